Background: an optimization exercise with open tools, aiming at small area. Do not read the settings as production practice.
Only simulation tests tie the RTL to the original design; equivalence was not proved.
Order is by start time. A run may have started before the one above it ended, and the first run may already hold edits.
The series may have gaps, and a smaller design here may also do less where the tests do not look.
Power is estimated from default activity; no workload was simulated.

## config.mk

```make
export PLATFORM = sky130hd
export DESIGN_NAME = fsx
export DESIGN_NICKNAME = fsx
export VERILOG_FILES = /design/flow/design.v
export SDC_FILE = /design/flow/constraint.sdc
export NUM_CORES = 8
export LEC_CHECK = 0
export CAP_MARGIN = 20
export CORE_MARGIN = 2
export CORE_UTILIZATION = 25
export SLEW_MARGIN = 20
```

## constraint.sdc

```tcl
create_clock -name core_clock -period 10.0 [get_ports {clk}]
set_input_delay 2.0000 -clock core_clock [delete_from_list [all_inputs] [get_ports {clk}]]
set_output_delay 2.0000 -clock core_clock [all_outputs]
set_load 0.01 [all_outputs]
```

## design.v

```verilog
module fsx #(
    parameter integer F_CLK_HZ = 400
) (
    input  wire        clk,
    input  wire        rst,
    input  wire        rx_valid,
    input  wire [7:0]  rx_data,
    input  wire        chan_fail,
    output reg         tx_valid,
    output reg  [7:0]  tx_data,
    input  wire        tx_ready,
    input  wire        h_we,
    input  wire [4:0]  h_addr,
    input  wire [15:0] h_wdata,
    output reg  [15:0] h_rdata,
    output wire        irq,
    output wire        link_fail,
    input  wire [31:0] cfg_preamble,         
    input  wire [7:0]  cfg_addr_main,
    input  wire [7:0]  cfg_addr_remote,
    input  wire [7:0]  cfg_addr_pump,
    input  wire [7:0]  cfg_cmd_set,
    input  wire [7:0]  cfg_cmd_telem,
    input  wire [8:0]  cfg_telem_frame_len,  
    input  wire [7:0]  cfg_off_pwatt,
    input  wire [7:0]  cfg_off_prpm,
    input  wire [3:0]  cfg_off_eq1,          
    input  wire [3:0]  cfg_off_eq2,          
    input  wire [3:0]  cfg_off_hour,         
    input  wire [3:0]  cfg_off_min,          
    input  wire [7:0]  cfg_off_wtemp,        
    input  wire [7:0]  cfg_off_atemp,        
    input  wire [71:0] cfg_feature_id        
);
    localparam integer TIMEOUT_TICKS = 5 * F_CLK_HZ;
    function [10:0] lfsr_step(input [10:0] s);
        lfsr_step = {s[9:0], s[10] ^ s[8]};
    endfunction
    function [10:0] lfsr_after(input integer n);
        integer i;
        reg [10:0] s;
        begin
            s = 11'h001;
            for (i = 0; i < n; i = i + 1)
                s = lfsr_step(s);
            lfsr_after = s;
        end
    endfunction
    localparam [10:0] T_SEED = 11'h001;
    localparam [10:0] T_END  = lfsr_after(TIMEOUT_TICKS + 1);
    localparam [1:0] RS_HUNT = 2'd0, RS_HDR = 2'd1, RS_PAY = 2'd2, RS_CK = 2'd3;
    localparam [1:0] DS_IDLE = 2'd0, DS_TX = 2'd1, DS_WAIT = 2'd2;
    reg        rx_en, ie_done, ie_err;
    reg        lfail;                       
    reg [1:0]  rs;
    reg        m1, m2, m3;                  
    reg [7:0]  cnt;                         
    reg [7:0]  f_dst, f_src, f_cmd, f_len;
    reg [15:0] sum;
    reg [7:0]  c_eq1;
    reg        c_eq2;
    reg [7:0]  c_a, c_b, c_c, c_d;          
    reg        nx_pw, nx_rp;
    reg        got_wt, got_at;
    reg [8:0]  equip;
    reg [7:0]  hour, minute, wtemp, atemp, s_src, s_dst;
    reg [15:0] pwatt, prpm;
    reg [31:0] ts;
    reg        v_st, v_wtemp, v_atemp, v_pump;
    reg        fresh;
    reg [15:0] seq;
    reg [15:0] ck_rx, ck_calc, cnt_ok, cnt_ckerr;
    reg        v_ck;
    reg [7:0]  lf_dst, lf_src, lf_cmd, lf_len;
    reg        v_lf;
    reg [31:0] now;
    reg [1:0]  dstate;
    reg [3:0]  c_feat;
    reg        c_st;
    reg [2:0]  att;
    reg [3:0]  txidx;
    reg [10:0] tmr;
    reg        done, result, cause, aborted;
    reg        illegal_op, cmd_overrun;
    wire        wr_ctrl = h_we && (h_addr == 5'h00);
    wire        wr_cmd  = h_we && (h_addr == 5'h01);
    wire [3:0]  op      = h_wdata[15:12];
    reg cmd_illegal;
    always @(*) begin
        case (op)
            4'h0:    cmd_illegal = (h_wdata[11:0] != 12'h000);
            4'h1:    cmd_illegal = (h_wdata[11:5] != 7'h00) || (h_wdata[3:0] > 4'd8);
            4'h2:    cmd_illegal = (h_wdata[11:3] != 9'h000);
            default: cmd_illegal = 1'b1;
        endcase
    end
    wire idle      = (dstate == DS_IDLE);
    wire busy      = !idle;
    wire do_setf   = wr_cmd && !cmd_illegal && (op == 4'h1);
    wire do_clr    = wr_cmd && !cmd_illegal && (op == 4'h2);
    wire start     = do_setf && idle;
    wire overrun   = do_setf && busy;
    wire clr_done  = do_clr && h_wdata[0];
    wire clr_err   = do_clr && h_wdata[1];
    wire clr_cnt   = do_clr && h_wdata[2];
    wire rx_live = !chan_fail && !lfail;
    wire rx_off  = rx_live && !rx_en;
    wire rx_byte = rx_live && rx_en && rx_valid;
    wire [7:0] b = rx_data;
    wire in_hunt = (rs == RS_HUNT);
    wire in_hdr  = (rs == RS_HDR);
    wire in_pay  = (rs == RS_PAY);
    wire in_ck   = (rs == RS_CK);
    wire pre_hit = m3 && (b == cfg_preamble[7:0]);
    wire hdr_last = (cnt[1:0] == 2'd3);
    wire [7:0] cnt_inc = cnt + 8'd1;
    wire pay_last = (cnt_inc == f_len);
    wire ck1    = rx_byte && in_ck && m1;
    wire [15:0] ckr = {cnt, b};
    wire ck_ok  = (ckr == sum);
    wire accept = ck1 && ck_ok;
    wire reject = ck1 && !ck_ok;
    wire is_telem  = (f_src == cfg_addr_pump) && (f_cmd == cfg_cmd_telem) &&
                     (({1'b0, f_len} + 9'd10) == cfg_telem_frame_len);
    wire is_status = !is_telem && (f_len > 8'd8);
    wire upd_telem  = accept && is_telem;
    wire upd_status = accept && is_status;
    wire store_upd  = upd_telem || upd_status;
    wire pay_byte = rx_byte && in_pay;
    wire hit_eq1  = (cnt == {4'h0, cfg_off_eq1});
    wire hit_eq2  = (cnt == {4'h0, cfg_off_eq2});
    wire hit_hour = (cnt == {4'h0, cfg_off_hour});
    wire hit_min  = (cnt == {4'h0, cfg_off_min});
    wire hit_wt   = (cnt == cfg_off_wtemp);
    wire hit_at   = (cnt == cfg_off_atemp);
    wire hit_pw   = (cnt == cfg_off_pwatt);
    wire hit_rp   = (cnt == cfg_off_prpm);
    wire in_tx   = (dstate == DS_TX);
    wire in_wait = (dstate == DS_WAIT);
    wire tmo     = (tmr == T_END);
    wire match   = v_st && (equip[c_feat] == c_st);
    wire [7:0] c_fid  = cfg_feature_id[c_feat*8 +: 8];
    wire [9:0] c_csum = {2'b00, cfg_addr_remote} + {2'b00, cfg_addr_main} +
                        {2'b00, cfg_cmd_set} + {2'b00, c_fid} + {8'h00, 1'b1, c_st};
    reg [7:0] frame_byte;
    always @(*) begin
        case (txidx)
            4'd0:    frame_byte = cfg_preamble[31:24];
            4'd1:    frame_byte = cfg_preamble[23:16];
            4'd2:    frame_byte = cfg_preamble[15:8];
            4'd3:    frame_byte = cfg_preamble[7:0];
            4'd4:    frame_byte = cfg_addr_remote;
            4'd5:    frame_byte = cfg_addr_main;
            4'd6:    frame_byte = cfg_cmd_set;
            4'd7:    frame_byte = 8'h02;
            4'd8:    frame_byte = c_fid;
            4'd9:    frame_byte = {7'h00, c_st};
            4'd10:   frame_byte = {6'h00, c_csum[9:8]};
            default: frame_byte = c_csum[7:0];
        endcase
    end
    wire tx_on  = in_tx && !tmo;
    wire tx_end = tx_on && tx_ready && (txidx == 4'd11);
    always @(*) begin
        if (!rst && tx_on) begin
            tx_valid = 1'b1;
            tx_data  = frame_byte;
        end else begin
            tx_valid = 1'b0;
            tx_data  = 8'h00;
        end
    end
    wire       cmd_seen = (att != 3'd0);
    wire [2:0] rstate_o = lfail ? 3'd4 : {1'b0, rs};
    always @(*) begin
        case (h_addr)
            5'h00: h_rdata = {13'h0000, ie_err, ie_done, rx_en};
            5'h02: h_rdata = {1'b0, att, cmd_seen ? c_feat : 4'h0, 2'b00, cmd_seen & c_st,
                              aborted, cause, result, done, busy};
            5'h03: h_rdata = {13'h0000, lfail, cmd_overrun, illegal_op};
            5'h04: h_rdata = {10'h000, dstate, fresh, rstate_o};
            5'h05: h_rdata = {9'h000, v_st, v_pump, v_st, v_atemp, v_wtemp, v_st, v_st};
            5'h06: h_rdata = v_st ? {7'h00, equip} : 16'h0000;
            5'h07: h_rdata = v_st ? {hour, minute} : 16'h0000;
            5'h08: h_rdata = {v_atemp ? atemp : 8'h00, v_wtemp ? wtemp : 8'h00};
            5'h09: h_rdata = v_st ? {s_src, s_dst} : 16'h0000;
            5'h0A: h_rdata = v_pump ? pwatt : 16'h0000;
            5'h0B: h_rdata = v_pump ? prpm : 16'h0000;
            5'h0C: h_rdata = v_st ? ts[15:0] : 16'h0000;
            5'h0D: h_rdata = v_st ? ts[31:16] : 16'h0000;
            5'h0E: h_rdata = seq;
            5'h0F: h_rdata = v_ck ? ck_rx : 16'h0000;
            5'h10: h_rdata = v_ck ? ck_calc : 16'h0000;
            5'h11: h_rdata = cnt_ok;
            5'h12: h_rdata = cnt_ckerr;
            5'h13: h_rdata = now[15:0];
            5'h14: h_rdata = now[31:16];
            5'h15: h_rdata = v_lf ? {lf_src, lf_dst} : 16'h0000;
            5'h16: h_rdata = v_lf ? {lf_cmd, lf_len} : 16'h0000;
            default: h_rdata = 16'h0000;
        endcase
    end
    assign irq       = (ie_done && done) || (ie_err && (illegal_op || cmd_overrun || lfail));
    assign link_fail = lfail;
    always @(posedge clk) begin
        if (rx_byte) begin
            if (in_hunt || (in_hdr && hdr_last))
                cnt <= 8'd0;
            else if (in_ck)
                cnt <= b;
            else
                cnt <= cnt_inc;
            if (in_hdr)
                {f_dst, f_src, f_cmd, f_len} <= {f_src, f_cmd, f_len, b};
            if (in_hunt)
                sum <= 16'h0000;
            else if (!in_ck)
                sum <= sum + {8'h00, b};
        end
        if (pay_byte) begin
            nx_pw <= hit_pw;
            nx_rp <= hit_rp;
            if (hit_eq1) c_eq1 <= b;
            if (hit_eq2) c_eq2 <= b[0];
            if (is_telem) begin
                if (hit_pw) c_a <= b;
                if (nx_pw)  c_b <= b;
                if (hit_rp) c_c <= b;
                if (nx_rp)  c_d <= b;
            end else begin
                if (hit_hour) c_a <= b;
                if (hit_min)  c_b <= b;
                if (hit_wt)   c_c <= b;
                if (hit_at)   c_d <= b;
            end
        end
        if (rx_byte && in_hdr) begin
            got_wt <= 1'b0;
            got_at <= 1'b0;
        end else if (pay_byte) begin
            if (hit_wt) got_wt <= 1'b1;
            if (hit_at) got_at <= 1'b1;
        end
        if (upd_telem) begin
            pwatt <= {c_a, c_b};
            prpm  <= {c_c, c_d};
        end
        if (upd_status) begin
            equip  <= {c_eq2, c_eq1};
            hour   <= c_a;
            minute <= c_b;
            s_src  <= f_src;
            s_dst  <= f_dst;
            ts     <= now;
            if (got_wt) wtemp <= c_c;
            if (got_at) atemp <= c_d;
        end
        if (accept) begin
            lf_dst <= f_dst;
            lf_src <= f_src;
            lf_cmd <= f_cmd;
            lf_len <= f_len;
        end
        if (reject) begin
            ck_rx   <= ckr;
            ck_calc <= sum;
        end
        if (start) begin
            c_feat <= h_wdata[3:0];
            c_st   <= h_wdata[4];
        end
        if (idle)
            txidx <= 4'd0;
        else if (tx_on && tx_ready)
            txidx <= (txidx == 4'd11) ? 4'd0 : txidx + 4'd1;
        tmr <= idle ? T_SEED : lfsr_step(tmr);
    end
    wire [15:0] cnt_ok_base    = clr_cnt ? 16'h0000 : cnt_ok;
    wire [15:0] cnt_ckerr_base = clr_cnt ? 16'h0000 : cnt_ckerr;
    always @(posedge clk) begin
        if (rst) begin
            rx_en   <= 1'b1;
            ie_done <= 1'b0;
            ie_err  <= 1'b0;
            lfail <= 1'b0;
            rs <= RS_HUNT;
            m1 <= 1'b0; m2 <= 1'b0; m3 <= 1'b0;
            v_st <= 1'b0; v_wtemp <= 1'b0; v_atemp <= 1'b0; v_pump <= 1'b0;
            fresh <= 1'b0;
            seq <= 16'h0000;
            cnt_ok <= 16'h0000; cnt_ckerr <= 16'h0000;
            v_ck <= 1'b0; v_lf <= 1'b0;
            now <= 32'h0;
            dstate <= DS_IDLE;
            att <= 3'd0;
            done <= 1'b0; result <= 1'b0; cause <= 1'b0; aborted <= 1'b0;
            illegal_op <= 1'b0; cmd_overrun <= 1'b0;
        end else begin
            if (wr_ctrl) begin
                rx_en   <= h_wdata[0];
                ie_done <= h_wdata[1];
                ie_err  <= h_wdata[2];
            end
            if (wr_cmd && cmd_illegal)
                illegal_op <= 1'b1;
            else if (clr_err)
                illegal_op <= 1'b0;
            if (overrun)
                cmd_overrun <= 1'b1;
            else if (clr_err)
                cmd_overrun <= 1'b0;
            if (chan_fail) begin
                lfail <= 1'b1;
            end else if (lfail) begin
            end else if (!rx_en) begin
                rs <= RS_HUNT;
                m1 <= 1'b0; m2 <= 1'b0; m3 <= 1'b0;
            end else if (rx_valid) begin
                m1 <= in_hunt ? (b == cfg_preamble[31:24]) : (in_ck && !m1);
                m2 <= in_hunt && m1 && (b == cfg_preamble[23:16]);
                m3 <= in_hunt && m2 && (b == cfg_preamble[15:8]);
                case (rs)
                    RS_HUNT: if (pre_hit) rs <= RS_HDR;
                    RS_HDR:  if (hdr_last) rs <= (b == 8'h00) ? RS_CK : RS_PAY;
                    RS_PAY:  if (pay_last) rs <= RS_CK;
                    default: if (m1) rs <= RS_HUNT;
                endcase
            end
            if (accept) v_lf <= 1'b1;
            if (reject) v_ck <= 1'b1;
            if (accept)
                cnt_ok <= (cnt_ok_base == 16'hFFFF) ? 16'hFFFF : cnt_ok_base + 16'd1;
            else
                cnt_ok <= cnt_ok_base;
            if (reject)
                cnt_ckerr <= (cnt_ckerr_base == 16'hFFFF) ? 16'hFFFF : cnt_ckerr_base + 16'd1;
            else
                cnt_ckerr <= cnt_ckerr_base;
            if (upd_telem)
                v_pump <= 1'b1;
            if (upd_status) begin
                v_st <= 1'b1;
                if (got_wt) v_wtemp <= 1'b1;
                if (got_at) v_atemp <= 1'b1;
            end
            if (store_upd)
                seq <= seq + 16'd1;
            if (store_upd)
                fresh <= 1'b1;
            else if (tx_end)
                fresh <= 1'b0;
            case (dstate)
                DS_IDLE: begin
                    if (start) begin
                        dstate  <= DS_TX;
                        att     <= 3'd1;
                        done    <= 1'b0;
                        result  <= 1'b0;
                        cause   <= 1'b0;
                        aborted <= 1'b0;
                    end else if (clr_done) begin
                        done    <= 1'b0;
                        result  <= 1'b0;
                        cause   <= 1'b0;
                        aborted <= 1'b0;
                    end
                end
                DS_TX: begin
                    if (tmo) begin
                        dstate  <= DS_IDLE;
                        done    <= 1'b1;
                        result  <= 1'b1;
                        cause   <= 1'b0;
                        aborted <= 1'b1;
                    end else begin
                        if (clr_done) begin
                            done    <= 1'b0;
                            result  <= 1'b0;
                            cause   <= 1'b0;
                            aborted <= 1'b0;
                        end
                        if (tx_ready && txidx == 4'd11)
                            dstate <= DS_WAIT;
                    end
                end
                DS_WAIT: begin
                    if (fresh && match) begin
                        dstate <= DS_IDLE;
                        done   <= 1'b1;
                        result <= 1'b0;
                        cause  <= 1'b0;
                    end else if (tmo) begin
                        dstate <= DS_IDLE;
                        done   <= 1'b1;
                        result <= 1'b1;
                        cause  <= 1'b0;
                    end else if (fresh && (att < 3'd5)) begin
                        att    <= att + 3'd1;
                        dstate <= DS_TX;
                    end else if (fresh) begin
                        dstate <= DS_IDLE;
                        done   <= 1'b1;
                        result <= 1'b1;
                        cause  <= 1'b1;
                    end else if (clr_done) begin
                        done    <= 1'b0;
                        result  <= 1'b0;
                        cause   <= 1'b0;
                        aborted <= 1'b0;
                    end
                end
                default: ;
            endcase
            now <= now + 32'd1;
        end
    end
endmodule
```

## run.sh

```bash
#!/bin/bash
# synth_recipe.tcl (not shown) runs the flow's synth.tcl, then flattens the netlist and writes it again
# the make line also repeats each setting of config.mk as NAME=value (left out here)
make -C /OpenROAD-flow-scripts/flow DESIGN_CONFIG=/design/flow/config.mk WORK_HOME=/design/flow/orfs CLKGATE_MAP_FILE= SYNTH_SCRIPT=/design/flow/synth_recipe.tcl finish
```

==> flow_results.xml, run 1 <==
<?xml version="1.0" encoding="UTF-8"?>
<metrics>
  <group name="cells_and_area">
    <metric name="finalNetCount" unit="">2425</metric>
    <metric name="post-route-cell-area" unit="µm²">26600</metric>
    <metric name="area_delta_synth_final" unit="%">26.0</metric>
    <metric name="drive_gt1_share" unit="%">7.51</metric>
    <metric name="final_cell_count_no_fill" unit="">3256</metric>
    <metric name="num-fill-cells" unit="">8470</metric>
  </group>
  <group name="synth">
    <metric name="async_flop_share" unit="%">0</metric>
    <metric name="synth_largest_type_area_fraction" unit="%">41.2</metric>
    <metric name="syn_area_per_cell" unit="µm²">11.2</metric>
    <metric name="synthesis.instances" unit="">1884</metric>
    <metric name="dominantRegCellSynth" unit="">edfxtp_1</metric>
    <metric name="synth_most_common_cell" unit="">edfxtp_1</metric>
    <metric name="count_of_warnings_emitted_by_yosys" unit="">1</metric>
    <metric name="netlist_top_cells_area" unit="">edfxtp_1 (41%), dfxtp_1 (12%), xnor2_1 (4.9%)</metric>
    <metric name="yosys_register_bits" unit="">413</metric>
    <metric name="synth-edff-count" unit="">289</metric>
    <metric name="mappedNetlistNets" unit="">2175</metric>
    <metric name="mappedNetlistArea" unit="µm²">21100</metric>
    <metric name="yosysUniqueCellTypes" unit="">87</metric>
    <metric name="netlist.top_cell.by_area" unit="">edfxtp_1</metric>
    <metric name="proportion_of_synthesized_chip_area_in_sequential_cells" unit="%">52.9</metric>
    <metric name="ys_top_cells_by_count" unit="">edfxtp_1 (289), nand2_1 (139), nor2_1 (138), dfxtp_1 (124), xnor2_1 (119)</metric>
  </group>
  <group name="critical_path">
    <metric name="timing.critical_path.fanout_max" unit="">3</metric>
    <metric name="worst_path_largest_cell_delay" unit="ps">610</metric>
    <metric name="cpLargestDelayFamily" unit="">compound AO/OA/AOI/OAI gates</metric>
    <metric name="crit_type" unit="">input port to primary output</metric>
    <metric name="worst_ep_required_time" unit="ps">8000</metric>
    <metric name="worst_ep_arrival_time" unit="ps">6460</metric>
    <metric name="cells_along_the_critical_path" unit="">clkdlybuf4s50_1, mux4_2, a2bb2oi_1, a22oi_1, fa_1, inv_1, ha_1, inv_1, a2111oi_0, a211o_1, a2111oi_2, nor3_1, a2111oi_0, nor3_1, clkdlybuf4s50_1</metric>
    <metric name="critical_path_buf_inv_count" unit="">4</metric>
    <metric name="critPathSlowestCell" unit="">clkdlybuf4s50_1</metric>
    <metric name="startpoint_type" unit="">input port</metric>
    <metric name="cp-end-kind" unit="">primary output</metric>
  </group>
  <group name="power">
    <metric name="power.total" unit="mW">4.02</metric>
    <metric name="switching_share" unit="%">22.4</metric>
    <metric name="clockPowerShare" unit="%">45.5</metric>
    <metric name="p_switching" unit="mW">0.903</metric>
    <metric name="vdd.ir_drop.worst" unit="mV">0.114</metric>
    <metric name="power.leakage" unit="nW">8.87</metric>
    <metric name="combinational_fraction_of_design_power" unit="%">8.9</metric>
    <metric name="cell_internal_pwr" unit="mW">3.12</metric>
    <metric name="p_seq_share" unit="%">45.5</metric>
    <metric name="power.density" unit="nW/µm²">151</metric>
  </group>
  <group name="place">
    <metric name="numPlacedInstances" unit="">3167</metric>
    <metric name="detailedPlacementHpwl" unit="µm">54100</metric>
    <metric name="port_buffers" unit="">262</metric>
    <metric name="dpl-instance-area" unit="µm²">24900</metric>
    <metric name="place.gp.congestion" unit="">0.943</metric>
  </group>
  <group name="clock_network">
    <metric name="worst_skew_pair_latency" unit="ps">590</metric>
    <metric name="tritoncts" unit="">built</metric>
    <metric name="holdBufCountCts" unit="">0</metric>
    <metric name="post_cts.repair.setup_buffers" unit="">0</metric>
    <metric name="clock_sink_count" unit="">413</metric>
    <metric name="cts_inserted_buffers" unit="">45</metric>
    <metric name="clock_tree.root_cell" unit="">clkbuf_16</metric>
    <metric name="clockBufferDepth" unit="">3</metric>
    <metric name="path_clk_slew" unit="ps">60</metric>
    <metric name="post_cts.resized_instances" unit="">0</metric>
    <metric name="htree_levels" unit="">2</metric>
  </group>
  <group name="grt">
    <metric name="grt_max_degree" unit="">81</metric>
    <metric name="overflow" unit="">0</metric>
    <metric name="grt.total_usage" unit="%">16.1</metric>
    <metric name="grt_pass1_wl" unit="µm">104000</metric>
    <metric name="grt_antenna_before_repair" unit="">11</metric>
    <metric name="first_global_vias" unit="">16000</metric>
  </group>
  <group name="detailed_routing">
    <metric name="routed-via-count" unit="">16400</metric>
    <metric name="iteration_0_drc_count_of_the_detailed_router" unit="">1912</metric>
    <metric name="drt_wl_total" unit="µm">72000</metric>
    <metric name="route.detailed.drc" unit="">0</metric>
    <metric name="vias_per_cell" unit="">5.05</metric>
    <metric name="number_of_optimization_iterations_in_the_first_detailed_route_pass" unit="">9</metric>
    <metric name="antenna_nets_post_route" unit="">0</metric>
    <metric name="wire_per_inst" unit="µm">22.1</metric>
  </group>
  <group name="die">
    <metric name="initial_utilization" unit="%">25.2</metric>
    <metric name="fp.dieW" unit="µm">294</metric>
    <metric name="fp.dieH" unit="µm">294</metric>
    <metric name="core_area" unit="µm²">83600</metric>
    <metric name="design.die.area" unit="µm²">86700</metric>
    <metric name="floorplan.io_pins" unit="">263</metric>
    <metric name="fp-row-count" unit="">106</metric>
  </group>
  <group name="timing">
    <metric name="maxClockFrequency" unit="MHz">118</metric>
    <metric name="layout_worst_path_cycle_share" unit="%">84.6</metric>
    <metric name="rsz0062_at_grt" unit="">no</metric>
    <metric name="hold_slack" unit="ps">412</metric>
    <metric name="timing.slew.headroom" unit="%">23.4</metric>
    <metric name="timing.setup.tns" unit="ps">0</metric>
    <metric name="drv_slew" unit="">0</metric>
    <metric name="setup_viol_count_final" unit="">0</metric>
    <metric name="finalHoldViolations" unit="">0</metric>
    <metric name="post_route_clock_skew" unit="ps">24.4</metric>
    <metric name="post-route-min-period" unit="ps">8460</metric>
    <metric name="worst_slew_pin_slew" unit="ps">1140</metric>
  </group>
  <group name="min_path">
    <metric name="hold_path_class" unit="">register to register</metric>
  </group>
  <group name="run_status">
    <metric name="run_status" unit="">finished clean</metric>
  </group>
  <group name="run">
    <metric name="cap_violations" unit="">0</metric>
  </group>
</metrics>
power by group through the flow:
stage               Sequential [mW]  Clock (mW)  Combinational, mW
floorplan                      1.86           0              0.191
global placement               1.87           0              0.358
detailed placement             1.87           0              0.357
CTS                            1.83        1.86              0.360
global route                   1.83        1.92              0.393
finish                         1.83        1.83              0.360
registers in the layout, summed over array words and instances, names as in the netlist, 11 cells and up:
register	flops
now	32
tmr	11
ts	32
prpm	16
pwatt	16
cnt_ckerr	16
ck_rx	16
ck_calc	16
seq	16
cnt_ok	16
sum	16
final timing paths:
| kind | end | slack [ps] | cells after the start | from |
|---|---|---|---|---|
| max | tx_data[1] | 1540 | 15 | cfg_feature_id[41] |
| min | equip[6] | 410 | 0 | c_eq1[6] |
| max reg2reg | equip[7] | 5510 | 9 | lfail |
| min reg2reg | equip[6] | 410 | 0 | c_eq1[6] |
metal layers:
layer,up-vias,routed length [µm],GRT usage (%)
met1,8077,30500,21.3
met2,643,34400,26.6
li1,7590,-,-
met4,8,2240,5.15
met5,-,57,0
met3,123,4800,2.84
worst register-to-register path, delay by kind of cell (launching register included):
kind,cells,cell delay [ps]
flops,1,410
buf+inv,3,2040
simple gates,6,1540
cell usage in the layout, fill, tap and decap left out, types with 37 or more instances in the layout:
cell / instances
nand4_1: 55
xnor2_1: 119
clkbuf_16: 46
buf_4: 44
nor2_1: 137
ha_1: 38
a22oi_1: 45
nand3_1: 61
nand2_1: 139
o21ai_0: 87
clkdlybuf4s50_1: 261
nor3_1: 40
a21oi_1: 70
inv_1: 63
xor2_1: 79
a22o_1: 51
edfxtp_1: 289
dfxtp_1: 124
mux2i_1: 37
kinds of logic (layout without fill, tap and decap cells):
logic type | count (synthesis) | after routing | synth area share, %
AND/OR/NAND/NOR | 595 | 595 | 14.3
XOR/XNOR | 199 | 199 | 8.33
AO/OA/AOI/OAI | 399 | 399 | 13.5
buffers and inverters | 167 | 454 | 3.36
adder cells (fa/ha/maj) | 55 | 55 | 3.87
flip-flops | 413 | 413 | 52.9
other | 0 | 5 | 0
multiplexers | 56 | 56 | 3.68
layout make-up:
class                      instances  area, µm²  area share (%)
timing repair buffer             306       2950            11.1
tap                             1080       1350            5.09
clock inverter                    29        444            1.67
antenna                            5       12.5          0.0471
multi-input combinational       1304       9230            34.7
inverter                          64        240           0.904
clock buffer                      55       1180            4.46
sequential                       413      11200            42.0
through the flow:
step	setup WS [ps]	util, %
after floorplan	2490	-
after CTS	1590	31.8
final	1540	31.8
after global routing	1380	31.8
after detailed placement	1630	29.8
after global placement	1680	29.8
==> run 2, diff against run 1 <==
==> flow/run.sh (new file) <==
#!/bin/bash
set -euo pipefail
export BUFFER_PORTS_ARGS="-buffer_cell sky130_fd_sc_hd__buf_1"
bash standard.sh finish > flow_make.log 2>&1
==> standard.sh (new file) <==
#!/bin/bash
# synth_recipe.tcl (not shown) runs the flow's synth.tcl, then flattens the netlist and writes it again
# the make line also repeats each setting of config.mk as NAME=value (left out here)
make -C /OpenROAD-flow-scripts/flow DESIGN_CONFIG=/design/flow/config.mk WORK_HOME=/design/flow/orfs CLKGATE_MAP_FILE= SYNTH_SCRIPT=/design/flow/synth_recipe.tcl "${@:-finish}"
removed: run.sh
==> run 2 against run 1 <==
Clock power down 11%. Highest routed layer unchanged. Via count fell by 0.31%. Cell count shrank 0.25%. Sequential cell count unchanged. Count of clock-buffer cells in the layout rose by 4. Worst setup slack improved by 730 ps. Utilization fell by 2.2 points. Wire length is 1.8% lower. Final area decreased by 7.0%. Synthesized cell count did not move. Largest cell class unchanged. Die area unchanged. Sequential share of layout area increased by 3.1 points.
==> flow_results.xml, run 2 <==
<?xml version="1.0" encoding="UTF-8"?>
<metrics>
  <group name="grt">
    <metric name="first_global_vias" unit="">15600</metric>
    <metric name="grt_antenna_before_repair" unit="">8</metric>
    <metric name="overflow" unit="">0</metric>
    <metric name="grt_max_degree" unit="">80</metric>
    <metric name="grt_pass1_wl" unit="µm">101000</metric>
    <metric name="grt.total_usage" unit="%">15.7</metric>
  </group>
  <group name="place">
    <metric name="place.gp.congestion" unit="">0.938</metric>
    <metric name="port_buffers" unit="">262</metric>
    <metric name="detailedPlace.worstSlack" unit="ps">2330</metric>
    <metric name="detailedPlacementHpwl" unit="µm">53100</metric>
    <metric name="dpl-instance-area" unit="µm²">23300</metric>
    <metric name="numPlacedInstances" unit="">3165</metric>
  </group>
  <group name="cells_and_area">
    <metric name="area_delta_synth_final" unit="%">17.2</metric>
    <metric name="reg.largest.list" unit="">now: 32 flops, ts: 32 flops</metric>
    <metric name="finish.utilization" unit="%">29.6</metric>
    <metric name="drive_gt1_share" unit="%">7.53</metric>
    <metric name="mostFrequentLayoutCells" unit="">edfxtp_1 (289), buf_1 (260), nand2_1 (139)</metric>
    <metric name="final_cell_count_no_fill" unit="">3248</metric>
    <metric name="finalNetCount" unit="">2422</metric>
    <metric name="layout_commonest_cell" unit="">edfxtp_1</metric>
    <metric name="post-route-cell-area" unit="µm²">24700</metric>
  </group>
  <group name="timing">
    <metric name="post_route_clock_skew" unit="ps">21.2</metric>
    <metric name="maxClockFrequency" unit="MHz">129</metric>
    <metric name="timing.slew.headroom" unit="%">20.9</metric>
    <metric name="worst_slew_pin_slew" unit="ps">1160</metric>
    <metric name="worst_slack" unit="ps">2280</metric>
    <metric name="finalHoldViolations" unit="">0</metric>
    <metric name="layout_worst_path_cycle_share" unit="%">77.2</metric>
    <metric name="post-route-min-period" unit="ps">7720</metric>
    <metric name="timing.setup.tns" unit="ps">0</metric>
    <metric name="rsz0062_at_grt" unit="">no</metric>
    <metric name="drv_slew" unit="">0</metric>
    <metric name="setup_viol_count_final" unit="">0</metric>
  </group>
  <group name="clock_network">
    <metric name="clockBufferDepth" unit="">3</metric>
    <metric name="worst_skew_pair_latency" unit="ps">590</metric>
    <metric name="cts_inserted_buffers" unit="">44</metric>
    <metric name="clock_tree.root_cell" unit="">clkbuf_16</metric>
    <metric name="tritoncts" unit="">built</metric>
    <metric name="post_cts.repair.setup_buffers" unit="">0</metric>
    <metric name="path_clk_slew" unit="ps">60</metric>
    <metric name="htree_levels" unit="">2</metric>
    <metric name="clock_sink_count" unit="">413</metric>
    <metric name="holdBufCountCts" unit="">0</metric>
    <metric name="post_cts.resized_instances" unit="">0</metric>
  </group>
  <group name="synth">
    <metric name="async_flop_share" unit="%">0</metric>
    <metric name="mappedNetlistNets" unit="">2175</metric>
    <metric name="netlist.top_cell.by_area" unit="">edfxtp_1</metric>
    <metric name="synth_largest_type_area_fraction" unit="%">41.2</metric>
    <metric name="synth_most_common_cell" unit="">edfxtp_1</metric>
    <metric name="proportion_of_synthesized_chip_area_in_sequential_cells" unit="%">52.9</metric>
    <metric name="ys_top_cells_by_count" unit="">edfxtp_1 (289), nand2_1 (139), nor2_1 (138), dfxtp_1 (124), xnor2_1 (119)</metric>
    <metric name="mappedNetlistArea" unit="µm²">21100</metric>
    <metric name="yosys_register_bits" unit="">413</metric>
    <metric name="count_of_warnings_emitted_by_yosys" unit="">1</metric>
    <metric name="synthesis.instances" unit="">1884</metric>
    <metric name="syn_area_per_cell" unit="µm²">11.2</metric>
    <metric name="dominantRegCellSynth" unit="">edfxtp_1</metric>
    <metric name="synth-edff-count" unit="">289</metric>
    <metric name="yosysUniqueCellTypes" unit="">87</metric>
    <metric name="netlist_top_cells_area" unit="">edfxtp_1 (41%), dfxtp_1 (12%), xnor2_1 (4.9%)</metric>
  </group>
  <group name="critical_path">
    <metric name="reg2reg_setup_slack" unit="ps">6090</metric>
    <metric name="crit_type" unit="">input port to primary output</metric>
    <metric name="r2r_cells" unit="">9</metric>
    <metric name="timing.rr.start" unit="">lfail</metric>
    <metric name="cp-end-kind" unit="">primary output</metric>
    <metric name="worst_ep_arrival_time" unit="ps">5720</metric>
    <metric name="startpoint_type" unit="">input port</metric>
    <metric name="timing.critical_path.fanout_max" unit="">3</metric>
    <metric name="timing.rr.end" unit="">ts[4]</metric>
    <metric name="worst_ep_required_time" unit="ps">8000</metric>
  </group>
  <group name="run_status">
    <metric name="run_status" unit="">finished clean</metric>
  </group>
  <group name="die">
    <metric name="design.die.area" unit="µm²">86700</metric>
    <metric name="fp.dieW" unit="µm">294</metric>
    <metric name="floorplan.io_pins" unit="">263</metric>
    <metric name="initial_utilization" unit="%">25.2</metric>
    <metric name="core_area" unit="µm²">83600</metric>
    <metric name="fp-row-count" unit="">106</metric>
    <metric name="fp.dieH" unit="µm">294</metric>
  </group>
  <group name="power">
    <metric name="cell_internal_pwr" unit="mW">2.88</metric>
    <metric name="power.density" unit="nW/µm²">152</metric>
    <metric name="power.leakage" unit="nW">8.10</metric>
    <metric name="p_switching" unit="mW">0.885</metric>
    <metric name="switching_share" unit="%">23.5</metric>
    <metric name="p_seq_share" unit="%">48.7</metric>
    <metric name="clockPowerShare" unit="%">43.3</metric>
    <metric name="combinational_fraction_of_design_power" unit="%">8.0</metric>
    <metric name="vdd.ir_drop.worst" unit="mV">0.117</metric>
  </group>
  <group name="detailed_routing">
    <metric name="vias_per_cell" unit="">5.05</metric>
    <metric name="wire_per_inst" unit="µm">21.8</metric>
    <metric name="routed-via-count" unit="">16400</metric>
    <metric name="drt_wl_total" unit="µm">70700</metric>
    <metric name="number_of_optimization_iterations_in_the_first_detailed_route_pass" unit="">8</metric>
    <metric name="route.detailed.drc" unit="">0</metric>
    <metric name="iteration_0_drc_count_of_the_detailed_router" unit="">1773</metric>
    <metric name="antenna_nets_post_route" unit="">0</metric>
  </group>
  <group name="min_path">
    <metric name="hold_path_class" unit="">register to register</metric>
    <metric name="hold_path_startpoint" unit="">c_eq1[3]</metric>
    <metric name="endpoint_worst_hold" unit="">equip[3]</metric>
    <metric name="worst_hold_path.num_cells" unit="">0</metric>
  </group>
  <group name="run">
    <metric name="cap_violations" unit="">0</metric>
  </group>
</metrics>
run 2: logic make-up (layout without fill, tap and decap cells):
logic type | count (synthesis) | after routing | share of synthesized area [%]
adder cells (fa/ha/maj) | 55 | 55 | 3.87
buffers and inverters | 167 | 449 | 3.36
multiplexers | 56 | 56 | 3.68
AO/OA/AOI/OAI | 399 | 399 | 13.5
XOR/XNOR | 199 | 199 | 8.33
other | 0 | 2 | 0
flip-flops | 413 | 413 | 52.9
AND/OR/NAND/NOR | 595 | 595 | 14.3
run 2: critical path, stage by stage:
cell	delay, ps
buf_1	70
mux4_2	470
a2bb2oi_1	200
a22oi_1	360
fa_1	530
nor2_1	130
nor2_1	70
fa_1	400
nor2b_1	130
o21ai_0	100
a21boi_0	260
o21a_1	180
o211ai_1	120
a211o_1	280
a31oi_1	240
buf_1	190
run 2: power groups by stage:
stage / logic, mW / registers (mW) / clock network [mW]
2_1_floorplan: 0.191 / 1.86 / 0
3_3_place_gp: 0.298 / 1.87 / 0
3_5_place_dp: 0.299 / 1.87 / 0
4_1_cts: 0.301 / 1.83 / 1.66
5_1_grt: 0.332 / 1.83 / 1.72
6_report: 0.302 / 1.83 / 1.63
run 2: worst max path at each step:
stage / start / to / slack [ps] / cells after the start
5_1_grt: cfg_feature_id[57] / tx_data[0] / 2080 / 16
2_1_floorplan: rx_data[7] / atemp[0] / 2490 / 8
6_report: cfg_feature_id[57] / tx_data[0] / 2280 / 16
3_5_place_dp: cfg_feature_id[57] / tx_data[0] / 2330 / 16
3_3_place_gp: cfg_feature_id[57] / tx_data[0] / 2380 / 16
4_1_cts: cfg_feature_id[57] / tx_data[0] / 2310 / 16
run 2: layout make-up:
class,count,area [µm²]
fillers,8606,58800
flip-flops and latches,413,11200
multi-input cells,1304,9240
well taps,1080,1350
repair buffers,304,1300
clock buffers,59,1200
inverters,64,240
clock inverters,22,218
diodes,2,5.00
run 2: per-stage QoR:
| step | hold slack [ps] | power [mW] |
|---|---|---|
| 2_1_floorplan | 400 | 2.05 |
| 3_3_place_gp | 404 | 2.17 |
| 3_5_place_dp | 405 | 2.17 |
| 4_1_cts | 410 | 3.79 |
| 5_1_grt | 417 | 3.88 |
| 6_report | 412 | 3.76 |
run 2: layer usage:
layer	vias up	share of wire (%)	global-route usage (%)	wire (µm)
met5	-	0.068	0	48
met4	8	3.5	5.77	2470
met3	139	7.4	3.02	5230
met2	652	47	25.6	33100
met1	8029	42	20.8	29900
li1	7562	-	-	-
==> run 3, diff against run 2 <==
--- a/config.mk
+++ b/config.mk
@@ -7,5 +7,6 @@
 export LEC_CHECK = 0
 export CAP_MARGIN = 20
 export CORE_MARGIN = 2
-export CORE_UTILIZATION = 25
+export CORE_UTILIZATION = 55
+export CTS_BUF_LIST = sky130_fd_sc_hd__clkbuf_8
 export SLEW_MARGIN = 20
==> run 3 against run 2 <==
Still clean. Final area down 3.6%. Worst setup slack worse by 3.1 ps. Count of clock-buffer cells in the layout rose by 19. Maximum frequency barely moved. Critical endpoint unchanged. Largest cell class unchanged.
==> flow_results.xml, run 3 <==
<?xml version="1.0" encoding="UTF-8"?>
<metrics>
  <group name="clock_network">
    <metric name="tritoncts" unit="">built</metric>
    <metric name="path_clk_slew" unit="ps">60</metric>
    <metric name="clock_tree.root_cell" unit="">clkbuf_8</metric>
    <metric name="holdBufCountCts" unit="">0</metric>
    <metric name="post_cts.repair.setup_buffers" unit="">0</metric>
    <metric name="cts_inserted_buffers" unit="">70</metric>
    <metric name="worst_skew_pair_latency" unit="ps">630</metric>
    <metric name="post_cts.resized_instances" unit="">0</metric>
    <metric name="clockBufferDepth" unit="">3</metric>
    <metric name="htree_levels" unit="">3</metric>
    <metric name="clock_sink_count" unit="">413</metric>
  </group>
  <group name="synth">
    <metric name="async_flop_share" unit="%">0</metric>
    <metric name="synth_largest_type_area_fraction" unit="%">41.2</metric>
    <metric name="dominantRegCellSynth" unit="">edfxtp_1</metric>
    <metric name="netlist_top_cells_area" unit="">edfxtp_1 (41%), dfxtp_1 (12%), xnor2_1 (4.9%)</metric>
    <metric name="proportion_of_synthesized_chip_area_in_sequential_cells" unit="%">52.9</metric>
    <metric name="yosys_register_bits" unit="">413</metric>
    <metric name="netlist.top_cell.by_area" unit="">edfxtp_1</metric>
    <metric name="syn_area_per_cell" unit="µm²">11.2</metric>
    <metric name="mappedNetlistArea" unit="µm²">21100</metric>
    <metric name="yosysUniqueCellTypes" unit="">87</metric>
    <metric name="mappedNetlistNets" unit="">2175</metric>
    <metric name="synthesis.instances" unit="">1884</metric>
    <metric name="count_of_warnings_emitted_by_yosys" unit="">1</metric>
    <metric name="synth-edff-count" unit="">289</metric>
    <metric name="synth_most_common_cell" unit="">edfxtp_1</metric>
    <metric name="ys_top_cells_by_count" unit="">edfxtp_1 (289), nand2_1 (139), nor2_1 (138), dfxtp_1 (124), xnor2_1 (119)</metric>
  </group>
  <group name="critical_path">
    <metric name="worst_ep_arrival_time" unit="ps">5730</metric>
    <metric name="timing.critical_path.fanout_max" unit="">3</metric>
    <metric name="timing.rr.start" unit="">lfail</metric>
    <metric name="worst_ep_required_time" unit="ps">8000</metric>
    <metric name="critical_path.startpoint" unit="">cfg_feature_id[41]</metric>
    <metric name="crit_type" unit="">input port to primary output</metric>
    <metric name="cp-end-kind" unit="">primary output</metric>
    <metric name="reg2reg_setup_slack" unit="ps">5870</metric>
    <metric name="startpoint_type" unit="">input port</metric>
    <metric name="r2r_cells" unit="">10</metric>
  </group>
  <group name="detailed_routing">
    <metric name="routed-wl-met2" unit="µm">30500</metric>
    <metric name="iteration_0_drc_count_of_the_detailed_router" unit="">1559</metric>
    <metric name="antenna_nets_post_route" unit="">0</metric>
    <metric name="routed-via-count" unit="">16700</metric>
    <metric name="number_of_optimization_iterations_in_the_first_detailed_route_pass" unit="">6</metric>
    <metric name="route.detailed.drc" unit="">0</metric>
    <metric name="wire_per_inst" unit="µm">24.2</metric>
    <metric name="drt_wl_total" unit="µm">65800</metric>
    <metric name="met3WireLength" unit="µm">5490</metric>
    <metric name="detail_route.wirelength.met1" unit="µm">26800</metric>
    <metric name="vias_per_cell" unit="">6.15</metric>
    <metric name="routed.top_layer" unit="">met5</metric>
  </group>
  <group name="cells_and_area">
    <metric name="insertedDiodeCount" unit="">0</metric>
    <metric name="reg.largest.list" unit="">now: 32 flops, ts: 32 flops</metric>
    <metric name="layout_commonest_cell" unit="">edfxtp_1</metric>
    <metric name="mostFrequentLayoutCells" unit="">edfxtp_1 (289), buf_1 (261), nand2_1 (139)</metric>
    <metric name="finish.utilization" unit="%">63.2</metric>
    <metric name="finalNetCount" unit="">2442</metric>
    <metric name="num-fill-cells" unit="">3139</metric>
    <metric name="drive_gt1_share" unit="%">8.17</metric>
    <metric name="area_delta_synth_final" unit="%">13.1</metric>
  </group>
  <group name="timing">
    <metric name="setup_viol_count_final" unit="">0</metric>
    <metric name="timing.slew.headroom" unit="%">27.7</metric>
    <metric name="worst_slew_pin_slew" unit="ps">1080</metric>
    <metric name="maxClockFrequency" unit="MHz">129</metric>
    <metric name="post-route-min-period" unit="ps">7730</metric>
    <metric name="post_route_clock_skew" unit="ps">42.8</metric>
    <metric name="drv_slew" unit="">0</metric>
    <metric name="timing.setup.tns" unit="ps">0</metric>
    <metric name="rsz0062_at_grt" unit="">no</metric>
    <metric name="layout_worst_path_cycle_share" unit="%">77.3</metric>
    <metric name="finalHoldViolations" unit="">0</metric>
  </group>
  <group name="min_path">
    <metric name="hold_path_class" unit="">register to register</metric>
    <metric name="worst_hold_path.num_cells" unit="">0</metric>
    <metric name="hold_path_startpoint" unit="">c_eq1[5]</metric>
  </group>
  <group name="run_status">
    <metric name="run_status" unit="">finished clean</metric>
  </group>
  <group name="grt">
    <metric name="grt.total_usage" unit="%">33.3</metric>
    <metric name="first_global_vias" unit="">16000</metric>
    <metric name="overflow" unit="">0</metric>
    <metric name="grt_max_degree" unit="">81</metric>
    <metric name="grt_pass1_wl" unit="µm">97400</metric>
    <metric name="grt_antenna_before_repair" unit="">3</metric>
  </group>
  <group name="place">
    <metric name="detailedPlacementHpwl" unit="µm">47800</metric>
    <metric name="place.gp.congestion" unit="">0.959</metric>
    <metric name="port_buffers" unit="">262</metric>
  </group>
  <group name="die">
    <metric name="fp.dieH" unit="µm">200</metric>
    <metric name="fp.dieW" unit="µm">200</metric>
    <metric name="design.die.area" unit="µm²">39900</metric>
    <metric name="fp-row-count" unit="">71</metric>
    <metric name="core_area" unit="µm²">37800</metric>
    <metric name="floorplan.io_pins" unit="">263</metric>
    <metric name="initial_utilization" unit="%">55.9</metric>
  </group>
  <group name="power">
    <metric name="vdd.ir_drop.worst" unit="mV">0.0718</metric>
    <metric name="power.density" unit="nW/µm²">149</metric>
    <metric name="power.leakage" unit="nW">8.09</metric>
  </group>
  <group name="run">
    <metric name="cap_violations" unit="">0</metric>
  </group>
</metrics>
## run 3: cell counts after synthesis
Identical to the previous run, type by type.
## run 3: report_power, final
part / switching [mW] / total [mW] / leakage, nW / internal, mW
Combinational: 0.175 / 0.302 / 3.73 / 0.127
Sequential: 0.0128 / 1.83 / 3.62 / 1.82
Clock: 0.683 / 1.43 / 0.741 / 0.743
Total: 0.870 / 3.56 / 8.09 / 2.69
## run 3: cell families (layout without fill, tap and decap cells)
family	count (synthesis)	count (layout)	synth area share, %
adder cells (fa/ha/maj)	55	55	3.87
AO/OA/AOI/OAI	399	399	13.5
AND/OR/NAND/NOR	595	595	14.3
XOR/XNOR	199	199	8.33
flip-flops	413	413	52.9
buffers and inverters	167	487	3.36
multiplexers	56	56	3.68
## run 3: path summary, 6_finish.rpt
kind,end
worst max-delay path,tx_data[0]
worst min-delay path,equip[5]
worst max register to register,atemp[5]
worst min register to register,equip[5]
## run 3: area by class of cell
type                            count  area (µm²)  area share, %
Inverter                           64         240           1.01
Tap cell                          511         639           2.68
Multi-Input combinational cell   1304        9240           38.7
Clock buffer                       78        1070           4.50
Clock inverter                     47         235          0.987
Sequential cell                   413       11200           46.8
Timing Repair Buffer              298        1250           5.26
## run 3: routing by layer
layer,up-vias,track usage (%)
li1,7628,-
met1,8086,44.5
met4,6,14.8
met2,813,53.0
met3,163,6.57
met5,-,0
## run 3: metrics by stage
| step | cell area, µm² | worst slack (ps) | hold slack [ps] | power [mW] | std cells |
|---|---|---|---|---|---|
| after floorplan | 21100 | 2490 | 400 | 2.05 | 1884 |
| after detailed placement | 22500 | 2390 | 405 | 2.16 | 2590 |
| after global routing | 23800 | 2040 | 400 | 3.68 | 2715 |
| final | 23800 | 2270 | 387 | 3.56 | 2715 |
| after CTS | 23800 | 2370 | 392 | 3.58 | 2715 |
| after global placement | 22500 | 2360 | 403 | 2.16 | 2590 |
## run 3: critical path: stages
cell and delay, ps:
buf_1 70, mux4_2 460, a2bb2oi_1 190, a22oi_1 310
fa_1 520, nor2_1 130, nor2_1 60, fa_1 410
nor2b_1 130, o21ai_0 100, a21boi_0 290, o21a_1 190
o211ai_1 120, a211o_1 270, a31oi_1 280, buf_1 200
==> run 4, diff against run 3 <==
==> config.mk (replaced) <==
export PLATFORM = sky130hd
export DESIGN_NAME = fsx
export DESIGN_NICKNAME = fsx
export VERILOG_FILES = /design/flow/design.v
export SDC_FILE = /design/flow/constraint.sdc
export NUM_CORES = 8
export LEC_CHECK = 0
export CAP_MARGIN = 0
export CORE_MARGIN = 2
export CORE_UTILIZATION = 55
export CTS_BUF_LIST = sky130_fd_sc_hd__clkbuf_4
export SLEW_MARGIN = 0
==> run 4 against run 3 <==
Register-to-register slack about the same. Clock power about the same. Worst hold slack improved by 15 ps. Clock skew increased by 45 ps. Cell count increased by 2.8%. Critical endpoint is now tx_data[1]. Non-clock buffer count unchanged. Largest power group unchanged. Synthesized cell count unchanged. Wire length increased by 0.49%. Combinational power about the same. Via count increased by 1.4%.
==> flow_results.xml, run 4 <==
<?xml version="1.0" encoding="UTF-8"?>
<metrics>
  <group name="die">
    <metric name="floorplan.io_pins" unit="">263</metric>
    <metric name="core_area" unit="µm²">37800</metric>
    <metric name="fp.dieW" unit="µm">200</metric>
    <metric name="fp.dieH" unit="µm">200</metric>
    <metric name="fp-row-count" unit="">71</metric>
    <metric name="design.die.area" unit="µm²">39900</metric>
    <metric name="initial_utilization" unit="%">55.9</metric>
  </group>
  <group name="synth">
    <metric name="synth-edff-count" unit="">289</metric>
    <metric name="synthSimpleGateAreaFrac" unit="%">14.3</metric>
    <metric name="count_of_warnings_emitted_by_yosys" unit="">1</metric>
    <metric name="proportion_of_synthesized_chip_area_in_sequential_cells" unit="%">52.9</metric>
    <metric name="mappedNetlistNets" unit="">2175</metric>
    <metric name="synth.area.mux_share" unit="%">3.68</metric>
    <metric name="dominant_combinational_cell_family_by_area_after_synthesis" unit="">simple AND/OR/NAND/NOR gates</metric>
    <metric name="synth_largest_type_area_fraction" unit="%">41.2</metric>
    <metric name="async_flop_share" unit="%">0</metric>
    <metric name="dominantRegCellSynth" unit="">edfxtp_1</metric>
    <metric name="synthesis.instances" unit="">1884</metric>
    <metric name="netlist.top_cell.by_area" unit="">edfxtp_1</metric>
    <metric name="xor_xnor_share_of_the_synthesized_area" unit="%">8.33</metric>
    <metric name="syn_area_per_cell" unit="µm²">11.2</metric>
    <metric name="synth_most_common_cell" unit="">edfxtp_1</metric>
    <metric name="yosys.area_share.adder" unit="%">3.87</metric>
    <metric name="yosysUniqueCellTypes" unit="">87</metric>
    <metric name="yosys_register_bits" unit="">413</metric>
    <metric name="synth_compound_area_share" unit="%">13.5</metric>
    <metric name="mappedNetlistArea" unit="µm²">21100</metric>
    <metric name="ys_top_cells_by_count" unit="">edfxtp_1 (289), nand2_1 (139), nor2_1 (138), dfxtp_1 (124), xnor2_1 (119)</metric>
    <metric name="netlist_top_cells_area" unit="">edfxtp_1 (41%), dfxtp_1 (12%), xnor2_1 (4.9%)</metric>
  </group>
  <group name="clock_network">
    <metric name="post_cts.resized_instances" unit="">0</metric>
    <metric name="tritoncts" unit="">built</metric>
    <metric name="cts_inserted_buffers" unit="">105</metric>
    <metric name="clock_tree.root_cell" unit="">clkbuf_4</metric>
    <metric name="clockBufferDepth" unit="">3</metric>
    <metric name="path_clk_slew" unit="ps">60</metric>
    <metric name="htree_levels" unit="">3</metric>
    <metric name="post_cts.repair.setup_buffers" unit="">0</metric>
    <metric name="holdBufCountCts" unit="">0</metric>
    <metric name="worst_skew_pair_latency" unit="ps">820</metric>
    <metric name="clock_sink_count" unit="">413</metric>
  </group>
  <group name="detailed_routing">
    <metric name="route.detailed.drc" unit="">0</metric>
    <metric name="vias_per_cell" unit="">6.07</metric>
    <metric name="wire_per_inst" unit="µm">23.7</metric>
    <metric name="number_of_optimization_iterations_in_the_first_detailed_route_pass" unit="">8</metric>
    <metric name="routed-via-count" unit="">16900</metric>
    <metric name="antenna_nets_post_route" unit="">0</metric>
    <metric name="iteration_0_drc_count_of_the_detailed_router" unit="">1634</metric>
    <metric name="drt_wl_total" unit="µm">66100</metric>
  </group>
  <group name="cells_and_area">
    <metric name="mostFrequentLayoutCells" unit="">edfxtp_1 (289), buf_1 (261), clkbuf_4 (157)</metric>
    <metric name="reg.largest.list" unit="">now: 32 flops, ts: 32 flops</metric>
    <metric name="final_cell_count_no_fill" unit="">2791</metric>
    <metric name="num-fill-cells" unit="">3143</metric>
    <metric name="layout_commonest_cell" unit="">edfxtp_1</metric>
    <metric name="area_delta_synth_final" unit="%">13.4</metric>
    <metric name="drive_gt1_share" unit="%">11.1</metric>
    <metric name="finalNetCount" unit="">2477</metric>
  </group>
  <group name="grt">
    <metric name="overflow" unit="">0</metric>
    <metric name="grt_pass1_wl" unit="µm">98100</metric>
    <metric name="grt_antenna_before_repair" unit="">4</metric>
    <metric name="grt.total_usage" unit="%">33.4</metric>
    <metric name="grt_max_degree" unit="">81</metric>
    <metric name="first_global_vias" unit="">16400</metric>
  </group>
  <group name="run_status">
    <metric name="run_status" unit="">finished clean</metric>
  </group>
  <group name="critical_path">
    <metric name="worst_ep_arrival_time" unit="ps">5700</metric>
    <metric name="critical_path.startpoint" unit="">cfg_feature_id[41]</metric>
    <metric name="reg2reg_setup_slack" unit="ps">5860</metric>
    <metric name="r2r_cells" unit="">7</metric>
    <metric name="timing.rr.start" unit="">f_len[2]</metric>
    <metric name="crit_type" unit="">input port to primary output</metric>
    <metric name="crit_end" unit="">tx_data[1]</metric>
    <metric name="timing.critical_path.fanout_max" unit="">3</metric>
    <metric name="cp-end-kind" unit="">primary output</metric>
    <metric name="timing.rr.end" unit="">c_b[3]</metric>
    <metric name="worst_ep_required_time" unit="ps">8000</metric>
    <metric name="startpoint_type" unit="">input port</metric>
  </group>
  <group name="timing">
    <metric name="post_route_clock_skew" unit="ps">87.8</metric>
    <metric name="maxClockFrequency" unit="MHz">130</metric>
    <metric name="rsz0062_at_grt" unit="">no</metric>
    <metric name="timing.slew.headroom" unit="%">17.3</metric>
    <metric name="finalHoldViolations" unit="">0</metric>
    <metric name="drv_slew" unit="">0</metric>
    <metric name="layout_worst_path_cycle_share" unit="%">77.0</metric>
    <metric name="timing.setup.tns" unit="ps">0</metric>
    <metric name="worst_slew_pin_slew" unit="ps">1240</metric>
    <metric name="post-route-min-period" unit="ps">7700</metric>
    <metric name="setup_viol_count_final" unit="">0</metric>
  </group>
  <group name="power">
    <metric name="power.leakage" unit="nW">8.17</metric>
    <metric name="vdd.ir_drop.worst" unit="mV">0.0707</metric>
    <metric name="power.density" unit="nW/µm²">150</metric>
  </group>
  <group name="place">
    <metric name="place.gp.congestion" unit="">0.959</metric>
    <metric name="detailedPlacementHpwl" unit="µm">47800</metric>
    <metric name="numPlacedInstances" unit="">2590</metric>
    <metric name="port_buffers" unit="">262</metric>
  </group>
  <group name="min_path">
    <metric name="hold_path_class" unit="">register to register</metric>
  </group>
  <group name="run">
    <metric name="cap_violations" unit="">0</metric>
  </group>
</metrics>
-- run 4: per-stage QoR --
step           area (µm²)  hold WS (ps)  util, %  setup WS (ps)  power [mW]
2_1_floorplan       21100           400        -           2490        2.05
3_3_place_gp        22500           403     59.7           2360        2.16
3_5_place_dp        22500           405     59.7           2390        2.16
4_1_cts             23900           415     63.3           2370        3.60
5_1_grt             23900           427     63.3           2040        3.72
6_report            23900           403     63.3           2300        3.59
-- run 4: power breakdown --
part           total [mW]  switching (mW)  internal, mW
sequential           1.83          0.0131          1.82
clock                1.46           0.706         0.750
combinational       0.301           0.174         0.127
-- run 4: worst min path at each step --
stage | startpoint | cells after the start | to
after floorplan | c_eq1[0] | 0 | equip[0]
after global placement | c_eq1[7] | 0 | equip[7]
after detailed placement | c_eq1[5] | 0 | equip[5]
after CTS | c_eq2 | 0 | equip[8]
after global routing | c_eq1[2] | 0 | equip[2]
final | c_eq1[3] | 0 | equip[3]
-- run 4: layout make-up --
| type | instances | area (µm²) | area share, % |
|---|---|---|---|
| Inverter | 64 | 240 | 1.00 |
| Antenna cell | 2 | 5.00 | 0.0209 |
| Clock buffer | 157 | 1180 | 4.93 |
| Sequential cell | 413 | 11200 | 46.7 |
| Multi-Input combinational cell | 1304 | 9230 | 38.6 |
| Timing Repair Buffer | 298 | 1250 | 5.25 |
| Clock inverter | 42 | 203 | 0.848 |
| Tap cell | 511 | 639 | 2.67 |
-- run 4: routing by layer --
layer / track usage [%] / up-vias / part of all wire, %
met5: 0 / - / 0.067
met4: 15.4 / 6 / 4.4
met3: 7.16 / 154 / 7.8
met2: 53.0 / 767 / 47
met1: 44.2 / 8238 / 41
li1: - / 7766 / -
-- run 4: logic make-up (layout without fill, tap and decap cells) --
kind of cell	count (synthesis)	after routing
flip-flops	413	413
other	0	2
multiplexers	56	56
XOR/XNOR	199	199
AO/OA/AOI/OAI	399	399
buffers and inverters	167	561
AND/OR/NAND/NOR	595	595
adder cells (fa/ha/maj)	55	55
-- run 4: critical path, stage by stage --
cell	delay [ps]
buf_1	70
mux4_2	460
a2bb2oi_1	190
a22oi_1	300
fa_1	290
inv_1	60
ha_1	320
inv_1	50
a2111oi_0	600
a211o_1	270
a2111oi_2	80
nor3_1	370
a2111oi_0	180
nor3_1	270
buf_1	190
==> run 5, diff against run 4 <==
==> config.mk (replaced) <==
export PLATFORM = sky130hd
export DESIGN_NAME = fsx
export DESIGN_NICKNAME = fsx
export VERILOG_FILES = /design/flow/design.v
export SDC_FILE = /design/flow/constraint.sdc
export NUM_CORES = 8
export LEC_CHECK = 0
export CAP_MARGIN = 20
export CORE_MARGIN = 2
export CORE_UTILIZATION = 55
export CTS_BUF_LIST = sky130_fd_sc_hd__clkbuf_16
export CTS_CLUSTER_DIAMETER = 60
export CTS_CLUSTER_SIZE = 30
export SLEW_MARGIN = 20
==> run 5 against run 4 <==
Still clean. Utilization fell by 0.71 points. Clock skew fell by 48 ps. Wire length fell by 1.7%. Sequential cell count did not move. Final area fell by 1.1%. Area after synthesis did not move.
==> flow_results.xml, run 5 <==
<?xml version="1.0" encoding="UTF-8"?>
<metrics>
  <group name="cells_and_area">
    <metric name="layout_commonest_cell" unit="">edfxtp_1</metric>
    <metric name="area_delta_synth_final" unit="%">12.2</metric>
    <metric name="finish.utilization" unit="%">62.6</metric>
    <metric name="finalNetCount" unit="">2403</metric>
    <metric name="drive_gt1_share" unit="%">6.69</metric>
    <metric name="final_cell_count_no_fill" unit="">2648</metric>
    <metric name="mostFrequentLayoutCells" unit="">edfxtp_1 (289), buf_1 (261), nand2_1 (139)</metric>
    <metric name="insertedDiodeCount" unit="">0</metric>
    <metric name="reg.largest.list" unit="">now: 32 flops, ts: 32 flops</metric>
  </group>
  <group name="critical_path">
    <metric name="critPathSlowestCell" unit="">a2111oi_0</metric>
    <metric name="timing.critical_path.fanout_max" unit="">3</metric>
    <metric name="critical_path_buf_inv_count" unit="">4</metric>
    <metric name="r2r_cells" unit="">10</metric>
    <metric name="timing.rr.start" unit="">lfail</metric>
    <metric name="crit_type" unit="">input port to primary output</metric>
    <metric name="cpLargestDelayFamily" unit="">compound AO/OA/AOI/OAI gates</metric>
    <metric name="timing.rr.end" unit="">atemp[3]</metric>
    <metric name="path_length_in_cells_of_the_critical_path" unit="">15</metric>
    <metric name="worst_ep_required_time" unit="ps">8000</metric>
    <metric name="worst_path_largest_cell_delay" unit="ps">610</metric>
    <metric name="worst_ep_arrival_time" unit="ps">5760</metric>
    <metric name="cp-end-kind" unit="">primary output</metric>
    <metric name="startpoint_type" unit="">input port</metric>
    <metric name="cells_along_the_critical_path" unit="">buf_1, mux4_2, a2bb2oi_1, a22oi_1, fa_1, inv_1, ha_1, inv_1, a2111oi_0, a211o_1, a2111oi_2, nor3_1, a2111oi_0, nor3_1, buf_1</metric>
    <metric name="reg2reg_setup_slack" unit="ps">5940</metric>
  </group>
  <group name="die">
    <metric name="design.die.area" unit="µm²">39900</metric>
    <metric name="fp-row-count" unit="">71</metric>
    <metric name="core_area" unit="µm²">37800</metric>
    <metric name="fp.dieW" unit="µm">200</metric>
    <metric name="fp.dieH" unit="µm">200</metric>
    <metric name="initial_utilization" unit="%">55.9</metric>
    <metric name="floorplan.io_pins" unit="">263</metric>
  </group>
  <group name="detailed_routing">
    <metric name="routed-via-count" unit="">16500</metric>
    <metric name="antenna_nets_post_route" unit="">0</metric>
    <metric name="number_of_optimization_iterations_in_the_first_detailed_route_pass" unit="">6</metric>
    <metric name="vias_per_cell" unit="">6.22</metric>
    <metric name="iteration_0_drc_count_of_the_detailed_router" unit="">1524</metric>
    <metric name="drt_wl_total" unit="µm">65000</metric>
    <metric name="wire_per_inst" unit="µm">24.5</metric>
    <metric name="route.detailed.drc" unit="">0</metric>
  </group>
  <group name="synth">
    <metric name="mappedNetlistNets" unit="">2175</metric>
    <metric name="async_flop_share" unit="%">0</metric>
    <metric name="yosysUniqueCellTypes" unit="">87</metric>
    <metric name="synth_most_common_cell" unit="">edfxtp_1</metric>
    <metric name="ys_top_cells_by_count" unit="">edfxtp_1 (289), nand2_1 (139), nor2_1 (138), dfxtp_1 (124), xnor2_1 (119)</metric>
    <metric name="synth_largest_type_area_fraction" unit="%">41.2</metric>
    <metric name="proportion_of_synthesized_chip_area_in_sequential_cells" unit="%">52.9</metric>
    <metric name="yosys_register_bits" unit="">413</metric>
    <metric name="synth-edff-count" unit="">289</metric>
    <metric name="syn_area_per_cell" unit="µm²">11.2</metric>
    <metric name="mappedNetlistArea" unit="µm²">21100</metric>
    <metric name="synthesis.instances" unit="">1884</metric>
    <metric name="netlist.top_cell.by_area" unit="">edfxtp_1</metric>
    <metric name="count_of_warnings_emitted_by_yosys" unit="">1</metric>
    <metric name="netlist_top_cells_area" unit="">edfxtp_1 (41%), dfxtp_1 (12%), xnor2_1 (4.9%)</metric>
    <metric name="dominantRegCellSynth" unit="">edfxtp_1</metric>
  </group>
  <group name="power">
    <metric name="p_switching" unit="mW">0.902</metric>
    <metric name="vdd.ir_drop.worst" unit="mV">0.144</metric>
    <metric name="switching_share" unit="%">25.9</metric>
    <metric name="clockPowerShare" unit="%">38.9</metric>
    <metric name="cell_internal_pwr" unit="mW">2.58</metric>
    <metric name="power.density" unit="nW/µm²">147</metric>
    <metric name="combinational_fraction_of_design_power" unit="%">8.6</metric>
    <metric name="power.leakage" unit="nW">7.90</metric>
    <metric name="p_seq_share" unit="%">52.5</metric>
  </group>
  <group name="timing">
    <metric name="maxClockFrequency" unit="MHz">129</metric>
    <metric name="rsz0062_at_grt" unit="">no</metric>
    <metric name="layout_worst_path_cycle_share" unit="%">77.6</metric>
    <metric name="finalHoldViolations" unit="">0</metric>
    <metric name="worst_slew_pin_slew" unit="ps">1050</metric>
    <metric name="drv_slew" unit="">0</metric>
    <metric name="timing.setup.tns" unit="ps">0</metric>
    <metric name="timing.slew.headroom" unit="%">29.5</metric>
    <metric name="post_route_clock_skew" unit="ps">40.1</metric>
    <metric name="setup_viol_count_final" unit="">0</metric>
    <metric name="post-route-min-period" unit="ps">7760</metric>
  </group>
  <group name="place">
    <metric name="port_buffers" unit="">262</metric>
    <metric name="place.gp.congestion" unit="">0.959</metric>
    <metric name="detailedPlacementHpwl" unit="µm">47800</metric>
    <metric name="numPlacedInstances" unit="">2590</metric>
  </group>
  <group name="clock_network">
    <metric name="clock_sink_count" unit="">413</metric>
    <metric name="path_clk_slew" unit="ps">90</metric>
    <metric name="cts_inserted_buffers" unit="">31</metric>
    <metric name="post_cts.resized_instances" unit="">0</metric>
    <metric name="holdBufCountCts" unit="">0</metric>
    <metric name="clockBufferDepth" unit="">3</metric>
    <metric name="clock_tree.root_cell" unit="">clkbuf_16</metric>
    <metric name="tritoncts" unit="">built</metric>
    <metric name="post_cts.repair.setup_buffers" unit="">0</metric>
    <metric name="worst_skew_pair_latency" unit="ps">630</metric>
    <metric name="htree_levels" unit="">1</metric>
  </group>
  <group name="grt">
    <metric name="grt.total_usage" unit="%">32.6</metric>
    <metric name="first_global_vias" unit="">15600</metric>
    <metric name="grt_util_met1" unit="%">45.2</metric>
    <metric name="grt.busiest_layer" unit="">met2</metric>
    <metric name="overflow" unit="">0</metric>
    <metric name="grt_antenna_before_repair" unit="">3</metric>
    <metric name="grt.met3_usage" unit="%">4.62</metric>
    <metric name="met2_usage_grt" unit="%">52.4</metric>
    <metric name="grt_max_degree" unit="">81</metric>
    <metric name="grt_pass1_wl" unit="µm">96200</metric>
  </group>
  <group name="min_path">
    <metric name="hold_path_class" unit="">register to register</metric>
    <metric name="worst_hold_path.num_cells" unit="">0</metric>
    <metric name="endpoint_worst_hold" unit="">equip[8]</metric>
    <metric name="hold_path_startpoint" unit="">c_eq2</metric>
  </group>
  <group name="run">
    <metric name="cap_violations" unit="">0</metric>
  </group>
  <group name="run_status">
    <metric name="run_status" unit="">finished clean</metric>
  </group>
</metrics>
[run 5: cell counts after synthesis]
No cell type changed its count.
[run 5: power groups by stage]
stage	combinational [mW]	sequential, mW	clock [mW]
after floorplan	0.191	1.86	0
after global placement	0.295	1.87	0
after detailed placement	0.296	1.87	0
after CTS	0.298	1.83	1.37
after global routing	0.330	1.83	1.42
final	0.301	1.83	1.36
[run 5: per-layer routing]
layer  wire, µm  vias up  share of wire [%]
li1           -     7527                  -
met1      26500     8039                 41
met2      30200      770                 47
met3       5370      139                8.3
met4       2890        6                4.4
met5         44        -              0.068
[run 5: worst max path at each step]
stage | from | end | slack, ps
global route | cfg_feature_id[57] | tx_data[1] | 2040
floorplan | rx_data[7] | atemp[0] | 2490
detailed placement | cfg_feature_id[41] | tx_data[0] | 2390
finish | cfg_feature_id[41] | tx_data[1] | 2240
global placement | cfg_feature_id[57] | tx_data[0] | 2360
CTS | cfg_feature_id[41] | tx_data[0] | 2370
[run 5: cell type report]
class | count | area, µm²
clock inverters | 26 | 314
inverters | 64 | 240
fillers | 3109 | 14100
repair buffers | 298 | 1250
flip-flops and latches | 413 | 11200
clock buffers | 32 | 801
multi-input cells | 1304 | 9240
well taps | 511 | 639
[run 5: kinds of logic (layout without fill, tap and decap cells)]
group                      after synthesis  after routing  synth area share [%]
and+or+nand+nor                        595            595                  14.3
DFF                                    413            413                  52.9
AOI/OAI and AO/OA                      399            399                  13.5
xor gates and xnor gates               199            199                  8.33
buffers and inverters                  167            420                  3.36
muxes                                   56             56                  3.68
adders and majority gates               55             55                  3.87
[run 5: metrics by stage]
step	hold WS [ps]	area (µm²)	worst slack, ps	total power [mW]
after global routing	415	23600	2040	3.59
after detailed placement	405	22500	2390	2.16
after CTS	413	23600	2370	3.49
final	411	23600	2240	3.49
after floorplan	400	21100	2490	2.05
after global placement	403	22500	2360	2.16
==> run 6, diff against run 5 <==
--- a/config.mk
+++ b/config.mk
@@ -8,7 +8,7 @@
 export CAP_MARGIN = 20
 export CORE_MARGIN = 2
 export CORE_UTILIZATION = 55
-export CTS_BUF_LIST = sky130_fd_sc_hd__clkbuf_16
+export CTS_BUF_LIST = sky130_fd_sc_hd__clkbuf_8
 export CTS_CLUSTER_DIAMETER = 60
-export CTS_CLUSTER_SIZE = 30
+export CTS_CLUSTER_SIZE = 16
 export SLEW_MARGIN = 20
==> run 6 against run 5 <==
Still clean. Via count up 0.61%. Worst setup slack better by 25 ps. Area after synthesis unchanged. Non-clock buffer count unchanged. Wire length up 0.49%. Worst hold slack better by 4.3 ps. Sequential share of layout area up 0.56 points. Combinational power about the same. Synthesized cell count unchanged. Utilization down 0.73 points. Die area unchanged. Final area down 1.2%.
==> flow_results.xml, run 6 <==
<?xml version="1.0" encoding="UTF-8"?>
<metrics>
  <group name="power">
    <metric name="vdd.ir_drop.worst" unit="mV">0.0805</metric>
    <metric name="power.leakage" unit="nW">7.81</metric>
    <metric name="power.density" unit="nW/µm²">139</metric>
  </group>
  <group name="detailed_routing">
    <metric name="route.detailed.drc" unit="">0</metric>
    <metric name="drt_wl_total" unit="µm">65300</metric>
    <metric name="number_of_optimization_iterations_in_the_first_detailed_route_pass" unit="">8</metric>
    <metric name="antenna_nets_post_route" unit="">0</metric>
    <metric name="wire_per_inst" unit="µm">24.6</metric>
    <metric name="iteration_0_drc_count_of_the_detailed_router" unit="">1630</metric>
    <metric name="routed-via-count" unit="">16600</metric>
    <metric name="vias_per_cell" unit="">6.24</metric>
  </group>
  <group name="critical_path">
    <metric name="cells_along_the_critical_path" unit="">buf_1, mux4_2, a2bb2oi_1, a22oi_1, fa_1, inv_1, ha_1, inv_1, a2111oi_0, a211o_1, a2111oi_2, nor3_1, a2111oi_0, nor3_1, buf_1</metric>
    <metric name="worst_ep_arrival_time" unit="ps">5740</metric>
    <metric name="crit_type" unit="">input port to primary output</metric>
    <metric name="critPathSlowestCell" unit="">a2111oi_0</metric>
    <metric name="timing.critical_path.fanout_max" unit="">3</metric>
    <metric name="reg2reg_setup_slack" unit="ps">5890</metric>
    <metric name="timing.rr.start" unit="">lfail</metric>
    <metric name="critical_path_buf_inv_count" unit="">4</metric>
    <metric name="worst_ep_required_time" unit="ps">8000</metric>
    <metric name="startpoint_type" unit="">input port</metric>
    <metric name="worst_path_largest_cell_delay" unit="ps">610</metric>
    <metric name="cpLargestDelayFamily" unit="">compound AO/OA/AOI/OAI gates</metric>
    <metric name="cp-end-kind" unit="">primary output</metric>
    <metric name="critical_path.startpoint" unit="">cfg_feature_id[41]</metric>
  </group>
  <group name="die">
    <metric name="fp-row-count" unit="">71</metric>
    <metric name="fp.dieH" unit="µm">200</metric>
    <metric name="floorplan.io_pins" unit="">263</metric>
    <metric name="core_area" unit="µm²">37800</metric>
    <metric name="design.die.area" unit="µm²">39900</metric>
    <metric name="initial_utilization" unit="%">55.9</metric>
    <metric name="fp.dieW" unit="µm">200</metric>
  </group>
  <group name="min_path">
    <metric name="hold_path_class" unit="">register to register</metric>
    <metric name="hold_path_startpoint" unit="">c_eq2</metric>
  </group>
  <group name="timing">
    <metric name="setup_viol_count_final" unit="">0</metric>
    <metric name="finalHoldViolations" unit="">0</metric>
    <metric name="timing.slew.headroom" unit="%">27.3</metric>
    <metric name="layout_worst_path_cycle_share" unit="%">77.4</metric>
    <metric name="rsz0062_at_grt" unit="">no</metric>
    <metric name="post-route-min-period" unit="ps">7740</metric>
    <metric name="post_route_clock_skew" unit="ps">78.9</metric>
    <metric name="maxClockFrequency" unit="MHz">129</metric>
    <metric name="worst_slew_pin_slew" unit="ps">1080</metric>
    <metric name="worst_slack" unit="ps">2260</metric>
    <metric name="drv_slew" unit="">0</metric>
    <metric name="timing.setup.tns" unit="ps">0</metric>
  </group>
  <group name="synth">
    <metric name="yosysUniqueCellTypes" unit="">87</metric>
    <metric name="synth_largest_type_area_fraction" unit="%">41.2</metric>
    <metric name="count_of_warnings_emitted_by_yosys" unit="">1</metric>
    <metric name="async_flop_share" unit="%">0</metric>
    <metric name="mappedNetlistNets" unit="">2175</metric>
    <metric name="ys_top_cells_by_count" unit="">edfxtp_1 (289), nand2_1 (139), nor2_1 (138), dfxtp_1 (124), xnor2_1 (119)</metric>
    <metric name="yosys_register_bits" unit="">413</metric>
    <metric name="synthesis.instances" unit="">1884</metric>
    <metric name="proportion_of_synthesized_chip_area_in_sequential_cells" unit="%">52.9</metric>
    <metric name="mappedNetlistArea" unit="µm²">21100</metric>
    <metric name="netlist_top_cells_area" unit="">edfxtp_1 (41%), dfxtp_1 (12%), xnor2_1 (4.9%)</metric>
    <metric name="synth-edff-count" unit="">289</metric>
    <metric name="dominantRegCellSynth" unit="">edfxtp_1</metric>
    <metric name="synth_most_common_cell" unit="">edfxtp_1</metric>
    <metric name="syn_area_per_cell" unit="µm²">11.2</metric>
    <metric name="netlist.top_cell.by_area" unit="">edfxtp_1</metric>
  </group>
  <group name="run_status">
    <metric name="run_status" unit="">finished clean</metric>
  </group>
  <group name="grt">
    <metric name="first_global_vias" unit="">15800</metric>
    <metric name="overflow" unit="">0</metric>
    <metric name="grt_pass1_wl" unit="µm">96600</metric>
    <metric name="grt.total_usage" unit="%">33.0</metric>
    <metric name="grt_antenna_before_repair" unit="">3</metric>
    <metric name="grt_max_degree" unit="">81</metric>
  </group>
  <group name="clock_network">
    <metric name="post_cts.repair.setup_buffers" unit="">0</metric>
    <metric name="clock_sink_count" unit="">413</metric>
    <metric name="post_cts.resized_instances" unit="">0</metric>
    <metric name="tritoncts" unit="">built</metric>
    <metric name="holdBufCountCts" unit="">0</metric>
    <metric name="htree_levels" unit="">2</metric>
    <metric name="path_clk_slew" unit="ps">100</metric>
    <metric name="cts_inserted_buffers" unit="">37</metric>
    <metric name="clock_tree.root_cell" unit="">clkbuf_8</metric>
    <metric name="clockBufferDepth" unit="">3</metric>
    <metric name="worst_skew_pair_latency" unit="ps">640</metric>
  </group>
  <group name="cells_and_area">
    <metric name="finalNetCount" unit="">2409</metric>
    <metric name="area_delta_synth_final" unit="%">10.8</metric>
    <metric name="layout_commonest_cell" unit="">edfxtp_1</metric>
    <metric name="insertedDiodeCount" unit="">0</metric>
    <metric name="drive_gt1_share" unit="%">6.80</metric>
    <metric name="mostFrequentLayoutCells" unit="">edfxtp_1 (289), buf_1 (261), nand2_1 (139)</metric>
    <metric name="reg.largest.list" unit="">now: 32 flops, ts: 32 flops</metric>
  </group>
  <group name="place">
    <metric name="detailedPlacementHpwl" unit="µm">47800</metric>
    <metric name="detailedPlace.worstSlack" unit="ps">2390</metric>
    <metric name="place.gp.congestion" unit="">0.959</metric>
    <metric name="port_buffers" unit="">262</metric>
  </group>
  <group name="run">
    <metric name="cap_violations" unit="">0</metric>
  </group>
</metrics>
[run 6: cell count changes in the layout (fill, tap and decap cells not counted), moves of 4 or more]
cell       before  now
clkbuf_16      32    0
inv_8           6    1
inv_1          64   74
clkbuf_8        0   40
inv_16          4    0
bufinv_16       0    4
[run 6: metal layers]
| layer | vias to the layer above | track usage (%) | wire length, µm |
|---|---|---|---|
| li1 | 7531 | - | - |
| met1 | 8079 | 45.0 | 26900 |
| met2 | 813 | 52.1 | 30300 |
| met3 | 153 | 5.49 | 4970 |
| met4 | 6 | 14.8 | 3060 |
| met5 | - | 0 | 44 |
[run 6: report_power, final]
| part | internal (mW) | switching, mW | leakage (nW) | total, mW |
|---|---|---|---|---|
| sequential | 1.82 | 0.0129 | 3.62 | 1.83 |
| clock | 0.496 | 0.613 | 0.463 | 1.11 |
| combinational | 0.127 | 0.175 | 3.73 | 0.301 |
| total | 2.44 | 0.800 | 7.81 | 3.24 |
[run 6: metrics by stage]
step / utilization [%] / instance area [µm²] / power [mW] / std cells / hold WS, ps
5_1_grt: 61.9 / 23400 / 3.34 / 2658 / 434
4_1_cts: 61.9 / 23400 / 3.25 / 2658 / 411
3_5_place_dp: 59.7 / 22500 / 2.16 / 2590 / 405
6_report: 61.9 / 23400 / 3.24 / 2658 / 415
3_3_place_gp: 59.7 / 22500 / 2.16 / 2590 / 403
2_1_floorplan: - / 21100 / 2.05 / 1884 / 400
[run 6: worst reg2reg max path: stages, from the launching register on]
cell and delay (ps):
dfxtp_1 450, nor2_1 230, nand3_1 140, inv_1 480, nand3_1 160, or4_4 570, inv_2 100, nand2_1 80
nor2_4 90, buf_4 790, and2_1 670
[run 6: cell families (layout without fill, tap and decap cells)]
| group | Yosys count | after routing | share of synthesized area (%) |
|---|---|---|---|
| DFF | 413 | 413 | 52.9 |
| AOI/OAI and AO/OA | 399 | 399 | 13.5 |
| adders and majority gates | 55 | 55 | 3.87 |
| and+or+nand+nor | 595 | 595 | 14.3 |
| xor gates and xnor gates | 199 | 199 | 8.33 |
| buffers and inverters | 167 | 430 | 3.36 |
| muxes | 56 | 56 | 3.68 |
[run 6: layout make-up]
type                       instances  area, µm²
sequential                       413      11200
multi-input combinational       1304       9240
tap                              511        639
fill                            3148      14400
clock inverter                    28        288
timing repair buffer             298       1250
clock buffer                      40        551
inverter                          64        240
[run 6: worst paths after layout]
path                end  depth (start not counted)
max          tx_data[1]                         15
min            equip[8]                          0
max reg2reg    atemp[3]                         10
min reg2reg    equip[8]                          0
==> run 7, diff against run 6 <==
--- a/design.v
+++ b/design.v
@@ -140,8 +140,7 @@
     wire tmo     = (tmr == T_END);
     wire match   = v_st && (equip[c_feat] == c_st);
     wire [7:0] c_fid  = cfg_feature_id[c_feat*8 +: 8];
-    wire [9:0] c_csum = {2'b00, cfg_addr_remote} + {2'b00, cfg_addr_main} +
-                        {2'b00, cfg_cmd_set} + {2'b00, c_fid} + {8'h00, 1'b1, c_st};
+    reg  [9:0] c_csum;    
     reg [7:0] frame_byte;
     always @(*) begin
         case (txidx)
@@ -274,6 +273,10 @@
         else if (tx_on && tx_ready)
             txidx <= (txidx == 4'd11) ? 4'd0 : txidx + 4'd1;
         tmr <= idle ? T_SEED : lfsr_step(tmr);
+        if (txidx[3:2] == 2'b00)
+            c_csum <= 10'd0;
+        else if (tx_on && tx_ready && !(txidx[3] && txidx[1]))
+            c_csum <= c_csum + {2'b00, frame_byte};
     end
     wire [15:0] cnt_ok_base    = clr_cnt ? 16'h0000 : cnt_ok;
     wire [15:0] cnt_ckerr_base = clr_cnt ? 16'h0000 : cnt_ckerr;
==> flow/run.sh (replaced) <==
#!/bin/bash
# Own layout flow: the standard ORFS flow (standard.sh) with three changes:
#  1. synthesis is synth_recipe.tcl unchanged, except that ORFS's single ABC call
#     gets an area-oriented ABC script (flow/area.abc) in place of the speed one;
#     registers are mapped before ABC, so they are the standard synthesis's;
#  2. port buffers use the smallest buffer cell (every port still gets one);
#  3. CTS without dummy clock loads.
# Every tool's output goes to logs in this folder (flow_make.log, ORFS logs under orfs/logs).
set -euo pipefail
W=$(pwd)
export BUFFER_PORTS_ARGS="-buffer_cell sky130_fd_sc_hd__buf_1"
export CTS_ARGS="-sink_clustering_enable -repair_clock_nets -sink_clustering_size ${FSX_CTS_SIZE:-16} -sink_clustering_max_diameter ${FSX_CTS_DIAM:-60} -buf_list sky130_fd_sc_hd__clkbuf_8 -dont_use_dummy_load"
cat > "$W/flow_synth.tcl" <<EOT
proc abc {args} {
  set i [lsearch -exact \$args -script]
  if {\$i >= 0} { set args [lreplace \$args [expr {\$i + 1}] [expr {\$i + 1}] {$W/flow/area.abc}] }
  yosys abc {*}\$args
}
source {$W/synth_recipe.tcl}
EOT
sed "s#SYNTH_SCRIPT=[^ ]*#SYNTH_SCRIPT=$W/flow_synth.tcl#" standard.sh > own_standard.sh
grep -q "SYNTH_SCRIPT=$W/flow_synth.tcl" own_standard.sh
bash own_standard.sh finish > flow_make.log 2>&1
==> flow/area.abc (new file) <==
strash
&get -n
&deepsyn -J 40 -T 600
&put
strash
&get -n
&dch -f
&nf -R 1000 -p -F 10 -C 32
&put
==> config.mk (replaced) <==
export PLATFORM = sky130hd
export DESIGN_NAME = fsx
export DESIGN_NICKNAME = fsx
export VERILOG_FILES = /design/flow/design.v
export SDC_FILE = /design/flow/constraint.sdc
export NUM_CORES = 8
export LEC_CHECK = 0
export CAP_MARGIN = 20
export CORE_MARGIN = 2
export CORE_UTILIZATION = 70
export GPL_TIMING_DRIVEN = 0
export PLACE_DENSITY = 0.8
export SLEW_MARGIN = 20
==> run 7 against run 6 <==
Still clean. Sequential cell count increased by 10. Sequential power increased by 3%. Critical path depth increased by 3. Via count about the same. Power decreased by 8.1%. Non-clock buffer count decreased by 21. Largest cell class unchanged. Highest routed layer is now met4.
==> flow_results.xml, run 7 <==
<?xml version="1.0" encoding="UTF-8"?>
<metrics>
  <group name="synth">
    <metric name="synth_compound_area_share" unit="%">16.8</metric>
    <metric name="mappedNetlistNets" unit="">1900</metric>
    <metric name="dominant_combinational_cell_family_by_area_after_synthesis" unit="">compound AO/OA/AOI/OAI gates</metric>
    <metric name="netlist_top_cells_area" unit="">edfxtp_1 (45%), dfxtp_1 (14%), a222oi_1 (3.5%)</metric>
    <metric name="synthSimpleGateAreaFrac" unit="%">15.1</metric>
    <metric name="yosys.area_share.adder" unit="%">2.57</metric>
    <metric name="syn_area_per_cell" unit="µm²">11.8</metric>
    <metric name="synth_most_common_cell" unit="">edfxtp_1</metric>
    <metric name="ys_top_cells_by_count" unit="">edfxtp_1 (289), dfxtp_1 (134), nand2_1 (105), a21oi_1 (101), nor2_1 (100)</metric>
    <metric name="synth-edff-count" unit="">289</metric>
    <metric name="netlist.top_cell.by_area" unit="">edfxtp_1</metric>
    <metric name="dominantRegCellSynth" unit="">edfxtp_1</metric>
    <metric name="mappedNetlistArea" unit="µm²">19100</metric>
    <metric name="yosysUniqueCellTypes" unit="">60</metric>
    <metric name="synthesis.instances" unit="">1626</metric>
    <metric name="synth.area.mux_share" unit="%">0.465</metric>
    <metric name="synth_largest_type_area_fraction" unit="%">45.4</metric>
    <metric name="yosys_register_bits" unit="">423</metric>
    <metric name="proportion_of_synthesized_chip_area_in_sequential_cells" unit="%">59.4</metric>
    <metric name="async_flop_share" unit="%">0</metric>
    <metric name="count_of_warnings_emitted_by_yosys" unit="">1</metric>
    <metric name="xor_xnor_share_of_the_synthesized_area" unit="%">4.40</metric>
  </group>
  <group name="grt">
    <metric name="overflow" unit="">0</metric>
    <metric name="grt_max_degree" unit="">75</metric>
    <metric name="grt_antenna_before_repair" unit="">1</metric>
    <metric name="grt_pass1_wl" unit="µm">90200</metric>
    <metric name="grt.total_usage" unit="%">42.1</metric>
    <metric name="first_global_vias" unit="">15700</metric>
  </group>
  <group name="die">
    <metric name="fp.dieW" unit="µm">169</metric>
    <metric name="design.die.area" unit="µm²">28600</metric>
    <metric name="floorplan.io_pins" unit="">263</metric>
    <metric name="core_area" unit="µm²">26900</metric>
    <metric name="fp.dieH" unit="µm">169</metric>
    <metric name="initial_utilization" unit="%">71.1</metric>
    <metric name="fp-row-count" unit="">60</metric>
  </group>
  <group name="place">
    <metric name="dpl-instance-area" unit="µm²">20800</metric>
    <metric name="port_buffers" unit="">262</metric>
    <metric name="detailedPlacementHpwl" unit="µm">44500</metric>
    <metric name="numPlacedInstances" unit="">2244</metric>
    <metric name="place.gp.congestion" unit="">1.00</metric>
  </group>
  <group name="detailed_routing">
    <metric name="vias_per_cell" unit="">7.27</metric>
    <metric name="antenna_nets_post_route" unit="">0</metric>
    <metric name="iteration_0_drc_count_of_the_detailed_router" unit="">2636</metric>
    <metric name="number_of_optimization_iterations_in_the_first_detailed_route_pass" unit="">10</metric>
    <metric name="routed-via-count" unit="">16600</metric>
    <metric name="wire_per_inst" unit="µm">26.8</metric>
    <metric name="route.detailed.drc" unit="">0</metric>
    <metric name="drt_wl_total" unit="µm">61200</metric>
  </group>
  <group name="cells_and_area">
    <metric name="area_of_the_multi_input_gates" unit="µm²">7580</metric>
    <metric name="finalNetCount" unit="">2214</metric>
    <metric name="drive_gt1_share" unit="%">3.87</metric>
    <metric name="mostFrequentLayoutCells" unit="">edfxtp_1 (289), buf_1 (261), dfxtp_1 (134)</metric>
    <metric name="area_delta_synth_final" unit="%">11.3</metric>
    <metric name="insertedDiodeCount" unit="">0</metric>
    <metric name="final_cell_count_no_fill" unit="">2279</metric>
    <metric name="layout_commonest_cell" unit="">edfxtp_1</metric>
    <metric name="num-fill-cells" unit="">1665</metric>
    <metric name="reg.largest.list" unit="">now: 32 flops, ts: 32 flops</metric>
    <metric name="ff_latch_area" unit="µm²">11400</metric>
    <metric name="post-route-cell-area" unit="µm²">21300</metric>
  </group>
  <group name="clock_network">
    <metric name="cts_inserted_buffers" unit="">35</metric>
    <metric name="path_clk_slew" unit="ps">100</metric>
    <metric name="clock_sink_count" unit="">423</metric>
    <metric name="clockBufferDepth" unit="">3</metric>
    <metric name="post_cts.resized_instances" unit="">0</metric>
    <metric name="tritoncts" unit="">built</metric>
    <metric name="clock_tree.root_cell" unit="">clkbuf_8</metric>
    <metric name="post_cts.repair.setup_buffers" unit="">0</metric>
    <metric name="htree_levels" unit="">2</metric>
    <metric name="worst_skew_pair_latency" unit="ps">590</metric>
    <metric name="holdBufCountCts" unit="">0</metric>
  </group>
  <group name="critical_path">
    <metric name="crit_type" unit="">input port to register</metric>
    <metric name="cp-end-kind" unit="">register</metric>
    <metric name="worst_ep_required_time" unit="ps">10480</metric>
    <metric name="timing.critical_path.fanout_max" unit="">18</metric>
    <metric name="startpoint_type" unit="">input port</metric>
    <metric name="worst_ep_arrival_time" unit="ps">8390</metric>
  </group>
  <group name="run">
    <metric name="cap_violations" unit="">0</metric>
  </group>
  <group name="min_path">
    <metric name="hold_path_class" unit="">register to register</metric>
  </group>
  <group name="timing">
    <metric name="post_route_clock_skew" unit="ps">72.3</metric>
    <metric name="maxClockFrequency" unit="MHz">126</metric>
    <metric name="drv_slew" unit="">0</metric>
    <metric name="rsz0062_at_grt" unit="">no</metric>
    <metric name="post-route-min-period" unit="ps">7910</metric>
    <metric name="finalHoldViolations" unit="">0</metric>
    <metric name="worst_slew_pin_slew" unit="ps">1320</metric>
    <metric name="timing.slew.headroom" unit="%">11.2</metric>
    <metric name="setup_viol_count_final" unit="">0</metric>
    <metric name="layout_worst_path_cycle_share" unit="%">79.1</metric>
  </group>
  <group name="power">
    <metric name="power.density" unit="nW/µm²">140</metric>
    <metric name="vdd.ir_drop.worst" unit="mV">0.109</metric>
    <metric name="power.leakage" unit="nW">6.96</metric>
    <metric name="power.total" unit="mW">2.98</metric>
  </group>
  <group name="run_status">
    <metric name="run_status" unit="">finished clean</metric>
  </group>
</metrics>
==> run 7: changes by cell type in the layout (fill, tap and decap cells not counted), sizes merged, moves of 46 or more <==
cell,change
nor3,+46
xnor2,-53
inv,-79
clkinv,+53
xor2,-49
a222oi,+47
==> run 7: final cells by class <==
| cell class | count | share of cell area (%) |
|---|---|---|
| Timing Repair Buffer | 277 | 5.59 |
| Clock buffer | 35 | 2.26 |
| Inverter | 61 | 1.11 |
| Sequential cell | 423 | 53.4 |
| Tap cell | 341 | 2.01 |
| Multi-Input combinational cell | 1142 | 35.6 |
==> run 7: per-layer routing <==
metal  vias to the layer above  GRT usage [%]  share of wire, %
met5                         -              0                 0
met4                         0           18.8               5.2
met3                       265           11.6                14
met2                      1460           67.6                46
met1                      7736           53.8                34
li1                       7107              -                 -
==> run 7: path summary, 6_finish.rpt <==
check                   from        to  slack, ps  cells past startpoint
setup / recovery  rx_data[7]   seq[15]       2090                     18
hold / removal      c_eq1[2]  equip[2]        410                      0
setup reg to reg      cnt[0]   seq[15]       4050                     16
hold reg to reg     c_eq1[2]  equip[2]        410                      0
==> run 7: per-stage QoR <==
stage	setup TNS [ps]	util, %	worst slack (ps)	hold WS (ps)
2_1_floorplan	0	-	3110	400
4_1_cts	0	79.1	2390	419
5_1_grt	0	79.2	1870	431
3_3_place_gp	-1000	76.4	-393	404
3_5_place_dp	0	77.4	1790	406
6_report	0	79.2	2090	415
==> run 7: report_power, final <==
| part | leakage [nW] | switching [mW] | total, mW | internal (mW) |
|---|---|---|---|---|
| logic | 3.01 | 0.156 | 0.251 | 0.0957 |
| clock network | 0.252 | 0.528 | 0.843 | 0.315 |
| registers | 3.70 | 0.0200 | 1.88 | 1.86 |
==> run 7: cells by family after synthesis <==
group / after synthesis
AOI/OAI and AO/OA: 445
xor gates and xnor gates: 96
adders and majority gates: 38
buffers and inverters: 61
DFF: 423
muxes: 5
and+or+nand+nor: 558
==> run 7: critical path: stages <==
cell     delay, ps
buf_1          860
ha_1           440
nor4_1         450
nand4_1        200
nor4_1         520
nand4_1        770
nor2_4         830
buf_16         240
nor2_1         170
nor2b_1        250
and4_1         300
and3_1         230
and3_1         210
and3_1         260
and3_1         220
and3_1         200
and3_1         160
nor3_1          50
==> run 8, diff against run 7 <==
--- a/config.mk
+++ b/config.mk
@@ -7,7 +7,5 @@
 export LEC_CHECK = 0
 export CAP_MARGIN = 20
 export CORE_MARGIN = 2
-export CORE_UTILIZATION = 70
-export GPL_TIMING_DRIVEN = 0
-export PLACE_DENSITY = 0.8
+export CORE_UTILIZATION = 55
 export SLEW_MARGIN = 20
==> run 8 against run 7 <==
Sequential cell count stayed put. Combinational power hardly changed. Clock skew is 9.6 ps lower. Non-clock buffer count is 14 higher. Critical path type is now input port to primary output. Critical endpoint is now h_rdata[10]. Highest routed layer unchanged.
==> flow_results.xml, run 8 <==
<?xml version="1.0" encoding="UTF-8"?>
<metrics>
  <group name="run_status">
    <metric name="run_status" unit="">finished clean</metric>
  </group>
  <group name="timing">
    <metric name="layout_worst_path_cycle_share" unit="%">69.3</metric>
    <metric name="finalHoldViolations" unit="">0</metric>
    <metric name="timing.setup.tns" unit="ps">0</metric>
    <metric name="post-route-min-period" unit="ps">6930</metric>
    <metric name="timing.slew.headroom" unit="%">23.0</metric>
    <metric name="post_route_clock_skew" unit="ps">62.7</metric>
    <metric name="rsz0062_at_grt" unit="">no</metric>
    <metric name="maxClockFrequency" unit="MHz">144</metric>
    <metric name="worst_slew_pin_slew" unit="ps">1150</metric>
    <metric name="worst_slack" unit="ps">3070</metric>
    <metric name="setup_viol_count_final" unit="">0</metric>
    <metric name="drv_slew" unit="">0</metric>
  </group>
  <group name="synth">
    <metric name="synth_largest_type_area_fraction" unit="%">45.4</metric>
    <metric name="async_flop_share" unit="%">0</metric>
    <metric name="netlist.top_cell.by_area" unit="">edfxtp_1</metric>
    <metric name="synthesis.instances" unit="">1626</metric>
    <metric name="mappedNetlistNets" unit="">1900</metric>
    <metric name="yosysUniqueCellTypes" unit="">60</metric>
    <metric name="mappedNetlistArea" unit="µm²">19100</metric>
    <metric name="dominantRegCellSynth" unit="">edfxtp_1</metric>
    <metric name="yosys_register_bits" unit="">423</metric>
    <metric name="ys_top_cells_by_count" unit="">edfxtp_1 (289), dfxtp_1 (134), nand2_1 (105), a21oi_1 (101), nor2_1 (100)</metric>
    <metric name="netlist_top_cells_area" unit="">edfxtp_1 (45%), dfxtp_1 (14%), a222oi_1 (3.5%)</metric>
    <metric name="synth-edff-count" unit="">289</metric>
    <metric name="count_of_warnings_emitted_by_yosys" unit="">1</metric>
    <metric name="synth_most_common_cell" unit="">edfxtp_1</metric>
    <metric name="proportion_of_synthesized_chip_area_in_sequential_cells" unit="%">59.4</metric>
    <metric name="syn_area_per_cell" unit="µm²">11.8</metric>
  </group>
  <group name="power">
    <metric name="power.leakage" unit="nW">7.00</metric>
    <metric name="power.density" unit="nW/µm²">139</metric>
    <metric name="vdd.ir_drop.worst" unit="mV">0.103</metric>
  </group>
  <group name="critical_path">
    <metric name="cpMostUsedCell" unit="">buf_1</metric>
    <metric name="cpLargestDelayFamily" unit="">simple AND/OR/NAND/NOR gates</metric>
    <metric name="startpoint_type" unit="">input port</metric>
    <metric name="cells_along_the_critical_path" unit="">buf_1, or3_1, nor2_1, clkinv_1, o21ai_0, a22oi_1, and4_1, nand3_1, buf_1</metric>
    <metric name="crit_type" unit="">input port to primary output</metric>
    <metric name="worst_ep_arrival_time" unit="ps">4930</metric>
    <metric name="worst_ep_required_time" unit="ps">8000</metric>
    <metric name="worst_path_largest_cell_delay" unit="ps">860</metric>
    <metric name="critPathSlowestCell" unit="">o21ai_0</metric>
    <metric name="critical_path_buf_inv_count" unit="">3</metric>
    <metric name="cp-end-kind" unit="">primary output</metric>
    <metric name="timing.critical_path.fanout_max" unit="">11</metric>
  </group>
  <group name="clock_network">
    <metric name="post_cts.resized_instances" unit="">0</metric>
    <metric name="worst_skew_pair_latency" unit="ps">580</metric>
    <metric name="cts_inserted_buffers" unit="">34</metric>
    <metric name="post_cts.repair.setup_buffers" unit="">0</metric>
    <metric name="clockBufferDepth" unit="">3</metric>
    <metric name="clock_sink_count" unit="">423</metric>
    <metric name="holdBufCountCts" unit="">0</metric>
    <metric name="clock_tree.root_cell" unit="">clkbuf_8</metric>
    <metric name="path_clk_slew" unit="ps">100</metric>
    <metric name="htree_levels" unit="">2</metric>
    <metric name="tritoncts" unit="">built</metric>
  </group>
  <group name="detailed_routing">
    <metric name="vias_per_cell" unit="">6.66</metric>
    <metric name="number_of_optimization_iterations_in_the_first_detailed_route_pass" unit="">10</metric>
    <metric name="routed.top_layer" unit="">met4</metric>
    <metric name="detail_route.wirelength.met1" unit="µm">24700</metric>
    <metric name="antenna_nets_post_route" unit="">0</metric>
    <metric name="drt_wl_total" unit="µm">63100</metric>
    <metric name="routed-wl-met2" unit="µm">29300</metric>
    <metric name="wire_per_inst" unit="µm">26.2</metric>
    <metric name="routed-via-count" unit="">16000</metric>
    <metric name="iteration_0_drc_count_of_the_detailed_router" unit="">2389</metric>
    <metric name="route.detailed.drc" unit="">0</metric>
    <metric name="met3WireLength" unit="µm">6660</metric>
  </group>
  <group name="place">
    <metric name="port_buffers" unit="">262</metric>
    <metric name="dpl-instance-area" unit="µm²">20900</metric>
    <metric name="detailedPlace.worstSlack" unit="ps">3170</metric>
    <metric name="place.gp.congestion" unit="">0.968</metric>
    <metric name="detailedPlacementHpwl" unit="µm">46200</metric>
  </group>
  <group name="cells_and_area">
    <metric name="post-route-cell-area" unit="µm²">21400</metric>
    <metric name="finalNetCount" unit="">2227</metric>
    <metric name="mostFrequentLayoutCells" unit="">edfxtp_1 (289), buf_1 (261), dfxtp_1 (134)</metric>
    <metric name="layout_commonest_cell" unit="">edfxtp_1</metric>
    <metric name="drive_gt1_share" unit="%">3.74</metric>
    <metric name="area_delta_synth_final" unit="%">11.8</metric>
    <metric name="insertedDiodeCount" unit="">0</metric>
    <metric name="reg.largest.list" unit="">now: 32 flops, ts: 32 flops</metric>
  </group>
  <group name="run">
    <metric name="cap_violations" unit="">0</metric>
  </group>
  <group name="grt">
    <metric name="grt.total_usage" unit="%">34.7</metric>
    <metric name="grt_pass1_wl" unit="µm">93000</metric>
    <metric name="grt_antenna_before_repair" unit="">0</metric>
    <metric name="first_global_vias" unit="">15000</metric>
    <metric name="overflow" unit="">0</metric>
    <metric name="grt_max_degree" unit="">71</metric>
  </group>
  <group name="min_path">
    <metric name="hold_path_class" unit="">register to register</metric>
  </group>
  <group name="die">
    <metric name="initial_utilization" unit="%">55.6</metric>
    <metric name="fp-row-count" unit="">68</metric>
    <metric name="fp.dieW" unit="µm">190</metric>
    <metric name="core_area" unit="µm²">34400</metric>
    <metric name="fp.dieH" unit="µm">190</metric>
    <metric name="design.die.area" unit="µm²">36300</metric>
    <metric name="floorplan.io_pins" unit="">263</metric>
  </group>
</metrics>
-- run 8: changes by cell type in the layout (fill, tap and decap cells not counted), moves of 3 or more --
cell,change
nor2_2,-8
buf_6,-7
buf_4,+26
buf_12,-3
nor2_1,+9
-- run 8: kinds of logic after synthesis --
logic type                 synth area share (%)
muxes                                     0.465
AOI/OAI and AO/OA                          16.8
buffers and inverters                      1.20
adders and majority gates                  2.57
xor gates and xnor gates                   4.40
DFF                                        59.4
and+or+nand+nor                            15.1
-- run 8: area by class of cell --
class                   instances  area [µm²]
clock buffers                  34         468
repair buffers                291        1200
multi-input cells            1142        7540
inverters                      61         229
fillers                      2808       13000
well taps                     455         569
flip-flops and latches        423       11400
-- run 8: metrics by stage --
| step | cells | hold slack [ps] | util [%] | total power [mW] |
|---|---|---|---|---|
| finish | 2406 | 433 | 62.2 | 2.97 |
| floorplan | 1626 | 400 | - | 2.05 |
| detailed placement | 2372 | 413 | 60.8 | 2.17 |
| global placement | 2372 | 405 | 60.8 | 2.17 |
| CTS | 2406 | 429 | 62.2 | 2.98 |
| global route | 2406 | 438 | 62.2 | 3.08 |
-- run 8: worst paths after layout --
path	to	start	slack, ps	depth (start not counted)
hold / removal	equip[6]	c_eq1[6]	430	0
setup / recovery	h_rdata[10]	h_addr[3]	3070	9
hold reg to reg	equip[6]	c_eq1[6]	430	0
setup reg to reg	seq[15]	cnt[0]	4910	16
-- run 8: routing by layer --
layer,track usage (%),vias up
li1,-,7123
met5,0,-
met4,12.4,0
met2,55.1,969
met1,48.2,7788
met3,6.07,140
-- run 8: worst register-to-register path: cells and delay by family, from the launching register on --
| kind | cells | cell delay [ps] |
|---|---|---|
| buf+inv | 2 | 820 |
| flops | 1 | 830 |
| simple gates | 13 | 2910 |
| compound gates | 1 | 410 |
-- run 8: power breakdown --
part,internal (mW),total [mW],switching [mW]
Combinational,0.0988,0.251,0.152
Clock,0.307,0.839,0.532
Sequential,1.86,1.88,0.0202
==> run 9, diff against run 8 <==
--- a/flow/run.sh
+++ b/flow/run.sh
@@ -9,7 +9,7 @@
 set -euo pipefail
 W=$(pwd)
 export BUFFER_PORTS_ARGS="-buffer_cell sky130_fd_sc_hd__buf_1"
-export CTS_ARGS="-sink_clustering_enable -repair_clock_nets -sink_clustering_size ${FSX_CTS_SIZE:-16} -sink_clustering_max_diameter ${FSX_CTS_DIAM:-60} -buf_list sky130_fd_sc_hd__clkbuf_8 -dont_use_dummy_load"
+export CTS_ARGS="-sink_clustering_enable -repair_clock_nets -sink_clustering_size ${FSX_CTS_SIZE:-28} -sink_clustering_max_diameter ${FSX_CTS_DIAM:-80} -buf_list sky130_fd_sc_hd__clkbuf_16 -dont_use_dummy_load"
 cat > "$W/flow_synth.tcl" <<EOT
 proc abc {args} {
   set i [lsearch -exact \$args -script]
==> run 9 against run 8 <==
Still clean on timing, DRC and antenna. Critical path depth stayed put. Sequential cell count stayed put. Non-clock buffer count stayed put. Die area stayed put. Final area is 0.27% higher. Critical path type unchanged. Largest cell class unchanged.
==> flow_results.xml, run 9 <==
<?xml version="1.0" encoding="UTF-8"?>
<metrics>
  <group name="clock_network">
    <metric name="post_cts.repair.setup_buffers" unit="">0</metric>
    <metric name="clockBufferDepth" unit="">3</metric>
    <metric name="holdBufCountCts" unit="">0</metric>
    <metric name="cts_inserted_buffers" unit="">21</metric>
    <metric name="clock_tree.root_cell" unit="">clkbuf_16</metric>
    <metric name="clock_sink_count" unit="">423</metric>
    <metric name="post_cts.resized_instances" unit="">0</metric>
    <metric name="tritoncts" unit="">built</metric>
    <metric name="path_clk_slew" unit="ps">100</metric>
    <metric name="htree_levels" unit="">1</metric>
    <metric name="worst_skew_pair_latency" unit="ps">550</metric>
  </group>
  <group name="die">
    <metric name="design.die.area" unit="µm²">36300</metric>
    <metric name="fp-row-count" unit="">68</metric>
    <metric name="initial_utilization" unit="%">55.6</metric>
    <metric name="core_area" unit="µm²">34400</metric>
    <metric name="fp.dieH" unit="µm">190</metric>
    <metric name="floorplan.io_pins" unit="">263</metric>
    <metric name="fp.dieW" unit="µm">190</metric>
  </group>
  <group name="synth">
    <metric name="count_of_warnings_emitted_by_yosys" unit="">1</metric>
    <metric name="yosys_register_bits" unit="">423</metric>
    <metric name="mappedNetlistArea" unit="µm²">19100</metric>
    <metric name="netlist_top_cells_area" unit="">edfxtp_1 (45%), dfxtp_1 (14%), a222oi_1 (3.5%)</metric>
    <metric name="synth_most_common_cell" unit="">edfxtp_1</metric>
    <metric name="proportion_of_synthesized_chip_area_in_sequential_cells" unit="%">59.4</metric>
    <metric name="synth_largest_type_area_fraction" unit="%">45.4</metric>
    <metric name="synthesis.instances" unit="">1626</metric>
    <metric name="mappedNetlistNets" unit="">1900</metric>
    <metric name="ys_top_cells_by_count" unit="">edfxtp_1 (289), dfxtp_1 (134), nand2_1 (105), a21oi_1 (101), nor2_1 (100)</metric>
    <metric name="dominantRegCellSynth" unit="">edfxtp_1</metric>
    <metric name="yosysUniqueCellTypes" unit="">60</metric>
    <metric name="synth-edff-count" unit="">289</metric>
    <metric name="syn_area_per_cell" unit="µm²">11.8</metric>
    <metric name="async_flop_share" unit="%">0</metric>
    <metric name="netlist.top_cell.by_area" unit="">edfxtp_1</metric>
  </group>
  <group name="min_path">
    <metric name="hold_path_class" unit="">register to register</metric>
  </group>
  <group name="cells_and_area">
    <metric name="mostFrequentLayoutCells" unit="">edfxtp_1 (289), buf_1 (261), dfxtp_1 (134)</metric>
    <metric name="num-fill-cells" unit="">2785</metric>
    <metric name="reg.largest.list" unit="">now: 32 flops, ts: 32 flops</metric>
    <metric name="layout_commonest_cell" unit="">edfxtp_1</metric>
    <metric name="insertedDiodeCount" unit="">0</metric>
    <metric name="finalNetCount" unit="">2214</metric>
    <metric name="drive_gt1_share" unit="%">3.10</metric>
    <metric name="post-route-cell-area" unit="µm²">21400</metric>
    <metric name="area_delta_synth_final" unit="%">12.1</metric>
  </group>
  <group name="timing">
    <metric name="worst_slack" unit="ps">3100</metric>
    <metric name="rsz0062_at_grt" unit="">no</metric>
    <metric name="maxClockFrequency" unit="MHz">145</metric>
    <metric name="worst_slew_pin_slew" unit="ps">1130</metric>
    <metric name="post-route-min-period" unit="ps">6900</metric>
    <metric name="drv_slew" unit="">0</metric>
    <metric name="timing.setup.tns" unit="ps">0</metric>
    <metric name="finalHoldViolations" unit="">0</metric>
    <metric name="setup_viol_count_final" unit="">0</metric>
    <metric name="layout_worst_path_cycle_share" unit="%">69.0</metric>
    <metric name="post_route_clock_skew" unit="ps">74.5</metric>
    <metric name="timing.slew.headroom" unit="%">24.9</metric>
  </group>
  <group name="power">
    <metric name="power.density" unit="nW/µm²">141</metric>
    <metric name="p_switching" unit="mW">0.689</metric>
    <metric name="power.leakage" unit="nW">7.02</metric>
    <metric name="power.total" unit="mW">3.03</metric>
    <metric name="combinational_fraction_of_design_power" unit="%">8.3</metric>
    <metric name="switching_share" unit="%">22.8</metric>
    <metric name="vdd.ir_drop.worst" unit="mV">0.142</metric>
    <metric name="cell_internal_pwr" unit="mW">2.34</metric>
    <metric name="p_seq_share" unit="%">62.2</metric>
    <metric name="clockPowerShare" unit="%">29.5</metric>
  </group>
  <group name="critical_path">
    <metric name="critPathSlowestCell" unit="">o21ai_0</metric>
    <metric name="startpoint_type" unit="">input port</metric>
    <metric name="timing.critical_path.fanout_max" unit="">11</metric>
    <metric name="crit_type" unit="">input port to primary output</metric>
    <metric name="cp-end-kind" unit="">primary output</metric>
    <metric name="critical_path_buf_inv_count" unit="">3</metric>
    <metric name="worst_ep_arrival_time" unit="ps">4900</metric>
    <metric name="worst_path_largest_cell_delay" unit="ps">830</metric>
    <metric name="cpLargestDelayFamily" unit="">simple AND/OR/NAND/NOR gates</metric>
    <metric name="worst_ep_required_time" unit="ps">8000</metric>
    <metric name="cells_along_the_critical_path" unit="">buf_1, or3_1, nor2_1, clkinv_1, o21ai_0, a22oi_1, and4_1, nand3_1, buf_1</metric>
    <metric name="cpMostUsedCell" unit="">buf_1</metric>
  </group>
  <group name="grt">
    <metric name="grt_antenna_before_repair" unit="">0</metric>
    <metric name="first_global_vias" unit="">14900</metric>
    <metric name="grt_max_degree" unit="">71</metric>
    <metric name="grt_pass1_wl" unit="µm">92200</metric>
    <metric name="grt.total_usage" unit="%">34.3</metric>
    <metric name="overflow" unit="">0</metric>
  </group>
  <group name="run">
    <metric name="cap_violations" unit="">0</metric>
  </group>
  <group name="detailed_routing">
    <metric name="routed-via-count" unit="">15900</metric>
    <metric name="vias_per_cell" unit="">6.63</metric>
    <metric name="iteration_0_drc_count_of_the_detailed_router" unit="">2453</metric>
    <metric name="drt_wl_total" unit="µm">62700</metric>
    <metric name="number_of_optimization_iterations_in_the_first_detailed_route_pass" unit="">9</metric>
    <metric name="wire_per_inst" unit="µm">26.2</metric>
    <metric name="route.detailed.drc" unit="">0</metric>
    <metric name="antenna_nets_post_route" unit="">0</metric>
  </group>
  <group name="place">
    <metric name="detailedPlacementHpwl" unit="µm">46200</metric>
    <metric name="port_buffers" unit="">262</metric>
    <metric name="dpl-instance-area" unit="µm²">20900</metric>
    <metric name="detailedPlace.worstSlack" unit="ps">3170</metric>
    <metric name="place.gp.congestion" unit="">0.968</metric>
  </group>
  <group name="run_status">
    <metric name="run_status" unit="">finished clean</metric>
  </group>
</metrics>
## run 9: stage by stage
step                      hold WS [ps]  util [%]  std cells
final                              411      62.3       2393
after global routing               430      62.3       2393
after CTS                          421      62.3       2393
after global placement             405      60.8       2372
after detailed placement           413      60.8       2372
after floorplan                    400         -       1626
## run 9: cell families after synthesis
| logic type | count (synthesis) | synth area share, % |
|---|---|---|
| flip-flops | 423 | 59.4 |
| AO/OA/AOI/OAI | 445 | 16.8 |
| multiplexers | 5 | 0.465 |
| XOR/XNOR | 96 | 4.40 |
| adder cells (fa/ha/maj) | 38 | 2.57 |
| AND/OR/NAND/NOR | 558 | 15.1 |
| buffers and inverters | 61 | 1.20 |
## run 9: routing by layer
metal | GRT usage (%) | vias to the layer above | wire length (µm)
met5 | 0 | - | 0
met4 | 10.7 | 0 | 2080
met3 | 5.93 | 108 | 6130
met2 | 55.0 | 891 | 29400
met1 | 47.8 | 7763 | 25100
li1 | - | 7097 | -
## run 9: cell type report
class | instances | area [µm²] | area share, %
multi-input cells | 1142 | 7540 | 35.2
flip-flops and latches | 423 | 11400 | 53.0
repair buffers | 291 | 1200 | 5.61
well taps | 455 | 569 | 2.66
clock buffers | 21 | 526 | 2.45
inverters | 61 | 229 | 1.07
## run 9: power groups by stage
| stage | clock, mW | combinational (mW) | sequential [mW] |
|---|---|---|---|
| after global placement | 0 | 0.244 | 1.92 |
| after global routing | 0.967 | 0.277 | 1.88 |
| after detailed placement | 0 | 0.248 | 1.92 |
| after CTS | 0.907 | 0.250 | 1.88 |
| after floorplan | 0 | 0.138 | 1.91 |
| final | 0.893 | 0.251 | 1.88 |
## run 9: final timing paths
check            start     endpoint  slack (ps)  depth (start not counted)
min reg2reg   c_eq1[2]     equip[2]         410                          0
max          h_addr[3]  h_rdata[10]        3100                          9
min           c_eq1[2]     equip[2]         410                          0
max reg2reg     cnt[0]      seq[15]        4920                         16
==> run 10, diff against run 9 <==
==> flow/run.sh (replaced) <==
#!/bin/bash
# Own layout flow: the standard ORFS flow (standard.sh) with three changes:
#  1. synthesis is synth_recipe.tcl unchanged, except that ORFS's single ABC call
#     gets an area-oriented ABC script (flow/area.abc) in place of the speed one;
#     registers are mapped before ABC, so they are the standard synthesis's;
#  2. port buffers use the smallest buffer cell (every port still gets one);
#  3. CTS without dummy clock loads;
#  4. adders are left to ABC (ADDER_MAP_FILE empty) instead of being mapped to
#     full/half-adder cells before it.
# Every tool's output goes to logs in this folder (flow_make.log, ORFS logs under orfs/logs).
set -euo pipefail
W=$(pwd)
export BUFFER_PORTS_ARGS="-buffer_cell sky130_fd_sc_hd__buf_1"
export CTS_ARGS="-sink_clustering_enable -repair_clock_nets -sink_clustering_size ${FSX_CTS_SIZE:-16} -sink_clustering_max_diameter ${FSX_CTS_DIAM:-60} -buf_list sky130_fd_sc_hd__clkbuf_8 -dont_use_dummy_load"
cat > "$W/flow_synth.tcl" <<EOT
proc abc {args} {
  set i [lsearch -exact \$args -script]
  if {\$i >= 0} { set args [lreplace \$args [expr {\$i + 1}] [expr {\$i + 1}] {$W/flow/area.abc}] }
  yosys abc {*}\$args
}
source {$W/synth_recipe.tcl}
EOT
sed -e "s#SYNTH_SCRIPT=[^ ]*#SYNTH_SCRIPT=$W/flow_synth.tcl#" -e "s#CLKGATE_MAP_FILE= #CLKGATE_MAP_FILE= ADDER_MAP_FILE= #" standard.sh > own_standard.sh
grep -q "SYNTH_SCRIPT=$W/flow_synth.tcl" own_standard.sh
grep -q "ADDER_MAP_FILE= " own_standard.sh
bash own_standard.sh finish > flow_make.log 2>&1
==> run 10 against run 9 <==
Still clean on timing, DRC and antenna. Sequential share of layout area grew 2.0 points. Utilization grew 0.83 points. Clock power shrank 5.4%. Via count shrank 1.5%. First-iteration DRC count grew 1.8%. Maximum frequency grew 1.7%. Wire length shrank 1.1%. Sequential power is essentially flat. Non-clock buffer count grew 1. Largest power group unchanged.
==> flow_results.xml, run 10 <==
<?xml version="1.0" encoding="UTF-8"?>
<metrics>
  <group name="run_status">
    <metric name="run_status" unit="">finished clean</metric>
  </group>
  <group name="clock_network">
    <metric name="worst_skew_pair_latency" unit="ps">580</metric>
    <metric name="post_cts.repair.setup_buffers" unit="">0</metric>
    <metric name="path_clk_slew" unit="ps">90</metric>
    <metric name="cts_inserted_buffers" unit="">35</metric>
    <metric name="holdBufCountCts" unit="">0</metric>
    <metric name="clock_tree.root_cell" unit="">clkbuf_8</metric>
    <metric name="clock_sink_count" unit="">423</metric>
    <metric name="htree_levels" unit="">2</metric>
    <metric name="post_cts.resized_instances" unit="">0</metric>
    <metric name="tritoncts" unit="">built</metric>
    <metric name="clockBufferDepth" unit="">3</metric>
  </group>
  <group name="synth">
    <metric name="synthesis.instances" unit="">1566</metric>
    <metric name="mappedNetlistNets" unit="">1802</metric>
    <metric name="yosys_register_bits" unit="">423</metric>
    <metric name="proportion_of_synthesized_chip_area_in_sequential_cells" unit="%">61.9</metric>
    <metric name="netlist_top_cells_area" unit="">edfxtp_1 (47%), dfxtp_1 (15%), a222oi_1 (3.8%)</metric>
    <metric name="synth-edff-count" unit="">289</metric>
    <metric name="yosysUniqueCellTypes" unit="">52</metric>
    <metric name="syn_area_per_cell" unit="µm²">11.7</metric>
    <metric name="dominantRegCellSynth" unit="">edfxtp_1</metric>
    <metric name="ys_top_cells_by_count" unit="">edfxtp_1 (289), nor2_1 (142), dfxtp_1 (134), a21oi_1 (101), nand2_1 (97)</metric>
    <metric name="synth_most_common_cell" unit="">edfxtp_1</metric>
    <metric name="synth_largest_type_area_fraction" unit="%">47.3</metric>
    <metric name="async_flop_share" unit="%">0</metric>
    <metric name="netlist.top_cell.by_area" unit="">edfxtp_1</metric>
    <metric name="count_of_warnings_emitted_by_yosys" unit="">1</metric>
    <metric name="mappedNetlistArea" unit="µm²">18400</metric>
  </group>
  <group name="die">
    <metric name="initial_utilization" unit="%">56.1</metric>
    <metric name="fp-row-count" unit="">66</metric>
    <metric name="core_area" unit="µm²">32700</metric>
    <metric name="fp.dieH" unit="µm">187</metric>
    <metric name="design.die.area" unit="µm²">34900</metric>
    <metric name="fp.dieW" unit="µm">187</metric>
    <metric name="floorplan.io_pins" unit="">263</metric>
  </group>
  <group name="place">
    <metric name="detailedPlacementHpwl" unit="µm">46000</metric>
    <metric name="port_buffers" unit="">262</metric>
    <metric name="place.gp.congestion" unit="">0.994</metric>
    <metric name="dpl-instance-area" unit="µm²">20200</metric>
  </group>
  <group name="detailed_routing">
    <metric name="routed-via-count" unit="">15600</metric>
    <metric name="route.detailed.drc" unit="">0</metric>
    <metric name="detail_route.wirelength.met1" unit="µm">24900</metric>
    <metric name="wire_per_inst" unit="µm">26.6</metric>
    <metric name="antenna_nets_post_route" unit="">0</metric>
    <metric name="drt_wl_total" unit="µm">62000</metric>
    <metric name="routed.top_layer" unit="">met4</metric>
    <metric name="met3WireLength" unit="µm">6430</metric>
    <metric name="iteration_0_drc_count_of_the_detailed_router" unit="">2496</metric>
    <metric name="routed-wl-met2" unit="µm">28100</metric>
    <metric name="vias_per_cell" unit="">6.69</metric>
    <metric name="number_of_optimization_iterations_in_the_first_detailed_route_pass" unit="">9</metric>
  </group>
  <group name="power">
    <metric name="clockPowerShare" unit="%">29.6</metric>
    <metric name="vdd.ir_drop.worst" unit="mV">0.104</metric>
    <metric name="cell_internal_pwr" unit="mW">2.23</metric>
    <metric name="power.density" unit="nW/µm²">138</metric>
    <metric name="power.total" unit="mW">2.85</metric>
    <metric name="combinational_fraction_of_design_power" unit="%">5.0</metric>
    <metric name="p_switching" unit="mW">0.626</metric>
    <metric name="power.leakage" unit="nW">6.62</metric>
    <metric name="switching_share" unit="%">22.0</metric>
    <metric name="p_seq_share" unit="%">65.3</metric>
  </group>
  <group name="critical_path">
    <metric name="timing.critical_path.fanout_max" unit="">35</metric>
    <metric name="worst_path_largest_cell_delay" unit="ps">560</metric>
    <metric name="cells_along_the_critical_path" unit="">buf_1, nand2_1, nand2b_1, nor4b_1, and4_1, nor2b_4, and2_1, buf_4, nor2_1, nor2b_1, and2_0, and3_1, and2_0, and3_1, and2_0, and3_1, and3_1, and3_1, nand2_1, xor2_1, nor2_1</metric>
    <metric name="worst_ep_required_time" unit="ps">10440</metric>
    <metric name="cpMostUsedCell" unit="">and3_1</metric>
    <metric name="cp-end-kind" unit="">register</metric>
    <metric name="worst_ep_arrival_time" unit="ps">7210</metric>
    <metric name="startpoint_type" unit="">input port</metric>
    <metric name="crit_type" unit="">input port to register</metric>
    <metric name="critPathSlowestCell" unit="">buf_1</metric>
  </group>
  <group name="timing">
    <metric name="maxClockFrequency" unit="MHz">148</metric>
    <metric name="post_route_clock_skew" unit="ps">71.1</metric>
    <metric name="rsz0062_at_grt" unit="">no</metric>
    <metric name="setup_viol_count_final" unit="">0</metric>
    <metric name="finalHoldViolations" unit="">0</metric>
    <metric name="layout_worst_path_cycle_share" unit="%">67.8</metric>
    <metric name="post-route-min-period" unit="ps">6780</metric>
    <metric name="worst_slew_pin_slew" unit="ps">1200</metric>
    <metric name="drv_slew" unit="">0</metric>
    <metric name="timing.setup.tns" unit="ps">0</metric>
    <metric name="timing.slew.headroom" unit="%">19.7</metric>
  </group>
  <group name="cells_and_area">
    <metric name="drive_gt1_share" unit="%">4.17</metric>
    <metric name="reg.largest.list" unit="">now: 32 flops, ts: 32 flops</metric>
    <metric name="area_delta_synth_final" unit="%">12.5</metric>
    <metric name="finalNetCount" unit="">2131</metric>
    <metric name="num-fill-cells" unit="">2735</metric>
    <metric name="insertedDiodeCount" unit="">0</metric>
    <metric name="layout_commonest_cell" unit="">edfxtp_1</metric>
    <metric name="post-route-cell-area" unit="µm²">20700</metric>
    <metric name="mostFrequentLayoutCells" unit="">edfxtp_1 (289), buf_1 (261), nor2_1 (134), dfxtp_1 (134), a21oi_1 (101)</metric>
  </group>
  <group name="grt">
    <metric name="grt_antenna_before_repair" unit="">0</metric>
    <metric name="overflow" unit="">0</metric>
    <metric name="first_global_vias" unit="">14500</metric>
    <metric name="grt_max_degree" unit="">70</metric>
    <metric name="grt_pass1_wl" unit="µm">90800</metric>
    <metric name="grt.total_usage" unit="%">34.6</metric>
  </group>
  <group name="run">
    <metric name="cap_violations" unit="">0</metric>
  </group>
  <group name="min_path">
    <metric name="hold_path_class" unit="">register to register</metric>
  </group>
</metrics>
run 10: changes by cell type after synthesis, moves of 17 or more:
cell,change
ha_1,-36
nor2_1,+42
a22oi_1,+17
o21ai_0,-21
o22ai_1,+23
and3_1,-22
a22o_1,-17
xnor2_1,-27
run 10: routing by layer:
layer / vias up / global-route usage [%]
met2: 1001 / 54.3
met5: - / 0
met4: 0 / 13.4
li1: 6910 / -
met1: 7567 / 48.6
met3: 144 / 5.72
run 10: logic make-up after synthesis:
kind of cell | count (synthesis) | share of synthesized area [%]
AOI/OAI and AO/OA | 461 | 18.2
xor gates and xnor gates | 76 | 3.63
buffers and inverters | 56 | 1.14
DFF | 423 | 61.9
and+or+nand+nor | 550 | 15.2
run 10: worst paths after layout:
check	start	end	slack, ps	depth (start not counted)
setup / recovery	rx_data[2]	seq[15]	3220	21
hold / removal	c_eq1[3]	equip[3]	430	0
setup reg to reg	now[0]	now[31]	3900	22
hold reg to reg	c_eq1[3]	equip[3]	430	0
run 10: power by group through the flow:
| stage | logic, mW | registers (mW) | clock network, mW |
|---|---|---|---|
| floorplan | 0.0618 | 1.90 | 0 |
| global placement | 0.137 | 1.90 | 0 |
| detailed placement | 0.140 | 1.90 | 0 |
| CTS | 0.140 | 1.86 | 0.854 |
| global route | 0.155 | 1.86 | 0.916 |
| finish | 0.143 | 1.86 | 0.845 |
run 10: cell type report:
| cell class | instances | area, µm² | share of cell area (%) |
|---|---|---|---|
| repair buffers | 292 | 1210 | 5.86 |
| flip-flops and latches | 423 | 11400 | 55.0 |
| inverters | 56 | 210 | 1.02 |
| clock buffers | 35 | 482 | 2.33 |
| well taps | 442 | 553 | 2.68 |
| multi-input cells | 1087 | 6850 | 33.1 |
run 10: worst max-delay path, delay by kind of cell:
kind / cells / cell delay [ps]
AND/OR/NAND/NOR: 18 / 4080
buffers and inverters: 2 / 970
XOR/XNOR: 1 / 140
run 10: stage by stage:
step | setup WS (ps) | utilization [%] | instances | hold slack (ps)
finish | 3220 | 63.2 | 2335 | 427
global route | 2730 | 63.2 | 2335 | 444
CTS | 3300 | 63.2 | 2335 | 429
detailed placement | 2700 | 61.7 | 2300 | 405
global placement | 2990 | 61.7 | 2300 | 402
floorplan | 962 | - | 1566 | 400
==> run 11, diff against run 10 <==
--- a/flow/run.sh
+++ b/flow/run.sh
@@ -1,5 +1,5 @@
 #!/bin/bash
-# Own layout flow: the standard ORFS flow (standard.sh) with three changes:
+# Own layout flow: the standard ORFS flow (standard.sh) with these changes:
 #  1. synthesis is synth_recipe.tcl unchanged, except that ORFS's single ABC call
 #     gets an area-oriented ABC script (flow/area.abc) in place of the speed one;
 #     registers are mapped before ABC, so they are the standard synthesis's;
==> run 11 against run 10 <==
Largest cell class unchanged. Wire length stayed put. Register-to-register slack about the same. Worst hold slack is the same. Still clean.
==> flow_results.xml, run 11 <==
<?xml version="1.0" encoding="UTF-8"?>
<metrics>
  <group name="die">
    <metric name="fp.dieW" unit="µm">187</metric>
    <metric name="floorplan.io_pins" unit="">263</metric>
    <metric name="initial_utilization" unit="%">56.1</metric>
    <metric name="core_area" unit="µm²">32700</metric>
    <metric name="fp.dieH" unit="µm">187</metric>
    <metric name="design.die.area" unit="µm²">34900</metric>
    <metric name="fp-row-count" unit="">66</metric>
  </group>
  <group name="critical_path">
    <metric name="critical_path_buf_inv_count" unit="">2</metric>
    <metric name="startpoint_type" unit="">input port</metric>
    <metric name="worst_ep_required_time" unit="ps">10440</metric>
    <metric name="timing.critical_path.fanout_max" unit="">35</metric>
    <metric name="cpMostUsedCell" unit="">and3_1</metric>
    <metric name="cpLargestDelayFamily" unit="">simple AND/OR/NAND/NOR gates</metric>
    <metric name="crit_type" unit="">input port to register</metric>
    <metric name="worst_path_largest_cell_delay" unit="ps">560</metric>
    <metric name="cells_along_the_critical_path" unit="">buf_1, nand2_1, nand2b_1, nor4b_1, and4_1, nor2b_4, and2_1, buf_4, nor2_1, nor2b_1, and2_0, and3_1, and2_0, and3_1, and2_0, and3_1, and3_1, and3_1, nand2_1, xor2_1, nor2_1</metric>
    <metric name="critPathSlowestCell" unit="">buf_1</metric>
    <metric name="cp-end-kind" unit="">register</metric>
    <metric name="worst_ep_arrival_time" unit="ps">7210</metric>
  </group>
  <group name="clock_network">
    <metric name="clock_sink_count" unit="">423</metric>
    <metric name="tritoncts" unit="">built</metric>
    <metric name="worst_skew_pair_latency" unit="ps">580</metric>
    <metric name="path_clk_slew" unit="ps">90</metric>
    <metric name="cts_inserted_buffers" unit="">35</metric>
    <metric name="post_cts.resized_instances" unit="">0</metric>
    <metric name="holdBufCountCts" unit="">0</metric>
    <metric name="post_cts.repair.setup_buffers" unit="">0</metric>
    <metric name="clockBufferDepth" unit="">3</metric>
    <metric name="htree_levels" unit="">2</metric>
    <metric name="clock_tree.root_cell" unit="">clkbuf_8</metric>
  </group>
  <group name="synth">
    <metric name="syn_area_per_cell" unit="µm²">11.7</metric>
    <metric name="netlist.top_cell.by_area" unit="">edfxtp_1</metric>
    <metric name="synth_largest_type_area_fraction" unit="%">47.3</metric>
    <metric name="ys_top_cells_by_count" unit="">edfxtp_1 (289), nor2_1 (142), dfxtp_1 (134), a21oi_1 (101), nand2_1 (97)</metric>
    <metric name="mappedNetlistNets" unit="">1802</metric>
    <metric name="count_of_warnings_emitted_by_yosys" unit="">1</metric>
    <metric name="dominantRegCellSynth" unit="">edfxtp_1</metric>
    <metric name="synth-edff-count" unit="">289</metric>
    <metric name="netlist_top_cells_area" unit="">edfxtp_1 (47%), dfxtp_1 (15%), a222oi_1 (3.8%)</metric>
    <metric name="synthesis.instances" unit="">1566</metric>
    <metric name="yosys_register_bits" unit="">423</metric>
    <metric name="synth_most_common_cell" unit="">edfxtp_1</metric>
    <metric name="proportion_of_synthesized_chip_area_in_sequential_cells" unit="%">61.9</metric>
    <metric name="mappedNetlistArea" unit="µm²">18400</metric>
    <metric name="yosysUniqueCellTypes" unit="">52</metric>
    <metric name="async_flop_share" unit="%">0</metric>
  </group>
  <group name="cells_and_area">
    <metric name="finalNetCount" unit="">2131</metric>
    <metric name="insertedDiodeCount" unit="">0</metric>
    <metric name="layout_commonest_cell" unit="">edfxtp_1</metric>
    <metric name="drive_gt1_share" unit="%">4.17</metric>
    <metric name="finish.utilization" unit="%">63.2</metric>
    <metric name="final_cell_count_no_fill" unit="">2335</metric>
    <metric name="reg.largest.list" unit="">now: 32 flops, ts: 32 flops</metric>
    <metric name="mostFrequentLayoutCells" unit="">edfxtp_1 (289), buf_1 (261), nor2_1 (134), dfxtp_1 (134), a21oi_1 (101)</metric>
    <metric name="post-route-cell-area" unit="µm²">20700</metric>
    <metric name="area_delta_synth_final" unit="%">12.5</metric>
  </group>
  <group name="grt">
    <metric name="grt_pass1_wl" unit="µm">90800</metric>
    <metric name="grt_antenna_before_repair" unit="">0</metric>
    <metric name="first_global_vias" unit="">14500</metric>
    <metric name="overflow" unit="">0</metric>
    <metric name="grt.total_usage" unit="%">34.6</metric>
    <metric name="grt_max_degree" unit="">70</metric>
  </group>
  <group name="timing">
    <metric name="post-route-min-period" unit="ps">6780</metric>
    <metric name="worst_slew_pin_slew" unit="ps">1200</metric>
    <metric name="hold_slack" unit="ps">427</metric>
    <metric name="drv_slew" unit="">0</metric>
    <metric name="layout_worst_path_cycle_share" unit="%">67.8</metric>
    <metric name="worst_slack" unit="ps">3220</metric>
    <metric name="post_route_clock_skew" unit="ps">71.1</metric>
    <metric name="timing.slew.headroom" unit="%">19.7</metric>
    <metric name="timing.setup.tns" unit="ps">0</metric>
    <metric name="maxClockFrequency" unit="MHz">148</metric>
    <metric name="rsz0062_at_grt" unit="">no</metric>
    <metric name="finalHoldViolations" unit="">0</metric>
    <metric name="setup_viol_count_final" unit="">0</metric>
  </group>
  <group name="power">
    <metric name="clockPowerShare" unit="%">29.6</metric>
    <metric name="power.leakage" unit="nW">6.62</metric>
    <metric name="power.total" unit="mW">2.85</metric>
    <metric name="vdd.ir_drop.worst" unit="mV">0.104</metric>
    <metric name="p_seq_share" unit="%">65.3</metric>
    <metric name="cell_internal_pwr" unit="mW">2.23</metric>
    <metric name="switching_share" unit="%">22.0</metric>
    <metric name="power.density" unit="nW/µm²">138</metric>
    <metric name="combinational_fraction_of_design_power" unit="%">5.0</metric>
    <metric name="p_switching" unit="mW">0.626</metric>
  </group>
  <group name="place">
    <metric name="numPlacedInstances" unit="">2300</metric>
    <metric name="dpl-instance-area" unit="µm²">20200</metric>
    <metric name="detailedPlace.worstSlack" unit="ps">2700</metric>
    <metric name="port_buffers" unit="">262</metric>
    <metric name="place.gp.congestion" unit="">0.994</metric>
    <metric name="detailedPlacementHpwl" unit="µm">46000</metric>
  </group>
  <group name="detailed_routing">
    <metric name="detail_route.wirelength.met1" unit="µm">24900</metric>
    <metric name="routed.top_layer" unit="">met4</metric>
    <metric name="iteration_0_drc_count_of_the_detailed_router" unit="">2496</metric>
    <metric name="vias_per_cell" unit="">6.69</metric>
    <metric name="met3WireLength" unit="µm">6430</metric>
    <metric name="wire_per_inst" unit="µm">26.6</metric>
    <metric name="antenna_nets_post_route" unit="">0</metric>
    <metric name="routed-wl-met2" unit="µm">28100</metric>
    <metric name="drt_wl_total" unit="µm">62000</metric>
    <metric name="route.detailed.drc" unit="">0</metric>
    <metric name="number_of_optimization_iterations_in_the_first_detailed_route_pass" unit="">9</metric>
    <metric name="routed-via-count" unit="">15600</metric>
  </group>
  <group name="run_status">
    <metric name="run_status" unit="">finished clean</metric>
  </group>
  <group name="run">
    <metric name="cap_violations" unit="">0</metric>
  </group>
  <group name="min_path">
    <metric name="hold_path_class" unit="">register to register</metric>
  </group>
</metrics>
==> run 11: cell counts after synthesis <==
No cell type changed its count.
==> run 11: power by group through the flow <==
| stage | Combinational (mW) | Clock (mW) | Sequential [mW] |
|---|---|---|---|
| CTS | 0.140 | 0.854 | 1.86 |
| floorplan | 0.0618 | 0 | 1.90 |
| finish | 0.143 | 0.845 | 1.86 |
| global placement | 0.137 | 0 | 1.90 |
| detailed placement | 0.140 | 0 | 1.90 |
| global route | 0.155 | 0.916 | 1.86 |
==> run 11: area by class of cell <==
class                           instances  area [µm²]
Timing Repair Buffer                  292        1210
Clock buffer                           35         482
Multi-Input combinational cell       1087        6850
Tap cell                              442         553
Sequential cell                       423       11400
Inverter                               56         210
Fill cell                            2735       12000
==> run 11: worst reg2reg max path: stages (launching register included) <==
cell	delay, ps
dfxtp_1	450
and3_1	320
and2_0	310
and3_1	360
and3_1	260
and2_0	270
and3_1	240
and2_0	270
and3_1	240
and2_0	450
and3_1	270
and2_0	250
and3_1	250
and2_0	250
and3_1	280
and2_0	300
and3_1	240
and2_0	250
and3_1	230
and2_0	190
nand2_1	90
xor2_1	140
nor2_1	50
==> run 11: routing by layer <==
layer	global-route usage, %	vias to the layer above
met5	0	-
met4	13.4	0
met3	5.72	144
met2	54.3	1001
met1	48.6	7567
li1	-	6910
==> run 11: kinds of logic (layout without fill, tap and decap cells) <==
group / Yosys count / in the layout / share of synthesized area (%)
simple gates: 550 / 550 / 15.2
compound gates: 461 / 461 / 18.2
flops: 423 / 423 / 61.9
xor+xnor: 76 / 76 / 3.63
buf+inv: 56 / 383 / 1.14
==> run 11: path summary, 6_finish.rpt <==
| path | cells after the start | end | slack (ps) | start |
|---|---|---|---|---|
| min reg2reg | 0 | equip[3] | 430 | c_eq1[3] |
| max reg2reg | 22 | now[31] | 3900 | now[0] |
| max | 21 | seq[15] | 3220 | rx_data[2] |
| min | 0 | equip[3] | 430 | c_eq1[3] |
==> run 12, diff against run 11 <==
--- a/flow/run.sh
+++ b/flow/run.sh
@@ -10,6 +10,7 @@
 # Every tool's output goes to logs in this folder (flow_make.log, ORFS logs under orfs/logs).
 set -euo pipefail
 W=$(pwd)
+export DONT_USE_CELLS="sky130_fd_sc_hd__buf_6 sky130_fd_sc_hd__buf_8 sky130_fd_sc_hd__buf_12 sky130_fd_sc_hd__buf_16 sky130_fd_sc_hd__bufbuf_8 sky130_fd_sc_hd__bufbuf_16"
 export BUFFER_PORTS_ARGS="-buffer_cell sky130_fd_sc_hd__buf_1"
 export CTS_ARGS="-sink_clustering_enable -repair_clock_nets -sink_clustering_size ${FSX_CTS_SIZE:-16} -sink_clustering_max_diameter ${FSX_CTS_DIAM:-60} -buf_list sky130_fd_sc_hd__clkbuf_8 -dont_use_dummy_load"
 cat > "$W/flow_synth.tcl" <<EOT
--- a/config.mk
+++ b/config.mk
@@ -8,4 +8,5 @@
 export CAP_MARGIN = 20
 export CORE_MARGIN = 2
 export CORE_UTILIZATION = 55
+export GPL_TIMING_DRIVEN = 0
 export SLEW_MARGIN = 20
==> run 12 against run 11 <==
Synthesized cell count did not move. Sequential share of layout area shrank 0.64 points. Worst hold slack worse by 8.7 ps. Worst setup slack worse by 940 ps. Register-to-register slack lost 340 ps. Area after synthesis stayed put. Cell count shrank 0.17%. Via count rose by 0.42%. First-iteration DRC count shrank 9.5%. Critical path depth down 2. Sequential power about the same. Highest routed layer is now met5.
==> flow_results.xml, run 12 <==
<?xml version="1.0" encoding="UTF-8"?>
<metrics>
  <group name="detailed_routing">
    <metric name="iteration_0_drc_count_of_the_detailed_router" unit="">2260</metric>
    <metric name="drt_wl_total" unit="µm">62300</metric>
    <metric name="routed-via-count" unit="">15700</metric>
    <metric name="antenna_nets_post_route" unit="">0</metric>
    <metric name="vias_per_cell" unit="">6.73</metric>
    <metric name="number_of_optimization_iterations_in_the_first_detailed_route_pass" unit="">8</metric>
    <metric name="route.detailed.drc" unit="">0</metric>
    <metric name="wire_per_inst" unit="µm">26.7</metric>
  </group>
  <group name="synth">
    <metric name="syn_area_per_cell" unit="µm²">11.7</metric>
    <metric name="mappedNetlistArea" unit="µm²">18400</metric>
    <metric name="async_flop_share" unit="%">0</metric>
    <metric name="synthesis.instances" unit="">1566</metric>
    <metric name="netlist_top_cells_area" unit="">edfxtp_1 (47%), dfxtp_1 (15%), a222oi_1 (3.8%)</metric>
    <metric name="synth_largest_type_area_fraction" unit="%">47.3</metric>
    <metric name="synth-edff-count" unit="">289</metric>
    <metric name="proportion_of_synthesized_chip_area_in_sequential_cells" unit="%">61.9</metric>
    <metric name="dominantRegCellSynth" unit="">edfxtp_1</metric>
    <metric name="mappedNetlistNets" unit="">1802</metric>
    <metric name="count_of_warnings_emitted_by_yosys" unit="">1</metric>
    <metric name="ys_top_cells_by_count" unit="">edfxtp_1 (289), nor2_1 (142), dfxtp_1 (134), a21oi_1 (101), nand2_1 (97)</metric>
    <metric name="yosys_register_bits" unit="">423</metric>
    <metric name="netlist.top_cell.by_area" unit="">edfxtp_1</metric>
    <metric name="synth_most_common_cell" unit="">edfxtp_1</metric>
    <metric name="yosysUniqueCellTypes" unit="">52</metric>
  </group>
  <group name="die">
    <metric name="fp.dieW" unit="µm">187</metric>
    <metric name="design.die.area" unit="µm²">34900</metric>
    <metric name="initial_utilization" unit="%">56.1</metric>
    <metric name="fp.dieH" unit="µm">187</metric>
    <metric name="fp-row-count" unit="">66</metric>
    <metric name="core_area" unit="µm²">32700</metric>
    <metric name="floorplan.io_pins" unit="">263</metric>
  </group>
  <group name="place">
    <metric name="detailedPlacementHpwl" unit="µm">46800</metric>
    <metric name="place.gp.congestion" unit="">0.966</metric>
    <metric name="dpl-instance-area" unit="µm²">20400</metric>
    <metric name="numPlacedInstances" unit="">2297</metric>
    <metric name="port_buffers" unit="">262</metric>
  </group>
  <group name="clock_network">
    <metric name="clock_tree.root_cell" unit="">clkbuf_8</metric>
    <metric name="path_clk_slew" unit="ps">100</metric>
    <metric name="post_cts.resized_instances" unit="">0</metric>
    <metric name="cts_inserted_buffers" unit="">34</metric>
    <metric name="tritoncts" unit="">built</metric>
    <metric name="htree_levels" unit="">2</metric>
    <metric name="clockBufferDepth" unit="">3</metric>
    <metric name="holdBufCountCts" unit="">0</metric>
    <metric name="worst_skew_pair_latency" unit="ps">580</metric>
    <metric name="clock_sink_count" unit="">423</metric>
    <metric name="post_cts.repair.setup_buffers" unit="">0</metric>
  </group>
  <group name="critical_path">
    <metric name="r2r_cells" unit="">19</metric>
    <metric name="timing.rr.end" unit="">seq[15]</metric>
    <metric name="cells_along_the_critical_path" unit="">buf_1, xor2_1, nor4b_1, and4_1, nor2b_4, a21boi_0, nor2_1, nor2b_1, and2_0, and3_1, and2_0, and3_1, and2_0, and3_1, and3_1, and3_1, nand2_1, xor2_1, nor2_1</metric>
    <metric name="reg2reg_setup_slack" unit="ps">3560</metric>
    <metric name="critPathSlowestCell" unit="">a21boi_0</metric>
    <metric name="crit_type" unit="">input port to register</metric>
    <metric name="worst_ep_arrival_time" unit="ps">8190</metric>
    <metric name="timing.critical_path.fanout_max" unit="">18</metric>
    <metric name="cp-end-kind" unit="">register</metric>
    <metric name="worst_ep_required_time" unit="ps">10470</metric>
    <metric name="worst_path_largest_cell_delay" unit="ps">910</metric>
    <metric name="startpoint_type" unit="">input port</metric>
    <metric name="timing.rr.start" unit="">cnt[0]</metric>
    <metric name="critical_path.startpoint" unit="">rx_data[4]</metric>
    <metric name="cpMostUsedCell" unit="">and3_1</metric>
  </group>
  <group name="cells_and_area">
    <metric name="reg.largest.list" unit="">now: 32 flops, ts: 32 flops</metric>
    <metric name="ff_latch_area" unit="µm²">11400</metric>
    <metric name="finish.utilization" unit="%">63.9</metric>
    <metric name="drive_gt1_share" unit="%">4.98</metric>
    <metric name="area_of_the_multi_input_gates" unit="µm²">6900</metric>
    <metric name="post-route-cell-area" unit="µm²">20900</metric>
    <metric name="layout_commonest_cell" unit="">edfxtp_1</metric>
    <metric name="finalNetCount" unit="">2127</metric>
    <metric name="num-fill-cells" unit="">2685</metric>
    <metric name="final_cell_count_no_fill" unit="">2331</metric>
    <metric name="area_delta_synth_final" unit="%">13.9</metric>
    <metric name="mostFrequentLayoutCells" unit="">edfxtp_1 (289), buf_1 (259), dfxtp_1 (134)</metric>
    <metric name="insertedDiodeCount" unit="">0</metric>
  </group>
  <group name="grt">
    <metric name="met2_usage_grt" unit="%">58.1</metric>
    <metric name="grt_util_met1" unit="%">47.8</metric>
    <metric name="grt_max_degree" unit="">41</metric>
    <metric name="grt.busiest_layer" unit="">met2</metric>
    <metric name="first_global_vias" unit="">14800</metric>
    <metric name="overflow" unit="">0</metric>
    <metric name="grt_pass1_wl" unit="µm">92200</metric>
    <metric name="grt.total_usage" unit="%">35.0</metric>
    <metric name="grt_antenna_before_repair" unit="">1</metric>
    <metric name="grt.met3_usage" unit="%">5.49</metric>
  </group>
  <group name="timing">
    <metric name="setup_viol_count_final" unit="">0</metric>
    <metric name="worst_slew_pin_slew" unit="ps">1100</metric>
    <metric name="post_route_clock_skew" unit="ps">63.2</metric>
    <metric name="drv_slew" unit="">0</metric>
    <metric name="post-route-min-period" unit="ps">7720</metric>
    <metric name="rsz0062_at_grt" unit="">no</metric>
    <metric name="layout_worst_path_cycle_share" unit="%">77.2</metric>
    <metric name="maxClockFrequency" unit="MHz">130</metric>
    <metric name="timing.setup.tns" unit="ps">0</metric>
    <metric name="finalHoldViolations" unit="">0</metric>
    <metric name="timing.slew.headroom" unit="%">26.4</metric>
  </group>
  <group name="min_path">
    <metric name="endpoint_worst_hold" unit="">equip[7]</metric>
    <metric name="hold_path_startpoint" unit="">c_eq1[7]</metric>
    <metric name="worst_hold_path.num_cells" unit="">0</metric>
    <metric name="hold_path_class" unit="">register to register</metric>
  </group>
  <group name="power">
    <metric name="vdd.ir_drop.worst" unit="mV">0.0829</metric>
    <metric name="power.leakage" unit="nW">6.68</metric>
    <metric name="power.density" unit="nW/µm²">136</metric>
  </group>
  <group name="run_status">
    <metric name="run_status" unit="">finished clean</metric>
  </group>
  <group name="run">
    <metric name="cap_violations" unit="">0</metric>
  </group>
</metrics>
run 12: cell counts after synthesis:
No cell type changed its count.
run 12: per-stage QoR:
step | hold WS, ps | setup WS, ps | power [mW]
6_report | 418 | 2280 | 2.85
2_1_floorplan | 400 | 962 | 1.96
3_5_place_dp | 405 | 1470 | 2.05
4_1_cts | 426 | 2060 | 2.85
5_1_grt | 430 | 1970 | 2.93
3_3_place_gp | 401 | -4400 | 2.04
run 12: worst max-delay path by stage:
| stage | end | slack (ps) | cells past startpoint |
|---|---|---|---|
| after floorplan | atemp[0] | 960 | 8 |
| after global placement | wtemp[7] | -4400 | 9 |
| after detailed placement | seq[15] | 1470 | 22 |
| after CTS | seq[15] | 2060 | 22 |
| after global routing | seq[15] | 1970 | 21 |
| final | seq[15] | 2280 | 19 |
run 12: power breakdown:
| group | internal [mW] | total (mW) | switching (mW) |
|---|---|---|---|
| Clock | 0.307 | 0.840 | 0.533 |
| Combinational | 0.0567 | 0.146 | 0.0897 |
| Sequential | 1.85 | 1.86 | 0.00929 |
| Total | 2.22 | 2.85 | 0.632 |
run 12: final cells by class:
cell class / instances / area share [%]
clock buffer: 34 / 2.24
inverter: 56 / 1.01
multi-input combinational: 1087 / 33.0
sequential: 423 / 54.3
tap: 442 / 2.65
timing repair buffer: 289 / 6.75
run 12: metal layers:
metal  share of wire (%)  wire length, µm
met5               0.021               13
met4                 3.2             1970
met3                  11             6700
met2                  48            29700
met1                  38            23900
run 12: worst max-delay path: cells and delay by family:
family                    cells  cell delay (ps)
AOI/OAI and AO/OA             1              910
xor gates and xnor gates      2              360
buffers and inverters         1              720
and+or+nand+nor              15             4160
run 12: cells by family after synthesis:
kind of cell	after synthesis	synth area share [%]
xor gates and xnor gates	76	3.63
buffers and inverters	56	1.14
DFF	423	61.9
AOI/OAI and AO/OA	461	18.2
and+or+nand+nor	550	15.2
==> run 13, diff against run 12 <==
--- a/flow/run.sh
+++ b/flow/run.sh
@@ -10,9 +10,8 @@
 # Every tool's output goes to logs in this folder (flow_make.log, ORFS logs under orfs/logs).
 set -euo pipefail
 W=$(pwd)
-export DONT_USE_CELLS="sky130_fd_sc_hd__buf_6 sky130_fd_sc_hd__buf_8 sky130_fd_sc_hd__buf_12 sky130_fd_sc_hd__buf_16 sky130_fd_sc_hd__bufbuf_8 sky130_fd_sc_hd__bufbuf_16"
 export BUFFER_PORTS_ARGS="-buffer_cell sky130_fd_sc_hd__buf_1"
-export CTS_ARGS="-sink_clustering_enable -repair_clock_nets -sink_clustering_size ${FSX_CTS_SIZE:-16} -sink_clustering_max_diameter ${FSX_CTS_DIAM:-60} -buf_list sky130_fd_sc_hd__clkbuf_8 -dont_use_dummy_load"
+export CTS_ARGS="-sink_clustering_enable -repair_clock_nets -sink_clustering_size ${FSX_CTS_SIZE:-20} -sink_clustering_max_diameter ${FSX_CTS_DIAM:-45} -buf_list sky130_fd_sc_hd__clkbuf_8 -dont_use_dummy_load"
 cat > "$W/flow_synth.tcl" <<EOT
 proc abc {args} {
   set i [lsearch -exact \$args -script]
--- a/config.mk
+++ b/config.mk
@@ -8,5 +8,4 @@
 export CAP_MARGIN = 20
 export CORE_MARGIN = 2
 export CORE_UTILIZATION = 55
-export GPL_TIMING_DRIVEN = 0
 export SLEW_MARGIN = 20
==> run 13 against run 12 <==
Largest power group unchanged. Clock power increased by about 10%. Worst setup slack improved by 970 ps. Highest routed layer is now met4. Sequential cell count unchanged. Utilization decreased by 0.41 points. Non-clock buffer count increased by 3. Register-to-register slack improved by 350 ps. Still clean on timing, DRC and antenna. Critical path depth increased by 2. First-iteration DRC count increased by 14%. Combinational power about the same. Area after synthesis unchanged. Critical endpoint unchanged.
==> flow_results.xml, run 13 <==
<?xml version="1.0" encoding="UTF-8"?>
<metrics>
  <group name="timing">
    <metric name="finalHoldViolations" unit="">0</metric>
    <metric name="post_route_clock_skew" unit="ps">77.3</metric>
    <metric name="layout_worst_path_cycle_share" unit="%">67.5</metric>
    <metric name="timing.setup.tns" unit="ps">0</metric>
    <metric name="post-route-min-period" unit="ps">6750</metric>
    <metric name="maxClockFrequency" unit="MHz">148</metric>
    <metric name="rsz0062_at_grt" unit="">no</metric>
    <metric name="worst_slew_pin_slew" unit="ps">1160</metric>
    <metric name="setup_viol_count_final" unit="">0</metric>
    <metric name="timing.slew.headroom" unit="%">22.8</metric>
    <metric name="drv_slew" unit="">0</metric>
    <metric name="worst_slack" unit="ps">3250</metric>
  </group>
  <group name="cells_and_area">
    <metric name="reg.largest.list" unit="">now: 32 flops, ts: 32 flops</metric>
    <metric name="finalNetCount" unit="">2139</metric>
    <metric name="finish.utilization" unit="%">63.5</metric>
    <metric name="mostFrequentLayoutCells" unit="">edfxtp_1 (289), buf_1 (261), nor2_1 (134), dfxtp_1 (134), a21oi_1 (101)</metric>
    <metric name="area_of_the_multi_input_gates" unit="µm²">6850</metric>
    <metric name="drive_gt1_share" unit="%">4.58</metric>
    <metric name="ff_latch_area" unit="µm²">11400</metric>
    <metric name="area_delta_synth_final" unit="%">13.1</metric>
    <metric name="post-route-cell-area" unit="µm²">20800</metric>
    <metric name="layout_commonest_cell" unit="">edfxtp_1</metric>
    <metric name="num-fill-cells" unit="">2704</metric>
    <metric name="insertedDiodeCount" unit="">0</metric>
  </group>
  <group name="die">
    <metric name="fp.dieW" unit="µm">187</metric>
    <metric name="floorplan.io_pins" unit="">263</metric>
    <metric name="core_area" unit="µm²">32700</metric>
    <metric name="fp.dieH" unit="µm">187</metric>
    <metric name="fp-row-count" unit="">66</metric>
    <metric name="initial_utilization" unit="%">56.1</metric>
    <metric name="design.die.area" unit="µm²">34900</metric>
  </group>
  <group name="critical_path">
    <metric name="r2r_cells" unit="">22</metric>
    <metric name="startpoint_type" unit="">input port</metric>
    <metric name="timing.rr.start" unit="">now[0]</metric>
    <metric name="timing.rr.end" unit="">now[31]</metric>
    <metric name="crit_type" unit="">input port to register</metric>
    <metric name="cp-end-kind" unit="">register</metric>
    <metric name="timing.critical_path.fanout_max" unit="">35</metric>
    <metric name="reg2reg_setup_slack" unit="ps">3910</metric>
    <metric name="worst_ep_arrival_time" unit="ps">7190</metric>
    <metric name="critical_path.startpoint" unit="">rx_data[2]</metric>
    <metric name="crit_end" unit="">seq[15]</metric>
    <metric name="worst_ep_required_time" unit="ps">10440</metric>
  </group>
  <group name="synth">
    <metric name="proportion_of_synthesized_chip_area_in_sequential_cells" unit="%">61.9</metric>
    <metric name="netlist.top_cell.by_area" unit="">edfxtp_1</metric>
    <metric name="yosysUniqueCellTypes" unit="">52</metric>
    <metric name="mappedNetlistNets" unit="">1802</metric>
    <metric name="synth_largest_type_area_fraction" unit="%">47.3</metric>
    <metric name="async_flop_share" unit="%">0</metric>
    <metric name="mappedNetlistArea" unit="µm²">18400</metric>
    <metric name="synth-edff-count" unit="">289</metric>
    <metric name="syn_area_per_cell" unit="µm²">11.7</metric>
    <metric name="yosys_register_bits" unit="">423</metric>
    <metric name="dominantRegCellSynth" unit="">edfxtp_1</metric>
    <metric name="netlist_top_cells_area" unit="">edfxtp_1 (47%), dfxtp_1 (15%), a222oi_1 (3.8%)</metric>
    <metric name="synth_most_common_cell" unit="">edfxtp_1</metric>
    <metric name="synthesis.instances" unit="">1566</metric>
    <metric name="count_of_warnings_emitted_by_yosys" unit="">1</metric>
    <metric name="ys_top_cells_by_count" unit="">edfxtp_1 (289), nor2_1 (142), dfxtp_1 (134), a21oi_1 (101), nand2_1 (97)</metric>
  </group>
  <group name="clock_network">
    <metric name="post_cts.repair.setup_buffers" unit="">0</metric>
    <metric name="clock_sink_count" unit="">423</metric>
    <metric name="htree_levels" unit="">2</metric>
    <metric name="path_clk_slew" unit="ps">110</metric>
    <metric name="clockBufferDepth" unit="">3</metric>
    <metric name="worst_skew_pair_latency" unit="ps">600</metric>
    <metric name="post_cts.resized_instances" unit="">0</metric>
    <metric name="tritoncts" unit="">built</metric>
    <metric name="clock_tree.root_cell" unit="">clkbuf_8</metric>
    <metric name="holdBufCountCts" unit="">0</metric>
    <metric name="cts_inserted_buffers" unit="">43</metric>
  </group>
  <group name="place">
    <metric name="port_buffers" unit="">262</metric>
    <metric name="dpl-instance-area" unit="µm²">20200</metric>
    <metric name="place.gp.congestion" unit="">0.994</metric>
    <metric name="detailedPlace.worstSlack" unit="ps">2700</metric>
    <metric name="detailedPlacementHpwl" unit="µm">46000</metric>
  </group>
  <group name="run">
    <metric name="cap_violations" unit="">0</metric>
  </group>
  <group name="power">
    <metric name="power.leakage" unit="nW">6.67</metric>
    <metric name="p_seq_share" unit="%">63.5</metric>
    <metric name="p_switching" unit="mW">0.643</metric>
    <metric name="combinational_fraction_of_design_power" unit="%">4.9</metric>
    <metric name="clockPowerShare" unit="%">31.6</metric>
    <metric name="cell_internal_pwr" unit="mW">2.29</metric>
    <metric name="switching_share" unit="%">21.9</metric>
    <metric name="power.total" unit="mW">2.94</metric>
    <metric name="power.density" unit="nW/µm²">141</metric>
    <metric name="vdd.ir_drop.worst" unit="mV">0.0829</metric>
  </group>
  <group name="min_path">
    <metric name="hold_path_class" unit="">register to register</metric>
    <metric name="hold_path_startpoint" unit="">c_eq1[7]</metric>
  </group>
  <group name="detailed_routing">
    <metric name="wire_per_inst" unit="µm">26.6</metric>
    <metric name="antenna_nets_post_route" unit="">0</metric>
    <metric name="number_of_optimization_iterations_in_the_first_detailed_route_pass" unit="">10</metric>
    <metric name="routed-via-count" unit="">15600</metric>
    <metric name="route.detailed.drc" unit="">0</metric>
    <metric name="drt_wl_total" unit="µm">62400</metric>
    <metric name="vias_per_cell" unit="">6.65</metric>
    <metric name="iteration_0_drc_count_of_the_detailed_router" unit="">2567</metric>
  </group>
  <group name="grt">
    <metric name="first_global_vias" unit="">14600</metric>
    <metric name="grt_antenna_before_repair" unit="">0</metric>
    <metric name="grt.total_usage" unit="%">34.8</metric>
    <metric name="grt_pass1_wl" unit="µm">91200</metric>
    <metric name="overflow" unit="">0</metric>
    <metric name="grt_max_degree" unit="">70</metric>
  </group>
  <group name="run_status">
    <metric name="run_status" unit="">finished clean</metric>
  </group>
</metrics>
run 13: cell counts after synthesis:
No cell type changed its count.
run 13: per-layer routing:
| metal | vias up | share of wire [%] | track usage, % |
|---|---|---|---|
| met3 | 152 | 11 | 6.00 |
| met5 | - | 0 | 0 |
| met2 | 1046 | 45 | 54.8 |
| met4 | 0 | 4.0 | 13.4 |
| met1 | 7461 | 40 | 48.6 |
| li1 | 6924 | - | - |
run 13: layout make-up:
type,count,area share (%)
Clock buffer,43,2.85
Sequential cell,423,54.7
Inverter,56,1.01
Tap cell,442,2.66
Multi-Input combinational cell,1087,33.0
Timing Repair Buffer,292,5.82
run 13: worst max-delay path, stage by stage:
cell and delay, ps:
buf_1 550, nand2_1 160, nand2b_1 140, nor4b_1 250
and4_1 320, nor2b_4 500, and2_1 210, buf_4 400
nor2_1 130, nor2b_1 200, and2_0 280, and3_1 240
and2_0 250, and3_1 250, and2_0 260, and3_1 260
and3_1 250, and3_1 220, nand2_1 90, xor2_1 140
nor2_1 50
run 13: worst min-delay path by stage:
stage,to,slack (ps),depth (start not counted)
after detailed placement,equip[7],400,0
final,equip[7],420,0
after floorplan,equip[0],400,0
after CTS,equip[7],420,0
after global placement,equip[7],400,0
after global routing,equip[7],430,0
run 13: power by group through the flow:
| stage | Combinational, mW | Clock (mW) | Sequential, mW |
|---|---|---|---|
| detailed placement | 0.140 | 0 | 1.90 |
| finish | 0.143 | 0.928 | 1.86 |
| global route | 0.155 | 1.00 | 1.87 |
| CTS | 0.140 | 0.939 | 1.86 |
| floorplan | 0.0618 | 0 | 1.90 |
| global placement | 0.137 | 0 | 1.90 |
run 13: cells by family (layout without fill, tap and decap cells):
logic type	count (synthesis)	in the layout	share of synthesized area [%]
and+or+nand+nor	550	550	15.2
xor gates and xnor gates	76	76	3.63
buffers and inverters	56	391	1.14
AOI/OAI and AO/OA	461	461	18.2
DFF	423	423	61.9
run 13: through the flow:
stage | hold slack, ps | instances
6_report | 421 | 2343
2_1_floorplan | 400 | 1566
5_1_grt | 434 | 2343
3_5_place_dp | 405 | 2300
4_1_cts | 419 | 2343
3_3_place_gp | 402 | 2300

==> afterwards: timing with drivers on the ports <==
In the flow no input, the clock included, has a driving cell. The finished layouts below were timed again as built, in two steps.
Step 1 assumes that a clkbuf_16 drives the clock port and a buf_2 every other input.
Step 2 times the ports against the registers' clock, not the clock port: input delays grow and output delays shrink by t, the midpoint of the rising clock arrivals with the driver on.
Three values: ideal ports, drivers, drivers and shift; two values: the first two.
| run | shift t [ns] | slack for setup (ns) | worst setup path after step 2 | latest minus earliest clock arrival (ns) |
|---|---|---|---|---|
| run 1 | 0.645 | 1.543 / 1.519 / 1.519 | input to output | 0.025 / 0.025 |
| run 2 | 0.640 | 2.277 / 2.255 / 2.255 | input to output | 0.022 / 0.022 |
| run 3 | 0.653 | 2.274 / 2.247 / 2.247 | input to output | 0.048 / 0.047 |
| run 4 | 0.820 | 2.296 / 2.269 / 2.269 | input to output | 0.089 / 0.090 |
| run 5 | 0.657 | 2.239 / 2.213 / 2.213 | input to output | 0.040 / 0.041 |
| run 6 | 0.645 | 2.263 / 2.237 / 2.237 | input to output | 0.079 / 0.079 |
| run 7 | 0.585 | 2.086 / 2.100 / 1.515 | input to register | 0.094 / 0.094 |
| run 8 | 0.599 | 3.068 / 3.047 / 3.047 | input to output | 0.063 / 0.063 |
| run 9 | 0.573 | 3.105 / 3.084 / 3.084 | input to output | 0.079 / 0.079 |
| run 10 | 0.591 | 3.223 / 3.249 / 2.659 | input to register | 0.071 / 0.071 |
| run 11 | 0.591 | 3.223 / 3.249 / 2.659 | input to register | 0.071 / 0.071 |
| run 12 | 0.591 | 2.283 / 2.296 / 1.705 | input to register | 0.085 / 0.085 |
| run 13 | 0.616 | 3.248 / 3.274 / 2.658 | input to register | 0.077 / 0.078 |
After both steps setup and hold are still met in every run listed. The setup slack of run 13, which loses most, moves by +0.026 ns with the drivers and by -0.590 ns with both steps.
